This design comes from an exercise in tuning for a short achievable clock period on the open sky130 flow, not from production work.
The RTL was checked by simulation tests, not by an equivalence proof against the original design.
Runs are listed by start time; runs that overlapped did not see each other's results, and the first one shown may already differ from the original design.
Some runs may be left out. An edit can pass the tests and still lose a function that they never use.
No activity file was given, so power comes from the tool's default toggle rates.

<file path="design/flow/config.mk">
export PLATFORM = sky130hd
export DESIGN_NAME = fdc_bridge_core
export DESIGN_NICKNAME = fdc_bridge_core
export VERILOG_FILES = /design/flow/design.v
export SDC_FILE = /design/flow/constraint.sdc
export NUM_CORES = 4
export LEC_CHECK = 0
export CAP_MARGIN = 20
export CORE_MARGIN = 2
export CORE_UTILIZATION = 40
export PLACE_DENSITY = 0.6
export SLEW_MARGIN = 20
</file>
<file path="design/flow/constraint.sdc">
create_clock -name core_clock -period 12.5 [get_ports {clk}]
set_input_delay 2.5000 -clock core_clock [delete_from_list [all_inputs] [get_ports {clk}]]
set_output_delay 2.5000 -clock core_clock [all_outputs]
set_load 0.01 [all_outputs]
</file>
<file path="design/flow/design.v">
module fdc_bridge_core (
    input  wire         clk,
    input  wire         rst,
    input  wire [3:0]   op,
    input  wire [1:0]   op_idx,         
    input  wire [15:0]  op_wdata,       
    input  wire         op_drive,       
    input  wire         op_level,       
    input  wire [2:0]   op_bit,         
    input  wire [127:0] key_matrix,     
    input  wire [7:0]   ctl_data_in,    
    input  wire [7:0]   ctl_reg_in,     
    output wire [15:0]  bus_rdata,
    output wire         irq,
    output wire         dmar,
    output reg          ctl_data_wr,
    output reg          ctl_data_rd,
    output reg  [7:0]   ctl_data_out,
    output reg          ctl_reg_wr,
    output reg          ctl_reg_rd,
    output reg  [1:0]   ctl_reg_addr,
    output reg  [7:0]   ctl_reg_out,
    output reg          ctl_soft_reset,
    output reg          ctl_set_floppy,
    output wire [1:0]   ctl_floppy,
    output wire         drv_side,
    output wire [1:0]   drv_motor,
    output wire [6:0]   key_pos,
    output wire         key_pressed,
    output reg  [3:0]   rep_an,
    output reg          rep_dg1
);
    localparam [3:0] OP_NOP     = 4'd0,
                     OP_RD      = 4'd1,
                     OP_WR      = 4'd2,
                     OP_DRQ     = 4'd3,
                     OP_FIRQ    = 4'd4,
                     OP_RDY     = 4'd5,
                     OP_WP      = 4'd6,
                     OP_IDX     = 4'd7,
                     OP_MCHG    = 4'd8,
                     OP_KTICK   = 4'd9,
                     OP_KACK    = 4'd10,
                     OP_SETMASK = 4'd11,
                     OP_SETPEND = 4'd12;
    localparam [2:0] BS_IDLE = 3'd0,
                     BS_WR1  = 3'd1,
                     BS_WR2  = 3'd2,
                     BS_RD1  = 3'd3,
                     BS_RD2  = 3'd4;
    localparam [1:0] SEL_NONE = 2'd0,
                     SEL_D0   = 2'd1,
                     SEL_D1   = 2'd2;
    localparam [15:0] IDX3_READ_VALUE = 16'h64C0;
    localparam CLI = 7, DDW = 6, DEN = 5, RSC = 4, ADW = 3, SCT = 2;
    reg [2:0]   bs;
    reg [7:0]   icr;
    reg [7:0]   dcr;
    reg [15:0]  ol;
    reg [15:0]  wl;
    reg         dip;
    reg [1:0]   mc;
    reg [1:0]   mci;
    reg [1:0]   wps;
    reg [1:0]   sel;
    reg [7:0]   mask;
    reg [7:0]   pend;
    reg [127:0] kprev;
    reg [6:0]   kcur;
    reg         kevt;
    reg         kprs;
    reg         drq;
    reg         firq;
    reg [1:0]   rdy;
    reg [2:0]   bs_n;
    reg [7:0]   icr_n;
    reg [7:0]   dcr_n;
    reg [15:0]  ol_n;
    reg [15:0]  wl_n;
    reg         dip_n;
    reg [1:0]   mc_n;
    reg [1:0]   mci_n;
    reg [1:0]   wps_n;
    reg [1:0]   sel_n;
    reg [7:0]   mask_n;
    reg [7:0]   pend_n;
    reg [127:0] kprev_n;
    reg [6:0]   kcur_n;
    reg         kevt_n;
    reg         kprs_n;
    reg         drq_n;
    reg         firq_n;
    reg [1:0]   rdy_n;
    wire [127:0] kdiff  = key_matrix ^ kprev;
    wire [6:0]   kstart = kcur + 7'd1;
    wire [255:0] kdd    = {kdiff, kdiff} >> kstart;
    wire [127:0] krot   = kdd[127:0];
    reg          kfound;
    reg  [6:0]   koff;
    integer      i;
    always @(*) begin
        kfound = 1'b0;
        koff   = 7'd0;
        for (i = 127; i >= 0; i = i - 1) begin
            if (krot[i]) begin
                kfound = 1'b1;
                koff   = i[6:0];
            end
        end
    end
    wire [6:0] kpos = kstart + koff;
    reg [7:0] c;
    reg [7:0] d;
    reg [1:0] newsel;
    always @(*) begin
        bs_n    = bs;
        icr_n   = icr;
        dcr_n   = dcr;
        ol_n    = ol;
        wl_n    = wl;
        dip_n   = dip;
        mc_n    = mc;
        mci_n   = mci;
        wps_n   = wps;
        sel_n   = sel;
        mask_n  = mask;
        pend_n  = pend;
        kprev_n = kprev;
        kcur_n  = kcur;
        kevt_n  = kevt;
        kprs_n  = kprs;
        drq_n   = drq;
        firq_n  = firq;
        rdy_n   = rdy;
        ctl_data_wr    = 1'b0;
        ctl_data_rd    = 1'b0;
        ctl_data_out   = 8'h00;
        ctl_reg_wr     = 1'b0;
        ctl_reg_rd     = 1'b0;
        ctl_reg_addr   = 2'd0;
        ctl_reg_out    = 8'h00;
        ctl_soft_reset = 1'b0;
        ctl_set_floppy = 1'b0;
        rep_an         = 4'b0000;
        rep_dg1        = 1'b0;
        c      = op_wdata[15:8];
        d      = op_wdata[7:0];
        newsel = SEL_NONE;
        case (op)
        OP_RD: begin
            if (op_idx == 2'd0 || op_idx == 2'd2) begin
                if (bs == BS_RD2) begin
                    bs_n = BS_IDLE;
                    if (op_idx == 2'd2) begin
                        icr_n[DEN] = 1'b0;
                        dip_n      = 1'b1;
                        pend_n[4]  = 1'b1;
                    end
                end else begin
                    rep_an[0] = 1'b1;
                end
            end
        end
        OP_WR: begin
            if (op_idx == 2'd1) begin
                if (c[RSC]) begin
                    bs_n    = BS_IDLE;
                    icr_n   = 8'h00;
                    dcr_n   = 8'hFF;
                    ol_n    = 16'h0000;
                    wl_n    = 16'h0000;
                    dip_n   = 1'b0;
                    mc_n    = 2'b00;
                    mci_n   = 2'b00;
                    wps_n   = 2'b00;
                    sel_n   = SEL_NONE;
                    mask_n  = 8'h00;
                    pend_n  = 8'h00;
                    kprev_n = 128'd0;
                    kcur_n  = 7'd0;
                    kevt_n  = 1'b0;
                    kprs_n  = 1'b0;
                    ctl_set_floppy = 1'b1;
                    ctl_soft_reset = 1'b1;
                end
                icr_n = c;
                if (c[CLI]) begin
                    dip_n = 1'b0;
                    mci_n = 2'b00;
                end
                if (c[ADW]) begin
                    if (c[SCT]) begin
                        ctl_reg_wr   = 1'b1;
                        ctl_reg_addr = c[1:0];
                        ctl_reg_out  = ~d;
                    end else begin
                        dcr_n = d;
                        if (d[2]) mc_n[0] = 1'b0;
                        if (d[5]) mc_n[1] = 1'b0;
                        if (!d[3] && !d[0]) rep_dg1 = 1'b1;
                        if (!d[3])      newsel = SEL_D1;
                        else if (!d[0]) newsel = SEL_D0;
                        else            newsel = SEL_NONE;
                        if (newsel != sel_n) begin
                            sel_n          = newsel;
                            ctl_set_floppy = 1'b1;
                        end
                    end
                end else begin
                    if (c[SCT]) begin
                        ctl_reg_rd   = 1'b1;
                        ctl_reg_addr = c[1:0];
                        ol_n[7:0]    = ~ctl_reg_in;
                    end else begin
                        ol_n[7:0] = dcr_n;
                    end
                end
                ol_n[15:8] = {firq, dip_n, mc_n[1], wps_n[1], rdy[1],
                              mc_n[0], wps_n[0], rdy[0]};
                pend_n[4] = dip_n | mci_n[0] | mci_n[1];
                if (bs_n == BS_IDLE && icr_n[DEN] && drq) begin
                    if (icr_n[DDW]) begin
                        bs_n = BS_WR1;
                    end else begin
                        ctl_data_rd = 1'b1;
                        ol_n[15:8]  = ~ctl_data_in;
                        bs_n        = BS_RD1;
                    end
                end
            end else if (op_idx == 2'd0 || op_idx == 2'd2) begin
                if (bs == BS_WR1) begin
                    wl_n         = op_wdata;
                    ctl_data_wr  = 1'b1;
                    ctl_data_out = ~op_wdata[15:8];
                    bs_n         = BS_WR2;
                    if (op_idx == 2'd2) begin
                        icr_n[DEN] = 1'b0;
                        dip_n      = 1'b1;
                        pend_n[4]  = 1'b1;
                    end
                end else begin
                    rep_an[1] = 1'b1;
                end
            end
        end
        OP_DRQ: begin
            drq_n = op_level;
            if (!drq && op_level) begin
                case (bs)
                BS_IDLE: begin
                    if (icr[DEN]) begin
                        if (icr[DDW]) begin
                            bs_n = BS_WR1;
                        end else begin
                            ctl_data_rd = 1'b1;
                            ol_n[15:8]  = ~ctl_data_in;
                            bs_n        = BS_RD1;
                        end
                    end else begin
                        rep_an[2] = 1'b1;
                    end
                end
                BS_WR2: begin
                    ctl_data_wr  = 1'b1;
                    ctl_data_out = ~wl[7:0];
                    bs_n         = BS_IDLE;
                end
                BS_RD1: begin
                    ctl_data_rd = 1'b1;
                    ol_n[7:0]   = ~ctl_data_in;
                    bs_n        = BS_RD2;
                end
                default: begin
                    rep_an[3] = 1'b1;
                end
                endcase
            end
        end
        OP_FIRQ: begin
            firq_n = op_level;
        end
        OP_RDY: begin
            rdy_n[op_drive] = op_level;
        end
        OP_WP: begin
            if ((!op_drive && sel == SEL_D0) || (op_drive && sel == SEL_D1))
                wps_n[op_drive] = ~op_level;
        end
        OP_MCHG: begin
            mc_n[op_drive]  = 1'b1;
            mci_n[op_drive] = 1'b1;
            pend_n[4]       = 1'b1;
        end
        OP_KTICK: begin
            if (!kevt && kfound) begin
                kcur_n        = kpos;
                kprev_n[kpos] = key_matrix[kpos];
                kprs_n        = key_matrix[kpos];
                kevt_n        = 1'b1;
                pend_n[0]     = 1'b1;
            end
        end
        OP_KACK: begin
            kevt_n    = 1'b0;
            pend_n[0] = 1'b0;
        end
        OP_SETMASK: begin
            mask_n[op_bit] = op_level;
        end
        OP_SETPEND: begin
            if (op_bit != 3'd0 && op_bit != 3'd4)
                pend_n[op_bit] = op_level;
        end
        default: ;
        endcase
        if (rst) begin
            ctl_data_wr    = 1'b0;
            ctl_data_rd    = 1'b0;
            ctl_reg_wr     = 1'b0;
            ctl_reg_rd     = 1'b0;
            ctl_soft_reset = 1'b0;
            ctl_set_floppy = 1'b1;
            rep_an         = 4'b0000;
            rep_dg1        = 1'b0;
        end
    end
    always @(posedge clk) begin
        if (rst) begin
            bs    <= BS_IDLE;
            icr   <= 8'h00;
            dcr   <= 8'hFF;
            ol    <= 16'h0000;
            wl    <= 16'h0000;
            dip   <= 1'b0;
            mc    <= 2'b00;
            mci   <= 2'b00;
            wps   <= 2'b00;
            sel   <= SEL_NONE;
            mask  <= 8'h00;
            pend  <= 8'h00;
            kprev <= 128'd0;
            kcur  <= 7'd0;
            kevt  <= 1'b0;
            kprs  <= 1'b0;
        end else begin
            bs    <= bs_n;
            icr   <= icr_n;
            dcr   <= dcr_n;
            ol    <= ol_n;
            wl    <= wl_n;
            dip   <= dip_n;
            mc    <= mc_n;
            mci   <= mci_n;
            wps   <= wps_n;
            sel   <= sel_n;
            mask  <= mask_n;
            pend  <= pend_n;
            kprev <= kprev_n;
            kcur  <= kcur_n;
            kevt  <= kevt_n;
            kprs  <= kprs_n;
        end
    end
    always @(posedge clk) begin
        if (!rst) begin
            drq  <= drq_n;
            firq <= firq_n;
            rdy  <= rdy_n;
        end
    end
    assign bus_rdata   = (op_idx == 2'd3) ? IDX3_READ_VALUE : ol;
    assign irq         = |(mask & pend);
    assign dmar        = (bs == BS_WR1) || (bs == BS_RD2);
    assign ctl_floppy  = rst ? SEL_NONE : sel_n;
    assign drv_side    = ~dcr[7];
    assign drv_motor   = {~dcr[4], ~dcr[1]};
    assign key_pos     = kcur;
    assign key_pressed = kprs;
endmodule
</file>
<file path="design/flow/run.sh">
#!/bin/bash
# synth_recipe.tcl (not shown) runs the flow's synth.tcl, then flattens the netlist and writes it again
# the make line also repeats each setting of config.mk as NAME=value (left out here)
make -C /OpenROAD-flow-scripts/flow DESIGN_CONFIG=/design/flow/config.mk WORK_HOME=/design/flow/orfs CLKGATE_MAP_FILE= SYNTH_SCRIPT=/design/flow/synth_recipe.tcl finish
</file>
==> results of run 1 <==
## placed cells by master, fill, tap and decap left out, drive strengths merged, types with 42 or more instances in the layout
| master | netlist | routed |
|---|---|---|
| a211oi | 60 | 60 |
| nand2 | 288 | 288 |
| mux2 | 60 | 60 |
| o211ai | 119 | 119 |
| o22ai | 166 | 166 |
| nor3 | 82 | 82 |
| inv | 48 | 47 |
| a22oi | 42 | 42 |
| o21ai | 158 | 158 |
| xnor2 | 115 | 115 |
| nor2 | 298 | 298 |
| a21oi | 189 | 189 |
| dfxtp | 199 | 199 |
| clkdlybuf4s50 | 0 | 231 |
| buf | 154 | 189 |
| mux4 | 278 | 278 |
| nand3 | 110 | 110 |
| mux2i | 246 | 246 |
| xor2 | 134 | 134 |
| o31ai | 98 | 98 |
## power by group through the flow
stage	clock (W)	combinational, W	sequential, W
after global routing	0.000735	0.00176	0.000657
after global placement	0	0.00164	0.000672
after floorplan	0	0.000936	0.000670
after detailed placement	0	0.00163	0.000672
final	0.000704	0.00173	0.000657
after CTS	0.000711	0.00164	0.000657
## layer usage
layer	GRT usage	vias up	wire, um	share of wire
li1	-	14730	-	-
met3	0.105	622	20000	0.11
met2	0.660	2704	76800	0.42
met4	0.342	4	17400	0.096
met1	0.566	17251	67600	0.37
met5	0	-	31	0.00017
## worst reg2reg max path: cells and delay by family, from the launching register on
| family | cells | cell delay (ns) |
|---|---|---|
| adder cells (fa/ha/maj) | 2 | 1.10 |
| flip-flops | 1 | 0.86 |
| XOR/XNOR | 1 | 0.14 |
| AO/OA/AOI/OAI | 12 | 4.00 |
| AND/OR/NAND/NOR | 4 | 0.85 |
| buffers and inverters | 5 | 2.13 |
| multiplexers | 3 | 1.70 |
## stage by stage
step            util  hold slack [ns]  setup WS [ns]  cells  total power (W)
2_1_floorplan      -            0.432           2.50   3625          0.00161
3_3_place_gp   0.455            0.443          0.554   4772          0.00231
3_5_place_dp   0.455            0.449          0.589   4772          0.00230
4_1_cts        0.465            0.459           1.12   4812          0.00301
5_1_grt        0.465            0.471          0.505   4815          0.00315
6_report       0.465            0.463          0.766   4817          0.00309
## cell type report
type	instances	area share
Antenna cell	5	0.000353
Clock inverter	10	0.00382
Inverter	48	0.00576
Tap cell	1030	0.0364
Clock buffer	30	0.0181
Multi-Input combinational cell	3071	0.711
Timing Repair Buffer	420	0.109
Sequential cell	203	0.116
## kinds of logic (layout without fill, tap and decap cells)
kind of cell	count (synthesis)	after routing	share of synthesized area
AOI/OAI and AO/OA	1188	1188	0.267
xor gates and xnor gates	249	249	0.0734
adders and majority gates	14	14	0.00593
buffers and inverters	351	508	0.0539
DFF	203	203	0.133
muxes	584	584	0.305
other	0	5	0
and+or+nand+nor	1036	1036	0.161
## flip-flops by register name, indices dropped and copies added, names as in the netlist, 2 cells and up, named ones only
name and cells:
pend 8, kprev 128, mask 8, icr 2, sel 2, ol 16, dcr 8, wl 8
mci 2, mc 2, kcur 7, bs 3
## how the worst max path moves through the flow
| stage | slack, ns | from | endpoint | depth (start not counted) |
|---|---|---|---|---|
| after detailed placement | 0.59 | key_matrix[60] | kprev[46] | 27 |
| after CTS | 1.12 | key_matrix[60] | kprev[106] | 27 |
| after global placement | 0.55 | key_matrix[61] | kprev[106] | 27 |
| final | 0.77 | key_matrix[61] | kprev[106] | 27 |
| after floorplan | 2.50 | key_matrix[90] | kprev[63] | 28 |
| after global routing | 0.51 | key_matrix[72] | kprev[106] | 31 |
==> run summary, run 1 <==
* Yosys top cell area share at 0.203
* Initial core utilization at 0.405
* Number of routed nets with antenna violations at 0
* Net switching power figure at 0.00143 W
* Synth top cells by count: 296 x nor2_1, 288 x nand2_1, 278 x mux4_2
* RR Startpoint: kcur[2]
* Overflow after GRT at 0
* WL final at 182,000 um
* Final Setup Violations at 0
* Worst Tran Pin Value at 1.29 ns
* Crit path top cell by count: mux4_2
* Worst path max stage delay at 0.77 ns
* CP Launch Type: input pin
* Most common cell in the synthesized netlist: nor2_1
* Final net count at 3,953
* Count of flip-flops with a built-in enable after synthesis at 4
* CTS tree: built
* CTS clk-pin slew, worst paths at 0.06 ns
* Max VDD drop at 0.102 mV
* Critical hold path startpoint: wl[1]
* Top-level port count at 233
* Vias/cell at 7.33
* Critical Path RT at 12.90 ns
* Rows at 101
* Worst Path Arrival at 12.13 ns
* Post-Route Setup TNS at 0 ns
* Final Cycle Share at 0.939
* Avg Cell Area, Syn at 8.50 um^2
* Sequential Power Share at 0.213
* Core Area at 76,100 um^2
* Post-DP HPWL at 147,000 um
* Worst Setup Path Type: in -> reg
* Vias in the first global route at 32,463
* Critical Path Fanout Max at 19
* Slowest library cell on the worst path: fa_2
* CTS Hold Bufs at 0
* P_leak at 12.7 nW
* Initial antenna violation count at 9
* GRT Total Usage at 0.447
* # port buffers at 232
* Syn Std Cell Area at 30,800 um^2
* First-pass GRT wire length at 253,000 um
* Crit. End Element: register
* Maximum level of the CTS H-tree at 1
* Max clock buf depth at 3
* Register area at 4110 um^2
* Drt pass-1 iters at 6
* Final instance area at 35,400 um^2
* CTS resizes at 0
* Fill count at 7,682
* CTS root buf: clkbuf_16
* Placer congestion estimate at 1.12
* Status: complete, no violations
* Sw Share at 0.462
* Sequential area share after synthesis at 0.133
* Postcts setup bufs at 0
* Pwr dens at 87.2 nW/um^2
* Power Internal at 0.00166 W
* Post-synth top area cell: mux4_2
* DP Area at 34,600 um^2
* Logic gate share of total power at 0.559
* Largest net degree at the start of global routing at 95
* Final slew viol count at 0
* Skew-Pair Late Insertion Delay at 0.57 ns
* Ys flop type: dfxtp_1
* CTS Buf Count at 22
* Worst Hold Path EP: wl[1]
* Final Hold Viols at 0
* RSZ-0062 raised after global routing: no
* Ranking of synthesized cells by area: mux4_2 20%, dfxtp_1 13%, mux2i_1 8.0%, xor2_1 3.8%, nor2_1 3.6%
* CTS Sinks at 203
* Clk pwr share at 0.228
* Die area at 79,200 um^2
* Multi-input gate area at 25,200 um^2
* Initial DRC count at 5,418
* Die Wd at 282 um
* Reg2reg setup slack at 1.54 ns
* Syn Inst Count at 3,625
* Worst hold path class: reg -> reg
* Asr flop ratio synth at 0
* DR WL/cell at 37.8 um
* Syn-to-layout area delta at 14.9%
* Syn. warnings at 1
* Worst path bufs/invs at 4
* Worst Hold Path Cells at 2
* Slew HR at 0.134
* Crit path time final at 11.73 ns
* Chip height at 282 um
* Max-cap violations at 0
* Worst R2R End: kprev[106]
* Flip-flop and latch count after synthesis at 203
* Clock Skews at 0.0343 ns
* Vias at 35,311
* Fmax at 85.2 MHz
* Top delay family on crit path: compound AO/OA/AOI/OAI gates
* FF-to-FF path depth at 27
* Yosys cell types at 108
* Share of layout cells above drive strength 1 at 0.171
* Drc violations at 0
==> run 2, diff against run 1 <==
==> design/flow/design.v (replaced) <==
module fdc_bridge_core (
    input  wire         clk,
    input  wire         rst,
    input  wire [3:0]   op,
    input  wire [1:0]   op_idx,         
    input  wire [15:0]  op_wdata,       
    input  wire         op_drive,       
    input  wire         op_level,       
    input  wire [2:0]   op_bit,         
    input  wire [127:0] key_matrix,     
    input  wire [7:0]   ctl_data_in,    
    input  wire [7:0]   ctl_reg_in,     
    output wire [15:0]  bus_rdata,
    output wire         irq,
    output wire         dmar,
    output wire         ctl_data_wr,
    output wire         ctl_data_rd,
    output wire [7:0]   ctl_data_out,
    output wire         ctl_reg_wr,
    output wire         ctl_reg_rd,
    output wire [1:0]   ctl_reg_addr,
    output wire [7:0]   ctl_reg_out,
    output wire         ctl_soft_reset,
    output wire         ctl_set_floppy,
    output wire [1:0]   ctl_floppy,
    output wire         drv_side,
    output wire [1:0]   drv_motor,
    output wire [6:0]   key_pos,
    output wire         key_pressed,
    output wire [3:0]   rep_an,
    output wire         rep_dg1
);
    localparam [3:0] OP_RD      = 4'd1,
                     OP_WR      = 4'd2,
                     OP_DRQ     = 4'd3,
                     OP_FIRQ    = 4'd4,
                     OP_RDY     = 4'd5,
                     OP_WP      = 4'd6,
                     OP_MCHG    = 4'd8,
                     OP_KTICK   = 4'd9,
                     OP_KACK    = 4'd10,
                     OP_SETMASK = 4'd11,
                     OP_SETPEND = 4'd12;
    localparam [15:0] IDX3_READ_VALUE = 16'h64C0;
    reg         bs_idle, bs_wr1, bs_wr2, bs_rd1, bs_rd2;
    reg         den, ddw;             
    reg [7:0]   dcr;
    reg [15:0]  ol;
    reg [7:0]   wl;                   
    reg         dip;
    reg [1:0]   mc;
    reg [1:0]   mci;
    reg [1:0]   wps;
    reg         sel0, sel1;           
    reg [7:0]   mask;
    reg [7:0]   pend;
    reg [127:0] kprev;
    reg [127:0] kgt;                  
    reg         kevt;
    reg         drq;
    reg         firq;
    reg [1:0]   rdy;
    wire [7:0] c = op_wdata[15:8];
    wire [7:0] d = op_wdata[7:0];
    wire is_rd   = (op == OP_RD);
    wire is_wr   = (op == OP_WR);
    wire is_drq  = (op == OP_DRQ);
    wire cw      = is_wr & (op_idx == 2'd1);       
    wire dw      = is_wr & ~op_idx[0];             
    wire dr      = is_rd & ~op_idx[0];             
    wire tc      = op_idx[1];                      
    wire rise    = is_drq & op_level & ~drq;       
    wire dcrw    = c[3] & ~c[2];                   
    wire nsel1   = ~d[3];
    wire nsel0   = d[3] & ~d[0];
    wire cw_start   = c[5] & drq & (c[4] | bs_idle);
    wire cw_rdstart = cw & cw_start & ~c[6];
    wire cw_wrstart = cw & cw_start &  c[6];
    wire rise_rd    = rise & ((bs_idle & den & ~ddw) | bs_rd1);
    assign ctl_data_wr    = ~rst & ((dw & bs_wr1) | (rise & bs_wr2));
    assign ctl_data_out   = bs_wr1 ? ~c : ~wl;
    assign ctl_data_rd    = ~rst & (rise_rd | cw_rdstart);
    assign ctl_reg_wr     = ~rst & cw & c[3] & c[2];
    assign ctl_reg_rd     = ~rst & cw & ~c[3] & c[2];
    assign ctl_reg_addr   = c[1:0];
    assign ctl_reg_out    = ~d;
    assign ctl_soft_reset = ~rst & cw & c[4];
    assign ctl_set_floppy = rst | (cw & (c[4] | (dcrw & ((nsel1 ^ sel1) | (nsel0 ^ sel0)))));
    assign ctl_floppy     = {~rst & dcrw & nsel1, ~rst & dcrw & nsel0};
    assign rep_an[0]      = ~rst & dr & ~bs_rd2;
    assign rep_an[1]      = ~rst & dw & ~bs_wr1;
    assign rep_an[2]      = ~rst & rise & bs_idle & ~den;
    assign rep_an[3]      = ~rst & rise & (bs_wr1 | bs_rd2);
    assign rep_dg1        = ~rst & cw & dcrw & ~d[3] & ~d[0];
    wire idx3 = op_idx[1] & op_idx[0];
    assign bus_rdata   = idx3 ? IDX3_READ_VALUE : ol;
    assign irq         = |(mask & pend);
    assign dmar        = bs_wr1 | bs_rd2;
    assign drv_side    = ~dcr[7];
    assign drv_motor   = {~dcr[4], ~dcr[1]};
    wire [127:0] kone = ~kgt & {1'b1, kgt[127:1]};
    reg  [6:0]   kpos_r;
    integer      j;
    always @(*) begin
        kpos_r = 7'd0;
        for (j = 0; j < 128; j = j + 1)
            if (kone[j]) kpos_r = kpos_r | j[6:0];
    end
    assign key_pos     = kpos_r;
    assign key_pressed = |(kone & kprev);
    wire [127:0] kdiff = key_matrix ^ kprev;
    wire [127:0] ka    = kdiff & kgt;
    wire [127:0] kb    = kdiff;
    wire [127:0] pa_l [0:7];
    wire [127:0] pb_l [0:7];
    assign pa_l[0] = {ka[126:0], 1'b0};
    assign pb_l[0] = {kb[126:0], 1'b0};
    genvar g, q;
    generate
        for (g = 0; g < 7; g = g + 1) begin : g_pfx
            for (q = 0; q < 128; q = q + 1) begin : g_bit
                if (q >= (1 << g)) begin : g_or
                    assign pa_l[g+1][q] = pa_l[g][q] | pa_l[g][q - (1 << g)];
                    assign pb_l[g+1][q] = pb_l[g][q] | pb_l[g][q - (1 << g)];
                end else begin : g_pass
                    assign pa_l[g+1][q] = pa_l[g][q];
                    assign pb_l[g+1][q] = pb_l[g][q];
                end
            end
        end
    endgenerate
    wire [127:0] pa    = pa_l[7];
    wire [127:0] pb    = pb_l[7];
    wire         any_a = pa[127] | ka[127];
    wire         any_b = pb[127] | kb[127];
    wire [127:0] kfirst = any_a ? (ka & ~pa) : (kb & ~pb);
    wire [127:0] kgt_new = any_a ? pa : pb;
    wire ktick = (op == OP_KTICK) & ~kevt;
    wire kupd  = ktick & any_b;
    wire srst = rst | (cw & c[4]);
    wire       dip_c  = ~c[7] & ~c[4] & dip;
    wire [1:0] mci_c  = (c[7] | c[4]) ? 2'b00 : mci;
    wire [1:0] wps_c  = c[4] ? 2'b00 : wps;
    wire [1:0] mc_c   = c[4] ? 2'b00 :
                        {mc[1] & ~(dcrw & d[5]), mc[0] & ~(dcrw & d[2])};
    always @(posedge clk) begin
        if (rst) begin
            bs_idle <= 1'b1; bs_wr1 <= 1'b0; bs_wr2 <= 1'b0;
            bs_rd1  <= 1'b0; bs_rd2 <= 1'b0;
        end else if (cw) begin
            if (cw_start) begin
                bs_idle <= 1'b0; bs_wr1 <= c[6]; bs_wr2 <= 1'b0;
                bs_rd1  <= ~c[6]; bs_rd2 <= 1'b0;
            end else if (c[4]) begin
                bs_idle <= 1'b1; bs_wr1 <= 1'b0; bs_wr2 <= 1'b0;
                bs_rd1  <= 1'b0; bs_rd2 <= 1'b0;
            end
        end else if (dw & bs_wr1) begin
            bs_wr1 <= 1'b0; bs_wr2 <= 1'b1;
        end else if (dr & bs_rd2) begin
            bs_rd2 <= 1'b0; bs_idle <= 1'b1;
        end else if (rise) begin
            if (bs_idle & den) begin
                bs_idle <= 1'b0; bs_wr1 <= ddw; bs_rd1 <= ~ddw;
            end else if (bs_wr2) begin
                bs_wr2 <= 1'b0; bs_idle <= 1'b1;
            end else if (bs_rd1) begin
                bs_rd1 <= 1'b0; bs_rd2 <= 1'b1;
            end
        end
        if (rst) begin
            den <= 1'b0; ddw <= 1'b0;
        end else if (cw) begin
            den <= c[5]; ddw <= c[6];
        end else if (((dw & bs_wr1) | (dr & bs_rd2)) & tc) begin
            den <= 1'b0;
        end
        if (rst)
            dcr <= 8'hFF;
        else if (cw & dcrw)
            dcr <= d;
        else if (cw & c[4])
            dcr <= 8'hFF;
        if (rst) begin
            sel0 <= 1'b0; sel1 <= 1'b0;
        end else if (cw & dcrw) begin
            sel0 <= nsel0; sel1 <= nsel1;
        end else if (cw & c[4]) begin
            sel0 <= 1'b0; sel1 <= 1'b0;
        end
        if (rst) begin
            ol <= 16'h0000;
        end else if (cw) begin
            if (cw_rdstart)
                ol[15:8] <= ~ctl_data_in;
            else
                ol[15:8] <= {firq, dip_c, mc_c[1], wps_c[1], rdy[1],
                             mc_c[0], wps_c[0], rdy[0]};
            if (c[2] & ~c[3])
                ol[7:0] <= ~ctl_reg_in;
            else if (~c[2] & ~c[3])
                ol[7:0] <= c[4] ? 8'hFF : dcr;
            else if (c[4])
                ol[7:0] <= 8'h00;
        end else if (rise & bs_idle & den & ~ddw) begin
            ol[15:8] <= ~ctl_data_in;
        end else if (rise & bs_rd1) begin
            ol[7:0] <= ~ctl_data_in;
        end
        if (srst)
            wl <= 8'h00;
        else if (dw & bs_wr1)
            wl <= d;
        if (rst)
            dip <= 1'b0;
        else if (cw)
            dip <= dip_c;
        else if (((dw & bs_wr1) | (dr & bs_rd2)) & tc)
            dip <= 1'b1;
        if (rst)
            mc <= 2'b00;
        else if (cw)
            mc <= mc_c;
        else if (op == OP_MCHG)
            mc[op_drive] <= 1'b1;
        if (rst)
            mci <= 2'b00;
        else if (cw)
            mci <= mci_c;
        else if (op == OP_MCHG)
            mci[op_drive] <= 1'b1;
        if (srst)
            wps <= 2'b00;
        else if (op == OP_WP) begin
            if (~op_drive & sel0) wps[0] <= ~op_level;
            if ( op_drive & sel1) wps[1] <= ~op_level;
        end
        if (srst)
            mask <= 8'h00;
        else if (op == OP_SETMASK)
            mask[op_bit] <= op_level;
        if (rst) begin
            pend <= 8'h00;
        end else if (cw) begin
            pend <= {pend[7:5] & {3{~c[4]}}, dip_c | mci_c[0] | mci_c[1],
                     pend[3:0] & {4{~c[4]}}};
        end else if (((dw & bs_wr1) | (dr & bs_rd2)) & tc) begin
            pend[4] <= 1'b1;
        end else if (op == OP_MCHG) begin
            pend[4] <= 1'b1;
        end else if (kupd) begin
            pend[0] <= 1'b1;
        end else if (op == OP_KACK) begin
            pend[0] <= 1'b0;
        end else if (op == OP_SETPEND && op_bit != 3'd0 && op_bit != 3'd4) begin
            pend[op_bit] <= op_level;
        end
        if (srst) begin
            kprev <= 128'd0;
            kgt   <= {{127{1'b1}}, 1'b0};
            kevt  <= 1'b0;
        end else if (kupd) begin
            kprev <= kprev ^ kfirst;
            kgt   <= kgt_new;
            kevt  <= 1'b1;
        end else if (op == OP_KACK) begin
            kevt  <= 1'b0;
        end
    end
    always @(posedge clk) begin
        if (!rst) begin
            if (is_drq)            drq  <= op_level;
            if (op == OP_FIRQ)     firq <= op_level;
            if (op == OP_RDY)      rdy[op_drive] <= op_level;
        end
    end
endmodule
==> run 2 against run 1 <==
  * Synthesized cell count decreased by 15%
  * Count of clock-buffer cells in the layout increased by 37
  * Critical path depth decreased by 22
  * Via count decreased by 23%
  * Still clean on timing, DRC and antenna
  * Non-clock buffer count decreased by 139
  * First-iteration DRC count decreased by 31%
==> run summary, run 2 <==
* P_leak at 9.40 nW (-26%)
* Worst Hold Path EP: mci[1]
* Register area at 6530 um^2 (+59%)
* Largest family of logic cells by synthesized area: simple AND/OR/NAND/NOR gates
* Pwr dens at 100 nW/um^2 (+15%)
* Biggest regs: kgt (127), kprev (127), ol (16)
* Overflow after GRT at 0 (unchanged)
* Largest net degree at the start of global routing at 220 (+130%)
* RSZ-0062 raised after global routing: no
* Maximum level of the CTS H-tree at 2 (+1)
* Initial DRC count at 3,736 (-31%)
* Critical Path Fanout Max at 11 (-8)
* Sequential Power Share at 0.399 (+0.186)
* Core Area at 55,400 um^2 (-27%)
* CTS Hold Bufs at 0 (unchanged)
* FF-to-FF path depth at 10 (-63%)
* Post-synthesis compound-gate area fraction at 0.209 (-0.0580)
* Post-DP HPWL at 92,400 um (-37%)
* Crit. End Element: primary output
* Post-synthesis simple-gate area fraction at 0.355 (+0.194)
* Count of flip-flops with a built-in enable after synthesis at 4 (unchanged)
* Vias at 27,074 (-23%)
* Logic gate share of total power at 0.135 (-0.424)
* Setup WS pre-CTS at 4.78 ns (+4.19 ns)
* Worst Hold Path Cells at 2 (unchanged)
* Reg2reg setup slack at 6.95 ns (+5.41 ns)
* Final net count at 3,443 (-13%)
* Final Hold Viols at 0 (unchanged)
* Most common cell in the synthesized netlist: nand2_1
* Top delay family on crit path: buffers and inverters
* Fill count at 5,660 (-26%)
* Share of layout cells above drive strength 1 at 0.0491 (-0.122)
* Avg Cell Area, Syn at 7.27 um^2 (-14%)
* Sequential area share after synthesis at 0.290 (+0.157)
* Worst Path Arrival at 5.14 ns (-6.99 ns)
* CTS Buf Count at 42 (+91%)
* Slowest library cell on the worst path: clkdlybuf4s50_1
* Final instance area at 27,000 um^2 (-24%)
* Max-cap violations at 0 (unchanged)
* Syn-to-layout area delta at 20.0%
* Worst hold path class: reg -> reg
* # port buffers at 232 (unchanged)
* Syn Std Cell Area at 22,500 um^2 (-27%)
* Ranking of synthesized cells by area: dfxtp_1 28%, nand2_1 9.0%, a21oi_1 5.4%, mux2i_1 5.3%, xor2_1 4.9%
* CP Launch Type: input pin
* Crit path top cell by count: clkdlybuf4s50_1
* Max clock buf depth at 3 (unchanged)
* Critical Path RT at 10.00 ns (-2.90 ns)
* GRT Total Usage at 0.399 (-0.0484)
* CTS tree: built
* Fmax at 131 MHz (+54%)
* Vias/cell at 6.68 (-8.8%)
* Worst Tran Pin Value at 1.25 ns (-0.0337 ns)
* Post-synthesis mux area share at 0.0529 (-0.252)
* Number of routed nets with antenna violations at 0 (unchanged)
* Post-Route Setup TNS at 0 ns (unchanged)
* Initial antenna violation count at 8 (-1)
* CTS clk-pin slew, worst paths at 0.06 ns (about the same)
* Slew HR at 0.158 (+0.0241)
* Flip-flop and latch count after synthesis at 324 (+60%)
* Top-level port count at 233 (unchanged)
* DR WL/cell at 29.6 um (-22%)
* Status: complete, no violations
* Vias in the first global route at 24,670 (-24%)
* Placer congestion estimate at 1.06 (-5.9%)
* Worst path max stage delay at 0.60 ns (-0.17 ns)
* DP Area at 25,600 um^2 (-26%)
* Worst path cell trace: clkdlybuf4s50_1, nor3_1, nand3_1, o21ai_0, clkdlybuf4s50_1
* Chip height at 241 um (-14%)
* Sw Share at 0.289 (-0.173)
* Drt pass-1 iters at 9 (+3)
* Critical hold path startpoint: mci[1]
* Rows at 86 (-15%)
* Final core utilization at 0.487 (+0.0221)
* Max VDD drop at 0.106 mV (+4.2%)
* Post-synthesis adder-cell area fraction at 0.00278 (-0.00315)
* RR Startpoint: kprev[45]
* Synth top cells by count: 537 x nand2_1, 320 x dfxtp_1, 245 x a21oi_1
* Asr flop ratio synth at 0 (unchanged)
* Die Wd at 241 um (-14%)
* CTS root buf: clkbuf_16
* Skew-Pair Late Insertion Delay at 0.60 ns (+0.03 ns)
* Clk pwr share at 0.466 (+0.238)
* Power Internal at 0.00192 W (+16%)
* Net switching power figure at 0.000780 W (-45%)
* Multi-input gate area at 15,200 um^2 (-40%)
* Most frequent cells in the layout: 537 x nand2_1, 320 x dfxtp_1, 244 x a21oi_1, 231 x clkdlybuf4s50_1, 200 x nor2_1
* Final Cycle Share at 0.611 (-0.327)
* Die area at 58,200 um^2 (-27%)
* Worst path bufs/invs at 2 (-2)
* Syn Inst Count at 3,095 (-15%)
* Clock Skews at 0.0358 ns (+0.00143 ns)
* Worst R2R End: kprev[119]
* CTS resizes at 0 (unchanged)
* First-pass GRT wire length at 171,000 um (-33%)
* Drc violations at 0 (unchanged)
* Syn. warnings at 1 (unchanged)
* Yosys top cell area share at 0.285 (+0.0813)
* Postcts setup bufs at 0 (unchanged)
* Crit path time final at 7.64 ns (-4.09 ns)
* Post-synth top area cell: dfxtp_1
* Yosys cell types at 83 (-23%)
* Ys flop type: dfxtp_1
* Final Setup Violations at 0 (unchanged)
* Commonest non-fill, non-tap cell in the layout: nand2_1
* Final slew viol count at 0 (unchanged)
* Setup ws final at 4.86 ns (+4.09 ns)
* WL final at 120,000 um (-34%)
* CTS Sinks at 324 (+60%)
* Initial core utilization at 0.406 (+0.00133)
* XOR/XNOR Fraction of Synth Area at 0.0510 (-0.0224)
* Worst Setup Path Type: in -> out
==> run 2: kinds of logic (layout without fill, tap and decap cells) <==
kind of cell             Yosys count  in the layout
other                              0              5
XOR/XNOR                         131            131
AND/OR/NAND/NOR                 1587           1587
flip-flops                       324            324
multiplexers                     119            119
adder cells (fa/ha/maj)            5              5
AO/OA/AOI/OAI                    720            720
buffers and inverters            209            412
==> run 2: final cells by class <==
cell class | count | share of cell area
clock buffers | 67 | 0.0484
repair buffers | 281 | 0.100
inverters | 54 | 0.00750
well taps | 748 | 0.0347
flip-flops and latches | 324 | 0.242
diodes | 5 | 0.000463
multi-input cells | 2562 | 0.563
clock inverters | 10 | 0.00380
==> run 2: metal layers <==
metal / vias up / part of all wire / wire (um) / global-route usage
li1: 11866 / - / - / -
met1: 13014 / 0.40 / 48000 / 0.526
met2: 1815 / 0.43 / 51600 / 0.609
met3: 371 / 0.11 / 13000 / 0.0906
met4: 8 / 0.060 / 7220 / 0.206
met5: - / 0.00042 / 50 / 0
==> run 2: tightest hold or removal path, delay by kind of cell (launching register included) <==
family / cells / cell delay, ns
AO/OA/AOI/OAI: 1 / 0.05
flip-flops: 1 / 0.31
AND/OR/NAND/NOR: 1 / 0.05
==> run 2: power by group through the flow <==
stage,clock network (W),logic (W),registers (W)
after floorplan,0,0.000184,0.00109
after global placement,0,0.000354,0.00110
after detailed placement,0,0.000352,0.00110
after CTS,0.00126,0.000355,0.00108
after global routing,0.00131,0.000383,0.00108
final,0.00126,0.000365,0.00108
==> run 2: worst max-delay path by stage <==
stage                         from              to  slack, ns  cells after the start
floorplan                    op[1]  ctl_set_floppy       5.97                      7
finish                       op[2]     ctl_data_wr       4.86                      5
global placement    key_matrix[44]      kprev[126]       4.91                     11
detailed placement  key_matrix[44]      kprev[126]       4.78                     11
CTS                          op[2]     ctl_data_wr       4.89                      5
global route                 op[2]     ctl_data_wr       4.61                      5
==> run 2: metrics by stage <==
step                      hold slack, ns  std cells  total power (W)
after floorplan                    0.436       3095          0.00127
after global placement             0.446       3968          0.00145
after detailed placement           0.446       3969          0.00145
after CTS                          0.455       4046          0.00269
after global routing               0.474       4046          0.00278
final                              0.455       4051          0.00270
==> run 3, diff against run 2 <==
==> design/flow/flow/run.sh (new file) <==
#!/bin/bash
set -euo pipefail
bash standard.sh finish SETUP_SLACK_MARGIN=7 > standard_flow.log 2>&1
==> design/flow/standard.sh (new file) <==
#!/bin/bash
# synth_recipe.tcl (not shown) runs the flow's synth.tcl, then flattens the netlist and writes it again
# the make line also repeats each setting of config.mk as NAME=value (left out here)
make -C /OpenROAD-flow-scripts/flow DESIGN_CONFIG=/design/flow/config.mk WORK_HOME=/design/flow/orfs CLKGATE_MAP_FILE= SYNTH_SCRIPT=/design/flow/synth_recipe.tcl "${@:-finish}"
removed: design/flow/run.sh
==> run 3 against run 2 <==
  * Synthesized cell count stayed put
  * Non-clock buffer count rose by 256
  * Sequential power about the same
  * Combinational power up 28%
  * Global-route usage grew 3.6 points
  * Via count is 7.7% higher
  * Hold slack worse by 0.0036 ns
  * Critical path type unchanged
  * Flip-flop and latch count is the same
  * Highest routed layer unchanged
==> run summary, run 3 <==
* Status: complete, no violations
* CP Launch Type: input pin
* Asr flop ratio synth at 0 (unchanged)
* Vias/cell at 6.78 (+1.4%)
* Skew-Pair Late Insertion Delay at 0.60 ns (about the same)
* Slew HR at 0.220 (+0.0613)
* Final core utilization at 0.574 (+0.0865)
* Worst Hold Path Cells at 2 (unchanged)
* Final std cells w/o fill at 4,301 (+6.2%)
* Ys flop type: dfxtp_1
* Syn Std Cell Area at 22,500 um^2 (unchanged)
* Vias in the first global route at 26,507 (+7.4%)
* Drt pass-1 iters at 7 (-2)
* Final Setup Violations at 0 (unchanged)
* Net switching power figure at 0.000826 W (+5.9%)
* Global Route met2 Usage at 0.652 (+0.0425)
* Drc violations at 0 (unchanged)
* Power Internal at 0.00192 W (-0.10%)
* Post-synth top area cell: dfxtp_1
* Critical hold path startpoint: wl[1]
* Sequential area share after synthesis at 0.290 (unchanged)
* Clock Skews at 0.0236 ns (-0.0122 ns)
* First-pass GRT wire length at 185,000 um (+8.4%)
* Worst Path Arrival at 3.68 ns (-1.46 ns)
* Synth top cells by count: 537 x nand2_1, 320 x dfxtp_1, 245 x a21oi_1
* Yosys cell types at 83 (unchanged)
* Final Hold Viols at 0 (unchanged)
* Vias at 29,155 (+7.7%)
* Pwr dens at 86.3 nW/um^2 (-14%)
* CTS clk-pin slew, worst paths at 0.05 ns (about the same)
* Placer congestion estimate at 1.03 (-3.1%)
* Fmax at 162 MHz (+24%)
* Chip height at 241 um (unchanged)
* CTS Sinks at 324 (unchanged)
* Syn. warnings at 1 (unchanged)
* DR WL/cell at 31.5 um (+6.3%)
* Crit. End Element: primary output
* # port buffers at 232 (unchanged)
* RSZ-0062 raised after global routing: yes
* Sequential Power Share at 0.393 (-0.006)
* CTS Buf Count at 41 (-2.4%)
* Worst Tran Pin Value at 1.14 ns (-0.113 ns)
* WL final at 135,000 um (+13%)
* Initial core utilization at 0.406 (unchanged)
* Largest net degree at the start of global routing at 96 (-56%)
* Hold Worst Slack at 0.451 ns (-0.00363 ns)
* Die area at 58,200 um^2 (unchanged)
* Syn-to-layout area delta at 41.3%
* Rows at 86 (unchanged)
* Final net count at 3,701 (+7.5%)
* Final Cycle Share at 0.494 (-0.117)
* Crit path time final at 6.18 ns (-1.47 ns)
* Biggest regs: kgt (127), kprev (127), ol (16)
* Die Wd at 241 um (unchanged)
* Core Area at 55,400 um^2 (unchanged)
* Count of flip-flops with a built-in enable after synthesis at 4 (unchanged)
* Most frequent cells in the layout: 520 x nand2_1, 284 x dfxtp_1, 240 x a21oi_1, 231 x buf_4, 189 x nor2_1
* Crit path top cell by count: buf_12
* Number of routed nets with antenna violations at 0 (unchanged)
* Slowest library cell on the worst path: nand4b_1
* Post-DP HPWL at 93,100 um (+0.77%)
* Top-level port count at 233 (unchanged)
* Worst path bufs/invs at 3 (+1)
* Yosys top cell area share at 0.285 (unchanged)
* Critical Path RT at 10.00 ns (about the same)
* Worst Hold Path EP: wl[1]
* Most common cell in the synthesized netlist: nand2_1
* Worst hold path class: reg -> reg
* Worst path max stage delay at 0.24 ns (-0.36 ns)
* Cell count after placement at 3,982 (+0.33%)
* Routing usage on met1 at 0.553 (+0.0273)
* Max-cap violations at 0 (unchanged)
* Final slew viol count at 0 (unchanged)
* Top delay family on crit path: simple AND/OR/NAND/NOR gates
* Ranking of synthesized cells by area: dfxtp_1 28%, nand2_1 9.0%, a21oi_1 5.4%, mux2i_1 5.3%, xor2_1 4.9%
* Post-Route Setup TNS at 0 ns (unchanged)
* Sw Share at 0.301 (+0.0122)
* Logic gate share of total power at 0.171 (+0.036)
* Initial antenna violation count at 10 (+2)
* P_leak at 12.0 nW (+28%)
* Most used routing layer: met2
* Met3 Track Usage GR at 0.115 (+0.0244)
* Share of layout cells above drive strength 1 at 0.216 (+0.167)
* Worst path cell trace: buf_12, nor2b_4, nand4b_1, buf_12, nor2_4, and3_4, buf_6
* CTS root buf: clkbuf_16
* RR Startpoint: kprev[122]
* Commonest non-fill, non-tap cell in the layout: nand2_1
* Maximum level of the CTS H-tree at 2 (unchanged)
* FF-to-FF path depth at 14 (+4)
* Worst R2R End: kprev[93]
* Avg Cell Area, Syn at 7.27 um^2 (unchanged)
* Clk pwr share at 0.436 (-0.030)
* Critical Path Fanout Max at 8 (-3)
* CTS tree: built
* GRT Total Usage at 0.435 (+0.0358)
* Flip-flop and latch count after synthesis at 324 (unchanged)
* Syn Inst Count at 3,095 (unchanged)
* Overflow after GRT at 0 (unchanged)
* Reg2reg setup slack at 8.58 ns (+1.63 ns)
* Worst Setup Path Type: in -> out
* Initial DRC count at 4,244 (+14%)
* Max VDD drop at 0.0847 mV (-20%)
* Max clock buf depth at 3 (unchanged)
run 3: area by class of cell:
| type | count | area [um^2] |
|---|---|---|
| antenna | 5 | 12.5 |
| clock inverter | 14 | 106 |
| clock buffer | 54 | 1180 |
| multi-input combinational | 2565 | 17200 |
| fill | 5172 | 23600 |
| timing repair buffer | 537 | 5590 |
| inverter | 54 | 205 |
| sequential | 324 | 6590 |
| tap | 748 | 936 |
run 3: power by group through the flow:
| stage | clock, W | sequential, W | combinational, W |
|---|---|---|---|
| after global placement | 0 | 0.00110 | 0.000356 |
| after CTS | 0.00120 | 0.00108 | 0.000416 |
| after floorplan | 0 | 0.00109 | 0.000189 |
| final | 0.00120 | 0.00108 | 0.000469 |
| after detailed placement | 0 | 0.00110 | 0.000356 |
| after global routing | 0.00124 | 0.00108 | 0.000486 |
run 3: worst max path at each step:
| stage | slack, ns | depth (start not counted) | endpoint | startpoint |
|---|---|---|---|---|
| floorplan | 6.52 | 7 | ctl_set_floppy | op[1] |
| global placement | 4.85 | 12 | kprev[51] | key_matrix[60] |
| detailed placement | 4.77 | 13 | kprev[51] | key_matrix[24] |
| CTS | 6.46 | 8 | ctl_data_rd | op[1] |
| global route | 6.31 | 7 | ctl_reg_wr | op[1] |
| finish | 6.32 | 7 | ctl_reg_wr | op[0] |
run 3: through the flow:
step                      area, um^2  setup WS (ns)  total power, W
after floorplan                22800           6.52         0.00128
after global placement         25800           4.85         0.00145
after detailed placement       25800           4.77         0.00145
after CTS                      29900           6.46         0.00269
after global routing           31800           6.31         0.00280
final                          31800           6.32         0.00275
run 3: kinds of logic after synthesis:
| family | after synthesis | synth area share |
|---|---|---|
| xor gates and xnor gates | 131 | 0.0510 |
| adders and majority gates | 5 | 0.00278 |
| DFF | 324 | 0.290 |
| and+or+nand+nor | 1587 | 0.355 |
| muxes | 119 | 0.0529 |
| buffers and inverters | 209 | 0.0393 |
| AOI/OAI and AO/OA | 720 | 0.209 |
run 3: worst reg2reg max path: stages, from the launching register on:
cell and delay (ns):
dfxtp_1 0.62, xor2_2 0.18, or4_4 0.57, or4_4 0.56, nor3_4 0.27, nand4_1 0.19, buf_4 0.18, buf_4 0.14
o21ai_4 0.18, buf_12 0.18, buf_16 0.16, buf_12 0.13, buf_6 0.25, a21oi_1 0.09, mux2i_1 0.12
run 3: routing by layer:
layer	vias to the layer above	wire length, um
met5	-	42
li1	12339	-
met2	2268	56400
met3	632	17300
met1	13910	49900
met4	6	11600
run 3: what timing repair did:
item,CTS,global route
hold buffers,0,0
gates resized for setup,624,204
setup endpoints to repair,312,217
pin swaps,87,63
gates cloned,17,14
setup buffers,136,79
==> run 4, diff against run 3 <==
--- a/design/flow/design.v
+++ b/design/flow/design.v
@@ -77,21 +77,36 @@
     wire cw_rdstart = cw & cw_start & ~c[6];
     wire cw_wrstart = cw & cw_start &  c[6];
     wire rise_rd    = rise & ((bs_idle & den & ~ddw) | bs_rd1);
-    assign ctl_data_wr    = ~rst & ((dw & bs_wr1) | (rise & bs_wr2));
+    wire s_wr2  = bs_wr2 & ~drq;
+    wire s_rdr  = ~drq & ((bs_idle & den & ~ddw) | bs_rd1);
+    wire s_an2  = ~drq & bs_idle & ~den;
+    wire s_an3  = ~drq & (bs_wr1 | bs_rd2);
+    wire s_none = ~sel0 & ~sel1;
+    fdc_o_data_wr  u_data_wr  (.rst(rst), .op(op), .idx0(op_idx[0]), .lvl(op_level),
+                               .s_wr1(bs_wr1), .s_wr2(s_wr2), .y(ctl_data_wr));
+    fdc_o_data_rd  u_data_rd  (.rst(rst), .op(op), .idx(op_idx), .lvl(op_level),
+                               .c(c[6:4]), .s_rdr(s_rdr), .drq(drq), .s_idle(bs_idle),
+                               .y(ctl_data_rd));
+    fdc_o_cw       u_reg_wr   (.rst(rst), .op(op), .idx(op_idx), .a(c[3]), .b(c[2]),
+                               .y(ctl_reg_wr));
+    fdc_o_cw       u_reg_rd   (.rst(rst), .op(op), .idx(op_idx), .a(~c[3]), .b(c[2]),
+                               .y(ctl_reg_rd));
+    fdc_o_cw       u_soft_rst (.rst(rst), .op(op), .idx(op_idx), .a(c[4]), .b(1'b1),
+                               .y(ctl_soft_reset));
+    fdc_o_setfl    u_setfl    (.rst(rst), .op(op), .idx(op_idx), .c(c[4:2]), .d3(d[3]), .d0(d[0]),
+                               .s_none(s_none), .s_d0(sel0), .s_d1(sel1), .y(ctl_set_floppy));
+    fdc_o_floppy   u_floppy   (.rst(rst), .c(c[3:2]), .d3(d[3]), .d0(d[0]), .y(ctl_floppy));
+    fdc_o_an01     u_an0      (.rst(rst), .op(op), .opc(4'd1), .idx0(op_idx[0]), .s(~bs_rd2),
+                               .y(rep_an[0]));
+    fdc_o_an01     u_an1      (.rst(rst), .op(op), .opc(4'd2), .idx0(op_idx[0]), .s(~bs_wr1),
+                               .y(rep_an[1]));
+    fdc_o_an23     u_an2      (.rst(rst), .op(op), .lvl(op_level), .s(s_an2), .y(rep_an[2]));
+    fdc_o_an23     u_an3      (.rst(rst), .op(op), .lvl(op_level), .s(s_an3), .y(rep_an[3]));
+    fdc_o_dg1      u_dg1      (.rst(rst), .op(op), .idx(op_idx), .c(c[3:2]), .d3(d[3]), .d0(d[0]),
+                               .y(rep_dg1));
     assign ctl_data_out   = bs_wr1 ? ~c : ~wl;
-    assign ctl_data_rd    = ~rst & (rise_rd | cw_rdstart);
-    assign ctl_reg_wr     = ~rst & cw & c[3] & c[2];
-    assign ctl_reg_rd     = ~rst & cw & ~c[3] & c[2];
     assign ctl_reg_addr   = c[1:0];
     assign ctl_reg_out    = ~d;
-    assign ctl_soft_reset = ~rst & cw & c[4];
-    assign ctl_set_floppy = rst | (cw & (c[4] | (dcrw & ((nsel1 ^ sel1) | (nsel0 ^ sel0)))));
-    assign ctl_floppy     = {~rst & dcrw & nsel1, ~rst & dcrw & nsel0};
-    assign rep_an[0]      = ~rst & dr & ~bs_rd2;
-    assign rep_an[1]      = ~rst & dw & ~bs_wr1;
-    assign rep_an[2]      = ~rst & rise & bs_idle & ~den;
-    assign rep_an[3]      = ~rst & rise & (bs_wr1 | bs_rd2);
-    assign rep_dg1        = ~rst & cw & dcrw & ~d[3] & ~d[0];
     wire idx3 = op_idx[1] & op_idx[0];
     assign bus_rdata   = idx3 ? IDX3_READ_VALUE : ol;
     assign irq         = |(mask & pend);
@@ -110,7 +125,7 @@
     assign key_pressed = |(kone & kprev);
     wire [127:0] kdiff = key_matrix ^ kprev;
     wire [127:0] ka    = kdiff & kgt;
-    wire [127:0] kb    = kdiff;
+    wire [127:0] kb    = kdiff | kone;    
     wire [127:0] pa_l [0:7];
     wire [127:0] pb_l [0:7];
     assign pa_l[0] = {ka[126:0], 1'b0};
@@ -132,11 +147,11 @@
     wire [127:0] pa    = pa_l[7];
     wire [127:0] pb    = pb_l[7];
     wire         any_a = pa[127] | ka[127];
-    wire         any_b = pb[127] | kb[127];
-    wire [127:0] kfirst = any_a ? (ka & ~pa) : (kb & ~pb);
-    wire [127:0] kgt_new = any_a ? pa : pb;
+    wire         any_d = |kdiff;
+    wire [127:0] kfirst  = kdiff & (any_a ? (kgt & ~pa) : ~pb);
+    wire [127:0] kgt_new = pa | ({128{~any_a}} & pb);
     wire ktick = (op == OP_KTICK) & ~kevt;
-    wire kupd  = ktick & any_b;
+    wire kupd  = ktick & any_d;
     wire srst = rst | (cw & c[4]);
     wire       dip_c  = ~c[7] & ~c[4] & dip;
     wire [1:0] mci_c  = (c[7] | c[4]) ? 2'b00 : mci;
@@ -259,10 +274,10 @@
             kprev <= 128'd0;
             kgt   <= {{127{1'b1}}, 1'b0};
             kevt  <= 1'b0;
-        end else if (kupd) begin
+        end else if (ktick) begin
             kprev <= kprev ^ kfirst;
             kgt   <= kgt_new;
-            kevt  <= 1'b1;
+            kevt  <= any_d;
         end else if (op == OP_KACK) begin
             kevt  <= 1'b0;
         end
@@ -275,3 +290,45 @@
         end
     end
 endmodule
+module fdc_o_data_wr (input wire rst, input wire [3:0] op, input wire idx0,
+                      input wire lvl, input wire s_wr1, input wire s_wr2,
+                      output wire y);
+    assign y = ~rst & ~op[3] & ~op[2] & op[1] &
+               ((~op[0] & ~idx0 & s_wr1) | (op[0] & lvl & s_wr2));
+endmodule
+module fdc_o_data_rd (input wire rst, input wire [3:0] op, input wire [1:0] idx,
+                      input wire lvl, input wire [6:4] c, input wire s_rdr,
+                      input wire drq, input wire s_idle, output wire y);
+    assign y = ~rst & ~op[3] & ~op[2] & op[1] &
+               ((op[0] & lvl & s_rdr) |
+                (~op[0] & ~idx[1] & idx[0] & c[5] & ~c[6] & drq & (c[4] | s_idle)));
+endmodule
+module fdc_o_cw (input wire rst, input wire [3:0] op, input wire [1:0] idx,
+                 input wire a, input wire b, output wire y);
+    assign y = ~rst & ~op[3] & ~op[2] & op[1] & ~op[0] & ~idx[1] & idx[0] & a & b;
+endmodule
+module fdc_o_setfl (input wire rst, input wire [3:0] op, input wire [1:0] idx,
+                    input wire [4:2] c, input wire d3, input wire d0,
+                    input wire s_none, input wire s_d0, input wire s_d1,
+                    output wire y);
+    wire mism = (s_none & ~(d3 & d0)) | (s_d0 & ~(d3 & ~d0)) | (s_d1 & d3);
+    assign y = rst | (~op[3] & ~op[2] & op[1] & ~op[0] & ~idx[1] & idx[0] &
+                      (c[4] | (c[3] & ~c[2] & mism)));
+endmodule
+module fdc_o_floppy (input wire rst, input wire [3:2] c, input wire d3, input wire d0,
+                     output wire [1:0] y);
+    assign y = {~rst & c[3] & ~c[2] & ~d3, ~rst & c[3] & ~c[2] & d3 & ~d0};
+endmodule
+module fdc_o_an01 (input wire rst, input wire [3:0] op, input wire [3:0] opc,
+                   input wire idx0, input wire s, output wire y);
+    assign y = ~rst & (op == opc) & ~idx0 & s;
+endmodule
+module fdc_o_an23 (input wire rst, input wire [3:0] op, input wire lvl, input wire s,
+                   output wire y);
+    assign y = ~rst & ~op[3] & ~op[2] & op[1] & op[0] & lvl & s;
+endmodule
+module fdc_o_dg1 (input wire rst, input wire [3:0] op, input wire [1:0] idx,
+                  input wire [3:2] c, input wire d3, input wire d0, output wire y);
+    assign y = ~rst & ~op[3] & ~op[2] & op[1] & ~op[0] & ~idx[1] & idx[0] &
+               c[3] & ~c[2] & ~d3 & ~d0;
+endmodule
--- a/design/flow/config.mk
+++ b/design/flow/config.mk
@@ -10,3 +10,4 @@
 export CORE_UTILIZATION = 40
 export PLACE_DENSITY = 0.6
 export SLEW_MARGIN = 20
+export SYNTH_HIERARCHICAL = 1
==> run 4 against run 3 <==
  * Register-to-register slack improved by 0.16 ns
  * Critical path depth fell by 2
  * Count of clock-buffer cells in the layout down 4
  * Die area rose by 5.7%
  * First-iteration DRC count up 2.5%
  * Sequential share of layout area is 0.11 points lower
  * Non-clock buffer count down 87
  * Fmax up 3.0%
  * Final cell count increased by 4.2%
  * Largest power group unchanged
==> run summary, run 4 <==
* Post-DP HPWL at 103,000 um (+11%)
* Worst path max stage delay at 0.51 ns (+0.27 ns)
* Most common cell in the synthesized netlist: nand2_1
* RR Startpoint: kgt[1]
* CTS Sinks at 324 (unchanged)
* Avg Cell Area, Syn at 7.16 um^2 (-1.5%)
* Worst Hold Path Cells at 2 (unchanged)
* Syn Std Cell Area at 23,800 um^2 (+5.8%)
* Final core utilization at 0.542 (-0.0315)
* Number of routed nets with antenna violations at 0 (unchanged)
* Met3 Track Usage GR at 0.120 (+0.00515)
* Worst path cell trace: buf_12, buf_12, or4b_4, a21oi_2, buf_2
* Crit. End Element: primary output
* Setup ws final at 6.50 ns (+0.179 ns)
* WL final at 145,000 um (+6.8%)
* DR WL/cell at 32.3 um (+2.5%)
* Syn-to-layout area delta at 34.1%
* Critical Path RT at 10.00 ns (about the same)
* Fill count at 5,716 (+11%)
* # port buffers at 232 (unchanged)
* Initial antenna violation count at 15 (+5)
* Count of flip-flops with a built-in enable after synthesis at 4 (unchanged)
* Status: complete, no violations
* Worst hold path class: reg -> reg
* Chip height at 248 um (+2.8%)
* Max-cap violations at 0 (unchanged)
* Commonest non-fill, non-tap cell in the layout: nand2_1
* Worst Tran Pin Value at 1.05 ns (-0.0954 ns)
* Placer congestion estimate at 1.10 (+6.9%)
* Worst Path Arrival at 3.50 ns (-0.18 ns)
* Critical Path Fanout Max at 6 (-2)
* Most used routing layer: met2
* Sequential area share after synthesis at 0.274 (-0.0159)
* Yosys cell types at 96 (+16%)
* Share of layout cells above drive strength 1 at 0.182 (-0.0349)
* Most frequent cells in the layout: 559 x nand2_1, 292 x nor2_1, 291 x dfxtp_1, 171 x a21oi_1, 164 x buf_4
* Clock Skews at 0.0222 ns (-0.00134 ns)
* Vias/cell at 6.90 (+1.8%)
* Overflow after GRT at 0 (unchanged)
* Final Setup Violations at 0 (unchanged)
* Drc violations at 0 (unchanged)
* Critical hold path startpoint: wl[7]
* FF-to-FF path depth at 11 (-3)
* CTS root buf: clkbuf_16
* Cell count after placement at 4,237 (+6.4%)
* CP Launch Type: input pin
* Slew HR at 0.301 (+0.0818)
* RSZ-0062 raised after global routing: yes
* CTS tree: built
* P_leak at 12.0 nW (-0.74%)
* Final Cycle Share at 0.480 (-0.0143)
* Flip-flop and latch count after synthesis at 324 (unchanged)
* Ranking of synthesized cells by area: dfxtp_1 27%, nand2_1 9.0%, mux2i_1 5.8%, nor2_1 5.0%, xor2_1 4.9%
* Pwr dens at 88.3 nW/um^2 (+2.2%)
* Max clock buf depth at 3 (unchanged)
* Setup crit start: rst
* Post-Route Setup TNS at 0 ns (unchanged)
* Initial DRC count at 4,352 (+2.5%)
* Max VDD drop at 0.132 mV (+56%)
* Largest net degree at the start of global routing at 186 (+94%)
* CTS Buf Count at 41 (unchanged)
* Final Hold Viols at 0 (unchanged)
* Global Route met2 Usage at 0.677 (+0.0252)
* Synth top cells by count: 569 x nand2_1, 320 x dfxtp_1, 315 x nor2_1
* CTS clk-pin slew, worst paths at 0.06 ns (about the same)
* Routing usage on met1 at 0.558 (+0.00514)
* First-pass GRT wire length at 200,000 um (+8.2%)
* Maximum level of the CTS H-tree at 2 (unchanged)
* Initial core utilization at 0.404 (-0.00189)
* Ys flop type: dfxtp_1
* Vias at 30,900 (+6.0%)
* Final net count at 3,842 (+3.8%)
* Crit path top cell by count: buf_12
* Yosys top cell area share at 0.269 (-0.0156)
* Skew-Pair Late Insertion Delay at 0.61 ns (about the same)
* Die area at 61,500 um^2 (+5.7%)
* Syn Inst Count at 3,325 (+7.4%)
* Post-synth top area cell: dfxtp_1
* Final std cells w/o fill at 4,480 (+4.2%)
* Worst Setup Path Type: in -> out
* Vias in the first global route at 28,211 (+6.4%)
* Final slew viol count at 0 (unchanged)
* CTS Hold Bufs at 0 (unchanged)
* Top-level port count at 233 (unchanged)
* Rows at 89 (+3.5%)
* Slowest library cell on the worst path: or4b_4
* Drt pass-1 iters at 8 (+1)
* Worst Hold Path EP: wl[7]
* Setup WS pre-CTS at 4.87 ns (+0.0964 ns)
* Die Wd at 248 um (+2.8%)
* GRT Total Usage at 0.446 (+0.0110)
* Reg2reg setup slack at 8.74 ns (+0.16 ns)
* Asr flop ratio synth at 0 (unchanged)
* Fmax at 167 MHz (+3.0%)
* Crit path time final at 6.00 ns (-0.179 ns)
* Syn. warnings at 7 (+6)
* Core Area at 58,900 um^2 (+6.3%)
==> run 4: worst max-delay path by stage <==
stage	to	slack, ns	cells past startpoint
4_1_cts	ctl_reg_wr	6.50	5
6_report	ctl_data_wr	6.50	5
3_5_place_dp	register	4.87	12
5_1_grt	ctl_reg_wr	6.48	5
3_3_place_gp	register	4.96	12
2_1_floorplan	ctl_data_rd	6.81	2
==> run 4: per-module statistics from Yosys, one instance, submodules excluded <==
module / cell area, um^2 / flip-flops and latches / times used / cells
fdc_bridge_core: 23400 / 324 / 1 / 3271
fdc_o_data_wr: 32.5 / 0 / 1 / 4
fdc_o_cw: 30.0 / 0 / 3 / 3
fdc_o_an01: 56.3 / 0 / 2 / 7
fdc_o_dg1: 36.3 / 0 / 1 / 4
fdc_o_data_rd: 46.3 / 0 / 1 / 6
fdc_o_floppy: 25.0 / 0 / 1 / 3
fdc_o_an23: 23.8 / 0 / 2 / 2
fdc_o_setfl: 60.1 / 0 / 1 / 10
==> run 4: area by class of cell <==
type / count / area (um^2) / share of cell area
antenna: 11 / 27.5 / 0.000861
clock buffer: 50 / 1100 / 0.0345
clock inverter: 25 / 368 / 0.0115
inverter: 32 / 124 / 0.00388
multi-input combinational: 2815 / 18200 / 0.569
sequential: 324 / 6580 / 0.206
tap: 773 / 967 / 0.0303
timing repair buffer: 450 / 4620 / 0.144
==> run 4: cells by family (layout without fill, tap and decap cells) <==
logic type	count (synthesis)	after routing	share of synthesized area
buffers and inverters	196	557	0.0336
other	2	20	0.000315
flip-flops	324	324	0.274
adder cells (fa/ha/maj)	5	5	0.00263
multiplexers	141	141	0.0594
XOR/XNOR	137	137	0.0504
AO/OA/AOI/OAI	685	687	0.189
AND/OR/NAND/NOR	1835	1836	0.391
==> run 4: where the power goes <==
part           internal, W  total (W)  switching [W]
clock             0.000798    0.00135       0.000548
sequential         0.00104    0.00105      0.0000101
combinational     0.000159   0.000424       0.000265
==> run 4: through the flow <==
step	hold slack, ns	cell area [um^2]	total power, W
3_5_place_dp	0.446	27100	0.00143
6_report	0.456	32000	0.00282
3_3_place_gp	0.441	27100	0.00143
5_1_grt	0.493	31900	0.00288
2_1_floorplan	0.436	23900	0.00124
4_1_cts	0.454	30800	0.00279
==> run 4: repair_timing <==
action	CTS	global route
pin swaps	62	47
gates resized for setup	596	151
setup buffers	104	30
cloned	14	9
setup endpoints to repair	334	229
==> run 4: layer usage <==
| metal | up-vias | wire (um) |
|---|---|---|
| li1 | 12998 | - |
| met1 | 14689 | 53200 |
| met2 | 2553 | 60000 |
| met3 | 652 | 19000 |
| met4 | 8 | 12200 |
| met5 | - | 79 |
==> run 4: worst max-delay path: cells and delay by family <==
family / cells / cell delay (ns)
and+or+nand+nor: 1 / 0.51
buffers and inverters: 3 / 0.38
AOI/OAI and AO/OA: 1 / 0.12
==> run 5, diff against run 4 <==
==> design/flow/flow/run.sh (replaced) <==
#!/bin/bash
set -euo pipefail
bash standard.sh finish SETUP_SLACK_MARGIN=7 \
  "BUFFER_PORTS_ARGS=-buffer_cell sky130_fd_sc_hd__buf_4" > standard_flow.log 2>&1
==> run 5 against run 4 <==
  * Die area stayed put
  * Power fell by 2.8%
  * Largest power group unchanged
  * Synthesized area stayed put
  * Synthesized cell count did not move
  * First-iteration DRC count fell by 3.6%
  * Largest cell class unchanged
  * Final cell count shrank 1.6%
  * Clock skew up 0.0027 ns
  * Register-to-register slack worse by 0.31 ns
  * Wire length shrank 11%
  * Utilization is 3.1 points lower
==> run summary, run 5 <==
* Maximum level of the CTS H-tree at 2 (unchanged)
* Count of flip-flops with a built-in enable after synthesis at 4 (unchanged)
* Reg2reg setup slack at 8.43 ns (-0.31 ns)
* Most frequent cells in the layout: 562 x nand2_1, 318 x buf_4, 304 x dfxtp_1, 302 x nor2_1, 175 x a21oi_1
* Register area at 6560 um^2 (-0.40%)
* P_leak at 11.4 nW (-4.6%)
* Yosys cell types at 96 (unchanged)
* Core Area at 58,900 um^2 (unchanged)
* Total power at 0.00274 W (-2.8%)
* Syn Std Cell Area at 23,800 um^2 (unchanged)
* Worst Path Arrival at 3.41 ns (-0.09 ns)
* Worst path cell trace: buf_12, buf_8, xnor2_2, nand3_1, nor4_2, buf_4
* Initial antenna violation count at 5 (-10)
* WL final at 128,000 um (-11%)
* Hold Worst Slack at 0.453 ns (-0.00294 ns)
* Most common cell in the synthesized netlist: nand2_1
* Asr flop ratio synth at 0 (unchanged)
* CTS Sinks at 324 (unchanged)
* CTS root buf: clkbuf_16
* Clock Skews at 0.0250 ns (+0.00274 ns)
* Share of layout cells above drive strength 1 at 0.182 (+0.000496)
* Skew-Pair Late Insertion Delay at 0.60 ns (about the same)
* Yosys top cell area share at 0.269 (unchanged)
* Worst path depth at 6 (+1)
* Post-synth top area cell: dfxtp_1
* Crit path time final at 5.91 ns (-0.0832 ns)
* Worst path bufs/invs at 3 (unchanged)
* DR WL/cell at 29.1 um (-9.7%)
* Slowest library cell on the worst path: nor4_2
* CTS Hold Bufs at 0 (unchanged)
* Clk pwr share at 0.475 (-0.002)
* Vias at 29,219 (-5.4%)
* Syn Inst Count at 3,325 (unchanged)
* Critical Path RT at 10.00 ns (about the same)
* Crit. End Element: primary output
* Top-level port count at 233 (unchanged)
* Drc violations at 0 (unchanged)
* Post-Route Setup TNS at 0 ns (unchanged)
* RSZ-0062 raised after global routing: yes
* Logic gate share of total power at 0.142 (-0.008)
* Status: complete, no violations
* # port buffers at 232 (unchanged)
* Drt pass-1 iters at 7 (-1)
* Top delay family on crit path: buffers and inverters
* Placer congestion estimate at 1.10 (+0.34%)
* Final slew viol count at 0 (unchanged)
* Syn-to-layout area delta at 26.4%
* Ranking of synthesized cells by area: dfxtp_1 27%, nand2_1 9.0%, mux2i_1 5.8%, nor2_1 5.0%, xor2_1 4.9%
* Avg Cell Area, Syn at 7.16 um^2 (unchanged)
* Max-cap violations at 0 (unchanged)
* Pwr dens at 91.1 nW/um^2 (+3.2%)
* Worst Setup Path Type: in -> out
* Sequential area share after synthesis at 0.274 (unchanged)
* Final net count at 3,775 (-1.7%)
* Fill count at 5,887 (+3.0%)
* Critical Path Fanout Max at 7 (+1)
* Post-DP HPWL at 94,400 um (-8.4%)
* Die area at 61,500 um^2 (unchanged)
* Power Internal at 0.00195 W (-2.6%)
* Worst path max stage delay at 0.29 ns (-0.22 ns)
* Final Cycle Share at 0.473 (-0.00665)
* Setup crit start: op[2]
* Max VDD drop at 0.111 mV (-16%)
* Final instance area at 30,100 um^2 (-5.8%)
* Commonest non-fill, non-tap cell in the layout: nand2_1
* Synth top cells by count: 569 x nand2_1, 320 x dfxtp_1, 315 x nor2_1
* CTS Buf Count at 42 (+2.4%)
* Die Wd at 248 um (unchanged)
* Net switching power figure at 0.000796 W (-3.3%)
* Number of routed nets with antenna violations at 0 (unchanged)
* Final Hold Viols at 0 (unchanged)
* DP Area at 26,500 um^2 (-2.5%)
* Setup crit end: rep_an[0]
* Max clock buf depth at 3 (unchanged)
* First-pass GRT wire length at 180,000 um (-10%)
* Final Setup Violations at 0 (unchanged)
* Rows at 89 (unchanged)
* Initial DRC count at 4,194 (-3.6%)
* Vias in the first global route at 26,142 (-7.3%)
* Worst Hold Path Cells at 2 (unchanged)
* Largest net degree at the start of global routing at 92 (-51%)
* Critical hold path startpoint: wl[7]
* Multi-input gate area at 17,400 um^2 (-4.1%)
* Worst Tran Pin Value at 1.18 ns (+0.132 ns)
* Setup WS pre-CTS at 5.11 ns (+0.248 ns)
* CTS tree: built
* FF-to-FF path depth at 9 (-2)
* Ys flop type: dfxtp_1
* Sequential Power Share at 0.383 (+0.011)
* Worst hold path class: reg -> reg
* CP Launch Type: input pin
* Slew HR at 0.208 (-0.0935)
* Flip-flop and latch count after synthesis at 324 (unchanged)
* CTS clk-pin slew, worst paths at 0.06 ns (about the same)
* Vias/cell at 6.63 (-3.9%)
* Chip height at 248 um (unchanged)
* Fmax at 169 MHz (+1.4%)
* Sw Share at 0.290 (-0.00157)
* Initial core utilization at 0.404 (unchanged)
* GRT Total Usage at 0.396 (-0.0500)
* Setup ws final at 6.59 ns (+0.0832 ns)
* Overflow after GRT at 0 (unchanged)
* Syn. warnings at 7 (unchanged)
run 5: cell types whose count changed in the layout (fill, tap and decap cells not counted), moves of 12 or more:
cell,change
buf_12,-12
buf_2,-40
buf_4,+154
clkdlybuf4s50_1,-137
dfxtp_1,+13
dlygate4sd2_1,-13
nor2b_1,+12
nor3_1,+12
xor2_1,+19
xor2_2,-12
run 5: how the worst min path moves through the flow:
stage / to
after global placement: kevt
final: wl[7]
after global routing: mask[2]
after detailed placement: kevt
after CTS: wl[7]
after floorplan: wl[0]
run 5: power groups by stage:
stage	Sequential, W	Clock [W]	Combinational (W)
finish	0.00105	0.00130	0.000389
global placement	0.00107	0	0.000335
detailed placement	0.00107	0	0.000333
global route	0.00105	0.00135	0.000406
CTS	0.00105	0.00131	0.000363
floorplan	0.00107	0	0.000171
run 5: final cells by class:
class,count,share of cell area
clock buffers,55,0.0385
well taps,773,0.0321
repair buffers,384,0.119
diodes,4,0.000333
multi-input cells,2813,0.579
clock inverters,23,0.00927
flip-flops and latches,324,0.218
inverters,32,0.00412
run 5: per-module statistics from Yosys, one instance, submodules excluded:
| module | cells | flops+latches | times used | cell area [um^2] |
|---|---|---|---|---|
| fdc_o_cw | 3 | 0 | 3 | 30.0 |
| fdc_o_floppy | 3 | 0 | 1 | 25.0 |
| fdc_o_an01 | 7 | 0 | 2 | 56.3 |
| fdc_bridge_core | 3271 | 324 | 1 | 23400 |
| fdc_o_setfl | 10 | 0 | 1 | 60.1 |
| fdc_o_data_rd | 6 | 0 | 1 | 46.3 |
| fdc_o_dg1 | 4 | 0 | 1 | 36.3 |
| fdc_o_data_wr | 4 | 0 | 1 | 32.5 |
| fdc_o_an23 | 2 | 0 | 2 | 23.8 |
run 5: cell families (layout without fill, tap and decap cells):
family,count (synthesis),after routing,share of synthesized area
AO/OA/AOI/OAI,685,685,0.189
XOR/XNOR,137,137,0.0504
adder cells (fa/ha/maj),5,5,0.00263
buffers and inverters,196,494,0.0336
flip-flops,324,324,0.274
multiplexers,141,141,0.0594
other,2,13,0.000315
AND/OR/NAND/NOR,1835,1836,0.391
run 5: stage by stage:
| stage | instances | utilization |
|---|---|---|
| floorplan | 3332 | - |
| global placement | 4231 | 0.449 |
| detailed placement | 4231 | 0.449 |
| CTS | 4365 | 0.496 |
| global route | 4404 | 0.511 |
| finish | 4408 | 0.511 |
run 5: timing repair:
item                                    CTS  global route
gates resized for setup                 157           107
pin swaps                                44            48
endpoints found under the hold margin     0             0
endpoints found under the setup margin  268           173
gates cloned                              9             5
setup buffers                            47            34
run 5: worst register-to-register path: stages (launching register included):
cell and delay (ns):
dfxtp_1 0.53, xor2_1 0.39, or4_1 0.61, or4_1 0.56, or4b_1 0.53, nor2_2 0.21
and2_1 0.41, a31oi_1 0.19, nor3_1 0.32, mux2i_1 0.23
run 5: per-layer routing:
metal  routed length, um  global-route usage  share of wire
met2               52800               0.582           0.41
met5                  12                   0       0.000093
met4                9740               0.242          0.076
met3               16400               0.105           0.13
met1               49400               0.515           0.38
==> run 6, diff against run 5 <==
--- a/design/flow/design.v
+++ b/design/flow/design.v
@@ -82,33 +82,111 @@
     wire s_an2  = ~drq & bs_idle & ~den;
     wire s_an3  = ~drq & (bs_wr1 | bs_rd2);
     wire s_none = ~sel0 & ~sel1;
-    fdc_o_data_wr  u_data_wr  (.rst(rst), .op(op), .idx0(op_idx[0]), .lvl(op_level),
-                               .s_wr1(bs_wr1), .s_wr2(s_wr2), .y(ctl_data_wr));
-    fdc_o_data_rd  u_data_rd  (.rst(rst), .op(op), .idx(op_idx), .lvl(op_level),
-                               .c(c[6:4]), .s_rdr(s_rdr), .drq(drq), .s_idle(bs_idle),
-                               .y(ctl_data_rd));
-    fdc_o_cw       u_reg_wr   (.rst(rst), .op(op), .idx(op_idx), .a(c[3]), .b(c[2]),
-                               .y(ctl_reg_wr));
-    fdc_o_cw       u_reg_rd   (.rst(rst), .op(op), .idx(op_idx), .a(~c[3]), .b(c[2]),
-                               .y(ctl_reg_rd));
-    fdc_o_cw       u_soft_rst (.rst(rst), .op(op), .idx(op_idx), .a(c[4]), .b(1'b1),
-                               .y(ctl_soft_reset));
-    fdc_o_setfl    u_setfl    (.rst(rst), .op(op), .idx(op_idx), .c(c[4:2]), .d3(d[3]), .d0(d[0]),
-                               .s_none(s_none), .s_d0(sel0), .s_d1(sel1), .y(ctl_set_floppy));
-    fdc_o_floppy   u_floppy   (.rst(rst), .c(c[3:2]), .d3(d[3]), .d0(d[0]), .y(ctl_floppy));
-    fdc_o_an01     u_an0      (.rst(rst), .op(op), .opc(4'd1), .idx0(op_idx[0]), .s(~bs_rd2),
-                               .y(rep_an[0]));
-    fdc_o_an01     u_an1      (.rst(rst), .op(op), .opc(4'd2), .idx0(op_idx[0]), .s(~bs_wr1),
-                               .y(rep_an[1]));
-    fdc_o_an23     u_an2      (.rst(rst), .op(op), .lvl(op_level), .s(s_an2), .y(rep_an[2]));
-    fdc_o_an23     u_an3      (.rst(rst), .op(op), .lvl(op_level), .s(s_an3), .y(rep_an[3]));
-    fdc_o_dg1      u_dg1      (.rst(rst), .op(op), .idx(op_idx), .c(c[3:2]), .d3(d[3]), .d0(d[0]),
-                               .y(rep_dg1));
-    assign ctl_data_out   = bs_wr1 ? ~c : ~wl;
+    wire op0 = op[0], op1 = op[1], op2 = op[2], op3 = op[3];
+    wire idx0 = op_idx[0], idx1 = op_idx[1], lvl = op_level;
+    wire rw_z, rw_n, rw_p, rw_k;
+    fdc_nor3  g_rw_z (.a(rst), .b(op3), .c(op2), .y(rw_z));
+    fdc_nor2  g_rw_n (.a(op0), .b(idx1), .y(rw_n));
+    fdc_nand4 g_rw_p (.a(op1), .b(idx0), .c(c[3]), .d(c[2]), .y(rw_p));
+    fdc_nand2 g_rw_k (.a(rw_z), .b(rw_n), .y(rw_k));
+    fdc_nor2  g_rw_y (.a(rw_k), .b(rw_p), .y(ctl_reg_wr));
+    wire rr_z, rr_n, rr_p, rr_k;
+    fdc_nor3  g_rr_z (.a(rst), .b(op3), .c(op2), .y(rr_z));
+    fdc_nor3  g_rr_n (.a(op0), .b(idx1), .c(c[3]), .y(rr_n));
+    fdc_nand3 g_rr_p (.a(op1), .b(idx0), .c(c[2]), .y(rr_p));
+    fdc_nand2 g_rr_k (.a(rr_z), .b(rr_n), .y(rr_k));
+    fdc_nor2  g_rr_y (.a(rr_k), .b(rr_p), .y(ctl_reg_rd));
+    wire sr_z, sr_n, sr_p, sr_k;
+    fdc_nor3  g_sr_z (.a(rst), .b(op3), .c(op2), .y(sr_z));
+    fdc_nor2  g_sr_n (.a(op0), .b(idx1), .y(sr_n));
+    fdc_nand3 g_sr_p (.a(op1), .b(idx0), .c(c[4]), .y(sr_p));
+    fdc_nand2 g_sr_k (.a(sr_z), .b(sr_n), .y(sr_k));
+    fdc_nor2  g_sr_y (.a(sr_k), .b(sr_p), .y(ctl_soft_reset));
+    wire dg_z, dg_n, dg_m, dg_p, dg_k;
+    fdc_nor3  g_dg_z (.a(rst), .b(op3), .c(op2), .y(dg_z));
+    fdc_nor3  g_dg_n (.a(op0), .b(idx1), .c(c[2]), .y(dg_n));
+    fdc_nor2  g_dg_m (.a(d[3]), .b(d[0]), .y(dg_m));
+    fdc_nand3 g_dg_p (.a(op1), .b(idx0), .c(c[3]), .y(dg_p));
+    fdc_nand3 g_dg_k (.a(dg_z), .b(dg_n), .c(dg_m), .y(dg_k));
+    fdc_nor2  g_dg_y (.a(dg_k), .b(dg_p), .y(rep_dg1));
+    wire f1_n, f1_k, f0_n, f0_k;
+    fdc_nor3  g_f1_n (.a(rst), .b(c[2]), .c(d[3]), .y(f1_n));
+    fdc_nand2 g_f1_k (.a(f1_n), .b(c[3]), .y(f1_k));
+    fdc_inv   g_f1_y (.a(f1_k), .y(ctl_floppy[1]));
+    fdc_nor3  g_f0_n (.a(rst), .b(c[2]), .c(d[0]), .y(f0_n));
+    fdc_nand3 g_f0_k (.a(f0_n), .b(c[3]), .c(d[3]), .y(f0_k));
+    fdc_inv   g_f0_y (.a(f0_k), .y(ctl_floppy[0]));
+    wire a0_z, a0_n, a0_k;
+    fdc_nor3  g_a0_z (.a(rst), .b(op3), .c(op2), .y(a0_z));
+    fdc_nor3  g_a0_n (.a(op1), .b(idx0), .c(bs_rd2), .y(a0_n));
+    fdc_nand3 g_a0_k (.a(a0_z), .b(a0_n), .c(op0), .y(a0_k));
+    fdc_inv   g_a0_y (.a(a0_k), .y(rep_an[0]));
+    wire a1_z, a1_n, a1_k;
+    fdc_nor3  g_a1_z (.a(rst), .b(op3), .c(op2), .y(a1_z));
+    fdc_nor3  g_a1_n (.a(op0), .b(idx0), .c(bs_wr1), .y(a1_n));
+    fdc_nand3 g_a1_k (.a(a1_z), .b(a1_n), .c(op1), .y(a1_k));
+    fdc_inv   g_a1_y (.a(a1_k), .y(rep_an[1]));
+    wire a2_z, a2_zn, a2_p, a3_z, a3_zn, a3_p;
+    fdc_nor3  g_a2_z (.a(rst), .b(op3), .c(op2), .y(a2_z));
+    fdc_inv   g_a2_i (.a(a2_z), .y(a2_zn));
+    fdc_nand4 g_a2_p (.a(op1), .b(op0), .c(lvl), .d(s_an2), .y(a2_p));
+    fdc_nor2  g_a2_y (.a(a2_zn), .b(a2_p), .y(rep_an[2]));
+    fdc_nor3  g_a3_z (.a(rst), .b(op3), .c(op2), .y(a3_z));
+    fdc_inv   g_a3_i (.a(a3_z), .y(a3_zn));
+    fdc_nand4 g_a3_p (.a(op1), .b(op0), .c(lvl), .d(s_an3), .y(a3_p));
+    fdc_nor2  g_a3_y (.a(a3_zn), .b(a3_p), .y(rep_an[3]));
+    wire dw_z1, dw_n, dw_t1, dw_z2, dw_w, dw_t2;
+    fdc_nor3  g_dw_z1 (.a(rst), .b(op3), .c(op2), .y(dw_z1));
+    fdc_nor3  g_dw_n  (.a(op0), .b(idx0), .c(~bs_wr1), .y(dw_n));
+    fdc_nand3 g_dw_t1 (.a(dw_z1), .b(op1), .c(dw_n), .y(dw_t1));
+    fdc_nor3  g_dw_z2 (.a(rst), .b(op3), .c(op2), .y(dw_z2));
+    fdc_and2  g_dw_w  (.a(lvl), .b(s_wr2), .y(dw_w));
+    fdc_nand4 g_dw_t2 (.a(dw_z2), .b(op1), .c(op0), .d(dw_w), .y(dw_t2));
+    fdc_nand2 g_dw_y  (.a(dw_t1), .b(dw_t2), .y(ctl_data_wr));
+    wire dr_z1, dr_w, dr_t1, dr_z2, dr_n, dr_a, dr_b, dr_en, dr_t2;
+    fdc_nor3  g_dr_z1 (.a(rst), .b(op3), .c(op2), .y(dr_z1));
+    fdc_and2  g_dr_w  (.a(lvl), .b(s_rdr), .y(dr_w));
+    fdc_nand4 g_dr_t1 (.a(dr_z1), .b(op1), .c(op0), .d(dr_w), .y(dr_t1));
+    fdc_nor3  g_dr_z2 (.a(rst), .b(op3), .c(op2), .y(dr_z2));
+    fdc_nor3  g_dr_n  (.a(op0), .b(idx1), .c(c[6]), .y(dr_n));
+    fdc_nand2 g_dr_a  (.a(dr_z2), .b(dr_n), .y(dr_a));
+    fdc_nand3 g_dr_b  (.a(op1), .b(idx0), .c(c[5]), .y(dr_b));
+    fdc_aoi21 g_dr_en (.a1(c[4]), .a2(drq), .b1(drq & bs_idle), .y(dr_en));
+    fdc_nor3  g_dr_t2 (.a(dr_a), .b(dr_b), .c(dr_en), .y(dr_t2));
+    fdc_nand2b g_dr_y (.a_n(dr_t2), .b(dr_t1), .y(ctl_data_rd));
+    wire sf_q1, sf_q2, sf_k, sf_ta, sf_pq0, sf_pq, sf_m, sf_tb, sf_rn;
+    fdc_nor2  g_sf_q1 (.a(op3), .b(op2), .y(sf_q1));
+    fdc_nor2  g_sf_q2 (.a(op0), .b(idx1), .y(sf_q2));
+    fdc_nand2 g_sf_k  (.a(sf_q1), .b(sf_q2), .y(sf_k));
+    fdc_nand3 g_sf_ta (.a(op1), .b(idx0), .c(c[4]), .y(sf_ta));
+    fdc_nand3 g_sf_p0 (.a(op1), .b(idx0), .c(c[3]), .y(sf_pq0));
+    fdc_nor3  g_sf_pq (.a(sf_k), .b(sf_pq0), .c(c[2]), .y(sf_pq));
+    wire sf_v;
+    fdc_mux2i g_sf_v  (.s(d[0]), .a0(~sel0), .a1(~s_none), .y(sf_v));
+    fdc_mux2i g_sf_m  (.s(d[3]), .a0(sel1), .a1(sf_v), .y(sf_m));
+    fdc_nand2 g_sf_tb (.a(sf_pq), .b(sf_m), .y(sf_tb));
+    fdc_inv   g_sf_rn (.a(rst), .y(sf_rn));
+    fdc_sfout g_sf_y  (.k(sf_k), .ta(sf_ta), .tb(sf_tb), .rn(sf_rn), .y(ctl_set_floppy));
+    wire [7:0] wl_x = wl & {8{~bs_wr1}};
+    genvar gi;
+    generate
+        for (gi = 0; gi < 8; gi = gi + 1) begin : g_dout
+            fdc_aoi21 g_do (.a1(c[gi]), .a2(bs_wr1), .b1(wl_x[gi]), .y(ctl_data_out[gi]));
+        end
+    endgenerate
     assign ctl_reg_addr   = c[1:0];
     assign ctl_reg_out    = ~d;
-    wire idx3 = op_idx[1] & op_idx[0];
-    assign bus_rdata   = idx3 ? IDX3_READ_VALUE : ol;
+    generate
+        for (gi = 0; gi < 16; gi = gi + 1) begin : g_rd
+            if (IDX3_READ_VALUE[gi]) begin : g_one
+                wire i3n;
+                fdc_nand2 g_i3 (.a(op_idx[1]), .b(op_idx[0]), .y(i3n));
+                fdc_nand2 g_y  (.a(i3n), .b(~ol[gi]), .y(bus_rdata[gi]));
+            end else begin : g_zero
+                fdc_aoi21 g_y  (.a1(op_idx[1]), .a2(op_idx[0]), .b1(~ol[gi]), .y(bus_rdata[gi]));
+            end
+        end
+    endgenerate
     assign irq         = |(mask & pend);
     assign dmar        = bs_wr1 | bs_rd2;
     assign drv_side    = ~dcr[7];
@@ -290,45 +368,22 @@
         end
     end
 endmodule
-module fdc_o_data_wr (input wire rst, input wire [3:0] op, input wire idx0,
-                      input wire lvl, input wire s_wr1, input wire s_wr2,
-                      output wire y);
-    assign y = ~rst & ~op[3] & ~op[2] & op[1] &
-               ((~op[0] & ~idx0 & s_wr1) | (op[0] & lvl & s_wr2));
-endmodule
-module fdc_o_data_rd (input wire rst, input wire [3:0] op, input wire [1:0] idx,
-                      input wire lvl, input wire [6:4] c, input wire s_rdr,
-                      input wire drq, input wire s_idle, output wire y);
-    assign y = ~rst & ~op[3] & ~op[2] & op[1] &
-               ((op[0] & lvl & s_rdr) |
-                (~op[0] & ~idx[1] & idx[0] & c[5] & ~c[6] & drq & (c[4] | s_idle)));
-endmodule
-module fdc_o_cw (input wire rst, input wire [3:0] op, input wire [1:0] idx,
-                 input wire a, input wire b, output wire y);
-    assign y = ~rst & ~op[3] & ~op[2] & op[1] & ~op[0] & ~idx[1] & idx[0] & a & b;
-endmodule
-module fdc_o_setfl (input wire rst, input wire [3:0] op, input wire [1:0] idx,
-                    input wire [4:2] c, input wire d3, input wire d0,
-                    input wire s_none, input wire s_d0, input wire s_d1,
-                    output wire y);
-    wire mism = (s_none & ~(d3 & d0)) | (s_d0 & ~(d3 & ~d0)) | (s_d1 & d3);
-    assign y = rst | (~op[3] & ~op[2] & op[1] & ~op[0] & ~idx[1] & idx[0] &
-                      (c[4] | (c[3] & ~c[2] & mism)));
-endmodule
-module fdc_o_floppy (input wire rst, input wire [3:2] c, input wire d3, input wire d0,
-                     output wire [1:0] y);
-    assign y = {~rst & c[3] & ~c[2] & ~d3, ~rst & c[3] & ~c[2] & d3 & ~d0};
+module fdc_inv   (input wire a, output wire y);                             assign y = ~a;              endmodule
+module fdc_nor2  (input wire a, input wire b, output wire y);               assign y = ~(a | b);        endmodule
+module fdc_nor3  (input wire a, input wire b, input wire c, output wire y); assign y = ~(a | b | c);    endmodule
+module fdc_nand2 (input wire a, input wire b, output wire y);               assign y = ~(a & b);        endmodule
+module fdc_nand3 (input wire a, input wire b, input wire c, output wire y); assign y = ~(a & b & c);    endmodule
+module fdc_nand4 (input wire a, input wire b, input wire c, input wire d, output wire y);
+    assign y = ~(a & b & c & d);
 endmodule
-module fdc_o_an01 (input wire rst, input wire [3:0] op, input wire [3:0] opc,
-                   input wire idx0, input wire s, output wire y);
-    assign y = ~rst & (op == opc) & ~idx0 & s;
+module fdc_and2  (input wire a, input wire b, output wire y);               assign y = a & b;           endmodule
+module fdc_nand2b (input wire a_n, input wire b, output wire y);            assign y = ~(~a_n & b);     endmodule
+module fdc_aoi21 (input wire a1, input wire a2, input wire b1, output wire y);
+    assign y = ~((a1 & a2) | b1);
 endmodule
-module fdc_o_an23 (input wire rst, input wire [3:0] op, input wire lvl, input wire s,
-                   output wire y);
-    assign y = ~rst & ~op[3] & ~op[2] & op[1] & op[0] & lvl & s;
+module fdc_mux2i (input wire s, input wire a0, input wire a1, output wire y);
+    assign y = ~(s ? a1 : a0);
 endmodule
-module fdc_o_dg1 (input wire rst, input wire [3:0] op, input wire [1:0] idx,
-                  input wire [3:2] c, input wire d3, input wire d0, output wire y);
-    assign y = ~rst & ~op[3] & ~op[2] & op[1] & ~op[0] & ~idx[1] & idx[0] &
-               c[3] & ~c[2] & ~d3 & ~d0;
+module fdc_sfout (input wire k, input wire ta, input wire tb, input wire rn, output wire y);
+    assign y = ~(rn & (k | ta) & tb);
 endmodule
==> run 6 against run 5 <==
  * Still clean
  * Critical path depth unchanged
  * Sequential power barely moved
  * Synthesized area rose by 0.20%
  * Critical path type unchanged
  * Critical endpoint is now ctl_data_rd
  * Largest cell class unchanged
  * Highest routed layer unchanged
==> run summary, run 6 <==
* Status: complete, no violations
* Pwr dens at 94.2 nW/um^2 (+3.4%)
* Asr flop ratio synth at 0 (unchanged)
* Most common cell in the synthesized netlist: nand2_1
* CTS Sinks at 324 (unchanged)
* WL final at 134,000 um (+4.4%)
* GRT Total Usage at 0.418 (+0.0223)
* Fmax at 174 MHz (+3.2%)
* Max-cap violations at 0 (unchanged)
* CP Launch Type: input pin
* Initial core utilization at 0.404 (about the same)
* Final std cells w/o fill at 4,361 (-1.1%)
* Worst Path Arrival at 3.23 ns (-0.18 ns)
* Vias in the first global route at 26,604 (+1.8%)
* Die Wd at 248 um (about the same)
* Final net count at 3,733 (-1.1%)
* Worst Tran Pin Value at 1.26 ns (+0.0859 ns)
* # port buffers at 232 (unchanged)
* Largest family of logic cells by synthesized area: simple AND/OR/NAND/NOR gates
* Cell count after placement at 4,234 (+0.071%)
* Syn-to-layout area delta at 22.8%
* Drc violations at 0 (unchanged)
* Syn Std Cell Area at 23,900 um^2 (+0.20%)
* Max VDD drop at 0.0955 mV (-14%)
* CTS Buf Count at 41 (-2.4%)
* First-pass GRT wire length at 188,000 um (+4.5%)
* Vias at 29,299 (+0.27%)
* Vias/cell at 6.72 (+1.4%)
* Critical Path RT at 10.00 ns (about the same)
* Critical Path Fanout Max at 8 (+1)
* Largest net degree at the start of global routing at 236 (+160%)
* Rows at 89 (unchanged)
* Post-synthesis compound-gate area fraction at 0.196 (+0.00696)
* Syn. warnings at 7 (unchanged)
* XOR/XNOR Fraction of Synth Area at 0.0484 (-0.00194)
* Die area at 61,600 um^2 (+0.20%)
* Top-level port count at 233 (unchanged)
* Yosys top cell area share at 0.268 (-0.000536)
* Yosys cell types at 88 (-8.3%)
* Met3 Track Usage GR at 0.122 (+0.0175)
* Skew-Pair Late Insertion Delay at 0.61 ns (about the same)
* Ranking of synthesized cells by area: dfxtp_1 27%, nand2_1 8.4%, xor2_1 4.7%, nor2_1 4.7%, mux2i_1 4.6%
* Final Hold Viols at 0 (unchanged)
* Routing usage on met1 at 0.534 (+0.0187)
* Slew HR at 0.158 (-0.0501)
* Sequential area share after synthesis at 0.273 (-0.000546)
* Post-Route Setup TNS at 0 ns (unchanged)
* Initial DRC count at 4,020 (-4.1%)
* Drt pass-1 iters at 8 (+1)
* CTS tree: built
* Final slew viol count at 0 (unchanged)
* Chip height at 248 um (about the same)
* P_leak at 11.1 nW (-2.8%)
* Most frequent cells in the layout: 528 x nand2_1, 318 x dfxtp_1, 300 x buf_4, 285 x nor2_1, 188 x nand3_1
* Max clock buf depth at 3 (unchanged)
* Post-synthesis adder-cell area fraction at 0.00262 (-0.00000523)
* Worst Setup Path Type: in -> out
* Number of routed nets with antenna violations at 0 (unchanged)
* Share of layout cells above drive strength 1 at 0.165 (-0.0175)
* Commonest non-fill, non-tap cell in the layout: nand2_1
* DR WL/cell at 30.8 um (+5.6%)
* Placer congestion estimate at 1.10 (-0.44%)
* Synth top cells by count: 532 x nand2_1, 320 x dfxtp_1, 297 x nor2_1
* Post-DP HPWL at 101,000 um (+6.9%)
* Avg Cell Area, Syn at 7.15 um^2 (-0.13%)
* Post-synthesis simple-gate area fraction at 0.395 (+0.00394)
* Final Setup Violations at 0 (unchanged)
* Overflow after GRT at 0 (unchanged)
* Ys flop type: dfxtp_1
* Final Cycle Share at 0.458 (-0.0146)
* Syn Inst Count at 3,336 (+0.33%)
* Core Area at 59,000 um^2 (+0.19%)
* Initial antenna violation count at 4 (-1)
* Global Route met2 Usage at 0.619 (+0.0366)
* CTS root buf: clkbuf_16
* Post-synth top area cell: dfxtp_1
* Clock Skews at 0.0401 ns (+0.0151 ns)
* Count of flip-flops with a built-in enable after synthesis at 4 (unchanged)
* Most used routing layer: met2
* Maximum level of the CTS H-tree at 2 (unchanged)
* Crit path time final at 5.73 ns (-0.182 ns)
* Crit. End Element: primary output
* Worst hold path class: reg -> reg
* RSZ-0062 raised after global routing: yes
* Flip-flop and latch count after synthesis at 324 (unchanged)
* Post-synthesis mux area share at 0.0462 (-0.0132)
* CTS clk-pin slew, worst paths at 0.06 ns (about the same)
## run 6: logic make-up after synthesis
kind of cell,count (synthesis)
flip-flops,324
AND/OR/NAND/NOR,1833
XOR/XNOR,132
buffers and inverters,230
AO/OA/AOI/OAI,702
adder cells (fa/ha/maj),5
multiplexers,110
## run 6: final cells by class
cell class / instances / area (um^2)
fill: 5955 / 29700
multi-input combinational: 2784 / 17100
sequential: 324 / 6530
timing repair buffer: 340 / 3060
clock buffer: 56 / 1190
tap: 773 / 967
clock inverter: 17 / 263
inverter: 64 / 240
antenna: 3 / 7.51
## run 6: path summary, 6_finish.rpt
kind | end | cells past startpoint | from | slack, ns
max reg2reg | register | 11 | register | 8.42
min reg2reg | wl[4] | 2 | wl[4] | 0.45
max | ctl_data_rd | 6 | op[2] | 6.77
min | wl[4] | 2 | wl[4] | 0.45
## run 6: metal layers
metal	part of all wire	vias up
li1	-	12877
met1	0.38	13834
met2	0.42	2108
met3	0.13	476
met4	0.073	4
met5	0.0010	-
## run 6: report_power, final
part	internal, W	total (W)	leakage [nW]	switching (W)
Combinational	0.000135	0.000378	7.75	0.000243
Sequential	0.00104	0.00105	2.62	0.00000867
Clock	0.000794	0.00133	0.715	0.000539
Total	0.00197	0.00276	11.1	0.000790
## run 6: per-module statistics from Yosys (local to each module, per instance), excerpt
module,cells inside,area (um^2)
fdc_nand2,1,3.75
fdc_and2,1,6.26
fdc_sfout,1,12.5
fdc_nand3,1,5.00
fdc_nor3,1,10.0
fdc_inv,1,3.75
fdc_bridge_core,3236,23200
fdc_nor2,1,3.75
fdc_nand4,1,6.26
fdc_aoi21,1,8.76
## run 6: through the flow
stage                util  setup slack, ns  hold slack (ns)  total power [W]  area, um^2
finish              0.497             6.77            0.449          0.00276       29300
global route        0.496             6.73            0.471          0.00282       29300
CTS                 0.489             6.76            0.451          0.00274       28900
detailed placement  0.448             4.43            0.443          0.00140       26400
global placement    0.448             4.59            0.439          0.00140       26400
floorplan               -             7.00            0.432          0.00123       23900
## run 6: worst max-delay path: stages
cell and delay [ns]:
buf_16 0.13, nor3_2 0.16, nand2_1 0.08, nor3_2 0.11, nand2b_4 0.15, buf_6 0.10
## run 6: repair_timing
action,4_1_cts,5_1_grt
resized for setup,111,58
hold buffers,0,0
setup buffers,24,15
pin swaps,37,16
cloned,9,3
endpoints found under the setup margin,271,114
==> run 7, diff against run 6 <==
--- a/design/flow/design.v
+++ b/design/flow/design.v
@@ -55,7 +55,7 @@
     reg [7:0]   mask;
     reg [7:0]   pend;
     reg [127:0] kprev;
-    reg [127:0] kgt;                  
+    reg [127:0] kle;                  
     reg         kevt;
     reg         drq;
     reg         firq;
@@ -191,43 +191,55 @@
     assign dmar        = bs_wr1 | bs_rd2;
     assign drv_side    = ~dcr[7];
     assign drv_motor   = {~dcr[4], ~dcr[1]};
-    wire [127:0] kone = ~kgt & {1'b1, kgt[127:1]};
-    reg  [6:0]   kpos_r;
-    integer      j;
-    always @(*) begin
-        kpos_r = 7'd0;
-        for (j = 0; j < 128; j = j + 1)
-            if (kone[j]) kpos_r = kpos_r | j[6:0];
-    end
-    assign key_pos     = kpos_r;
-    assign key_pressed = |(kone & kprev);
-    wire [127:0] kdiff = key_matrix ^ kprev;
-    wire [127:0] ka    = kdiff & kgt;
-    wire [127:0] kb    = kdiff | kone;    
-    wire [127:0] pa_l [0:7];
-    wire [127:0] pb_l [0:7];
-    assign pa_l[0] = {ka[126:0], 1'b0};
-    assign pb_l[0] = {kb[126:0], 1'b0};
-    genvar g, q;
+    wire [128:0] kle_x = {1'b0, kle};
+    wire [127:0] kone  = kle & ~kle_x[128:1];       
+    wire [127:0] kone_n;                            
+    wire [127:0] kprs_n;                            
+    genvar q;
     generate
-        for (g = 0; g < 7; g = g + 1) begin : g_pfx
-            for (q = 0; q < 128; q = q + 1) begin : g_bit
-                if (q >= (1 << g)) begin : g_or
-                    assign pa_l[g+1][q] = pa_l[g][q] | pa_l[g][q - (1 << g)];
-                    assign pb_l[g+1][q] = pb_l[g][q] | pb_l[g][q - (1 << g)];
-                end else begin : g_pass
-                    assign pa_l[g+1][q] = pa_l[g][q];
-                    assign pb_l[g+1][q] = pb_l[g][q];
-                end
+        for (q = 0; q < 128; q = q + 1) begin : g_kone
+            fdc_nand2b g_on (.a_n(kle_x[q+1]), .b(kle[q]), .y(kone_n[q]));
+            fdc_nand3b g_pr (.a_n(kle_x[q+1]), .b(kle[q]), .c(kprev[q]), .y(kprs_n[q]));
+        end
+        for (q = 0; q < 7; q = q + 1) begin : g_kpos
+            wire [63:0] sel_n;
+            genvar r;
+            for (r = 0; r < 64; r = r + 1) begin : g_sel
+                assign sel_n[r] = kone_n[((r >> q) << (q + 1)) | (1 << q) | (r & ((1 << q) - 1))];
             end
+            fdc_or64n g_or (.xn(sel_n), .y(key_pos[q]));
+        end
+    endgenerate
+    fdc_or128n g_kprs (.xn(kprs_n), .y(key_pressed));
+    wire [127:0] ka_n, kb_n, kd_n;
+    generate
+        for (q = 0; q < 128; q = q + 1) begin : g_leaf
+            fdc_mux2i g_a (.s(key_matrix[q]), .a0(kprev[q] & ~kle[q]), .a1(~kprev[q] & ~kle[q]),
+                           .y(ka_n[q]));
+            fdc_mux2i g_b (.s(key_matrix[q]), .a0(kprev[q] | kone[q]), .a1(~kprev[q] | kone[q]),
+                           .y(kb_n[q]));
+            fdc_mux2i g_d (.s(key_matrix[q]), .a0(kprev[q]), .a1(~kprev[q]), .y(kd_n[q]));
+        end
+    endgenerate
+    wire [127:0] ipa, ipb;
+    fdc_pfx128 g_pfa (.xn(ka_n), .ip(ipa));
+    fdc_pfx128 g_pfb (.xn(kb_n), .ip(ipb));
+    wire [127:0] pa = {ipa[126:0], 1'b0};           
+    wire [127:0] pb = {ipb[126:0], 1'b0};
+    wire         any_d;
+    fdc_or128n g_anyd (.xn(kd_n), .y(any_d));
+    wire [7:0]   any_a_n;
+    wire [127:0] kle_new, ksel;
+    generate
+        for (q = 0; q < 8; q = q + 1) begin : g_anya
+            fdc_nor2b g_n (.a(ipa[126]), .b_n(ka_n[127]), .y(any_a_n[q]));
+        end
+        for (q = 0; q < 128; q = q + 1) begin : g_knew
+            fdc_aoi21 g_le (.a1(any_a_n[q / 16]), .a2(pb[q]), .b1(pa[q]), .y(kle_new[q]));
+            fdc_ksel  g_s  (.any_a_n(any_a_n[q / 16]), .pa(pa[q]), .pb(pb[q]), .kle(kle[q]),
+                            .y(ksel[q]));
         end
     endgenerate
-    wire [127:0] pa    = pa_l[7];
-    wire [127:0] pb    = pb_l[7];
-    wire         any_a = pa[127] | ka[127];
-    wire         any_d = |kdiff;
-    wire [127:0] kfirst  = kdiff & (any_a ? (kgt & ~pa) : ~pb);
-    wire [127:0] kgt_new = pa | ({128{~any_a}} & pb);
     wire ktick = (op == OP_KTICK) & ~kevt;
     wire kupd  = ktick & any_d;
     wire srst = rst | (cw & c[4]);
@@ -350,11 +362,11 @@
         end
         if (srst) begin
             kprev <= 128'd0;
-            kgt   <= {{127{1'b1}}, 1'b0};
+            kle   <= {{127{1'b0}}, 1'b1};
             kevt  <= 1'b0;
         end else if (ktick) begin
-            kprev <= kprev ^ kfirst;
-            kgt   <= kgt_new;
+            kprev <= (ksel & key_matrix) | (~ksel & kprev);
+            kle   <= kle_new;
             kevt  <= any_d;
         end else if (op == OP_KACK) begin
             kevt  <= 1'b0;
@@ -381,6 +393,64 @@
 module fdc_aoi21 (input wire a1, input wire a2, input wire b1, output wire y);
     assign y = ~((a1 & a2) | b1);
 endmodule
+module fdc_nand3b (input wire a_n, input wire b, input wire c, output wire y);
+    assign y = ~(~a_n & b & c);
+endmodule
+module fdc_nor2b (input wire a, input wire b_n, output wire y);            assign y = ~(a | ~b_n);     endmodule
+module fdc_ksel (input wire any_a_n, input wire pa, input wire pb, input wire kle,
+                 output wire y);
+    assign y = any_a_n ? ~pb : (~kle & ~pa);
+endmodule
+module fdc_pfx128 (input wire [127:0] xn, output wire [127:0] ip);
+    wire [127:0] l [0:7];
+    assign l[0] = xn;
+    genvar g, i;
+    generate
+        for (g = 0; g < 7; g = g + 1) begin : g_lvl
+            for (i = 0; i < 128; i = i + 1) begin : g_bit
+                if (i >= (1 << g)) begin : g_op
+                    if (g % 2 == 0) begin : g_nand
+                        fdc_nand2 u (.a(l[g][i]), .b(l[g][i - (1 << g)]), .y(l[g+1][i]));
+                    end else begin : g_nor
+                        fdc_nor2  u (.a(l[g][i]), .b(l[g][i - (1 << g)]), .y(l[g+1][i]));
+                    end
+                end else begin : g_inv
+                    fdc_inv u (.a(l[g][i]), .y(l[g+1][i]));
+                end
+            end
+        end
+    endgenerate
+    assign ip = l[7];
+endmodule
+module fdc_or64n (input wire [63:0] xn, output wire y);
+    wire [15:0] l1;
+    wire [7:0]  l2;
+    wire [3:0]  l3;
+    wire [1:0]  l4;
+    genvar i;
+    generate
+        for (i = 0; i < 16; i = i + 1) begin : g1
+            fdc_nand4 u (.a(xn[4*i]), .b(xn[4*i+1]), .c(xn[4*i+2]), .d(xn[4*i+3]), .y(l1[i]));
+        end
+        for (i = 0; i < 8; i = i + 1) begin : g2
+            fdc_nor2 u (.a(l1[2*i]), .b(l1[2*i+1]), .y(l2[i]));
+        end
+        for (i = 0; i < 4; i = i + 1) begin : g3
+            fdc_nand2 u (.a(l2[2*i]), .b(l2[2*i+1]), .y(l3[i]));
+        end
+        for (i = 0; i < 2; i = i + 1) begin : g4
+            fdc_nor2 u (.a(l3[2*i]), .b(l3[2*i+1]), .y(l4[i]));
+        end
+    endgenerate
+    fdc_nand2 g5 (.a(l4[0]), .b(l4[1]), .y(y));
+endmodule
+module fdc_or128n (input wire [127:0] xn, output wire y);
+    wire a, b, an, bn;
+    fdc_or64n u_lo (.xn(xn[63:0]),   .y(a));
+    fdc_or64n u_hi (.xn(xn[127:64]), .y(b));
+    fdc_nor2  u_n  (.a(a), .b(b), .y(an));
+    fdc_inv   u_y  (.a(an), .y(y));
+endmodule
 module fdc_mux2i (input wire s, input wire a0, input wire a1, output wire y);
     assign y = ~(s ? a1 : a0);
 endmodule
==> run 7 against run 6 <==
  * Global-route usage fell by 3.6 points
  * Design area up 35%
  * Synthesized cell count rose by 68%
  * Clock power is 5% lower
  * Setup slack worse by 0.11 ns
  * Count of clock-buffer cells in the layout increased by 5
  * Die area rose by 43%
  * Non-clock buffer count down 58
  * Register-to-register slack got worse by 0.05 ns
  * First-iteration DRC count rose by 1.0%
  * Critical path depth unchanged
  * Critical path type unchanged
  * Largest cell class unchanged
  * Largest power group unchanged
==> run summary, run 7 <==
* Post-Route Setup TNS at 0 ns (unchanged)
* Routed wl met3 at 13,300 um (-23%)
* Worst Path Arrival at 3.34 ns (+0.11 ns)
* Most frequent cells in the layout: 1,450 x nand2_1, 1,265 x nor2_1, 432 x inv_1, 389 x mux2i_1, 387 x nand2b_1
* # port buffers at 232 (unchanged)
* Clock Skews at 0.0338 ns (-0.00628 ns)
* Status: complete, no violations
* Vias/cell at 5.66 (-16%)
* Worst path bufs/invs at 3 (+1)
* Max VDD drop at 0.0932 mV (-2.5%)
* RSZ-0062 raised after global routing: yes
* Detailed-routed wire length on met2 at 76,600 um (+37%)
* Met1 Wirelength at 74,500 um (+45%)
* WL final at 174,000 um (+30%)
* Critical hold path startpoint: mci[1]
* Die Wd at 297 um (+19%)
* GRT Total Usage at 0.382 (-0.0363)
* Initial DRC count at 4,062 (+1.0%)
* CTS Sinks at 325 (+0.31%)
* Drt pass-1 iters at 8 (unchanged)
* Slew HR at 0.277 (+0.119)
* Maximum level of the CTS H-tree at 2 (unchanged)
* Syn Inst Count at 5,603 (+68%)
* Final Cycle Share at 0.467 (+0.00890)
* Max clock buf depth at 3 (unchanged)
* Top-level port count at 233 (unchanged)
* Number of routed nets with antenna violations at 0 (unchanged)
* CTS Hold Bufs at 0 (unchanged)
* Overflow after GRT at 0 (unchanged)
* Chip height at 297 um (+19%)
* Initial antenna violation count at 15 (+11)
* Pwr dens at 68.4 nW/um^2 (-27%)
* DR WL/cell at 24.9 um (-19%)
* DP Area at 37,100 um^2 (+40%)
* Worst path cell trace: buf_16, buf_12, nor3_2, nand4_1, nand2_2, buf_6
* Final net count at 5,999 (+61%)
* Avg Cell Area, Syn at 6.11 um^2 (-15%)
* Critical Path Fanout Max at 5 (-3)
* Syn Std Cell Area at 34,300 um^2 (+44%)
* Slowest library cell on the worst path: nand4_1
* Worst hold path class: reg -> reg
* Highest routed layer: met5
* RR Startpoint: kle[26]
* Share of layout cells above drive strength 1 at 0.119 (-0.0455)
* Worst path max stage delay at 0.22 ns (+0.06 ns)
* Top delay family on crit path: simple AND/OR/NAND/NOR gates
* Fmax at 171 MHz (-1.9%)
* Largest net degree at the start of global routing at 180 (-24%)
* CTS Buf Count at 44 (+7.3%)
* First-pass GRT wire length at 244,000 um (+30%)
* Worst Tran Pin Value at 1.08 ns (-0.181 ns)
* Final instance area at 39,500 um^2 (+35%)
* CTS tree: built
* P_leak at 15.7 nW (+42%)
* Rows at 107 (+20%)
* Drc violations at 0 (unchanged)
* Vias at 39,592 (+35%)
* Placer congestion estimate at 1.11 (+1.5%)
* Die area at 88,000 um^2 (+43%)
* Critical Path RT at 10.00 ns (about the same)
* Initial core utilization at 0.403 (-0.00142)
* Setup crit start: op[3]
* Crit path time final at 5.84 ns (+0.111 ns)
* Crit. End Element: primary output
* CTS clk-pin slew, worst paths at 0.06 ns (about the same)
* CP Launch Type: input pin
* Worst Setup Path Type: in -> out
* Syn-to-layout area delta at 15.2%
* Final slew viol count at 0 (unchanged)
* Post-DP HPWL at 143,000 um (+42%)
* Commonest non-fill, non-tap cell in the layout: nand2_1
* Max-cap violations at 0 (unchanged)
* Skew-Pair Late Insertion Delay at 0.63 ns (+0.02 ns)
* Syn. warnings at 8 (+1)
* CTS root buf: clkbuf_16
* Final Setup Violations at 0 (unchanged)
* Core Area at 85,000 um^2 (+44%)
* Final Hold Viols at 0 (unchanged)
* Vias in the first global route at 35,411 (+33%)
==> run 7: worst register-to-register path: stages, from the launching register on <==
cell and delay [ns]:
dfxtp_1 0.54, nand2b_1 0.18, nand2_1 0.06, mux2i_1 0.44, nand2_1 0.17, nor2_1 0.22
nand2_1 0.19, nor2_1 0.21, nand2_1 0.20, nor2_1 0.62, nand2_1 0.46, nand2b_1 0.29
o31ai_2 0.09, a21oi_1 0.10, a31oi_1 0.17, nor2_1 0.05
==> run 7: what timing repair did <==
action | CTS | global route
setup buffers | 15 | 6
resized for setup | 78 | 49
pin swaps | 35 | 19
endpoints found under the hold margin | 0 | 0
gates cloned | 10 | 1
endpoints found under the setup margin | 111 | 173
==> run 7: path summary, 6_finish.rpt <==
path / endpoint / slack, ns / cells past startpoint
worst min register to register: mci[1] / 0.46 / 2
worst max register to register: register / 8.37 / 15
worst max-delay path: ctl_data_wr / 6.66 / 6
worst min-delay path: mci[1] / 0.46 / 2
==> run 7: stage by stage <==
stage | setup WS, ns | hold WS (ns) | total power (W) | cells | utilization
after global placement | 6.34 | 0.454 | 0.00142 | 6887 | 0.436
after global routing | 6.65 | 0.494 | 0.00278 | 6997 | 0.464
final | 6.66 | 0.464 | 0.00270 | 6997 | 0.464
after CTS | 6.78 | 0.467 | 0.00271 | 6984 | 0.461
after floorplan | 7.00 | 0.437 | 0.00125 | 5608 | -
after detailed placement | 6.18 | 0.459 | 0.00142 | 6887 | 0.436
==> run 7: final cells by class <==
type | instances | area [um^2]
fill | 9177 | 45500
multi-input combinational | 4735 | 25700
sequential | 325 | 6550
timing repair buffer | 282 | 2750
inverter | 433 | 1630
tap | 1144 | 1430
clock buffer | 61 | 1220
clock inverter | 11 | 143
antenna | 6 | 15.0
==> run 7: layer usage <==
metal	track usage	vias up
li1	-	19041
met1	0.507	18613
met2	0.599	1600
met3	0.0637	326
met4	0.186	12
met5	0	-
==> run 7: power breakdown <==
group,internal [W],switching [W],leakage (nW)
logic,0.000149,0.000243,12.4
registers,0.00104,0.00000363,2.62
clock network,0.000724,0.000541,0.669
total,0.00191,0.000787,15.7
==> run 8, diff against run 7 <==
--- a/design/flow/design.v
+++ b/design/flow/design.v
@@ -143,28 +143,26 @@
     fdc_and2  g_dw_w  (.a(lvl), .b(s_wr2), .y(dw_w));
     fdc_nand4 g_dw_t2 (.a(dw_z2), .b(op1), .c(op0), .d(dw_w), .y(dw_t2));
     fdc_nand2 g_dw_y  (.a(dw_t1), .b(dw_t2), .y(ctl_data_wr));
-    wire dr_z1, dr_w, dr_t1, dr_z2, dr_n, dr_a, dr_b, dr_en, dr_t2;
+    wire dr_z1, dr_w, dr_t1, dr_z2, dr_n, dr_b, dr_e, dr_k;
     fdc_nor3  g_dr_z1 (.a(rst), .b(op3), .c(op2), .y(dr_z1));
     fdc_and2  g_dr_w  (.a(lvl), .b(s_rdr), .y(dr_w));
     fdc_nand4 g_dr_t1 (.a(dr_z1), .b(op1), .c(op0), .d(dr_w), .y(dr_t1));
     fdc_nor3  g_dr_z2 (.a(rst), .b(op3), .c(op2), .y(dr_z2));
     fdc_nor3  g_dr_n  (.a(op0), .b(idx1), .c(c[6]), .y(dr_n));
-    fdc_nand2 g_dr_a  (.a(dr_z2), .b(dr_n), .y(dr_a));
     fdc_nand3 g_dr_b  (.a(op1), .b(idx0), .c(c[5]), .y(dr_b));
-    fdc_aoi21 g_dr_en (.a1(c[4]), .a2(drq), .b1(drq & bs_idle), .y(dr_en));
-    fdc_nor3  g_dr_t2 (.a(dr_a), .b(dr_b), .c(dr_en), .y(dr_t2));
-    fdc_nand2b g_dr_y (.a_n(dr_t2), .b(dr_t1), .y(ctl_data_rd));
-    wire sf_q1, sf_q2, sf_k, sf_ta, sf_pq0, sf_pq, sf_m, sf_tb, sf_rn;
+    fdc_a21o  g_dr_e  (.a1(c[4]), .a2(drq), .b1(drq & bs_idle), .y(dr_e));
+    fdc_nand3 g_dr_k  (.a(dr_z2), .b(dr_n), .c(dr_e), .y(dr_k));
+    fdc_o21ai g_dr_y  (.a1(dr_k), .a2(dr_b), .b1(dr_t1), .y(ctl_data_rd));
+    wire sf_q1, sf_q2, sf_k, sf_ta, sf_p0, sf_p, sf_v, sf_m, sf_tb, sf_rn;
     fdc_nor2  g_sf_q1 (.a(op3), .b(op2), .y(sf_q1));
     fdc_nor2  g_sf_q2 (.a(op0), .b(idx1), .y(sf_q2));
     fdc_nand2 g_sf_k  (.a(sf_q1), .b(sf_q2), .y(sf_k));
     fdc_nand3 g_sf_ta (.a(op1), .b(idx0), .c(c[4]), .y(sf_ta));
-    fdc_nand3 g_sf_p0 (.a(op1), .b(idx0), .c(c[3]), .y(sf_pq0));
-    fdc_nor3  g_sf_pq (.a(sf_k), .b(sf_pq0), .c(c[2]), .y(sf_pq));
-    wire sf_v;
+    fdc_nand3 g_sf_p0 (.a(op1), .b(idx0), .c(c[3]), .y(sf_p0));
+    fdc_nor2  g_sf_p  (.a(sf_p0), .b(c[2]), .y(sf_p));
     fdc_mux2i g_sf_v  (.s(d[0]), .a0(~sel0), .a1(~s_none), .y(sf_v));
     fdc_mux2i g_sf_m  (.s(d[3]), .a0(sel1), .a1(sf_v), .y(sf_m));
-    fdc_nand2 g_sf_tb (.a(sf_pq), .b(sf_m), .y(sf_tb));
+    fdc_nand4 g_sf_tb (.a(sf_q1), .b(sf_q2), .c(sf_p), .d(sf_m), .y(sf_tb));
     fdc_inv   g_sf_rn (.a(rst), .y(sf_rn));
     fdc_sfout g_sf_y  (.k(sf_k), .ta(sf_ta), .tb(sf_tb), .rn(sf_rn), .y(ctl_set_floppy));
     wire [7:0] wl_x = wl & {8{~bs_wr1}};
@@ -396,6 +394,12 @@
 module fdc_nand3b (input wire a_n, input wire b, input wire c, output wire y);
     assign y = ~(~a_n & b & c);
 endmodule
+module fdc_a21o  (input wire a1, input wire a2, input wire b1, output wire y);
+    assign y = (a1 & a2) | b1;
+endmodule
+module fdc_o21ai (input wire a1, input wire a2, input wire b1, output wire y);
+    assign y = ~((a1 | a2) & b1);
+endmodule
 module fdc_nor2b (input wire a, input wire b_n, output wire y);            assign y = ~(a | ~b_n);     endmodule
 module fdc_ksel (input wire any_a_n, input wire pa, input wire pb, input wire kle,
                  output wire y);
==> design/flow/flow/run.sh (replaced) <==
#!/bin/bash
set -euo pipefail
bash standard.sh finish SETUP_SLACK_MARGIN=7.5 \
  "BUFFER_PORTS_ARGS=-buffer_cell sky130_fd_sc_hd__buf_4" > standard_flow.log 2>&1
==> run 8 against run 7 <==
  * Combinational power up 5.9%
  * Clock power increased by 6%
  * Power increased by 3.3%
  * Clock skew shrank 0.0090 ns
  * Final cell count up 0.27%
  * Synthesized cell count is essentially flat
  * Register-to-register slack better by 0.39 ns
  * Global-route usage fell by 0.40 points
  * Critical path type unchanged
  * Die area barely moved
  * Hold slack worse by 0.0039 ns
==> run summary, run 8 <==
* Status: complete, no violations
* Syn. warnings at 8 (unchanged)
* CP Launch Type: input pin
* Slew HR at 0.287 (+0.0101)
* Drc violations at 0 (unchanged)
* Die Wd at 297 um (about the same)
* Critical Path RT at 10.00 ns (about the same)
* Final net count at 6,012 (+0.22%)
* Worst path max stage delay at 0.18 ns (-0.04 ns)
* Slowest library cell on the worst path: mux2i_4
* CTS tree: built
* Avg Cell Area, Syn at 6.11 um^2 (about the same)
* Syn Std Cell Area at 34,200 um^2 (about the same)
* Syn Inst Count at 5,602 (-0.018%)
* P_leak at 16.0 nW (+2.1%)
* Vias at 39,817 (+0.57%)
* Worst hold path class: reg -> reg
* CTS Buf Count at 44 (unchanged)
* Maximum level of the CTS H-tree at 2 (unchanged)
* CTS Sinks at 325 (unchanged)
* Post-Route Setup TNS at 0 ns (unchanged)
* DP Area at 37,500 um^2 (+1.0%)
* Commonest non-fill, non-tap cell in the layout: nand2_1
* Final instance area at 40,900 um^2 (+3.7%)
* Final Setup Violations at 0 (unchanged)
* Top delay family on crit path: multiplexers
* Vias in the first global route at 34,883 (-1.5%)
* Fmax at 173 MHz (+0.85%)
* Drt pass-1 iters at 8 (unchanged)
* Largest net degree at the start of global routing at 173 (-3.9%)
* Max-cap violations at 0 (unchanged)
* Initial core utilization at 0.403 (about the same)
* Pwr dens at 68.2 nW/um^2 (-0.33%)
* DR WL/cell at 25.1 um (+0.79%)
* Syn-to-layout area delta at 19.5%
* Rows at 107 (unchanged)
* CTS root buf: clkbuf_16
* Share of layout cells above drive strength 1 at 0.150 (+0.0308)
* Worst Path Arrival at 3.29 ns (-0.05 ns)
* Crit. End Element: primary output
* Worst path bufs/invs at 2 (-1)
* Final Hold Viols at 0 (unchanged)
* CTS Hold Bufs at 0 (unchanged)
* Max clock buf depth at 3 (unchanged)
* CTS clk-pin slew, worst paths at 0.06 ns (about the same)
* Chip height at 297 um (about the same)
* Initial antenna violation count at 8 (-7)
* Post-DP HPWL at 142,000 um (-0.48%)
* Placer congestion estimate at 1.15 (+3.1%)
* WL final at 176,000 um (+1.1%)
* Vias/cell at 5.68 (+0.30%)
* Die area at 88,000 um^2 (about the same)
* Worst path cell trace: buf_12, mux2i_4, mux2i_4, nand4_1, o211ai_2, buf_4
* Core Area at 85,000 um^2 (unchanged)
* Top-level port count at 233 (unchanged)
* Setup WS pre-CTS at 6.30 ns (+0.117 ns)
* Crit path top cell by count: mux2i_4
* First-pass GRT wire length at 241,000 um (-1.0%)
* Overflow after GRT at 0 (unchanged)
* Setup ws final at 6.71 ns (+0.0491 ns)
* Initial DRC count at 4,144 (+2.0%)
* Crit path time final at 5.79 ns (-0.0491 ns)
* # port buffers at 232 (unchanged)
* Critical Path Fanout Max at 2 (-3)
* Worst Tran Pin Value at 1.07 ns (-0.0137 ns)
* Final slew viol count at 0 (unchanged)
* Skew-Pair Late Insertion Delay at 0.62 ns (about the same)
* Number of routed nets with antenna violations at 0 (unchanged)
* Worst Setup Path Type: in -> out
* Max VDD drop at 0.0990 mV (+6.3%)
* Fill count at 9,021 (-1.7%)
* GRT Total Usage at 0.378 (-0.00398)
* Final Cycle Share at 0.463 (-0.00393)
* RSZ-0062 raised after global routing: yes
* Clock Skews at 0.0248 ns (-0.00900 ns)
* Most frequent cells in the layout: 1,446 x nand2_1, 1,202 x nor2_1, 420 x inv_1, 386 x nand2b_1, 370 x mux2i_1
==> run 8: report_power, final <==
part,internal (W),switching (W)
Clock,0.000771,0.000562
Combinational,0.000162,0.000253
Sequential,0.00104,0.00000321
==> run 8: per-layer routing <==
metal	GRT usage	wire, um	vias to the layer above
met5	0	34	-
met3	0.0474	12800	288
li1	-	-	19077
met1	0.512	76300	18841
met4	0.182	9950	6
met2	0.592	76800	1605
==> run 8: stage by stage <==
step | power, W | utilization | cells | hold slack (ns)
after floorplan | 0.00125 | - | 5607 | 0.437
after global placement | 0.00143 | 0.441 | 6884 | 0.450
after detailed placement | 0.00143 | 0.441 | 6884 | 0.451
after CTS | 0.00278 | 0.469 | 6981 | 0.459
after global routing | 0.00286 | 0.481 | 7015 | 0.490
final | 0.00279 | 0.481 | 7016 | 0.460
==> run 8: worst paths after layout <==
check / from / endpoint / slack, ns / depth (start not counted)
hold / removal: mci[1] / mci[1] / 0.46 / 2
setup / recovery: op_wdata[0] / ctl_set_floppy / 6.71 / 6
hold reg to reg: mci[1] / mci[1] / 0.46 / 2
setup reg to reg: kle[41] / register / 8.76 / 15
==> run 8: worst min-delay path, cell delays in order (launching register included) <==
cell     delay (ns)
dfxtp_1        0.31
nand2_1        0.05
a21oi_1        0.05
==> run 8: cell type report <==
type / instances / area (um^2) / share of cell area
Sequential cell: 325 / 6630 / 0.162
Clock buffer: 60 / 1260 / 0.0308
Timing Repair Buffer: 296 / 3270 / 0.0800
Tap cell: 1144 / 1430 / 0.0350
Clock inverter: 18 / 210 / 0.00514
Inverter: 433 / 1730 / 0.0422
Antenna cell: 6 / 15.0 / 0.000367
Multi-Input combinational cell: 4734 / 26400 / 0.644
==> run 8: timing repair <==
action	in CTS	in global routing
setup buffers	14	13
pin swaps	14	46
gates cloned	5	16
endpoints found under the setup margin	281	245
gates resized for setup	197	156
==> run 9, diff against run 8 <==
==> design/flow/flow/run.sh (replaced) <==
#!/bin/bash
set -euo pipefail
GROUP="rst op[0] op[1] op[2] op[3] op_idx[0] op_idx[1] op_level"
GROUP="$GROUP op_wdata[0] op_wdata[3] op_wdata[10] op_wdata[11] op_wdata[12] op_wdata[13] op_wdata[14]"
GROUP="$GROUP ctl_data_wr ctl_data_rd ctl_reg_wr ctl_reg_rd ctl_soft_reset ctl_set_floppy"
GROUP="$GROUP ctl_floppy[0] ctl_floppy[1] rep_an[0] rep_an[1] rep_an[2] rep_an[3] rep_dg1"
bash standard.sh finish SETUP_SLACK_MARGIN=7.5 \
  "BUFFER_PORTS_ARGS=-buffer_cell sky130_fd_sc_hd__buf_4" \
  "PLACE_PINS_ARGS=-group_pins {$GROUP}" > standard_flow.log 2>&1
--- a/design/flow/config.mk
+++ b/design/flow/config.mk
@@ -7,7 +7,7 @@
 export LEC_CHECK = 0
 export CAP_MARGIN = 20
 export CORE_MARGIN = 2
-export CORE_UTILIZATION = 40
+export CORE_UTILIZATION = 52
 export PLACE_DENSITY = 0.6
 export SLEW_MARGIN = 20
 export SYNTH_HIERARCHICAL = 1
==> run 9 against run 8 <==
  * Global-route usage grew 8.3 points
  * Still clean on timing, DRC and antenna
  * Non-clock buffer count grew 1
  * Synthesized area is the same
  * First-iteration DRC count grew 28%
  * Critical endpoint unchanged
  * Die area shrank 23%
  * Largest power group unchanged
  * Combinational power is essentially flat
==> run summary, run 9 <==
* Status: complete, no violations
* DR WL/cell at 24.7 um (-1.6%)
* Clock Skews at 0.0299 ns (+0.00515 ns)
* Die area at 67,900 um^2 (-23%)
* Skew-Pair Late Insertion Delay at 0.60 ns (-0.02 ns)
* Placer congestion estimate at 1.21 (+6.0%)
* Final net count at 6,011 (-0.017%)
* Initial core utilization at 0.523 (+0.120)
* Die Wd at 261 um (-12%)
* DP Area at 37,100 um^2 (-0.97%)
* Number of routed nets with antenna violations at 0 (unchanged)
* Syn-to-layout area delta at 18.2%
* CTS tree: built
* Top-level port count at 233 (unchanged)
* Final slew viol count at 0 (unchanged)
* Syn Inst Count at 5,602 (unchanged)
* CTS clk-pin slew, worst paths at 0.06 ns (about the same)
* Critical Path RT at 10.00 ns (about the same)
* Max VDD drop at 0.0849 mV (-14%)
* Core Area at 65,500 um^2 (-23%)
* Overflow after GRT at 0 (unchanged)
* CTS Hold Bufs at 0 (unchanged)
* Post-Route Setup TNS at 0 ns (unchanged)
* Sw Share at 0.281 (-0.0124)
* First-pass GRT wire length at 232,000 um (-4.0%)
* Syn. warnings at 8 (unchanged)
* Largest net degree at the start of global routing at 188 (+8.7%)
* Logic gate share of total power at 0.151 (+0.002)
* Worst Setup Path Type: in -> out
* Fmax at 171 MHz (-1.1%)
* Avg Cell Area, Syn at 6.11 um^2 (unchanged)
* Power Internal at 0.00199 W (+1.1%)
* Crit. End Element: primary output
* CTS Buf Count at 41 (-6.8%)
* GRT Total Usage at 0.461 (+0.0835)
* Critical hold path startpoint: mci[1]
* Pwr dens at 68.5 nW/um^2 (+0.39%)
* Clk pwr share at 0.473 (-0.004)
* Drc violations at 0 (unchanged)
* Worst Tran Pin Value at 1.04 ns (-0.0273 ns)
* Initial DRC count at 5,293 (+28%)
* Critical Path Fanout Max at 2 (unchanged)
* Final Setup Violations at 0 (unchanged)
* Maximum level of the CTS H-tree at 2 (unchanged)
* RR Startpoint: kle[45]
* CTS Sinks at 325 (unchanged)
* CTS root buf: clkbuf_16
* Slew HR at 0.288 (about the same)
* Rows at 94 (-12%)
* Post-DP HPWL at 129,000 um (-9.5%)
* CP Launch Type: input pin
* Sequential Power Share at 0.377 (+0.003)
* Setup crit start: op_wdata[0]
* Commonest non-fill, non-tap cell in the layout: nand2_1
* Max clock buf depth at 3 (unchanged)
* Initial antenna violation count at 11 (+3)
* Max-cap violations at 0 (unchanged)
* Worst Path Arrival at 3.36 ns (+0.07 ns)
* Final Hold Viols at 0 (unchanged)
* Crit path time final at 5.86 ns (+0.0624 ns)
* WL final at 166,000 um (-5.6%)
* Final Cycle Share at 0.468 (+0.00499)
* Net switching power figure at 0.000778 W (-4.9%)
* Vias/cell at 6.11 (+7.7%)
* Share of layout cells above drive strength 1 at 0.143 (-0.00689)
* Vias in the first global route at 35,917 (+3.0%)
* Chip height at 261 um (-12%)
* Worst hold path class: reg -> reg
* Most frequent cells in the layout: 1,446 x nand2_1, 1,213 x nor2_1, 420 x inv_1, 387 x nand2b_1, 368 x mux2i_1
* Reg2reg setup slack at 8.70 ns (-0.06 ns)
* RSZ-0062 raised after global routing: yes
* P_leak at 16.0 nW (about the same)
* Vias at 41,149 (+3.3%)
* Syn Std Cell Area at 34,200 um^2 (unchanged)
* Final instance area at 40,500 um^2 (-1.1%)
* # port buffers at 232 (unchanged)
* Drt pass-1 iters at 6 (-2)
==> run 9: power groups by stage <==
| stage | logic, W | clock network, W | registers, W |
|---|---|---|---|
| 2_1_floorplan | 0.000187 | 0 | 0.00107 |
| 3_3_place_gp | 0.000351 | 0 | 0.00107 |
| 3_5_place_dp | 0.000352 | 0 | 0.00107 |
| 4_1_cts | 0.000392 | 0.00132 | 0.00104 |
| 5_1_grt | 0.000435 | 0.00135 | 0.00104 |
| 6_report | 0.000418 | 0.00131 | 0.00104 |
==> run 9: final timing paths <==
path / end / cells past startpoint
worst max register to register: register / 15
worst min-delay path: mci[1] / 2
worst max-delay path: ctl_set_floppy / 6
worst min register to register: mci[1] / 2
==> run 9: layout make-up <==
type                    count  area [um^2]
diodes                      7         17.5
well taps                 864         1080
clock inverters            21          292
inverters                 433         1730
fillers                  6323        25000
flip-flops and latches    325         6590
multi-input cells        4735        26300
clock buffers              51         1140
repair buffers            297         3360
==> run 9: stage by stage <==
step                      cells  hold WS (ns)  power [W]  worst slack, ns  utilization
after detailed placement   6605         0.452    0.00142             6.31        0.567
after floorplan            5607         0.437    0.00125             7.09            -
after global routing       6729         0.502    0.00283             6.63        0.618
after global placement     6605         0.448    0.00142             6.30        0.567
after CTS                  6711         0.459    0.00276             6.75        0.609
final                      6733         0.479    0.00277             6.64        0.618
==> run 9: worst max-delay path: stages <==
cell      delay (ns)
buf_12          0.10
mux2i_1         0.12
mux2i_1         0.22
nand4_1         0.15
o211ai_2        0.11
buf_4           0.15
==> run 9: repair_timing <==
| item | in CTS | in global routing |
|---|---|---|
| gates cloned | 14 | 10 |
| endpoints found under the hold margin | 0 | 0 |
| setup buffers | 20 | 5 |
| resized for setup | 195 | 111 |
| setup endpoints to repair | 262 | 228 |
| pin swaps | 35 | 23 |
==> run 9: metal layers <==
layer	vias up	GRT usage	part of all wire
li1	19070	-	-
met2	2472	0.680	0.41
met4	8	0.330	0.087
met3	528	0.0956	0.11
met5	-	0	0.00033
met1	19071	0.598	0.39
==> run 10, diff against run 9 <==
==> design/flow/flow/run.sh (replaced) <==
#!/bin/bash
set -euo pipefail
GROUP="bus_rdata[15] bus_rdata[14] bus_rdata[13] bus_rdata[12] bus_rdata[11] bus_rdata[10] bus_rdata[9] bus_rdata[8]"
GROUP="$GROUP op_idx[1] op_idx[0] bus_rdata[7] bus_rdata[6] bus_rdata[5] bus_rdata[4] bus_rdata[3] bus_rdata[2]"
GROUP="$GROUP bus_rdata[1] bus_rdata[0] rst op[3] op[2] op[1] op[0] op_level"
GROUP="$GROUP ctl_data_wr ctl_data_rd ctl_reg_wr ctl_reg_rd ctl_soft_reset ctl_set_floppy ctl_floppy[1] ctl_floppy[0]"
GROUP="$GROUP rep_an[3] rep_an[2] rep_an[1] rep_an[0] rep_dg1 op_wdata[0] ctl_reg_out[0] op_wdata[1]"
GROUP="$GROUP ctl_reg_out[1] op_wdata[2] ctl_reg_out[2] op_wdata[3] ctl_reg_out[3] op_wdata[4] ctl_reg_out[4] op_wdata[5]"
GROUP="$GROUP ctl_reg_out[5] op_wdata[6] ctl_reg_out[6] op_wdata[7] ctl_reg_out[7] op_wdata[8] ctl_data_out[0] ctl_reg_addr[0]"
GROUP="$GROUP op_wdata[9] ctl_data_out[1] ctl_reg_addr[1] op_wdata[10] ctl_data_out[2] op_wdata[11] ctl_data_out[3] op_wdata[12]"
GROUP="$GROUP ctl_data_out[4] op_wdata[13] ctl_data_out[5] op_wdata[14] ctl_data_out[6] op_wdata[15] ctl_data_out[7]"
bash standard.sh finish SETUP_SLACK_MARGIN=7 \
  "BUFFER_PORTS_ARGS=-buffer_cell sky130_fd_sc_hd__buf_4" \
  "PLACE_PINS_ARGS=-group_pins {$GROUP}" > standard_flow.log 2>&1
--- a/design/flow/config.mk
+++ b/design/flow/config.mk
@@ -7,7 +7,7 @@
 export LEC_CHECK = 0
 export CAP_MARGIN = 20
 export CORE_MARGIN = 2
-export CORE_UTILIZATION = 52
+export CORE_UTILIZATION = 40
 export PLACE_DENSITY = 0.6
 export SLEW_MARGIN = 20
 export SYNTH_HIERARCHICAL = 1
==> run 10 against run 9 <==
  * Fmax grew 0.40%
  * Hold slack lost 0.012 ns
  * Die area grew 30%
  * Wire length grew 4.6%
  * Synthesized area is the same
  * Synthesized cell count is the same
  * Final cell count grew 4.0%
  * Design area shrank 1.9%
  * Sequential share of layout area grew 0.21 points
  * Non-clock buffer count shrank 19
  * Largest power group unchanged
==> run summary, run 10 <==
* Status: complete, no violations
* RR Startpoint: kle[40]
* First-pass GRT wire length at 243,000 um (+4.6%)
* CTS Sinks at 325 (unchanged)
* Fmax at 171 MHz (+0.40%)
* Initial DRC count at 4,381 (-17%)
* Max VDD drop at 0.0897 mV (+5.7%)
* Final Hold Viols at 0 (unchanged)
* Critical Path RT at 10.00 ns (about the same)
* Vias at 39,780 (-3.3%)
* Share of layout cells above drive strength 1 at 0.120 (-0.0230)
* Overflow after GRT at 0 (unchanged)
* Crit path time final at 5.83 ns (-0.0233 ns)
* Critical Path Fanout Max at 2 (unchanged)
* Setup crit start: op_wdata[0]
* Drc violations at 0 (unchanged)
* Placer congestion estimate at 1.12 (-7.6%)
* CTS tree: built
* Slew HR at 0.207 (-0.0808)
* Worst Setup Path Type: in -> out
* Largest net degree at the start of global routing at 177 (-5.9%)
* Final slew viol count at 0 (unchanged)
* Initial core utilization at 0.403 (-0.120)
* Maximum level of the CTS H-tree at 2 (unchanged)
* Die Wd at 297 um (+14%)
* Final net count at 5,995 (-0.27%)
* CTS clk-pin slew, worst paths at 0.06 ns (about the same)
* GRT Total Usage at 0.380 (-0.0811)
* Avg Cell Area, Syn at 6.11 um^2 (unchanged)
* Rows at 107 (+14%)
* Worst Tran Pin Value at 1.19 ns (+0.144 ns)
* Most frequent cells in the layout: 1,454 x nand2_1, 1,266 x nor2_1, 431 x inv_1, 388 x mux2i_1, 387 x nand2b_1
* RSZ-0062 raised after global routing: yes
* Syn-to-layout area delta at 16.0%
* CTS Buf Count at 45 (+9.8%)
* P_leak at 15.8 nW (-1.4%)
* Vias in the first global route at 35,266 (-1.8%)
* Worst hold path class: reg -> reg
* Crit. End Element: primary output
* Number of routed nets with antenna violations at 0 (unchanged)
* Pwr dens at 72.4 nW/um^2 (+5.7%)
* Commonest non-fill, non-tap cell in the layout: nand2_1
* Clock Skews at 0.0230 ns (-0.00690 ns)
* Final Cycle Share at 0.467 (-0.00187)
* WL final at 174,000 um (+4.6%)
* Final Setup Violations at 0 (unchanged)
* Post-Route Setup TNS at 0 ns (unchanged)
* Syn Std Cell Area at 34,200 um^2 (unchanged)
* # port buffers at 232 (unchanged)
* Die area at 88,000 um^2 (+30%)
* Syn. warnings at 8 (unchanged)
* Post-DP HPWL at 142,000 um (+11%)
* Skew-Pair Late Insertion Delay at 0.63 ns (+0.03 ns)
* CP Launch Type: input pin
* Worst Path Arrival at 3.33 ns (-0.03 ns)
* Critical hold path startpoint: mci[1]
* DP Area at 37,100 um^2 (about the same)
* Max clock buf depth at 3 (unchanged)
* Vias/cell at 5.68 (-7.0%)
* Chip height at 297 um (+14%)
* Final instance area at 39,700 um^2 (-1.9%)
* DR WL/cell at 24.8 um (+0.61%)
* Drt pass-1 iters at 8 (+2)
* Syn Inst Count at 5,602 (unchanged)
* Max-cap violations at 0 (unchanged)
* CTS root buf: clkbuf_16
* Initial antenna violation count at 10 (-1)
* Top-level port count at 233 (unchanged)
* Core Area at 85,000 um^2 (+30%)
==> run 10: final timing paths <==
kind         slack [ns]  depth (start not counted)             end
min                0.47                          2          mci[1]
min reg2reg        0.47                          2          mci[1]
max                6.67                          6  ctl_set_floppy
max reg2reg        8.34                         15        register
==> run 10: area by class of cell <==
cell class / count / area, um^2
Timing Repair Buffer: 278 / 2740
Clock inverter: 17 / 267
Fill cell: 9113 / 45300
Tap cell: 1144 / 1430
Antenna cell: 2 / 5.00
Clock buffer: 66 / 1350
Sequential cell: 325 / 6550
Inverter: 433 / 1630
Multi-Input combinational cell: 4734 / 25800
==> run 10: what timing repair did <==
action / in CTS / in global routing
setup buffers: 7 / 10
resized for setup: 80 / 49
pin swaps: 33 / 19
setup endpoints to repair: 91 / 141
cloned: 12 / 1
hold buffers: 0 / 0
==> run 10: report_power, final <==
group	switching (W)	internal, W
Clock	0.000563	0.000870
Combinational	0.000246	0.000150
Sequential	0.00000353	0.00104
Total	0.000813	0.00206
==> run 10: through the flow <==
step                worst slack [ns]  total power (W)  hold WS, ns  utilization  std cells
floorplan                       7.06          0.00125        0.437            -       5607
global placement                6.12          0.00142        0.451        0.436       6884
detailed placement              6.08          0.00142        0.453        0.436       6884
CTS                             6.70          0.00288        0.465        0.464       6986
global route                    6.63          0.00295        0.498        0.467       6998
finish                          6.67          0.00287        0.467        0.467       6999
==> run 10: critical path: stages <==
cell and delay [ns]:
buf_12 0.11, mux2i_2 0.15, mux2i_4 0.18, nand4_1 0.14, o211ai_2 0.09, buf_4 0.16
==> run 10: metal layers <==
layer  part of all wire  up-vias  GRT usage
met5            0.00036        -          0
met4              0.059       10      0.194
met3              0.086      333     0.0716
met2               0.43     1711      0.584
met1               0.43    18694      0.506
li1                   -    19032          -
==> run 11, diff against run 10 <==
--- a/design/flow/design.v
+++ b/design/flow/design.v
@@ -153,15 +153,20 @@
     fdc_a21o  g_dr_e  (.a1(c[4]), .a2(drq), .b1(drq & bs_idle), .y(dr_e));
     fdc_nand3 g_dr_k  (.a(dr_z2), .b(dr_n), .c(dr_e), .y(dr_k));
     fdc_o21ai g_dr_y  (.a1(dr_k), .a2(dr_b), .b1(dr_t1), .y(ctl_data_rd));
-    wire sf_q1, sf_q2, sf_k, sf_ta, sf_p0, sf_p, sf_v, sf_m, sf_tb, sf_rn;
+    wire sf_q1, sf_q2, sf_k, sf_ta, sf_p0, sf_p, sf_m, sf_tb, sf_rn;
     fdc_nor2  g_sf_q1 (.a(op3), .b(op2), .y(sf_q1));
     fdc_nor2  g_sf_q2 (.a(op0), .b(idx1), .y(sf_q2));
     fdc_nand2 g_sf_k  (.a(sf_q1), .b(sf_q2), .y(sf_k));
     fdc_nand3 g_sf_ta (.a(op1), .b(idx0), .c(c[4]), .y(sf_ta));
     fdc_nand3 g_sf_p0 (.a(op1), .b(idx0), .c(c[3]), .y(sf_p0));
     fdc_nor2  g_sf_p  (.a(sf_p0), .b(c[2]), .y(sf_p));
-    fdc_mux2i g_sf_v  (.s(d[0]), .a0(~sel0), .a1(~s_none), .y(sf_v));
-    fdc_mux2i g_sf_m  (.s(d[3]), .a0(sel1), .a1(sf_v), .y(sf_m));
+    wire sf_d3n, sf_d0n, sf_m1, sf_m2, sf_m3;
+    fdc_inv   g_sf_i3 (.a(d[3]), .y(sf_d3n));
+    fdc_inv   g_sf_i0 (.a(d[0]), .y(sf_d0n));
+    fdc_nand2 g_sf_m1 (.a(sf_d3n), .b(~sel1), .y(sf_m1));
+    fdc_nand3 g_sf_m2 (.a(d[3]), .b(d[0]), .c(~s_none), .y(sf_m2));
+    fdc_nand3 g_sf_m3 (.a(d[3]), .b(sf_d0n), .c(~sel0), .y(sf_m3));
+    fdc_nand3 g_sf_m  (.a(sf_m1), .b(sf_m2), .c(sf_m3), .y(sf_m));
     fdc_nand4 g_sf_tb (.a(sf_q1), .b(sf_q2), .c(sf_p), .d(sf_m), .y(sf_tb));
     fdc_inv   g_sf_rn (.a(rst), .y(sf_rn));
     fdc_sfout g_sf_y  (.k(sf_k), .ta(sf_ta), .tb(sf_tb), .rn(sf_rn), .y(ctl_set_floppy));
==> run 11 against run 10 <==
  * Still clean
  * Sequential share of layout area fell by 0.066 points
  * Wire length up 2.7%
  * Fmax increased by 0.57%
  * Hold slack lost 0.0048 ns
  * Critical endpoint is now ctl_data_rd
==> run summary, run 11 <==
* Status: complete, no violations
* GRT Total Usage at 0.385 (+0.00445)
* Syn Std Cell Area at 34,400 um^2 (+0.55%)
* Max VDD drop at 0.105 mV (+18%)
* Final Cycle Share at 0.464 (-0.00264)
* WL final at 178,000 um (+2.7%)
* Critical Path Fanout Max at 5 (+3)
* Post-DP HPWL at 149,000 um (+4.3%)
* Final slew viol count at 0 (unchanged)
* Initial core utilization at 0.404 (+0.000951)
* CTS root buf: clkbuf_16
* Rows at 107 (unchanged)
* Core Area at 85,300 um^2 (+0.31%)
* Vias/cell at 5.58 (-1.8%)
* Most frequent cells in the layout: 1,600 x nand2_1, 1,229 x nor2_1, 521 x mux2i_1, 435 x inv_1, 389 x nand2b_1
* Fmax at 172 MHz (+0.57%)
* Number of routed nets with antenna violations at 0 (unchanged)
* P_leak at 16.6 nW (+5.0%)
* Skew-Pair Late Insertion Delay at 0.64 ns (about the same)
* Top-level port count at 233 (unchanged)
* Final std cells w/o fill at 6,979 (-0.29%)
* Post-Route Setup TNS at 0 ns (unchanged)
* Placer congestion estimate at 1.07 (-4.7%)
* Vias in the first global route at 35,582 (+0.90%)
* Final Hold Viols at 0 (unchanged)
* Overflow after GRT at 0 (unchanged)
* Worst hold path class: reg -> reg
* Cell count after placement at 6,866 (-0.26%)
* Final net count at 5,974 (-0.35%)
* CP Launch Type: input pin
* Clock Skews at 0.0344 ns (+0.0113 ns)
* Die Wd at 297 um (+0.27%)
* Worst Tran Pin Value at 1.16 ns (-0.0225 ns)
* CTS Buf Count at 44 (-2.2%)
* Max-cap violations at 0 (unchanged)
* DP Area at 37,400 um^2 (+0.77%)
* Final core utilization at 0.468 (about the same)
* Drt pass-1 iters at 6 (-2)
* Final instance area at 39,900 um^2 (+0.38%)
* CTS Sinks at 325 (unchanged)
* Commonest non-fill, non-tap cell in the layout: nand2_1
* Fill count at 9,163 (+0.55%)
* Avg Cell Area, Syn at 6.19 um^2 (+1.2%)
* Maximum level of the CTS H-tree at 2 (unchanged)
* Total power at 0.00282 W (-2.0%)
* Largest net degree at the start of global routing at 162 (-8.5%)
* Slew HR at 0.225 (+0.0179)
* Syn Inst Count at 5,566 (-0.64%)
* Final Setup Violations at 0 (unchanged)
* Initial DRC count at 3,636 (-17%)
* Crit. End Element: primary output
* # port buffers at 232 (unchanged)
* Die area at 88,400 um^2 (+0.55%)
* Worst Setup Path Type: in -> out
* Max clock buf depth at 3 (unchanged)
* Drc violations at 0 (unchanged)
* Critical Path RT at 10.00 ns (about the same)
* RSZ-0062 raised after global routing: yes
* CTS tree: built
* Initial antenna violation count at 6 (-4)
* Vias at 38,933 (-2.1%)
* Worst Path Arrival at 3.30 ns (-0.03 ns)
* DR WL/cell at 25.6 um (+3.0%)
* Share of layout cells above drive strength 1 at 0.120 (about the same)
* First-pass GRT wire length at 249,000 um (+2.8%)
* Crit path time final at 5.80 ns (-0.0331 ns)
* Pwr dens at 70.6 nW/um^2 (-2.4%)
* CTS clk-pin slew, worst paths at 0.06 ns (about the same)
* Syn-to-layout area delta at 15.8%
* Syn. warnings at 8 (unchanged)
* Chip height at 297 um (+0.27%)
[run 11: worst paths after layout]
| path | start | to | slack [ns] | cells past startpoint |
|---|---|---|---|---|
| max | op[2] | ctl_data_rd | 6.70 | 5 |
| min | mask[1] | mask[1] | 0.46 | 2 |
| min reg2reg | mask[1] | mask[1] | 0.46 | 2 |
| max reg2reg | kle[31] | register | 8.42 | 15 |
[run 11: stage by stage]
| stage | setup slack, ns | hold slack [ns] |
|---|---|---|
| 6_report | 6.70 | 0.462 |
| 5_1_grt | 6.66 | 0.480 |
| 4_1_cts | 6.83 | 0.459 |
| 3_5_place_dp | 6.18 | 0.446 |
| 3_3_place_gp | 5.57 | 0.443 |
| 2_1_floorplan | 7.07 | 0.432 |
[run 11: where the power goes]
group          switching (W)  internal (W)
combinational       0.000237      0.000146
sequential        0.00000307       0.00104
clock               0.000580      0.000808
total               0.000821       0.00199
[run 11: metal layers]
metal | up-vias | track usage | routed length, um
met4 | 4 | 0.159 | 8320
met2 | 1453 | 0.612 | 79000
met3 | 271 | 0.0491 | 11700
li1 | 18707 | - | -
met1 | 18498 | 0.523 | 79300
met5 | - | 0 | 28
[run 11: worst max-delay path: stages]
cell     delay (ns)
buf_16         0.12
nor3_2         0.19
nand3_1        0.13
o21ai_1        0.19
buf_4          0.17
[run 11: cell type report]
type                            count  area, um^2  area share
Multi-Input combinational cell   4710       26000       0.651
Timing Repair Buffer              277        2720      0.0681
Sequential cell                   325        6550       0.164
Tap cell                         1144        1430      0.0359
Clock inverter                     22         325     0.00816
Antenna cell                        5        12.5    0.000314
Clock buffer                       58        1230      0.0309
Inverter                          438        1640      0.0412
[run 11: what timing repair did]
item                                    CTS  global route
pin swaps                                37            24
setup buffers                            12             4
resized for setup                        87            35
cloned                                   10             2
hold buffers                              0             0
endpoints found under the setup margin  112           140
==> run 12, diff against run 11 <==
==> design/flow/design.v: back to that of run 6 <==
==> run 12 against run 11 <==
  * Still clean
  * Design area decreased by 26%
  * Sequential share of layout area increased by 5.6 points
  * Critical path depth increased by 1
  * Flip-flop and latch count decreased by 1
  * Wire length decreased by 23%
  * Critical path type unchanged
  * Critical endpoint is now ctl_set_floppy
  * Largest power group unchanged
  * Highest routed layer unchanged
==> run summary, run 12 <==
* Final Cycle Share at 0.458 (-0.00560)
* Drt pass-1 iters at 10 (+4)
* Fmax at 175 MHz (+1.2%)
* RSZ-0062 raised after global routing: yes
* Reg2reg setup slack at 8.27 ns (-0.15 ns)
* Avg Cell Area, Syn at 7.15 um^2 (+16%)
* Top-level port count at 233 (unchanged)
* Final Hold Viols at 0 (unchanged)
* Max VDD drop at 0.0940 mV (-11%)
* Crit path time final at 5.73 ns (-0.0700 ns)
* Number of routed nets with antenna violations at 0 (unchanged)
* WL final at 138,000 um (-23%)
* Rows at 89 (-17%)
* Setup crit start: op_wdata[0]
* Final net count at 3,755 (-37%)
* Syn. warnings at 7 (-1)
* RR Startpoint: kgt[45]
* CTS Hold Bufs at 0 (unchanged)
* Most frequent cells in the layout: 519 x nand2_1, 316 x dfxtp_1, 309 x buf_4, 286 x nor2_1, 186 x nand3_1
* Pwr dens at 91.1 nW/um^2 (+29%)
* Max clock buf depth at 3 (unchanged)
* Overflow after GRT at 0 (unchanged)
* Syn Std Cell Area at 23,900 um^2 (-31%)
* Maximum level of the CTS H-tree at 2 (unchanged)
* Drc violations at 0 (unchanged)
* CTS root buf: clkbuf_16
* Most common cell in the synthesized netlist: nand2_1
* Chip height at 248 um (-17%)
* Max-cap violations at 0 (unchanged)
* Post-synth top area cell: dfxtp_1
* Worst Tran Pin Value at 1.18 ns (+0.0164 ns)
* Final slew viol count at 0 (unchanged)
* GRT Total Usage at 0.433 (+0.0482)
* Vias at 29,773 (-24%)
* Status: complete, no violations
* Initial antenna violation count at 8 (+2)
* DR WL/cell at 31.5 um (+23%)
* Core Area at 59,000 um^2 (-31%)
* Flip-flop and latch count after synthesis at 324
* FF-to-FF path depth at 10 (-5)
* Vias in the first global route at 26,755 (-25%)
* Total power at 0.00270 W (-4.1%)
* Final Setup Violations at 0 (unchanged)
* CTS clk-pin slew, worst paths at 0.06 ns (about the same)
* Initial core utilization at 0.404 (+0.000648)
* CTS tree: built
* Ranking of synthesized cells by area: dfxtp_1 27%, nand2_1 8.4%, xor2_1 4.7%, nor2_1 4.7%, mux2i_1 4.6%
* Yosys cell types at 88
* Count of flip-flops with a built-in enable after synthesis at 4
* Critical Path Fanout Max at 6 (+1)
* Largest net degree at the start of global routing at 144 (-11%)
* Sequential area share after synthesis at 0.273
* Clock Skews at 0.0262 ns (-0.00819 ns)
* Critical Path RT at 10.00 ns (about the same)
* Crit. End Element: primary output
* Slew HR at 0.207 (-0.0182)
* Worst Path Arrival at 3.23 ns (-0.07 ns)
* P_leak at 11.2 nW (-33%)
* Share of layout cells above drive strength 1 at 0.170 (+0.0501)
* # port buffers at 232 (unchanged)
* Asr flop ratio synth at 0
* Syn-to-layout area delta at 24.2%
* Initial DRC count at 4,360 (+20%)
* CTS Sinks at 324 (-0.31%)
* Placer congestion estimate at 1.10 (+2.5%)
* Worst Setup Path Type: in -> out
* Vias/cell at 6.80 (+22%)
* Worst Hold Path Cells at 2 (unchanged)
* Die Wd at 248 um (-17%)
* Commonest non-fill, non-tap cell in the layout: nand2_1
* Syn Inst Count at 3,336 (-40%)
* Synth top cells by count: 532 x nand2_1, 320 x dfxtp_1, 297 x nor2_1
* Die area at 61,600 um^2 (-30%)
* Post-DP HPWL at 104,000 um (-30%)
* Skew-Pair Late Insertion Delay at 0.60 ns (-0.04 ns)
* CP Launch Type: input pin
* Worst hold path class: reg -> reg
* Fill count at 5,942 (-35%)
* Post-Route Setup TNS at 0 ns (unchanged)
* Ys flop type: dfxtp_1
* Yosys top cell area share at 0.268
* First-pass GRT wire length at 194,000 um (-22%)
* Critical hold path startpoint: wl[7]
* CTS Buf Count at 42 (-4.5%)
run 12: routing by layer:
metal,vias to the layer above,track usage,wire length (um)
met4,6,0.255,9920
met1,14101,0.569,53700
met2,2244,0.640,57300
met5,-,0,31
met3,490,0.107,17200
li1,12932,-,-
run 12: kinds of logic after synthesis:
group	count (synthesis)	synth area share
AOI/OAI and AO/OA	702	0.196
buffers and inverters	230	0.0387
xor gates and xnor gates	132	0.0484
muxes	110	0.0462
DFF	324	0.273
and+or+nand+nor	1833	0.395
adders and majority gates	5	0.00262
run 12: final timing paths:
check	end
min reg2reg	wl[7]
max reg2reg	kgt[116]
min	wl[7]
max	ctl_set_floppy
run 12: worst max-delay path, cell delays in order:
cell	delay, ns
buf_12	0.11
mux2i_1	0.11
mux2i_1	0.18
nand2_1	0.11
o211ai_2	0.07
buf_4	0.14
run 12: modules after synthesis (local to each module, per instance), excerpt:
module / copies in the design / cells inside / flops+latches / cell area (um^2)
fdc_nand2: 18 / 1 / 0 / 3.75
fdc_nor3: 22 / 1 / 0 / 10.0
fdc_nand3: 11 / 1 / 0 / 5.00
fdc_inv: 7 / 1 / 0 / 3.75
fdc_mux2i: 2 / 1 / 0 / 10.0
fdc_nand4: 5 / 1 / 0 / 6.26
fdc_sfout: 1 / 1 / 0 / 12.5
fdc_nand2b: 1 / 1 / 0 / 6.26
fdc_and2: 2 / 1 / 0 / 6.26
run 12: through the flow:
stage	cells	hold WS [ns]	util	cell area (um^2)	setup slack [ns]
final	4380	0.450	0.502	29600	6.77
after global routing	4378	0.474	0.502	29600	6.73
after CTS	4358	0.452	0.492	29000	6.78
after detailed placement	4236	0.444	0.448	26400	5.10
after global placement	4236	0.439	0.448	26400	5.16
after floorplan	3336	0.432	-	23900	7.00
run 12: timing repair:
action	CTS	global route
pin swaps	46	29
setup buffers	39	19
setup endpoints to repair	280	138
cloned	11	0
resized for setup	137	86
run 12: layout make-up:
| class | instances | area, um^2 | share of cell area |
|---|---|---|---|
| Multi-Input combinational cell | 2782 | 17200 | 0.579 |
| Sequential cell | 324 | 6530 | 0.220 |
| Timing Repair Buffer | 363 | 3360 | 0.113 |
| Clock buffer | 63 | 1240 | 0.0419 |
| Tap cell | 773 | 967 | 0.0326 |
| Inverter | 64 | 240 | 0.00811 |
| Clock inverter | 9 | 124 | 0.00418 |
| Antenna cell | 2 | 5.00 | 0.000169 |
run 12: power by group:
group	total (W)	internal (W)	leakage [nW]	switching, W
Combinational	0.000396	0.000144	7.90	0.000253
Sequential	0.00105	0.00104	2.62	0.00000885
Clock	0.00125	0.000743	0.674	0.000511
Total	0.00270	0.00193	11.2	0.000773
==> run 13, diff against run 12 <==
--- a/design/flow/design.v
+++ b/design/flow/design.v
@@ -143,28 +143,31 @@
     fdc_and2  g_dw_w  (.a(lvl), .b(s_wr2), .y(dw_w));
     fdc_nand4 g_dw_t2 (.a(dw_z2), .b(op1), .c(op0), .d(dw_w), .y(dw_t2));
     fdc_nand2 g_dw_y  (.a(dw_t1), .b(dw_t2), .y(ctl_data_wr));
-    wire dr_z1, dr_w, dr_t1, dr_z2, dr_n, dr_a, dr_b, dr_en, dr_t2;
+    wire dr_z1, dr_w, dr_t1, dr_z2, dr_n, dr_b, dr_e, dr_k;
     fdc_nor3  g_dr_z1 (.a(rst), .b(op3), .c(op2), .y(dr_z1));
     fdc_and2  g_dr_w  (.a(lvl), .b(s_rdr), .y(dr_w));
     fdc_nand4 g_dr_t1 (.a(dr_z1), .b(op1), .c(op0), .d(dr_w), .y(dr_t1));
     fdc_nor3  g_dr_z2 (.a(rst), .b(op3), .c(op2), .y(dr_z2));
     fdc_nor3  g_dr_n  (.a(op0), .b(idx1), .c(c[6]), .y(dr_n));
-    fdc_nand2 g_dr_a  (.a(dr_z2), .b(dr_n), .y(dr_a));
     fdc_nand3 g_dr_b  (.a(op1), .b(idx0), .c(c[5]), .y(dr_b));
-    fdc_aoi21 g_dr_en (.a1(c[4]), .a2(drq), .b1(drq & bs_idle), .y(dr_en));
-    fdc_nor3  g_dr_t2 (.a(dr_a), .b(dr_b), .c(dr_en), .y(dr_t2));
-    fdc_nand2b g_dr_y (.a_n(dr_t2), .b(dr_t1), .y(ctl_data_rd));
-    wire sf_q1, sf_q2, sf_k, sf_ta, sf_pq0, sf_pq, sf_m, sf_tb, sf_rn;
+    fdc_a21o  g_dr_e  (.a1(c[4]), .a2(drq), .b1(drq & bs_idle), .y(dr_e));
+    fdc_nand3 g_dr_k  (.a(dr_z2), .b(dr_n), .c(dr_e), .y(dr_k));
+    fdc_o21ai g_dr_y  (.a1(dr_k), .a2(dr_b), .b1(dr_t1), .y(ctl_data_rd));
+    wire sf_q1, sf_q2, sf_k, sf_ta, sf_p0, sf_p, sf_m, sf_tb, sf_rn;
     fdc_nor2  g_sf_q1 (.a(op3), .b(op2), .y(sf_q1));
     fdc_nor2  g_sf_q2 (.a(op0), .b(idx1), .y(sf_q2));
     fdc_nand2 g_sf_k  (.a(sf_q1), .b(sf_q2), .y(sf_k));
     fdc_nand3 g_sf_ta (.a(op1), .b(idx0), .c(c[4]), .y(sf_ta));
-    fdc_nand3 g_sf_p0 (.a(op1), .b(idx0), .c(c[3]), .y(sf_pq0));
-    fdc_nor3  g_sf_pq (.a(sf_k), .b(sf_pq0), .c(c[2]), .y(sf_pq));
-    wire sf_v;
-    fdc_mux2i g_sf_v  (.s(d[0]), .a0(~sel0), .a1(~s_none), .y(sf_v));
-    fdc_mux2i g_sf_m  (.s(d[3]), .a0(sel1), .a1(sf_v), .y(sf_m));
-    fdc_nand2 g_sf_tb (.a(sf_pq), .b(sf_m), .y(sf_tb));
+    fdc_nand3 g_sf_p0 (.a(op1), .b(idx0), .c(c[3]), .y(sf_p0));
+    fdc_nor2  g_sf_p  (.a(sf_p0), .b(c[2]), .y(sf_p));
+    wire sf_d3n, sf_d0n, sf_m1, sf_m2, sf_m3;
+    fdc_inv   g_sf_i3 (.a(d[3]), .y(sf_d3n));
+    fdc_inv   g_sf_i0 (.a(d[0]), .y(sf_d0n));
+    fdc_nand2 g_sf_m1 (.a(sf_d3n), .b(~sel1), .y(sf_m1));
+    fdc_nand3 g_sf_m2 (.a(d[3]), .b(d[0]), .c(~s_none), .y(sf_m2));
+    fdc_nand3 g_sf_m3 (.a(d[3]), .b(sf_d0n), .c(~sel0), .y(sf_m3));
+    fdc_nand3 g_sf_m  (.a(sf_m1), .b(sf_m2), .c(sf_m3), .y(sf_m));
+    fdc_nand4 g_sf_tb (.a(sf_q1), .b(sf_q2), .c(sf_p), .d(sf_m), .y(sf_tb));
     fdc_inv   g_sf_rn (.a(rst), .y(sf_rn));
     fdc_sfout g_sf_y  (.k(sf_k), .ta(sf_ta), .tb(sf_tb), .rn(sf_rn), .y(ctl_set_floppy));
     wire [7:0] wl_x = wl & {8{~bs_wr1}};
@@ -381,6 +384,12 @@
 module fdc_aoi21 (input wire a1, input wire a2, input wire b1, output wire y);
     assign y = ~((a1 & a2) | b1);
 endmodule
+module fdc_a21o  (input wire a1, input wire a2, input wire b1, output wire y);
+    assign y = (a1 & a2) | b1;
+endmodule
+module fdc_o21ai (input wire a1, input wire a2, input wire b1, output wire y);
+    assign y = ~((a1 | a2) & b1);
+endmodule
 module fdc_mux2i (input wire s, input wire a0, input wire a1, output wire y);
     assign y = ~(s ? a1 : a0);
 endmodule
==> design/flow/flow/run.sh (replaced) <==
#!/bin/bash
set -euo pipefail
bash standard.sh finish SETUP_SLACK_MARGIN=7 \
  "BUFFER_PORTS_ARGS=-buffer_cell sky130_fd_sc_hd__buf_4" > standard_flow.log 2>&1
==> run 13 against run 12 <==
  * Sequential share of layout area grew 0.087 points
  * Highest routed layer unchanged
  * Flip-flop and latch count unchanged
  * Non-clock buffer count grew 6
  * Setup slack got worse by 0.0024 ns
  * First-iteration DRC count down 11%
  * Critical endpoint is now ctl_data_rd
  * Synthesized cell count grew 0.42%
  * Via count decreased by 1.0%
  * Largest power group unchanged
  * Global-route usage fell by 1.4 points
  * Hold slack improved by 0.0015 ns
==> run summary, run 13 <==
* Final Hold Viols at 0 (unchanged)
* Slew HR at 0.253 (+0.0464)
* Final Setup Violations at 0 (unchanged)
* Worst Tran Pin Value at 1.12 ns (-0.0628 ns)
* Die Wd at 248 um (-0.18%)
* Final net count at 3,782 (+0.72%)
* Worst Setup Path Type: in -> out
* Post-synth top area cell: dfxtp_1
* Max clock buf depth at 3 (unchanged)
* Final instance area at 29,600 um^2 (-0.26%)
* Avg Cell Area, Syn at 7.10 um^2 (-0.77%)
* WL final at 134,000 um (-3.0%)
* Worst path cell trace: buf_6, nor3_2, nand3_1, o21ai_2, buf_4
* Max VDD drop at 0.0987 mV (+5.0%)
* DR WL/cell at 30.4 um (-3.7%)
* Number of routed nets with antenna violations at 0 (unchanged)
* Final std cells w/o fill at 4,413 (+0.75%)
* Critical Path Fanout Max at 5 (-1)
* Worst path max stage delay at 0.18 ns (about the same)
* Vias/cell at 6.68 (-1.8%)
* First-pass GRT wire length at 187,000 um (-3.4%)
* Final Cycle Share at 0.459 (about the same)
* CTS Hold Bufs at 0 (unchanged)
* Count of flip-flops with a built-in enable after synthesis at 4 (unchanged)
* Asr flop ratio synth at 0 (unchanged)
* CTS Sinks at 324 (unchanged)
* Post-DP HPWL at 101,000 um (-2.9%)
* Initial DRC count at 3,869 (-11%)
* Synth top cells by count: 562 x nand2_1, 320 x dfxtp_1, 296 x nor2_1
* Overflow after GRT at 0 (unchanged)
* CTS root buf: clkbuf_16
* Initial core utilization at 0.404 (-0.000680)
* Ranking of synthesized cells by area: dfxtp_1 27%, nand2_1 8.9%, mux2i_1 5.1%, xor2_1 4.7%, nor2_1 4.7%
* Chip height at 248 um (-0.18%)
* Final slew viol count at 0 (unchanged)
* Placer congestion estimate at 1.08 (-1.4%)
* Share of layout cells above drive strength 1 at 0.170 (-0.000396)
* Initial antenna violation count at 10 (+2)
* Sequential area share after synthesis at 0.274 (+0.000978)
* Cell count after placement at 4,258 (+0.52%)
* Total power at 0.00275 W (+2.0%)
* Crit. End Element: primary output
* Worst hold path class: reg -> reg
* CTS tree: built
* Flip-flop and latch count after synthesis at 324 (unchanged)
* DP Area at 26,400 um^2 (about the same)
* Top-level port count at 233 (unchanged)
* Rows at 89 (unchanged)
* Fmax at 174 MHz (about the same)
* P_leak at 11.4 nW (+2.2%)
* Pwr dens at 93.2 nW/um^2 (+2.2%)
* # port buffers at 232 (unchanged)
* Fill count at 5,986 (+0.74%)
* Status: complete, no violations
* Core Area at 58,900 um^2 (-0.19%)
* Drc violations at 0 (unchanged)
* Yosys top cell area share at 0.269 (+0.000960)
* Post-Route Setup TNS at 0 ns (unchanged)
* Most common cell in the synthesized netlist: nand2_1
* Skew-Pair Late Insertion Delay at 0.61 ns (about the same)
* Worst Path Arrival at 3.23 ns (about the same)
* Syn Std Cell Area at 23,800 um^2 (-0.36%)
* Drt pass-1 iters at 9 (-1)
* Slowest library cell on the worst path: nor3_2
* Syn Inst Count at 3,350 (+0.42%)
* CP Launch Type: input pin
* RSZ-0062 raised after global routing: yes
* Die area at 61,400 um^2 (-0.35%)
* Syn-to-layout area delta at 24.3% (about the same)
* Ys flop type: dfxtp_1
* Clock Skews at 0.0183 ns (-0.00786 ns)
* Vias at 29,472 (-1.0%)
* Crit path time final at 5.73 ns (+0.00236 ns)
* Critical Path RT at 10.00 ns (about the same)
* Max-cap violations at 0 (unchanged)
* CTS Buf Count at 42 (unchanged)
* Most frequent cells in the layout: 559 x nand2_1, 324 x buf_4, 309 x dfxtp_1, 285 x nor2_1, 191 x nand3_1
* Yosys cell types at 85 (-3.4%)
* CTS clk-pin slew, worst paths at 0.05 ns (about the same)
* Maximum level of the CTS H-tree at 2 (unchanged)
* GRT Total Usage at 0.419 (-0.0140)
* Largest net degree at the start of global routing at 226 (+57%)
* Vias in the first global route at 26,220 (-2.0%)
* Syn. warnings at 7 (unchanged)
* Commonest non-fill, non-tap cell in the layout: nand2_1
[run 13: logic make-up (layout without fill, tap and decap cells)]
family | Yosys count | in the layout | synth area share
compound gates | 677 | 677 | 0.189
xor+xnor | 131 | 131 | 0.0482
fa+ha+maj | 5 | 5 | 0.00263
buf+inv | 231 | 516 | 0.0378
flops | 324 | 324 | 0.274
mux | 121 | 121 | 0.0510
other cells | 0 | 3 | 0
simple gates | 1861 | 1863 | 0.397
[run 13: final cells by class]
cell class | instances | area (um^2) | share of cell area
clock buffers | 54 | 1210 | 0.0408
well taps | 773 | 967 | 0.0327
flip-flops and latches | 324 | 6540 | 0.221
clock inverters | 23 | 265 | 0.00897
repair buffers | 369 | 3320 | 0.112
multi-input cells | 2797 | 17000 | 0.575
inverters | 70 | 263 | 0.00889
diodes | 3 | 7.51 | 0.000254
[run 13: worst paths after layout]
kind,slack (ns),from,to,cells after the start
hold reg to reg,0.45,wl[7],wl[7],2
hold / removal,0.45,wl[7],wl[7],2
setup / recovery,6.77,op_wdata[14],ctl_data_rd,5
setup reg to reg,8.35,register,register,9
[run 13: Yosys stat by module, one instance, submodules excluded, a selection]
module | area (um^2) | times used | flops+latches
fdc_aoi21 | 8.76 | 19 | 0
fdc_nand2 | 3.75 | 17 | 0
fdc_nand4 | 6.26 | 6 | 0
fdc_nor2 | 3.75 | 12 | 0
fdc_nand3 | 5.00 | 15 | 0
fdc_sfout | 12.5 | 1 | 0
fdc_bridge_core | 23100 | 1 | 324
fdc_o21ai | 5.00 | 1 | 0
fdc_inv | 3.75 | 9 | 0
[run 13: report_power, final]
| group | switching, W | leakage, nW | internal [W] |
|---|---|---|---|
| Sequential | 0.00000917 | 2.62 | 0.00104 |
| Clock | 0.000544 | 0.728 | 0.000770 |
| Combinational | 0.000248 | 8.09 | 0.000141 |
| Total | 0.000801 | 11.4 | 0.00195 |
[run 13: worst max-delay path, delay by kind of cell]
kind	cells	cell delay, ns
buffers and inverters	2	0.26
AO/OA/AOI/OAI	1	0.18
AND/OR/NAND/NOR	2	0.29
[run 13: routing by layer]
layer	share of wire	global-route usage
met2	0.42	0.619
met5	0.00051	0
met1	0.39	0.549
met4	0.070	0.253
met3	0.12	0.101
[run 13: repair_timing]
| action | in CTS | in global routing |
|---|---|---|
| gates cloned | 8 | 4 |
| pin swaps | 35 | 45 |
| setup endpoints to repair | 291 | 169 |
| endpoints found under the hold margin | 0 | 0 |
| resized for setup | 104 | 73 |
| setup buffers | 30 | 33 |
[run 13: through the flow]
stage | setup WS, ns | utilization | hold WS [ns]
2_1_floorplan | 7.01 | - | 0.432
3_3_place_gp | 5.27 | 0.449 | 0.440
3_5_place_dp | 5.27 | 0.449 | 0.446
4_1_cts | 6.79 | 0.490 | 0.453
5_1_grt | 6.74 | 0.502 | 0.479
6_report | 6.77 | 0.502 | 0.451
==> run 14, diff against run 13 <==
==> design/flow/design.v: back to that of run 6 <==
==> design/flow/flow/run.sh (replaced) <==
#!/bin/bash
set -euo pipefail
bash standard.sh finish SETUP_SLACK_MARGIN=7 \
  "BUFFER_PORTS_ARGS=-buffer_cell sky130_fd_sc_hd__buf_8" > standard_flow.log 2>&1
==> run 14 against run 13 <==
  * Global-route usage is 2.2 points higher
  * Power rose by 3.8%
  * Register-to-register slack better by 0.08 ns
  * Critical path depth grew 1
  * Design area increased by 6.8%
  * Wire length is 5.5% higher
  * Critical path type unchanged
==> run summary, run 14 <==
* Status: complete, no violations
* Drt pass-1 iters at 10 (+1)
* Most common cell in the synthesized netlist: nand2_1
* Max clock buf depth at 3 (unchanged)
* Max VDD drop at 0.121 mV (+23%)
* Core Area at 59,000 um^2 (+0.19%)
* Yosys top cell area share at 0.268 (-0.000960)
* Drc violations at 0 (unchanged)
* Syn Inst Count at 3,336 (-0.42%)
* Rows at 89 (unchanged)
* Slowest library cell on the worst path: nor3_2
* Final Cycle Share at 0.459 (about the same)
* Final std cells w/o fill at 4,382 (-0.70%)
* Cell count after placement at 4,241 (-0.40%)
* CTS Sinks at 324 (unchanged)
* Overflow after GRT at 0 (unchanged)
* Largest net degree at the start of global routing at 211 (-6.6%)
* Hold Worst Slack at 0.450 ns (-0.00184 ns)
* WL final at 141,000 um (+5.5%)
* Crit. End Element: primary output
* Final instance area at 31,600 um^2 (+6.8%)
* Asr flop ratio synth at 0 (unchanged)
* Final slew viol count at 0 (unchanged)
* Syn Std Cell Area at 23,900 um^2 (+0.36%)
* Worst path cell trace: buf_16, nor3_2, nand2_1, nor3_2, nand2b_4, buf_8
* Worst path bufs/invs at 2 (unchanged)
* Number of routed nets with antenna violations at 0 (unchanged)
* Ys flop type: dfxtp_1
* Final Setup Violations at 0 (unchanged)
* Commonest non-fill, non-tap cell in the layout: nand2_1
* Initial DRC count at 4,193 (+8.4%)
* Post-DP HPWL at 107,000 um (+5.8%)
* Post-Route Setup TNS at 0 ns (unchanged)
* Syn-to-layout area delta at 32.2%
* Top-level port count at 233 (unchanged)
* Slew HR at 0.216 (-0.0374)
* # port buffers at 232 (unchanged)
* Count of flip-flops with a built-in enable after synthesis at 4 (unchanged)
* Setup ws final at 6.76 ns (-0.00520 ns)
* Final Hold Viols at 0 (unchanged)
* Vias/cell at 6.92 (+3.6%)
* Skew-Pair Late Insertion Delay at 0.60 ns (about the same)
* Clock Skews at 0.0377 ns (+0.0194 ns)
* Post-synth top area cell: dfxtp_1
* Maximum level of the CTS H-tree at 2 (unchanged)
* Critical Path RT at 10.00 ns (about the same)
* Die Wd at 248 um (+0.18%)
* Share of layout cells above drive strength 1 at 0.185 (+0.0158)
* Max-cap violations at 0 (unchanged)
* P_leak at 11.8 nW (+3.5%)
* Worst Setup Path Type: in -> out
* DP Area at 28,200 um^2 (+6.8%)
* Worst Tran Pin Value at 1.17 ns (+0.0558 ns)
* Chip height at 248 um (+0.18%)
* Top delay family on crit path: simple AND/OR/NAND/NOR gates
* Synth top cells by count: 532 x nand2_1, 320 x dfxtp_1, 297 x nor2_1
* Vias in the first global route at 28,072 (+7.1%)
* Initial antenna violation count at 5 (-5)
* RSZ-0062 raised after global routing: yes
* Worst hold path class: reg -> reg
* Die area at 61,600 um^2 (+0.35%)
* Vias at 30,333 (+2.9%)
* CTS Buf Count at 41 (-2.4%)
* Most frequent cells in the layout: 525 x nand2_1, 311 x dfxtp_1, 282 x nor2_1, 222 x buf_8, 183 x nand3_1
* CP Launch Type: input pin
* GRT Total Usage at 0.441 (+0.0224)
* Fill count at 5,631 (-5.9%)
* Syn. warnings at 7 (unchanged)
* Flip-flop and latch count after synthesis at 324 (unchanged)
* Fmax at 174 MHz (about the same)
* Ranking of synthesized cells by area: dfxtp_1 27%, nand2_1 8.4%, xor2_1 4.7%, nor2_1 4.7%, mux2i_1 4.6%
* Crit path top cell by count: nor3_2
* Final net count at 3,750 (-0.85%)
* Pwr dens at 90.6 nW/um^2 (-2.7%)
* Worst path max stage delay at 0.17 ns (about the same)
* CTS root buf: clkbuf_16
* CTS clk-pin slew, worst paths at 0.06 ns (about the same)
* Worst Path Arrival at 3.24 ns (about the same)
* DR WL/cell at 32.2 um (+6.2%)
* CTS Hold Bufs at 0 (unchanged)
* Sequential area share after synthesis at 0.273 (-0.000978)
* Crit path time final at 5.74 ns (+0.00520 ns)
* Placer congestion estimate at 1.09 (+0.79%)
* Yosys cell types at 88 (+3.5%)
* Setup WS pre-CTS at 5.45 ns (+0.182 ns)
* Initial core utilization at 0.404 (+0.000680)
* Setup crit start: rst
* Critical hold path startpoint: wl[5]
* Avg Cell Area, Syn at 7.15 um^2 (+0.78%)
* First-pass GRT wire length at 198,000 um (+5.5%)
* CTS tree: built
* Critical Path Fanout Max at 9 (+4)
==> run 14: changes by cell type in the layout (fill, tap and decap cells not counted), moves of 14 or more <==
| cell | delta |
|---|---|
| xor2_2 | +18 |
| buf_4 | -221 |
| xor2_1 | -18 |
| nor3_1 | -19 |
| o21ai_0 | +33 |
| nand2_1 | -34 |
| o22ai_1 | +20 |
| buf_8 | +221 |
| o21ai_1 | -14 |
| a21oi_1 | -17 |
==> run 14: path summary, 6_finish.rpt <==
| check | slack [ns] | endpoint | depth (start not counted) |
|---|---|---|---|
| max | 6.76 | ctl_data_rd | 6 |
| min reg2reg | 0.45 | wl[5] | 2 |
| max reg2reg | 8.43 | register | 13 |
| min | 0.45 | wl[5] | 2 |
==> run 14: worst reg2reg max path, delay by kind of cell (launching register included) <==
kind,cells,cell delay [ns]
DFF,1,0.65
buffers and inverters,4,0.95
xor gates and xnor gates,1,0.44
and+or+nand+nor,5,1.40
muxes,1,0.19
AOI/OAI and AO/OA,2,0.37
==> run 14: area by class of cell <==
class / instances / area (um^2) / area share
flip-flops and latches: 324 / 6550 / 0.207
inverters: 64 / 240 / 0.00761
clock buffers: 53 / 1170 / 0.0372
diodes: 6 / 15.0 / 0.000476
multi-input cells: 2782 / 17400 / 0.551
clock inverters: 21 / 334 / 0.0106
repair buffers: 359 / 4890 / 0.155
well taps: 773 / 967 / 0.0306
==> run 14: what timing repair did <==
| item | 4_1_cts | 5_1_grt |
|---|---|---|
| setup buffers | 27 | 23 |
| pin swaps | 47 | 42 |
| cloned | 9 | 2 |
| gates resized for setup | 104 | 126 |
| endpoints found under the setup margin | 268 | 176 |
==> run 14: power by group <==
part           switching (W)  total (W)  leakage, nW  internal [W]
clock               0.000532    0.00136        0.731      0.000829
sequential        0.00000867    0.00105         2.62       0.00104
combinational       0.000261   0.000450         8.48      0.000189
==> run 14: metal layers <==
metal / GRT usage / vias up / share of wire / wire, um
met5: 0.00318 / - / 0.00018 / 26
met4: 0.282 / 4 / 0.076 / 10800
li1: - / 12900 / - / -
met2: 0.652 / 2426 / 0.42 / 58700
met1: 0.560 / 14475 / 0.38 / 53000
met3: 0.128 / 528 / 0.13 / 18800
==> run 14: logic make-up after synthesis <==
kind of cell	after synthesis	share of synthesized area
AO/OA/AOI/OAI	702	0.196
XOR/XNOR	132	0.0484
adder cells (fa/ha/maj)	5	0.00262
buffers and inverters	230	0.0387
flip-flops	324	0.273
multiplexers	110	0.0462
AND/OR/NAND/NOR	1833	0.395
==> run 14: per-module statistics from Yosys (local to each module, per instance), excerpt <==
module	cell area (um^2)	flops+latches	copies in the design
fdc_aoi21	8.76	0	20
fdc_sfout	12.5	0	1
fdc_bridge_core	23200	324	1
fdc_and2	6.26	0	2
fdc_inv	3.75	0	7
fdc_mux2i	10.0	0	2
fdc_nand3	5.00	0	11
fdc_nor3	10.0	0	22
fdc_nand4	6.26	0	5
fdc_nor2	3.75	0	11
==> run 14: per-stage QoR <==
step | utilization | power (W)
final | 0.535 | 0.00286
after global routing | 0.534 | 0.00291
after CTS | 0.520 | 0.00283
after detailed placement | 0.478 | 0.00146
after global placement | 0.478 | 0.00146
after floorplan | - | 0.00123

## static timing again, ports no longer ideal
The results above use ideal ports. As a check the final layouts listed here were re-extracted and re-timed, cells and wires unchanged.
Step 1, drivers: a clkbuf_16 drives clk and a buf_2 each remaining input, both assumed.
Step 2, shift: input delay + t, output delay - t, t = (earliest + latest rising clock arrival at the registers) / 2. This alone moves slack from input paths to output paths.
a / b / c = ideal ports / drivers / drivers and shift; a / b = the first two.
| run | t, ns | slack for setup (ns) | hold slack, ns |
|---|---|---|---|
| run 1 | 0.616 | 0.766 / 0.791 / 0.175 | 0.463 / 0.463 / 0.463 |
| run 2 | 0.649 | 4.859 / 4.828 / 4.482 | 0.455 / 0.455 / 0.455 |
| run 3 | 0.656 | 6.324 / 6.243 / 6.243 | 0.451 / 0.451 / 0.451 |
| run 4 | 0.660 | 6.503 / 6.451 / 6.306 | 0.456 / 0.456 / 0.456 |
| run 5 | 0.651 | 6.586 / 6.486 / 6.370 | 0.453 / 0.453 / 0.453 |
| run 6 | 0.661 | 6.769 / 6.616 / 6.275 | 0.449 / 0.449 / 0.449 |
| run 7 | 0.679 | 6.658 / 6.500 / 6.440 | 0.464 / 0.464 / 0.464 |
| run 8 | 0.683 | 6.707 / 6.620 / 6.620 | 0.460 / 0.460 / 0.460 |
| run 9 | 0.653 | 6.644 / 6.490 / 6.490 | 0.479 / 0.479 / 0.479 |
| run 10 | 0.686 | 6.668 / 6.593 / 6.390 | 0.467 / 0.467 / 0.467 |
| run 11 | 0.695 | 6.701 / 6.518 / 6.415 | 0.462 / 0.462 / 0.462 |
| run 12 | 0.643 | 6.771 / 6.616 / 6.369 | 0.450 / 0.450 / 0.450 |
| run 13 | 0.664 | 6.768 / 6.640 / 6.292 | 0.451 / 0.451 / 0.451 |
| run 14 | 0.643 | 6.763 / 6.588 / 6.293 | 0.450 / 0.450 / 0.450 |
After both steps setup and hold are still met in every run listed. The setup slack of run 1, which loses most, moves by +0.025 ns with the drivers and by -0.591 ns with both steps.
